This design comes from an exercise in tuning for small area, a short achievable clock period and few clock cycles per item on the open sky130 flow, not from production work.
In this exercise RTL edits were held to simulation tests only and were not proved equivalent to the original.
Runs are listed by start time; runs that overlapped did not see each other's results, and the first one shown may already differ from the original design.
Some runs may be left out. An edit can pass the tests and still lose a function that they never use.

**design.v**
```verilog
module shse_fp_round (
    input                sgn,
    input  signed [10:0] e0,
    input         [27:0] t,
    input                st0,
    output        [31:0] y
);
    wire        sub  = (e0 <= 11'sd0);
    wire        l1   = ~t[27] & (t[26] | (e0 == 11'sd2)) & (e0 >= 11'sd2);
    wire        l2   = ~t[27] & ~t[26] & (e0 >= 11'sd3);
    wire signed [10:0] rs_full = 11'sd3 - e0;
    wire [4:0]  sh   = sub ? ((rs_full >= 11'sd28) ? 5'd28 : rs_full[4:0])
                           : {3'd0, ~l2 & ~l1, l1};
    wire [27:0] d     = t >> sh;
    wire        st_sh = |(t & ~({28{1'b1}} << sh));
    wire [23:0] mant = d[25:2];
    wire        g    = d[1];
    wire        st   = d[0] | st_sh | st0;
    wire        rnd  = g & (st | mant[0]);
    wire [7:0]  ef   = mant[23] ? (e0[7:0] - {6'd0, l2, l1}) : 8'd0;
    wire [30:0] mag  = {ef, mant[22:0]} + {30'd0, rnd};
    assign y = {sgn, mag};
endmodule
module shse_fp_mul (
    input                sa,
    input         [23:0] ma,
    input  signed [9:0]  xa,
    input                sb,
    input         [23:0] mb,
    input  signed [9:0]  xb,
    output               sgn,
    output signed [10:0] e0,
    output        [27:0] t,
    output               st0
);
    wire [47:0] p;
    shse_mul24 u_mul (.a(ma), .b(mb), .p(p));
    assign sgn = sa ^ sb;
    assign e0  = xa + xb - 11'sd126;
    assign t   = p[47:20];
    assign st0 = |p[19:0];
endmodule
module shse_mul24 (
    input  [23:0] a,
    input  [23:0] b,
    output [47:0] p
);
    wire [26:0] bx = {2'b00, b, 1'b0};
    wire ng0 = bx[2];
    wire on0 = bx[1] ^ bx[0];
    wire tw0 = (bx[2] & ~bx[1] & ~bx[0]) | (~bx[2] & bx[1] & bx[0]);
    wire [24:0] pp0;
    assign pp0[0] = ((on0 & a[0]) | (tw0 & 1'b0)) ^ ng0;
    assign pp0[1] = ((on0 & a[1]) | (tw0 & a[0])) ^ ng0;
    assign pp0[2] = ((on0 & a[2]) | (tw0 & a[1])) ^ ng0;
    assign pp0[3] = ((on0 & a[3]) | (tw0 & a[2])) ^ ng0;
    assign pp0[4] = ((on0 & a[4]) | (tw0 & a[3])) ^ ng0;
    assign pp0[5] = ((on0 & a[5]) | (tw0 & a[4])) ^ ng0;
    assign pp0[6] = ((on0 & a[6]) | (tw0 & a[5])) ^ ng0;
    assign pp0[7] = ((on0 & a[7]) | (tw0 & a[6])) ^ ng0;
    assign pp0[8] = ((on0 & a[8]) | (tw0 & a[7])) ^ ng0;
    assign pp0[9] = ((on0 & a[9]) | (tw0 & a[8])) ^ ng0;
    assign pp0[10] = ((on0 & a[10]) | (tw0 & a[9])) ^ ng0;
    assign pp0[11] = ((on0 & a[11]) | (tw0 & a[10])) ^ ng0;
    assign pp0[12] = ((on0 & a[12]) | (tw0 & a[11])) ^ ng0;
    assign pp0[13] = ((on0 & a[13]) | (tw0 & a[12])) ^ ng0;
    assign pp0[14] = ((on0 & a[14]) | (tw0 & a[13])) ^ ng0;
    assign pp0[15] = ((on0 & a[15]) | (tw0 & a[14])) ^ ng0;
    assign pp0[16] = ((on0 & a[16]) | (tw0 & a[15])) ^ ng0;
    assign pp0[17] = ((on0 & a[17]) | (tw0 & a[16])) ^ ng0;
    assign pp0[18] = ((on0 & a[18]) | (tw0 & a[17])) ^ ng0;
    assign pp0[19] = ((on0 & a[19]) | (tw0 & a[18])) ^ ng0;
    assign pp0[20] = ((on0 & a[20]) | (tw0 & a[19])) ^ ng0;
    assign pp0[21] = ((on0 & a[21]) | (tw0 & a[20])) ^ ng0;
    assign pp0[22] = ((on0 & a[22]) | (tw0 & a[21])) ^ ng0;
    assign pp0[23] = ((on0 & a[23]) | (tw0 & a[22])) ^ ng0;
    assign pp0[24] = ((on0 & 1'b0) | (tw0 & a[23])) ^ ng0;
    wire ng1 = bx[4];
    wire on1 = bx[3] ^ bx[2];
    wire tw1 = (bx[4] & ~bx[3] & ~bx[2]) | (~bx[4] & bx[3] & bx[2]);
    wire [24:0] pp1;
    assign pp1[0] = ((on1 & a[0]) | (tw1 & 1'b0)) ^ ng1;
    assign pp1[1] = ((on1 & a[1]) | (tw1 & a[0])) ^ ng1;
    assign pp1[2] = ((on1 & a[2]) | (tw1 & a[1])) ^ ng1;
    assign pp1[3] = ((on1 & a[3]) | (tw1 & a[2])) ^ ng1;
    assign pp1[4] = ((on1 & a[4]) | (tw1 & a[3])) ^ ng1;
    assign pp1[5] = ((on1 & a[5]) | (tw1 & a[4])) ^ ng1;
    assign pp1[6] = ((on1 & a[6]) | (tw1 & a[5])) ^ ng1;
    assign pp1[7] = ((on1 & a[7]) | (tw1 & a[6])) ^ ng1;
    assign pp1[8] = ((on1 & a[8]) | (tw1 & a[7])) ^ ng1;
    assign pp1[9] = ((on1 & a[9]) | (tw1 & a[8])) ^ ng1;
    assign pp1[10] = ((on1 & a[10]) | (tw1 & a[9])) ^ ng1;
    assign pp1[11] = ((on1 & a[11]) | (tw1 & a[10])) ^ ng1;
    assign pp1[12] = ((on1 & a[12]) | (tw1 & a[11])) ^ ng1;
    assign pp1[13] = ((on1 & a[13]) | (tw1 & a[12])) ^ ng1;
    assign pp1[14] = ((on1 & a[14]) | (tw1 & a[13])) ^ ng1;
    assign pp1[15] = ((on1 & a[15]) | (tw1 & a[14])) ^ ng1;
    assign pp1[16] = ((on1 & a[16]) | (tw1 & a[15])) ^ ng1;
    assign pp1[17] = ((on1 & a[17]) | (tw1 & a[16])) ^ ng1;
    assign pp1[18] = ((on1 & a[18]) | (tw1 & a[17])) ^ ng1;
    assign pp1[19] = ((on1 & a[19]) | (tw1 & a[18])) ^ ng1;
    assign pp1[20] = ((on1 & a[20]) | (tw1 & a[19])) ^ ng1;
    assign pp1[21] = ((on1 & a[21]) | (tw1 & a[20])) ^ ng1;
    assign pp1[22] = ((on1 & a[22]) | (tw1 & a[21])) ^ ng1;
    assign pp1[23] = ((on1 & a[23]) | (tw1 & a[22])) ^ ng1;
    assign pp1[24] = ((on1 & 1'b0) | (tw1 & a[23])) ^ ng1;
    wire ng2 = bx[6];
    wire on2 = bx[5] ^ bx[4];
    wire tw2 = (bx[6] & ~bx[5] & ~bx[4]) | (~bx[6] & bx[5] & bx[4]);
    wire [24:0] pp2;
    assign pp2[0] = ((on2 & a[0]) | (tw2 & 1'b0)) ^ ng2;
    assign pp2[1] = ((on2 & a[1]) | (tw2 & a[0])) ^ ng2;
    assign pp2[2] = ((on2 & a[2]) | (tw2 & a[1])) ^ ng2;
    assign pp2[3] = ((on2 & a[3]) | (tw2 & a[2])) ^ ng2;
    assign pp2[4] = ((on2 & a[4]) | (tw2 & a[3])) ^ ng2;
    assign pp2[5] = ((on2 & a[5]) | (tw2 & a[4])) ^ ng2;
    assign pp2[6] = ((on2 & a[6]) | (tw2 & a[5])) ^ ng2;
    assign pp2[7] = ((on2 & a[7]) | (tw2 & a[6])) ^ ng2;
    assign pp2[8] = ((on2 & a[8]) | (tw2 & a[7])) ^ ng2;
    assign pp2[9] = ((on2 & a[9]) | (tw2 & a[8])) ^ ng2;
    assign pp2[10] = ((on2 & a[10]) | (tw2 & a[9])) ^ ng2;
    assign pp2[11] = ((on2 & a[11]) | (tw2 & a[10])) ^ ng2;
    assign pp2[12] = ((on2 & a[12]) | (tw2 & a[11])) ^ ng2;
    assign pp2[13] = ((on2 & a[13]) | (tw2 & a[12])) ^ ng2;
    assign pp2[14] = ((on2 & a[14]) | (tw2 & a[13])) ^ ng2;
    assign pp2[15] = ((on2 & a[15]) | (tw2 & a[14])) ^ ng2;
    assign pp2[16] = ((on2 & a[16]) | (tw2 & a[15])) ^ ng2;
    assign pp2[17] = ((on2 & a[17]) | (tw2 & a[16])) ^ ng2;
    assign pp2[18] = ((on2 & a[18]) | (tw2 & a[17])) ^ ng2;
    assign pp2[19] = ((on2 & a[19]) | (tw2 & a[18])) ^ ng2;
    assign pp2[20] = ((on2 & a[20]) | (tw2 & a[19])) ^ ng2;
    assign pp2[21] = ((on2 & a[21]) | (tw2 & a[20])) ^ ng2;
    assign pp2[22] = ((on2 & a[22]) | (tw2 & a[21])) ^ ng2;
    assign pp2[23] = ((on2 & a[23]) | (tw2 & a[22])) ^ ng2;
    assign pp2[24] = ((on2 & 1'b0) | (tw2 & a[23])) ^ ng2;
    wire ng3 = bx[8];
    wire on3 = bx[7] ^ bx[6];
    wire tw3 = (bx[8] & ~bx[7] & ~bx[6]) | (~bx[8] & bx[7] & bx[6]);
    wire [24:0] pp3;
    assign pp3[0] = ((on3 & a[0]) | (tw3 & 1'b0)) ^ ng3;
    assign pp3[1] = ((on3 & a[1]) | (tw3 & a[0])) ^ ng3;
    assign pp3[2] = ((on3 & a[2]) | (tw3 & a[1])) ^ ng3;
    assign pp3[3] = ((on3 & a[3]) | (tw3 & a[2])) ^ ng3;
    assign pp3[4] = ((on3 & a[4]) | (tw3 & a[3])) ^ ng3;
    assign pp3[5] = ((on3 & a[5]) | (tw3 & a[4])) ^ ng3;
    assign pp3[6] = ((on3 & a[6]) | (tw3 & a[5])) ^ ng3;
    assign pp3[7] = ((on3 & a[7]) | (tw3 & a[6])) ^ ng3;
    assign pp3[8] = ((on3 & a[8]) | (tw3 & a[7])) ^ ng3;
    assign pp3[9] = ((on3 & a[9]) | (tw3 & a[8])) ^ ng3;
    assign pp3[10] = ((on3 & a[10]) | (tw3 & a[9])) ^ ng3;
    assign pp3[11] = ((on3 & a[11]) | (tw3 & a[10])) ^ ng3;
    assign pp3[12] = ((on3 & a[12]) | (tw3 & a[11])) ^ ng3;
    assign pp3[13] = ((on3 & a[13]) | (tw3 & a[12])) ^ ng3;
    assign pp3[14] = ((on3 & a[14]) | (tw3 & a[13])) ^ ng3;
    assign pp3[15] = ((on3 & a[15]) | (tw3 & a[14])) ^ ng3;
    assign pp3[16] = ((on3 & a[16]) | (tw3 & a[15])) ^ ng3;
    assign pp3[17] = ((on3 & a[17]) | (tw3 & a[16])) ^ ng3;
    assign pp3[18] = ((on3 & a[18]) | (tw3 & a[17])) ^ ng3;
    assign pp3[19] = ((on3 & a[19]) | (tw3 & a[18])) ^ ng3;
    assign pp3[20] = ((on3 & a[20]) | (tw3 & a[19])) ^ ng3;
    assign pp3[21] = ((on3 & a[21]) | (tw3 & a[20])) ^ ng3;
    assign pp3[22] = ((on3 & a[22]) | (tw3 & a[21])) ^ ng3;
    assign pp3[23] = ((on3 & a[23]) | (tw3 & a[22])) ^ ng3;
    assign pp3[24] = ((on3 & 1'b0) | (tw3 & a[23])) ^ ng3;
    wire ng4 = bx[10];
    wire on4 = bx[9] ^ bx[8];
    wire tw4 = (bx[10] & ~bx[9] & ~bx[8]) | (~bx[10] & bx[9] & bx[8]);
    wire [24:0] pp4;
    assign pp4[0] = ((on4 & a[0]) | (tw4 & 1'b0)) ^ ng4;
    assign pp4[1] = ((on4 & a[1]) | (tw4 & a[0])) ^ ng4;
    assign pp4[2] = ((on4 & a[2]) | (tw4 & a[1])) ^ ng4;
    assign pp4[3] = ((on4 & a[3]) | (tw4 & a[2])) ^ ng4;
    assign pp4[4] = ((on4 & a[4]) | (tw4 & a[3])) ^ ng4;
    assign pp4[5] = ((on4 & a[5]) | (tw4 & a[4])) ^ ng4;
    assign pp4[6] = ((on4 & a[6]) | (tw4 & a[5])) ^ ng4;
    assign pp4[7] = ((on4 & a[7]) | (tw4 & a[6])) ^ ng4;
    assign pp4[8] = ((on4 & a[8]) | (tw4 & a[7])) ^ ng4;
    assign pp4[9] = ((on4 & a[9]) | (tw4 & a[8])) ^ ng4;
    assign pp4[10] = ((on4 & a[10]) | (tw4 & a[9])) ^ ng4;
    assign pp4[11] = ((on4 & a[11]) | (tw4 & a[10])) ^ ng4;
    assign pp4[12] = ((on4 & a[12]) | (tw4 & a[11])) ^ ng4;
    assign pp4[13] = ((on4 & a[13]) | (tw4 & a[12])) ^ ng4;
    assign pp4[14] = ((on4 & a[14]) | (tw4 & a[13])) ^ ng4;
    assign pp4[15] = ((on4 & a[15]) | (tw4 & a[14])) ^ ng4;
    assign pp4[16] = ((on4 & a[16]) | (tw4 & a[15])) ^ ng4;
    assign pp4[17] = ((on4 & a[17]) | (tw4 & a[16])) ^ ng4;
    assign pp4[18] = ((on4 & a[18]) | (tw4 & a[17])) ^ ng4;
    assign pp4[19] = ((on4 & a[19]) | (tw4 & a[18])) ^ ng4;
    assign pp4[20] = ((on4 & a[20]) | (tw4 & a[19])) ^ ng4;
    assign pp4[21] = ((on4 & a[21]) | (tw4 & a[20])) ^ ng4;
    assign pp4[22] = ((on4 & a[22]) | (tw4 & a[21])) ^ ng4;
    assign pp4[23] = ((on4 & a[23]) | (tw4 & a[22])) ^ ng4;
    assign pp4[24] = ((on4 & 1'b0) | (tw4 & a[23])) ^ ng4;
    wire ng5 = bx[12];
    wire on5 = bx[11] ^ bx[10];
    wire tw5 = (bx[12] & ~bx[11] & ~bx[10]) | (~bx[12] & bx[11] & bx[10]);
    wire [24:0] pp5;
    assign pp5[0] = ((on5 & a[0]) | (tw5 & 1'b0)) ^ ng5;
    assign pp5[1] = ((on5 & a[1]) | (tw5 & a[0])) ^ ng5;
    assign pp5[2] = ((on5 & a[2]) | (tw5 & a[1])) ^ ng5;
    assign pp5[3] = ((on5 & a[3]) | (tw5 & a[2])) ^ ng5;
    assign pp5[4] = ((on5 & a[4]) | (tw5 & a[3])) ^ ng5;
    assign pp5[5] = ((on5 & a[5]) | (tw5 & a[4])) ^ ng5;
    assign pp5[6] = ((on5 & a[6]) | (tw5 & a[5])) ^ ng5;
    assign pp5[7] = ((on5 & a[7]) | (tw5 & a[6])) ^ ng5;
    assign pp5[8] = ((on5 & a[8]) | (tw5 & a[7])) ^ ng5;
    assign pp5[9] = ((on5 & a[9]) | (tw5 & a[8])) ^ ng5;
    assign pp5[10] = ((on5 & a[10]) | (tw5 & a[9])) ^ ng5;
    assign pp5[11] = ((on5 & a[11]) | (tw5 & a[10])) ^ ng5;
    assign pp5[12] = ((on5 & a[12]) | (tw5 & a[11])) ^ ng5;
    assign pp5[13] = ((on5 & a[13]) | (tw5 & a[12])) ^ ng5;
    assign pp5[14] = ((on5 & a[14]) | (tw5 & a[13])) ^ ng5;
    assign pp5[15] = ((on5 & a[15]) | (tw5 & a[14])) ^ ng5;
    assign pp5[16] = ((on5 & a[16]) | (tw5 & a[15])) ^ ng5;
    assign pp5[17] = ((on5 & a[17]) | (tw5 & a[16])) ^ ng5;
    assign pp5[18] = ((on5 & a[18]) | (tw5 & a[17])) ^ ng5;
    assign pp5[19] = ((on5 & a[19]) | (tw5 & a[18])) ^ ng5;
    assign pp5[20] = ((on5 & a[20]) | (tw5 & a[19])) ^ ng5;
    assign pp5[21] = ((on5 & a[21]) | (tw5 & a[20])) ^ ng5;
    assign pp5[22] = ((on5 & a[22]) | (tw5 & a[21])) ^ ng5;
    assign pp5[23] = ((on5 & a[23]) | (tw5 & a[22])) ^ ng5;
    assign pp5[24] = ((on5 & 1'b0) | (tw5 & a[23])) ^ ng5;
    wire ng6 = bx[14];
    wire on6 = bx[13] ^ bx[12];
    wire tw6 = (bx[14] & ~bx[13] & ~bx[12]) | (~bx[14] & bx[13] & bx[12]);
    wire [24:0] pp6;
    assign pp6[0] = ((on6 & a[0]) | (tw6 & 1'b0)) ^ ng6;
    assign pp6[1] = ((on6 & a[1]) | (tw6 & a[0])) ^ ng6;
    assign pp6[2] = ((on6 & a[2]) | (tw6 & a[1])) ^ ng6;
    assign pp6[3] = ((on6 & a[3]) | (tw6 & a[2])) ^ ng6;
    assign pp6[4] = ((on6 & a[4]) | (tw6 & a[3])) ^ ng6;
    assign pp6[5] = ((on6 & a[5]) | (tw6 & a[4])) ^ ng6;
    assign pp6[6] = ((on6 & a[6]) | (tw6 & a[5])) ^ ng6;
    assign pp6[7] = ((on6 & a[7]) | (tw6 & a[6])) ^ ng6;
    assign pp6[8] = ((on6 & a[8]) | (tw6 & a[7])) ^ ng6;
    assign pp6[9] = ((on6 & a[9]) | (tw6 & a[8])) ^ ng6;
    assign pp6[10] = ((on6 & a[10]) | (tw6 & a[9])) ^ ng6;
    assign pp6[11] = ((on6 & a[11]) | (tw6 & a[10])) ^ ng6;
    assign pp6[12] = ((on6 & a[12]) | (tw6 & a[11])) ^ ng6;
    assign pp6[13] = ((on6 & a[13]) | (tw6 & a[12])) ^ ng6;
    assign pp6[14] = ((on6 & a[14]) | (tw6 & a[13])) ^ ng6;
    assign pp6[15] = ((on6 & a[15]) | (tw6 & a[14])) ^ ng6;
    assign pp6[16] = ((on6 & a[16]) | (tw6 & a[15])) ^ ng6;
    assign pp6[17] = ((on6 & a[17]) | (tw6 & a[16])) ^ ng6;
    assign pp6[18] = ((on6 & a[18]) | (tw6 & a[17])) ^ ng6;
    assign pp6[19] = ((on6 & a[19]) | (tw6 & a[18])) ^ ng6;
    assign pp6[20] = ((on6 & a[20]) | (tw6 & a[19])) ^ ng6;
    assign pp6[21] = ((on6 & a[21]) | (tw6 & a[20])) ^ ng6;
    assign pp6[22] = ((on6 & a[22]) | (tw6 & a[21])) ^ ng6;
    assign pp6[23] = ((on6 & a[23]) | (tw6 & a[22])) ^ ng6;
    assign pp6[24] = ((on6 & 1'b0) | (tw6 & a[23])) ^ ng6;
    wire ng7 = bx[16];
    wire on7 = bx[15] ^ bx[14];
    wire tw7 = (bx[16] & ~bx[15] & ~bx[14]) | (~bx[16] & bx[15] & bx[14]);
    wire [24:0] pp7;
    assign pp7[0] = ((on7 & a[0]) | (tw7 & 1'b0)) ^ ng7;
    assign pp7[1] = ((on7 & a[1]) | (tw7 & a[0])) ^ ng7;
    assign pp7[2] = ((on7 & a[2]) | (tw7 & a[1])) ^ ng7;
    assign pp7[3] = ((on7 & a[3]) | (tw7 & a[2])) ^ ng7;
    assign pp7[4] = ((on7 & a[4]) | (tw7 & a[3])) ^ ng7;
    assign pp7[5] = ((on7 & a[5]) | (tw7 & a[4])) ^ ng7;
    assign pp7[6] = ((on7 & a[6]) | (tw7 & a[5])) ^ ng7;
    assign pp7[7] = ((on7 & a[7]) | (tw7 & a[6])) ^ ng7;
    assign pp7[8] = ((on7 & a[8]) | (tw7 & a[7])) ^ ng7;
    assign pp7[9] = ((on7 & a[9]) | (tw7 & a[8])) ^ ng7;
    assign pp7[10] = ((on7 & a[10]) | (tw7 & a[9])) ^ ng7;
    assign pp7[11] = ((on7 & a[11]) | (tw7 & a[10])) ^ ng7;
    assign pp7[12] = ((on7 & a[12]) | (tw7 & a[11])) ^ ng7;
    assign pp7[13] = ((on7 & a[13]) | (tw7 & a[12])) ^ ng7;
    assign pp7[14] = ((on7 & a[14]) | (tw7 & a[13])) ^ ng7;
    assign pp7[15] = ((on7 & a[15]) | (tw7 & a[14])) ^ ng7;
    assign pp7[16] = ((on7 & a[16]) | (tw7 & a[15])) ^ ng7;
    assign pp7[17] = ((on7 & a[17]) | (tw7 & a[16])) ^ ng7;
    assign pp7[18] = ((on7 & a[18]) | (tw7 & a[17])) ^ ng7;
    assign pp7[19] = ((on7 & a[19]) | (tw7 & a[18])) ^ ng7;
    assign pp7[20] = ((on7 & a[20]) | (tw7 & a[19])) ^ ng7;
    assign pp7[21] = ((on7 & a[21]) | (tw7 & a[20])) ^ ng7;
    assign pp7[22] = ((on7 & a[22]) | (tw7 & a[21])) ^ ng7;
    assign pp7[23] = ((on7 & a[23]) | (tw7 & a[22])) ^ ng7;
    assign pp7[24] = ((on7 & 1'b0) | (tw7 & a[23])) ^ ng7;
    wire ng8 = bx[18];
    wire on8 = bx[17] ^ bx[16];
    wire tw8 = (bx[18] & ~bx[17] & ~bx[16]) | (~bx[18] & bx[17] & bx[16]);
    wire [24:0] pp8;
    assign pp8[0] = ((on8 & a[0]) | (tw8 & 1'b0)) ^ ng8;
    assign pp8[1] = ((on8 & a[1]) | (tw8 & a[0])) ^ ng8;
    assign pp8[2] = ((on8 & a[2]) | (tw8 & a[1])) ^ ng8;
    assign pp8[3] = ((on8 & a[3]) | (tw8 & a[2])) ^ ng8;
    assign pp8[4] = ((on8 & a[4]) | (tw8 & a[3])) ^ ng8;
    assign pp8[5] = ((on8 & a[5]) | (tw8 & a[4])) ^ ng8;
    assign pp8[6] = ((on8 & a[6]) | (tw8 & a[5])) ^ ng8;
    assign pp8[7] = ((on8 & a[7]) | (tw8 & a[6])) ^ ng8;
    assign pp8[8] = ((on8 & a[8]) | (tw8 & a[7])) ^ ng8;
    assign pp8[9] = ((on8 & a[9]) | (tw8 & a[8])) ^ ng8;
    assign pp8[10] = ((on8 & a[10]) | (tw8 & a[9])) ^ ng8;
    assign pp8[11] = ((on8 & a[11]) | (tw8 & a[10])) ^ ng8;
    assign pp8[12] = ((on8 & a[12]) | (tw8 & a[11])) ^ ng8;
    assign pp8[13] = ((on8 & a[13]) | (tw8 & a[12])) ^ ng8;
    assign pp8[14] = ((on8 & a[14]) | (tw8 & a[13])) ^ ng8;
    assign pp8[15] = ((on8 & a[15]) | (tw8 & a[14])) ^ ng8;
    assign pp8[16] = ((on8 & a[16]) | (tw8 & a[15])) ^ ng8;
    assign pp8[17] = ((on8 & a[17]) | (tw8 & a[16])) ^ ng8;
    assign pp8[18] = ((on8 & a[18]) | (tw8 & a[17])) ^ ng8;
    assign pp8[19] = ((on8 & a[19]) | (tw8 & a[18])) ^ ng8;
    assign pp8[20] = ((on8 & a[20]) | (tw8 & a[19])) ^ ng8;
    assign pp8[21] = ((on8 & a[21]) | (tw8 & a[20])) ^ ng8;
    assign pp8[22] = ((on8 & a[22]) | (tw8 & a[21])) ^ ng8;
    assign pp8[23] = ((on8 & a[23]) | (tw8 & a[22])) ^ ng8;
    assign pp8[24] = ((on8 & 1'b0) | (tw8 & a[23])) ^ ng8;
    wire ng9 = bx[20];
    wire on9 = bx[19] ^ bx[18];
    wire tw9 = (bx[20] & ~bx[19] & ~bx[18]) | (~bx[20] & bx[19] & bx[18]);
    wire [24:0] pp9;
    assign pp9[0] = ((on9 & a[0]) | (tw9 & 1'b0)) ^ ng9;
    assign pp9[1] = ((on9 & a[1]) | (tw9 & a[0])) ^ ng9;
    assign pp9[2] = ((on9 & a[2]) | (tw9 & a[1])) ^ ng9;
    assign pp9[3] = ((on9 & a[3]) | (tw9 & a[2])) ^ ng9;
    assign pp9[4] = ((on9 & a[4]) | (tw9 & a[3])) ^ ng9;
    assign pp9[5] = ((on9 & a[5]) | (tw9 & a[4])) ^ ng9;
    assign pp9[6] = ((on9 & a[6]) | (tw9 & a[5])) ^ ng9;
    assign pp9[7] = ((on9 & a[7]) | (tw9 & a[6])) ^ ng9;
    assign pp9[8] = ((on9 & a[8]) | (tw9 & a[7])) ^ ng9;
    assign pp9[9] = ((on9 & a[9]) | (tw9 & a[8])) ^ ng9;
    assign pp9[10] = ((on9 & a[10]) | (tw9 & a[9])) ^ ng9;
    assign pp9[11] = ((on9 & a[11]) | (tw9 & a[10])) ^ ng9;
    assign pp9[12] = ((on9 & a[12]) | (tw9 & a[11])) ^ ng9;
    assign pp9[13] = ((on9 & a[13]) | (tw9 & a[12])) ^ ng9;
    assign pp9[14] = ((on9 & a[14]) | (tw9 & a[13])) ^ ng9;
    assign pp9[15] = ((on9 & a[15]) | (tw9 & a[14])) ^ ng9;
    assign pp9[16] = ((on9 & a[16]) | (tw9 & a[15])) ^ ng9;
    assign pp9[17] = ((on9 & a[17]) | (tw9 & a[16])) ^ ng9;
    assign pp9[18] = ((on9 & a[18]) | (tw9 & a[17])) ^ ng9;
    assign pp9[19] = ((on9 & a[19]) | (tw9 & a[18])) ^ ng9;
    assign pp9[20] = ((on9 & a[20]) | (tw9 & a[19])) ^ ng9;
    assign pp9[21] = ((on9 & a[21]) | (tw9 & a[20])) ^ ng9;
    assign pp9[22] = ((on9 & a[22]) | (tw9 & a[21])) ^ ng9;
    assign pp9[23] = ((on9 & a[23]) | (tw9 & a[22])) ^ ng9;
    assign pp9[24] = ((on9 & 1'b0) | (tw9 & a[23])) ^ ng9;
    wire ng10 = bx[22];
    wire on10 = bx[21] ^ bx[20];
    wire tw10 = (bx[22] & ~bx[21] & ~bx[20]) | (~bx[22] & bx[21] & bx[20]);
    wire [24:0] pp10;
    assign pp10[0] = ((on10 & a[0]) | (tw10 & 1'b0)) ^ ng10;
    assign pp10[1] = ((on10 & a[1]) | (tw10 & a[0])) ^ ng10;
    assign pp10[2] = ((on10 & a[2]) | (tw10 & a[1])) ^ ng10;
    assign pp10[3] = ((on10 & a[3]) | (tw10 & a[2])) ^ ng10;
    assign pp10[4] = ((on10 & a[4]) | (tw10 & a[3])) ^ ng10;
    assign pp10[5] = ((on10 & a[5]) | (tw10 & a[4])) ^ ng10;
    assign pp10[6] = ((on10 & a[6]) | (tw10 & a[5])) ^ ng10;
    assign pp10[7] = ((on10 & a[7]) | (tw10 & a[6])) ^ ng10;
    assign pp10[8] = ((on10 & a[8]) | (tw10 & a[7])) ^ ng10;
    assign pp10[9] = ((on10 & a[9]) | (tw10 & a[8])) ^ ng10;
    assign pp10[10] = ((on10 & a[10]) | (tw10 & a[9])) ^ ng10;
    assign pp10[11] = ((on10 & a[11]) | (tw10 & a[10])) ^ ng10;
    assign pp10[12] = ((on10 & a[12]) | (tw10 & a[11])) ^ ng10;
    assign pp10[13] = ((on10 & a[13]) | (tw10 & a[12])) ^ ng10;
    assign pp10[14] = ((on10 & a[14]) | (tw10 & a[13])) ^ ng10;
    assign pp10[15] = ((on10 & a[15]) | (tw10 & a[14])) ^ ng10;
    assign pp10[16] = ((on10 & a[16]) | (tw10 & a[15])) ^ ng10;
    assign pp10[17] = ((on10 & a[17]) | (tw10 & a[16])) ^ ng10;
    assign pp10[18] = ((on10 & a[18]) | (tw10 & a[17])) ^ ng10;
    assign pp10[19] = ((on10 & a[19]) | (tw10 & a[18])) ^ ng10;
    assign pp10[20] = ((on10 & a[20]) | (tw10 & a[19])) ^ ng10;
    assign pp10[21] = ((on10 & a[21]) | (tw10 & a[20])) ^ ng10;
    assign pp10[22] = ((on10 & a[22]) | (tw10 & a[21])) ^ ng10;
    assign pp10[23] = ((on10 & a[23]) | (tw10 & a[22])) ^ ng10;
    assign pp10[24] = ((on10 & 1'b0) | (tw10 & a[23])) ^ ng10;
    wire ng11 = bx[24];
    wire on11 = bx[23] ^ bx[22];
    wire tw11 = (bx[24] & ~bx[23] & ~bx[22]) | (~bx[24] & bx[23] & bx[22]);
    wire [24:0] pp11;
    assign pp11[0] = ((on11 & a[0]) | (tw11 & 1'b0)) ^ ng11;
    assign pp11[1] = ((on11 & a[1]) | (tw11 & a[0])) ^ ng11;
    assign pp11[2] = ((on11 & a[2]) | (tw11 & a[1])) ^ ng11;
    assign pp11[3] = ((on11 & a[3]) | (tw11 & a[2])) ^ ng11;
    assign pp11[4] = ((on11 & a[4]) | (tw11 & a[3])) ^ ng11;
    assign pp11[5] = ((on11 & a[5]) | (tw11 & a[4])) ^ ng11;
    assign pp11[6] = ((on11 & a[6]) | (tw11 & a[5])) ^ ng11;
    assign pp11[7] = ((on11 & a[7]) | (tw11 & a[6])) ^ ng11;
    assign pp11[8] = ((on11 & a[8]) | (tw11 & a[7])) ^ ng11;
    assign pp11[9] = ((on11 & a[9]) | (tw11 & a[8])) ^ ng11;
    assign pp11[10] = ((on11 & a[10]) | (tw11 & a[9])) ^ ng11;
    assign pp11[11] = ((on11 & a[11]) | (tw11 & a[10])) ^ ng11;
    assign pp11[12] = ((on11 & a[12]) | (tw11 & a[11])) ^ ng11;
    assign pp11[13] = ((on11 & a[13]) | (tw11 & a[12])) ^ ng11;
    assign pp11[14] = ((on11 & a[14]) | (tw11 & a[13])) ^ ng11;
    assign pp11[15] = ((on11 & a[15]) | (tw11 & a[14])) ^ ng11;
    assign pp11[16] = ((on11 & a[16]) | (tw11 & a[15])) ^ ng11;
    assign pp11[17] = ((on11 & a[17]) | (tw11 & a[16])) ^ ng11;
    assign pp11[18] = ((on11 & a[18]) | (tw11 & a[17])) ^ ng11;
    assign pp11[19] = ((on11 & a[19]) | (tw11 & a[18])) ^ ng11;
    assign pp11[20] = ((on11 & a[20]) | (tw11 & a[19])) ^ ng11;
    assign pp11[21] = ((on11 & a[21]) | (tw11 & a[20])) ^ ng11;
    assign pp11[22] = ((on11 & a[22]) | (tw11 & a[21])) ^ ng11;
    assign pp11[23] = ((on11 & a[23]) | (tw11 & a[22])) ^ ng11;
    assign pp11[24] = ((on11 & 1'b0) | (tw11 & a[23])) ^ ng11;
    wire ng12 = bx[26];
    wire on12 = bx[25] ^ bx[24];
    wire tw12 = (bx[26] & ~bx[25] & ~bx[24]) | (~bx[26] & bx[25] & bx[24]);
    wire [24:0] pp12;
    assign pp12[0] = (on12 & a[0]) | (tw12 & 1'b0);
    assign pp12[1] = (on12 & a[1]) | (tw12 & a[0]);
    assign pp12[2] = (on12 & a[2]) | (tw12 & a[1]);
    assign pp12[3] = (on12 & a[3]) | (tw12 & a[2]);
    assign pp12[4] = (on12 & a[4]) | (tw12 & a[3]);
    assign pp12[5] = (on12 & a[5]) | (tw12 & a[4]);
    assign pp12[6] = (on12 & a[6]) | (tw12 & a[5]);
    assign pp12[7] = (on12 & a[7]) | (tw12 & a[6]);
    assign pp12[8] = (on12 & a[8]) | (tw12 & a[7]);
    assign pp12[9] = (on12 & a[9]) | (tw12 & a[8]);
    assign pp12[10] = (on12 & a[10]) | (tw12 & a[9]);
    assign pp12[11] = (on12 & a[11]) | (tw12 & a[10]);
    assign pp12[12] = (on12 & a[12]) | (tw12 & a[11]);
    assign pp12[13] = (on12 & a[13]) | (tw12 & a[12]);
    assign pp12[14] = (on12 & a[14]) | (tw12 & a[13]);
    assign pp12[15] = (on12 & a[15]) | (tw12 & a[14]);
    assign pp12[16] = (on12 & a[16]) | (tw12 & a[15]);
    assign pp12[17] = (on12 & a[17]) | (tw12 & a[16]);
    assign pp12[18] = (on12 & a[18]) | (tw12 & a[17]);
    assign pp12[19] = (on12 & a[19]) | (tw12 & a[18]);
    assign pp12[20] = (on12 & a[20]) | (tw12 & a[19]);
    assign pp12[21] = (on12 & a[21]) | (tw12 & a[20]);
    assign pp12[22] = (on12 & a[22]) | (tw12 & a[21]);
    assign pp12[23] = (on12 & a[23]) | (tw12 & a[22]);
    assign pp12[24] = (on12 & 1'b0) | (tw12 & a[23]);
    wire s1 = ~ng0 ^ pp1[23];
    wire c2 = ~ng0 & pp1[23];
    wire s3 = pp1[24] ^ pp2[22];
    wire c4 = pp1[24] & pp2[22];
    wire s5 = pp0[16] ^ pp1[14];
    wire c6 = pp0[16] & pp1[14];
    wire s7 = pp0[17] ^ pp1[15];
    wire c8 = pp0[17] & pp1[15];
    wire s9 = pp0[18] ^ pp1[16] ^ pp2[14];
    wire c10 = (pp0[18] & pp1[16]) | (pp0[18] & pp2[14]) | (pp1[16] & pp2[14]);
    wire s11 = pp3[12] ^ pp4[10];
    wire c12 = pp3[12] & pp4[10];
    wire s13 = pp0[19] ^ pp1[17] ^ pp2[15];
    wire c14 = (pp0[19] & pp1[17]) | (pp0[19] & pp2[15]) | (pp1[17] & pp2[15]);
    wire s15 = pp3[13] ^ pp4[11];
    wire c16 = pp3[13] & pp4[11];
    wire s17 = pp0[20] ^ pp1[18] ^ pp2[16];
    wire c18 = (pp0[20] & pp1[18]) | (pp0[20] & pp2[16]) | (pp1[18] & pp2[16]);
    wire s19 = pp3[14] ^ pp4[12] ^ pp5[10];
    wire c20 = (pp3[14] & pp4[12]) | (pp3[14] & pp5[10]) | (pp4[12] & pp5[10]);
    wire s21 = pp6[8] ^ pp7[6];
    wire c22 = pp6[8] & pp7[6];
    wire s23 = pp0[21] ^ pp1[19] ^ pp2[17];
    wire c24 = (pp0[21] & pp1[19]) | (pp0[21] & pp2[17]) | (pp1[19] & pp2[17]);
    wire s25 = pp3[15] ^ pp4[13] ^ pp5[11];
    wire c26 = (pp3[15] & pp4[13]) | (pp3[15] & pp5[11]) | (pp4[13] & pp5[11]);
    wire s27 = pp6[9] ^ pp7[7];
    wire c28 = pp6[9] & pp7[7];
    wire s29 = pp0[22] ^ pp1[20] ^ pp2[18];
    wire c30 = (pp0[22] & pp1[20]) | (pp0[22] & pp2[18]) | (pp1[20] & pp2[18]);
    wire s31 = pp3[16] ^ pp4[14] ^ pp5[12];
    wire c32 = (pp3[16] & pp4[14]) | (pp3[16] & pp5[12]) | (pp4[14] & pp5[12]);
    wire s33 = pp6[10] ^ pp7[8] ^ pp8[6];
    wire c34 = (pp6[10] & pp7[8]) | (pp6[10] & pp8[6]) | (pp7[8] & pp8[6]);
    wire s35 = pp9[4] ^ pp10[2];
    wire c36 = pp9[4] & pp10[2];
    wire s37 = pp0[23] ^ pp1[21] ^ pp2[19];
    wire c38 = (pp0[23] & pp1[21]) | (pp0[23] & pp2[19]) | (pp1[21] & pp2[19]);
    wire s39 = pp3[17] ^ pp4[15] ^ pp5[13];
    wire c40 = (pp3[17] & pp4[15]) | (pp3[17] & pp5[13]) | (pp4[15] & pp5[13]);
    wire s41 = pp6[11] ^ pp7[9] ^ pp8[7];
    wire c42 = (pp6[11] & pp7[9]) | (pp6[11] & pp8[7]) | (pp7[9] & pp8[7]);
    wire s43 = pp9[5] ^ pp10[3];
    wire c44 = pp9[5] & pp10[3];
    wire s45 = pp0[24] ^ pp1[22] ^ pp2[20];
    wire c46 = (pp0[24] & pp1[22]) | (pp0[24] & pp2[20]) | (pp1[22] & pp2[20]);
    wire s47 = pp3[18] ^ pp4[16] ^ pp5[14];
    wire c48 = (pp3[18] & pp4[16]) | (pp3[18] & pp5[14]) | (pp4[16] & pp5[14]);
    wire s49 = pp6[12] ^ pp7[10] ^ pp8[8];
    wire c50 = (pp6[12] & pp7[10]) | (pp6[12] & pp8[8]) | (pp7[10] & pp8[8]);
    wire s51 = pp9[6] ^ pp10[4] ^ pp11[2];
    wire c52 = (pp9[6] & pp10[4]) | (pp9[6] & pp11[2]) | (pp10[4] & pp11[2]);
    wire s53 = s1 ^ pp2[21] ^ pp3[19];
    wire c54 = (s1 & pp2[21]) | (s1 & pp3[19]) | (pp2[21] & pp3[19]);
    wire s55 = pp4[17] ^ pp5[15] ^ pp6[13];
    wire c56 = (pp4[17] & pp5[15]) | (pp4[17] & pp6[13]) | (pp5[15] & pp6[13]);
    wire s57 = pp7[11] ^ pp8[9] ^ pp9[7];
    wire c58 = (pp7[11] & pp8[9]) | (pp7[11] & pp9[7]) | (pp8[9] & pp9[7]);
    wire s59 = pp10[5] ^ pp11[3] ^ pp12[1];
    wire c60 = (pp10[5] & pp11[3]) | (pp10[5] & pp12[1]) | (pp11[3] & pp12[1]);
    wire s61 = s3 ^ pp3[20] ^ pp4[18];
    wire c62 = (s3 & pp3[20]) | (s3 & pp4[18]) | (pp3[20] & pp4[18]);
    wire s63 = pp5[16] ^ pp6[14] ^ pp7[12];
    wire c64 = (pp5[16] & pp6[14]) | (pp5[16] & pp7[12]) | (pp6[14] & pp7[12]);
    wire s65 = pp8[10] ^ pp9[8] ^ pp10[6];
    wire c66 = (pp8[10] & pp9[8]) | (pp8[10] & pp10[6]) | (pp9[8] & pp10[6]);
    wire s67 = pp11[4] ^ pp12[2] ^ 1'b1;
    wire c68 = (pp11[4] & pp12[2]) | (pp11[4] & 1'b1) | (pp12[2] & 1'b1);
    wire s69 = ~ng1 ^ pp2[23] ^ pp3[21];
    wire c70 = (~ng1 & pp2[23]) | (~ng1 & pp3[21]) | (pp2[23] & pp3[21]);
    wire s71 = pp4[19] ^ pp5[17] ^ pp6[15];
    wire c72 = (pp4[19] & pp5[17]) | (pp4[19] & pp6[15]) | (pp5[17] & pp6[15]);
    wire s73 = pp7[13] ^ pp8[11] ^ pp9[9];
    wire c74 = (pp7[13] & pp8[11]) | (pp7[13] & pp9[9]) | (pp8[11] & pp9[9]);
    wire s75 = pp10[7] ^ pp11[5] ^ pp12[3];
    wire c76 = (pp10[7] & pp11[5]) | (pp10[7] & pp12[3]) | (pp11[5] & pp12[3]);
    wire s77 = pp2[24] ^ pp3[22] ^ pp4[20];
    wire c78 = (pp2[24] & pp3[22]) | (pp2[24] & pp4[20]) | (pp3[22] & pp4[20]);
    wire s79 = pp5[18] ^ pp6[16] ^ pp7[14];
    wire c80 = (pp5[18] & pp6[16]) | (pp5[18] & pp7[14]) | (pp6[16] & pp7[14]);
    wire s81 = pp8[12] ^ pp9[10] ^ pp10[8];
    wire c82 = (pp8[12] & pp9[10]) | (pp8[12] & pp10[8]) | (pp9[10] & pp10[8]);
    wire s83 = pp11[6] ^ pp12[4];
    wire c84 = pp11[6] & pp12[4];
    wire s85 = ~ng2 ^ pp3[23] ^ pp4[21];
    wire c86 = (~ng2 & pp3[23]) | (~ng2 & pp4[21]) | (pp3[23] & pp4[21]);
    wire s87 = pp5[19] ^ pp6[17] ^ pp7[15];
    wire c88 = (pp5[19] & pp6[17]) | (pp5[19] & pp7[15]) | (pp6[17] & pp7[15]);
    wire s89 = pp8[13] ^ pp9[11] ^ pp10[9];
    wire c90 = (pp8[13] & pp9[11]) | (pp8[13] & pp10[9]) | (pp9[11] & pp10[9]);
    wire s91 = pp3[24] ^ pp4[22] ^ pp5[20];
    wire c92 = (pp3[24] & pp4[22]) | (pp3[24] & pp5[20]) | (pp4[22] & pp5[20]);
    wire s93 = pp6[18] ^ pp7[16] ^ pp8[14];
    wire c94 = (pp6[18] & pp7[16]) | (pp6[18] & pp8[14]) | (pp7[16] & pp8[14]);
    wire s95 = pp9[12] ^ pp10[10];
    wire c96 = pp9[12] & pp10[10];
    wire s97 = ~ng3 ^ pp4[23] ^ pp5[21];
    wire c98 = (~ng3 & pp4[23]) | (~ng3 & pp5[21]) | (pp4[23] & pp5[21]);
    wire s99 = pp6[19] ^ pp7[17] ^ pp8[15];
    wire c100 = (pp6[19] & pp7[17]) | (pp6[19] & pp8[15]) | (pp7[17] & pp8[15]);
    wire s101 = pp4[24] ^ pp5[22] ^ pp6[20];
    wire c102 = (pp4[24] & pp5[22]) | (pp4[24] & pp6[20]) | (pp5[22] & pp6[20]);
    wire s103 = pp7[18] ^ pp8[16];
    wire c104 = pp7[18] & pp8[16];
    wire s105 = ~ng4 ^ pp5[23] ^ pp6[21];
    wire c106 = (~ng4 & pp5[23]) | (~ng4 & pp6[21]) | (pp5[23] & pp6[21]);
    wire s107 = pp5[24] ^ pp6[22];
    wire c108 = pp5[24] & pp6[22];
    wire s109 = pp0[10] ^ pp1[8];
    wire c110 = pp0[10] & pp1[8];
    wire s111 = pp0[11] ^ pp1[9];
    wire c112 = pp0[11] & pp1[9];
    wire s113 = pp0[12] ^ pp1[10] ^ pp2[8];
    wire c114 = (pp0[12] & pp1[10]) | (pp0[12] & pp2[8]) | (pp1[10] & pp2[8]);
    wire s115 = pp3[6] ^ pp4[4];
    wire c116 = pp3[6] & pp4[4];
    wire s117 = pp0[13] ^ pp1[11] ^ pp2[9];
    wire c118 = (pp0[13] & pp1[11]) | (pp0[13] & pp2[9]) | (pp1[11] & pp2[9]);
    wire s119 = pp3[7] ^ pp4[5];
    wire c120 = pp3[7] & pp4[5];
    wire s121 = pp0[14] ^ pp1[12] ^ pp2[10];
    wire c122 = (pp0[14] & pp1[12]) | (pp0[14] & pp2[10]) | (pp1[12] & pp2[10]);
    wire s123 = pp3[8] ^ pp4[6] ^ pp5[4];
    wire c124 = (pp3[8] & pp4[6]) | (pp3[8] & pp5[4]) | (pp4[6] & pp5[4]);
    wire s125 = pp6[2] ^ pp7[0];
    wire c126 = pp6[2] & pp7[0];
    wire s127 = pp0[15] ^ pp1[13] ^ pp2[11];
    wire c128 = (pp0[15] & pp1[13]) | (pp0[15] & pp2[11]) | (pp1[13] & pp2[11]);
    wire s129 = pp3[9] ^ pp4[7] ^ pp5[5];
    wire c130 = (pp3[9] & pp4[7]) | (pp3[9] & pp5[5]) | (pp4[7] & pp5[5]);
    wire s131 = pp6[3] ^ pp7[1];
    wire c132 = pp6[3] & pp7[1];
    wire s133 = s5 ^ pp2[12] ^ pp3[10];
    wire c134 = (s5 & pp2[12]) | (s5 & pp3[10]) | (pp2[12] & pp3[10]);
    wire s135 = pp4[8] ^ pp5[6] ^ pp6[4];
    wire c136 = (pp4[8] & pp5[6]) | (pp4[8] & pp6[4]) | (pp5[6] & pp6[4]);
    wire s137 = pp7[2] ^ pp8[0] ^ ng8;
    wire c138 = (pp7[2] & pp8[0]) | (pp7[2] & ng8) | (pp8[0] & ng8);
    wire s139 = s7 ^ pp2[13] ^ pp3[11];
    wire c140 = (s7 & pp2[13]) | (s7 & pp3[11]) | (pp2[13] & pp3[11]);
    wire s141 = pp4[9] ^ pp5[7] ^ pp6[5];
    wire c142 = (pp4[9] & pp5[7]) | (pp4[9] & pp6[5]) | (pp5[7] & pp6[5]);
    wire s143 = pp7[3] ^ pp8[1] ^ c6;
    wire c144 = (pp7[3] & pp8[1]) | (pp7[3] & c6) | (pp8[1] & c6);
    wire s145 = s9 ^ s11 ^ pp5[8];
    wire c146 = (s9 & s11) | (s9 & pp5[8]) | (s11 & pp5[8]);
    wire s147 = pp6[6] ^ pp7[4] ^ pp8[2];
    wire c148 = (pp6[6] & pp7[4]) | (pp6[6] & pp8[2]) | (pp7[4] & pp8[2]);
    wire s149 = pp9[0] ^ ng9 ^ c8;
    wire c150 = (pp9[0] & ng9) | (pp9[0] & c8) | (ng9 & c8);
    wire s151 = s13 ^ s15 ^ pp5[9];
    wire c152 = (s13 & s15) | (s13 & pp5[9]) | (s15 & pp5[9]);
    wire s153 = pp6[7] ^ pp7[5] ^ pp8[3];
    wire c154 = (pp6[7] & pp7[5]) | (pp6[7] & pp8[3]) | (pp7[5] & pp8[3]);
    wire s155 = pp9[1] ^ c10 ^ c12;
    wire c156 = (pp9[1] & c10) | (pp9[1] & c12) | (c10 & c12);
    wire s157 = s17 ^ s19 ^ s21;
    wire c158 = (s17 & s19) | (s17 & s21) | (s19 & s21);
    wire s159 = pp8[4] ^ pp9[2] ^ pp10[0];
    wire c160 = (pp8[4] & pp9[2]) | (pp8[4] & pp10[0]) | (pp9[2] & pp10[0]);
    wire s161 = ng10 ^ c14 ^ c16;
    wire c162 = (ng10 & c14) | (ng10 & c16) | (c14 & c16);
    wire s163 = s23 ^ s25 ^ s27;
    wire c164 = (s23 & s25) | (s23 & s27) | (s25 & s27);
    wire s165 = pp8[5] ^ pp9[3] ^ pp10[1];
    wire c166 = (pp8[5] & pp9[3]) | (pp8[5] & pp10[1]) | (pp9[3] & pp10[1]);
    wire s167 = c18 ^ c20 ^ c22;
    wire c168 = (c18 & c20) | (c18 & c22) | (c20 & c22);
    wire s169 = s29 ^ s31 ^ s33;
    wire c170 = (s29 & s31) | (s29 & s33) | (s31 & s33);
    wire s171 = s35 ^ pp11[0] ^ ng11;
    wire c172 = (s35 & pp11[0]) | (s35 & ng11) | (pp11[0] & ng11);
    wire s173 = c24 ^ c26 ^ c28;
    wire c174 = (c24 & c26) | (c24 & c28) | (c26 & c28);
    wire s175 = s37 ^ s39 ^ s41;
    wire c176 = (s37 & s39) | (s37 & s41) | (s39 & s41);
    wire s177 = s43 ^ pp11[1] ^ c30;
    wire c178 = (s43 & pp11[1]) | (s43 & c30) | (pp11[1] & c30);
    wire s179 = c32 ^ c34 ^ c36;
    wire c180 = (c32 & c34) | (c32 & c36) | (c34 & c36);
    wire s181 = s45 ^ s47 ^ s49;
    wire c182 = (s45 & s47) | (s45 & s49) | (s47 & s49);
    wire s183 = s51 ^ pp12[0] ^ c38;
    wire c184 = (s51 & pp12[0]) | (s51 & c38) | (pp12[0] & c38);
    wire s185 = c40 ^ c42 ^ c44;
    wire c186 = (c40 & c42) | (c40 & c44) | (c42 & c44);
    wire s187 = s53 ^ s55 ^ s57;
    wire c188 = (s53 & s55) | (s53 & s57) | (s55 & s57);
    wire s189 = s59 ^ 1'b1 ^ c46;
    wire c190 = (s59 & 1'b1) | (s59 & c46) | (1'b1 & c46);
    wire s191 = c48 ^ c50 ^ c52;
    wire c192 = (c48 & c50) | (c48 & c52) | (c50 & c52);
    wire s193 = s61 ^ s63 ^ s65;
    wire c194 = (s61 & s63) | (s61 & s65) | (s63 & s65);
    wire s195 = s67 ^ c2 ^ c54;
    wire c196 = (s67 & c2) | (s67 & c54) | (c2 & c54);
    wire s197 = c56 ^ c58 ^ c60;
    wire c198 = (c56 & c58) | (c56 & c60) | (c58 & c60);
    wire s199 = s69 ^ s71 ^ s73;
    wire c200 = (s69 & s71) | (s69 & s73) | (s71 & s73);
    wire s201 = s75 ^ c4 ^ c62;
    wire c202 = (s75 & c4) | (s75 & c62) | (c4 & c62);
    wire s203 = c64 ^ c66 ^ c68;
    wire c204 = (c64 & c66) | (c64 & c68) | (c66 & c68);
    wire s205 = s77 ^ s79 ^ s81;
    wire c206 = (s77 & s79) | (s77 & s81) | (s79 & s81);
    wire s207 = s83 ^ 1'b1 ^ c70;
    wire c208 = (s83 & 1'b1) | (s83 & c70) | (1'b1 & c70);
    wire s209 = c72 ^ c74 ^ c76;
    wire c210 = (c72 & c74) | (c72 & c76) | (c74 & c76);
    wire s211 = s85 ^ s87 ^ s89;
    wire c212 = (s85 & s87) | (s85 & s89) | (s87 & s89);
    wire s213 = pp11[7] ^ pp12[5] ^ c78;
    wire c214 = (pp11[7] & pp12[5]) | (pp11[7] & c78) | (pp12[5] & c78);
    wire s215 = c80 ^ c82 ^ c84;
    wire c216 = (c80 & c82) | (c80 & c84) | (c82 & c84);
    wire s217 = s91 ^ s93 ^ s95;
    wire c218 = (s91 & s93) | (s91 & s95) | (s93 & s95);
    wire s219 = pp11[8] ^ pp12[6] ^ 1'b1;
    wire c220 = (pp11[8] & pp12[6]) | (pp11[8] & 1'b1) | (pp12[6] & 1'b1);
    wire s221 = c86 ^ c88 ^ c90;
    wire c222 = (c86 & c88) | (c86 & c90) | (c88 & c90);
    wire s223 = s97 ^ s99 ^ pp9[13];
    wire c224 = (s97 & s99) | (s97 & pp9[13]) | (s99 & pp9[13]);
    wire s225 = pp10[11] ^ pp11[9] ^ pp12[7];
    wire c226 = (pp10[11] & pp11[9]) | (pp10[11] & pp12[7]) | (pp11[9] & pp12[7]);
    wire s227 = c92 ^ c94 ^ c96;
    wire c228 = (c92 & c94) | (c92 & c96) | (c94 & c96);
    wire s229 = s101 ^ s103 ^ pp9[14];
    wire c230 = (s101 & s103) | (s101 & pp9[14]) | (s103 & pp9[14]);
    wire s231 = pp10[12] ^ pp11[10] ^ pp12[8];
    wire c232 = (pp10[12] & pp11[10]) | (pp10[12] & pp12[8]) | (pp11[10] & pp12[8]);
    wire s233 = 1'b1 ^ c98 ^ c100;
    wire c234 = (1'b1 & c98) | (1'b1 & c100) | (c98 & c100);
    wire s235 = s105 ^ pp7[19] ^ pp8[17];
    wire c236 = (s105 & pp7[19]) | (s105 & pp8[17]) | (pp7[19] & pp8[17]);
    wire s237 = pp9[15] ^ pp10[13] ^ pp11[11];
    wire c238 = (pp9[15] & pp10[13]) | (pp9[15] & pp11[11]) | (pp10[13] & pp11[11]);
    wire s239 = pp12[9] ^ c102 ^ c104;
    wire c240 = (pp12[9] & c102) | (pp12[9] & c104) | (c102 & c104);
    wire s241 = s107 ^ pp7[20] ^ pp8[18];
    wire c242 = (s107 & pp7[20]) | (s107 & pp8[18]) | (pp7[20] & pp8[18]);
    wire s243 = pp9[16] ^ pp10[14] ^ pp11[12];
    wire c244 = (pp9[16] & pp10[14]) | (pp9[16] & pp11[12]) | (pp10[14] & pp11[12]);
    wire s245 = pp12[10] ^ 1'b1 ^ c106;
    wire c246 = (pp12[10] & 1'b1) | (pp12[10] & c106) | (1'b1 & c106);
    wire s247 = ~ng5 ^ pp6[23] ^ pp7[21];
    wire c248 = (~ng5 & pp6[23]) | (~ng5 & pp7[21]) | (pp6[23] & pp7[21]);
    wire s249 = pp8[19] ^ pp9[17] ^ pp10[15];
    wire c250 = (pp8[19] & pp9[17]) | (pp8[19] & pp10[15]) | (pp9[17] & pp10[15]);
    wire s251 = pp11[13] ^ pp12[11] ^ c108;
    wire c252 = (pp11[13] & pp12[11]) | (pp11[13] & c108) | (pp12[11] & c108);
    wire s253 = pp6[24] ^ pp7[22] ^ pp8[20];
    wire c254 = (pp6[24] & pp7[22]) | (pp6[24] & pp8[20]) | (pp7[22] & pp8[20]);
    wire s255 = pp9[18] ^ pp10[16] ^ pp11[14];
    wire c256 = (pp9[18] & pp10[16]) | (pp9[18] & pp11[14]) | (pp10[16] & pp11[14]);
    wire s257 = pp12[12] ^ 1'b1;
    wire c258 = pp12[12] & 1'b1;
    wire s259 = ~ng6 ^ pp7[23] ^ pp8[21];
    wire c260 = (~ng6 & pp7[23]) | (~ng6 & pp8[21]) | (pp7[23] & pp8[21]);
    wire s261 = pp9[19] ^ pp10[17] ^ pp11[15];
    wire c262 = (pp9[19] & pp10[17]) | (pp9[19] & pp11[15]) | (pp10[17] & pp11[15]);
    wire s263 = pp7[24] ^ pp8[22] ^ pp9[20];
    wire c264 = (pp7[24] & pp8[22]) | (pp7[24] & pp9[20]) | (pp8[22] & pp9[20]);
    wire s265 = pp10[18] ^ pp11[16];
    wire c266 = pp10[18] & pp11[16];
    wire s267 = ~ng7 ^ pp8[23] ^ pp9[21];
    wire c268 = (~ng7 & pp8[23]) | (~ng7 & pp9[21]) | (pp8[23] & pp9[21]);
    wire s269 = pp8[24] ^ pp9[22];
    wire c270 = pp8[24] & pp9[22];
    wire s271 = pp0[6] ^ pp1[4];
    wire c272 = pp0[6] & pp1[4];
    wire s273 = pp0[7] ^ pp1[5];
    wire c274 = pp0[7] & pp1[5];
    wire s275 = pp0[8] ^ pp1[6] ^ pp2[4];
    wire c276 = (pp0[8] & pp1[6]) | (pp0[8] & pp2[4]) | (pp1[6] & pp2[4]);
    wire s277 = pp3[2] ^ pp4[0];
    wire c278 = pp3[2] & pp4[0];
    wire s279 = pp0[9] ^ pp1[7] ^ pp2[5];
    wire c280 = (pp0[9] & pp1[7]) | (pp0[9] & pp2[5]) | (pp1[7] & pp2[5]);
    wire s281 = pp3[3] ^ pp4[1];
    wire c282 = pp3[3] & pp4[1];
    wire s283 = s109 ^ pp2[6] ^ pp3[4];
    wire c284 = (s109 & pp2[6]) | (s109 & pp3[4]) | (pp2[6] & pp3[4]);
    wire s285 = pp4[2] ^ pp5[0] ^ ng5;
    wire c286 = (pp4[2] & pp5[0]) | (pp4[2] & ng5) | (pp5[0] & ng5);
    wire s287 = s111 ^ pp2[7] ^ pp3[5];
    wire c288 = (s111 & pp2[7]) | (s111 & pp3[5]) | (pp2[7] & pp3[5]);
    wire s289 = pp4[3] ^ pp5[1] ^ c110;
    wire c290 = (pp4[3] & pp5[1]) | (pp4[3] & c110) | (pp5[1] & c110);
    wire s291 = s113 ^ s115 ^ pp5[2];
    wire c292 = (s113 & s115) | (s113 & pp5[2]) | (s115 & pp5[2]);
    wire s293 = pp6[0] ^ ng6 ^ c112;
    wire c294 = (pp6[0] & ng6) | (pp6[0] & c112) | (ng6 & c112);
    wire s295 = s117 ^ s119 ^ pp5[3];
    wire c296 = (s117 & s119) | (s117 & pp5[3]) | (s119 & pp5[3]);
    wire s297 = pp6[1] ^ c114 ^ c116;
    wire c298 = (pp6[1] & c114) | (pp6[1] & c116) | (c114 & c116);
    wire s299 = s121 ^ s123 ^ s125;
    wire c300 = (s121 & s123) | (s121 & s125) | (s123 & s125);
    wire s301 = ng7 ^ c118 ^ c120;
    wire c302 = (ng7 & c118) | (ng7 & c120) | (c118 & c120);
    wire s303 = s127 ^ s129 ^ s131;
    wire c304 = (s127 & s129) | (s127 & s131) | (s129 & s131);
    wire s305 = c122 ^ c124 ^ c126;
    wire c306 = (c122 & c124) | (c122 & c126) | (c124 & c126);
    wire s307 = s133 ^ s135 ^ s137;
    wire c308 = (s133 & s135) | (s133 & s137) | (s135 & s137);
    wire s309 = c128 ^ c130 ^ c132;
    wire c310 = (c128 & c130) | (c128 & c132) | (c130 & c132);
    wire s311 = s139 ^ s141 ^ s143;
    wire c312 = (s139 & s141) | (s139 & s143) | (s141 & s143);
    wire s313 = c134 ^ c136 ^ c138;
    wire c314 = (c134 & c136) | (c134 & c138) | (c136 & c138);
    wire s315 = s145 ^ s147 ^ s149;
    wire c316 = (s145 & s147) | (s145 & s149) | (s147 & s149);
    wire s317 = c140 ^ c142 ^ c144;
    wire c318 = (c140 & c142) | (c140 & c144) | (c142 & c144);
    wire s319 = s151 ^ s153 ^ s155;
    wire c320 = (s151 & s153) | (s151 & s155) | (s153 & s155);
    wire s321 = c146 ^ c148 ^ c150;
    wire c322 = (c146 & c148) | (c146 & c150) | (c148 & c150);
    wire s323 = s157 ^ s159 ^ s161;
    wire c324 = (s157 & s159) | (s157 & s161) | (s159 & s161);
    wire s325 = c152 ^ c154 ^ c156;
    wire c326 = (c152 & c154) | (c152 & c156) | (c154 & c156);
    wire s327 = s163 ^ s165 ^ s167;
    wire c328 = (s163 & s165) | (s163 & s167) | (s165 & s167);
    wire s329 = c158 ^ c160 ^ c162;
    wire c330 = (c158 & c160) | (c158 & c162) | (c160 & c162);
    wire s331 = s169 ^ s171 ^ s173;
    wire c332 = (s169 & s171) | (s169 & s173) | (s171 & s173);
    wire s333 = c164 ^ c166 ^ c168;
    wire c334 = (c164 & c166) | (c164 & c168) | (c166 & c168);
    wire s335 = s175 ^ s177 ^ s179;
    wire c336 = (s175 & s177) | (s175 & s179) | (s177 & s179);
    wire s337 = c170 ^ c172 ^ c174;
    wire c338 = (c170 & c172) | (c170 & c174) | (c172 & c174);
    wire s339 = s181 ^ s183 ^ s185;
    wire c340 = (s181 & s183) | (s181 & s185) | (s183 & s185);
    wire s341 = c176 ^ c178 ^ c180;
    wire c342 = (c176 & c178) | (c176 & c180) | (c178 & c180);
    wire s343 = s187 ^ s189 ^ s191;
    wire c344 = (s187 & s189) | (s187 & s191) | (s189 & s191);
    wire s345 = c182 ^ c184 ^ c186;
    wire c346 = (c182 & c184) | (c182 & c186) | (c184 & c186);
    wire s347 = s193 ^ s195 ^ s197;
    wire c348 = (s193 & s195) | (s193 & s197) | (s195 & s197);
    wire s349 = c188 ^ c190 ^ c192;
    wire c350 = (c188 & c190) | (c188 & c192) | (c190 & c192);
    wire s351 = s199 ^ s201 ^ s203;
    wire c352 = (s199 & s201) | (s199 & s203) | (s201 & s203);
    wire s353 = c194 ^ c196 ^ c198;
    wire c354 = (c194 & c196) | (c194 & c198) | (c196 & c198);
    wire s355 = s205 ^ s207 ^ s209;
    wire c356 = (s205 & s207) | (s205 & s209) | (s207 & s209);
    wire s357 = c200 ^ c202 ^ c204;
    wire c358 = (c200 & c202) | (c200 & c204) | (c202 & c204);
    wire s359 = s211 ^ s213 ^ s215;
    wire c360 = (s211 & s213) | (s211 & s215) | (s213 & s215);
    wire s361 = c206 ^ c208 ^ c210;
    wire c362 = (c206 & c208) | (c206 & c210) | (c208 & c210);
    wire s363 = s217 ^ s219 ^ s221;
    wire c364 = (s217 & s219) | (s217 & s221) | (s219 & s221);
    wire s365 = c212 ^ c214 ^ c216;
    wire c366 = (c212 & c214) | (c212 & c216) | (c214 & c216);
    wire s367 = s223 ^ s225 ^ s227;
    wire c368 = (s223 & s225) | (s223 & s227) | (s225 & s227);
    wire s369 = c218 ^ c220 ^ c222;
    wire c370 = (c218 & c220) | (c218 & c222) | (c220 & c222);
    wire s371 = s229 ^ s231 ^ s233;
    wire c372 = (s229 & s231) | (s229 & s233) | (s231 & s233);
    wire s373 = c224 ^ c226 ^ c228;
    wire c374 = (c224 & c226) | (c224 & c228) | (c226 & c228);
    wire s375 = s235 ^ s237 ^ s239;
    wire c376 = (s235 & s237) | (s235 & s239) | (s237 & s239);
    wire s377 = c230 ^ c232 ^ c234;
    wire c378 = (c230 & c232) | (c230 & c234) | (c232 & c234);
    wire s379 = s241 ^ s243 ^ s245;
    wire c380 = (s241 & s243) | (s241 & s245) | (s243 & s245);
    wire s381 = c236 ^ c238 ^ c240;
    wire c382 = (c236 & c238) | (c236 & c240) | (c238 & c240);
    wire s383 = s247 ^ s249 ^ s251;
    wire c384 = (s247 & s249) | (s247 & s251) | (s249 & s251);
    wire s385 = c242 ^ c244 ^ c246;
    wire c386 = (c242 & c244) | (c242 & c246) | (c244 & c246);
    wire s387 = s253 ^ s255 ^ s257;
    wire c388 = (s253 & s255) | (s253 & s257) | (s255 & s257);
    wire s389 = c248 ^ c250 ^ c252;
    wire c390 = (c248 & c250) | (c248 & c252) | (c250 & c252);
    wire s391 = s259 ^ s261 ^ pp12[13];
    wire c392 = (s259 & s261) | (s259 & pp12[13]) | (s261 & pp12[13]);
    wire s393 = c254 ^ c256 ^ c258;
    wire c394 = (c254 & c256) | (c254 & c258) | (c256 & c258);
    wire s395 = s263 ^ s265 ^ pp12[14];
    wire c396 = (s263 & s265) | (s263 & pp12[14]) | (s265 & pp12[14]);
    wire s397 = 1'b1 ^ c260 ^ c262;
    wire c398 = (1'b1 & c260) | (1'b1 & c262) | (c260 & c262);
    wire s399 = s267 ^ pp10[19] ^ pp11[17];
    wire c400 = (s267 & pp10[19]) | (s267 & pp11[17]) | (pp10[19] & pp11[17]);
    wire s401 = pp12[15] ^ c264 ^ c266;
    wire c402 = (pp12[15] & c264) | (pp12[15] & c266) | (c264 & c266);
    wire s403 = s269 ^ pp10[20] ^ pp11[18];
    wire c404 = (s269 & pp10[20]) | (s269 & pp11[18]) | (pp10[20] & pp11[18]);
    wire s405 = pp12[16] ^ 1'b1 ^ c268;
    wire c406 = (pp12[16] & 1'b1) | (pp12[16] & c268) | (1'b1 & c268);
    wire s407 = ~ng8 ^ pp9[23] ^ pp10[21];
    wire c408 = (~ng8 & pp9[23]) | (~ng8 & pp10[21]) | (pp9[23] & pp10[21]);
    wire s409 = pp11[19] ^ pp12[17] ^ c270;
    wire c410 = (pp11[19] & pp12[17]) | (pp11[19] & c270) | (pp12[17] & c270);
    wire s411 = pp9[24] ^ pp10[22] ^ pp11[20];
    wire c412 = (pp9[24] & pp10[22]) | (pp9[24] & pp11[20]) | (pp10[22] & pp11[20]);
    wire s413 = pp12[18] ^ 1'b1;
    wire c414 = pp12[18] & 1'b1;
    wire s415 = ~ng9 ^ pp10[23] ^ pp11[21];
    wire c416 = (~ng9 & pp10[23]) | (~ng9 & pp11[21]) | (pp10[23] & pp11[21]);
    wire s417 = pp10[24] ^ pp11[22];
    wire c418 = pp10[24] & pp11[22];
    wire s419 = pp0[4] ^ pp1[2];
    wire c420 = pp0[4] & pp1[2];
    wire s421 = pp0[5] ^ pp1[3];
    wire c422 = pp0[5] & pp1[3];
    wire s423 = s271 ^ pp2[2] ^ pp3[0];
    wire c424 = (s271 & pp2[2]) | (s271 & pp3[0]) | (pp2[2] & pp3[0]);
    wire s425 = s273 ^ pp2[3] ^ pp3[1];
    wire c426 = (s273 & pp2[3]) | (s273 & pp3[1]) | (pp2[3] & pp3[1]);
    wire s427 = s275 ^ s277 ^ ng4;
    wire c428 = (s275 & s277) | (s275 & ng4) | (s277 & ng4);
    wire s429 = s279 ^ s281 ^ c276;
    wire c430 = (s279 & s281) | (s279 & c276) | (s281 & c276);
    wire s431 = s283 ^ s285 ^ c280;
    wire c432 = (s283 & s285) | (s283 & c280) | (s285 & c280);
    wire s433 = s287 ^ s289 ^ c284;
    wire c434 = (s287 & s289) | (s287 & c284) | (s289 & c284);
    wire s435 = s291 ^ s293 ^ c288;
    wire c436 = (s291 & s293) | (s291 & c288) | (s293 & c288);
    wire s437 = s295 ^ s297 ^ c292;
    wire c438 = (s295 & s297) | (s295 & c292) | (s297 & c292);
    wire s439 = s299 ^ s301 ^ c296;
    wire c440 = (s299 & s301) | (s299 & c296) | (s301 & c296);
    wire s441 = s303 ^ s305 ^ c300;
    wire c442 = (s303 & s305) | (s303 & c300) | (s305 & c300);
    wire s443 = s307 ^ s309 ^ c304;
    wire c444 = (s307 & s309) | (s307 & c304) | (s309 & c304);
    wire s445 = s311 ^ s313 ^ c308;
    wire c446 = (s311 & s313) | (s311 & c308) | (s313 & c308);
    wire s447 = s315 ^ s317 ^ c312;
    wire c448 = (s315 & s317) | (s315 & c312) | (s317 & c312);
    wire s449 = s319 ^ s321 ^ c316;
    wire c450 = (s319 & s321) | (s319 & c316) | (s321 & c316);
    wire s451 = s323 ^ s325 ^ c320;
    wire c452 = (s323 & s325) | (s323 & c320) | (s325 & c320);
    wire s453 = s327 ^ s329 ^ c324;
    wire c454 = (s327 & s329) | (s327 & c324) | (s329 & c324);
    wire s455 = s331 ^ s333 ^ c328;
    wire c456 = (s331 & s333) | (s331 & c328) | (s333 & c328);
    wire s457 = s335 ^ s337 ^ c332;
    wire c458 = (s335 & s337) | (s335 & c332) | (s337 & c332);
    wire s459 = s339 ^ s341 ^ c336;
    wire c460 = (s339 & s341) | (s339 & c336) | (s341 & c336);
    wire s461 = s343 ^ s345 ^ c340;
    wire c462 = (s343 & s345) | (s343 & c340) | (s345 & c340);
    wire s463 = s347 ^ s349 ^ c344;
    wire c464 = (s347 & s349) | (s347 & c344) | (s349 & c344);
    wire s465 = s351 ^ s353 ^ c348;
    wire c466 = (s351 & s353) | (s351 & c348) | (s353 & c348);
    wire s467 = s355 ^ s357 ^ c352;
    wire c468 = (s355 & s357) | (s355 & c352) | (s357 & c352);
    wire s469 = s359 ^ s361 ^ c356;
    wire c470 = (s359 & s361) | (s359 & c356) | (s361 & c356);
    wire s471 = s363 ^ s365 ^ c360;
    wire c472 = (s363 & s365) | (s363 & c360) | (s365 & c360);
    wire s473 = s367 ^ s369 ^ c364;
    wire c474 = (s367 & s369) | (s367 & c364) | (s369 & c364);
    wire s475 = s371 ^ s373 ^ c368;
    wire c476 = (s371 & s373) | (s371 & c368) | (s373 & c368);
    wire s477 = s375 ^ s377 ^ c372;
    wire c478 = (s375 & s377) | (s375 & c372) | (s377 & c372);
    wire s479 = s379 ^ s381 ^ c376;
    wire c480 = (s379 & s381) | (s379 & c376) | (s381 & c376);
    wire s481 = s383 ^ s385 ^ c380;
    wire c482 = (s383 & s385) | (s383 & c380) | (s385 & c380);
    wire s483 = s387 ^ s389 ^ c384;
    wire c484 = (s387 & s389) | (s387 & c384) | (s389 & c384);
    wire s485 = s391 ^ s393 ^ c388;
    wire c486 = (s391 & s393) | (s391 & c388) | (s393 & c388);
    wire s487 = s395 ^ s397 ^ c392;
    wire c488 = (s395 & s397) | (s395 & c392) | (s397 & c392);
    wire s489 = s399 ^ s401 ^ c396;
    wire c490 = (s399 & s401) | (s399 & c396) | (s401 & c396);
    wire s491 = s403 ^ s405 ^ c400;
    wire c492 = (s403 & s405) | (s403 & c400) | (s405 & c400);
    wire s493 = s407 ^ s409 ^ c404;
    wire c494 = (s407 & s409) | (s407 & c404) | (s409 & c404);
    wire s495 = s411 ^ s413 ^ c408;
    wire c496 = (s411 & s413) | (s411 & c408) | (s413 & c408);
    wire s497 = s415 ^ pp12[19] ^ c412;
    wire c498 = (s415 & pp12[19]) | (s415 & c412) | (pp12[19] & c412);
    wire s499 = s417 ^ pp12[20] ^ 1'b1;
    wire c500 = (s417 & pp12[20]) | (s417 & 1'b1) | (pp12[20] & 1'b1);
    wire s501 = ~ng10 ^ pp11[23] ^ pp12[21];
    wire c502 = (~ng10 & pp11[23]) | (~ng10 & pp12[21]) | (pp11[23] & pp12[21]);
    wire s503 = pp11[24] ^ pp12[22];
    wire c504 = pp11[24] & pp12[22];
    wire s505 = pp0[2] ^ pp1[0];
    wire c506 = pp0[2] & pp1[0];
    wire s507 = pp0[3] ^ pp1[1];
    wire c508 = pp0[3] & pp1[1];
    wire s509 = s419 ^ pp2[0] ^ ng2;
    wire c510 = (s419 & pp2[0]) | (s419 & ng2) | (pp2[0] & ng2);
    wire s511 = s421 ^ pp2[1] ^ c420;
    wire c512 = (s421 & pp2[1]) | (s421 & c420) | (pp2[1] & c420);
    wire s513 = s423 ^ ng3 ^ c422;
    wire c514 = (s423 & ng3) | (s423 & c422) | (ng3 & c422);
    wire s515 = s425 ^ c272 ^ c424;
    wire c516 = (s425 & c272) | (s425 & c424) | (c272 & c424);
    wire s517 = s427 ^ c274 ^ c426;
    wire c518 = (s427 & c274) | (s427 & c426) | (c274 & c426);
    wire s519 = s429 ^ c278 ^ c428;
    wire c520 = (s429 & c278) | (s429 & c428) | (c278 & c428);
    wire s521 = s431 ^ c282 ^ c430;
    wire c522 = (s431 & c282) | (s431 & c430) | (c282 & c430);
    wire s523 = s433 ^ c286 ^ c432;
    wire c524 = (s433 & c286) | (s433 & c432) | (c286 & c432);
    wire s525 = s435 ^ c290 ^ c434;
    wire c526 = (s435 & c290) | (s435 & c434) | (c290 & c434);
    wire s527 = s437 ^ c294 ^ c436;
    wire c528 = (s437 & c294) | (s437 & c436) | (c294 & c436);
    wire s529 = s439 ^ c298 ^ c438;
    wire c530 = (s439 & c298) | (s439 & c438) | (c298 & c438);
    wire s531 = s441 ^ c302 ^ c440;
    wire c532 = (s441 & c302) | (s441 & c440) | (c302 & c440);
    wire s533 = s443 ^ c306 ^ c442;
    wire c534 = (s443 & c306) | (s443 & c442) | (c306 & c442);
    wire s535 = s445 ^ c310 ^ c444;
    wire c536 = (s445 & c310) | (s445 & c444) | (c310 & c444);
    wire s537 = s447 ^ c314 ^ c446;
    wire c538 = (s447 & c314) | (s447 & c446) | (c314 & c446);
    wire s539 = s449 ^ c318 ^ c448;
    wire c540 = (s449 & c318) | (s449 & c448) | (c318 & c448);
    wire s541 = s451 ^ c322 ^ c450;
    wire c542 = (s451 & c322) | (s451 & c450) | (c322 & c450);
    wire s543 = s453 ^ c326 ^ c452;
    wire c544 = (s453 & c326) | (s453 & c452) | (c326 & c452);
    wire s545 = s455 ^ c330 ^ c454;
    wire c546 = (s455 & c330) | (s455 & c454) | (c330 & c454);
    wire s547 = s457 ^ c334 ^ c456;
    wire c548 = (s457 & c334) | (s457 & c456) | (c334 & c456);
    wire s549 = s459 ^ c338 ^ c458;
    wire c550 = (s459 & c338) | (s459 & c458) | (c338 & c458);
    wire s551 = s461 ^ c342 ^ c460;
    wire c552 = (s461 & c342) | (s461 & c460) | (c342 & c460);
    wire s553 = s463 ^ c346 ^ c462;
    wire c554 = (s463 & c346) | (s463 & c462) | (c346 & c462);
    wire s555 = s465 ^ c350 ^ c464;
    wire c556 = (s465 & c350) | (s465 & c464) | (c350 & c464);
    wire s557 = s467 ^ c354 ^ c466;
    wire c558 = (s467 & c354) | (s467 & c466) | (c354 & c466);
    wire s559 = s469 ^ c358 ^ c468;
    wire c560 = (s469 & c358) | (s469 & c468) | (c358 & c468);
    wire s561 = s471 ^ c362 ^ c470;
    wire c562 = (s471 & c362) | (s471 & c470) | (c362 & c470);
    wire s563 = s473 ^ c366 ^ c472;
    wire c564 = (s473 & c366) | (s473 & c472) | (c366 & c472);
    wire s565 = s475 ^ c370 ^ c474;
    wire c566 = (s475 & c370) | (s475 & c474) | (c370 & c474);
    wire s567 = s477 ^ c374 ^ c476;
    wire c568 = (s477 & c374) | (s477 & c476) | (c374 & c476);
    wire s569 = s479 ^ c378 ^ c478;
    wire c570 = (s479 & c378) | (s479 & c478) | (c378 & c478);
    wire s571 = s481 ^ c382 ^ c480;
    wire c572 = (s481 & c382) | (s481 & c480) | (c382 & c480);
    wire s573 = s483 ^ c386 ^ c482;
    wire c574 = (s483 & c386) | (s483 & c482) | (c386 & c482);
    wire s575 = s485 ^ c390 ^ c484;
    wire c576 = (s485 & c390) | (s485 & c484) | (c390 & c484);
    wire s577 = s487 ^ c394 ^ c486;
    wire c578 = (s487 & c394) | (s487 & c486) | (c394 & c486);
    wire s579 = s489 ^ c398 ^ c488;
    wire c580 = (s489 & c398) | (s489 & c488) | (c398 & c488);
    wire s581 = s491 ^ c402 ^ c490;
    wire c582 = (s491 & c402) | (s491 & c490) | (c402 & c490);
    wire s583 = s493 ^ c406 ^ c492;
    wire c584 = (s493 & c406) | (s493 & c492) | (c406 & c492);
    wire s585 = s495 ^ c410 ^ c494;
    wire c586 = (s495 & c410) | (s495 & c494) | (c410 & c494);
    wire s587 = s497 ^ c414 ^ c496;
    wire c588 = (s497 & c414) | (s497 & c496) | (c414 & c496);
    wire s589 = s499 ^ c416 ^ c498;
    wire c590 = (s499 & c416) | (s499 & c498) | (c416 & c498);
    wire s591 = s501 ^ c418 ^ c500;
    wire c592 = (s501 & c418) | (s501 & c500) | (c418 & c500);
    wire s593 = s503 ^ 1'b1 ^ c502;
    wire c594 = (s503 & 1'b1) | (s503 & c502) | (1'b1 & c502);
    wire s595 = ~ng11 ^ pp12[23] ^ c504;
    wire c596 = (~ng11 & pp12[23]) | (~ng11 & c504) | (pp12[23] & c504);
    wire [47:0] ra, rb;
    assign ra[0] = pp0[0];
    assign rb[0] = ng0;
    assign ra[1] = pp0[1];
    assign rb[1] = 1'b0;
    assign ra[2] = s505;
    assign rb[2] = ng1;
    assign ra[3] = s507;
    assign rb[3] = c506;
    assign ra[4] = s509;
    assign rb[4] = c508;
    assign ra[5] = s511;
    assign rb[5] = c510;
    assign ra[6] = s513;
    assign rb[6] = c512;
    assign ra[7] = s515;
    assign rb[7] = c514;
    assign ra[8] = s517;
    assign rb[8] = c516;
    assign ra[9] = s519;
    assign rb[9] = c518;
    assign ra[10] = s521;
    assign rb[10] = c520;
    assign ra[11] = s523;
    assign rb[11] = c522;
    assign ra[12] = s525;
    assign rb[12] = c524;
    assign ra[13] = s527;
    assign rb[13] = c526;
    assign ra[14] = s529;
    assign rb[14] = c528;
    assign ra[15] = s531;
    assign rb[15] = c530;
    assign ra[16] = s533;
    assign rb[16] = c532;
    assign ra[17] = s535;
    assign rb[17] = c534;
    assign ra[18] = s537;
    assign rb[18] = c536;
    assign ra[19] = s539;
    assign rb[19] = c538;
    assign ra[20] = s541;
    assign rb[20] = c540;
    assign ra[21] = s543;
    assign rb[21] = c542;
    assign ra[22] = s545;
    assign rb[22] = c544;
    assign ra[23] = s547;
    assign rb[23] = c546;
    assign ra[24] = s549;
    assign rb[24] = c548;
    assign ra[25] = s551;
    assign rb[25] = c550;
    assign ra[26] = s553;
    assign rb[26] = c552;
    assign ra[27] = s555;
    assign rb[27] = c554;
    assign ra[28] = s557;
    assign rb[28] = c556;
    assign ra[29] = s559;
    assign rb[29] = c558;
    assign ra[30] = s561;
    assign rb[30] = c560;
    assign ra[31] = s563;
    assign rb[31] = c562;
    assign ra[32] = s565;
    assign rb[32] = c564;
    assign ra[33] = s567;
    assign rb[33] = c566;
    assign ra[34] = s569;
    assign rb[34] = c568;
    assign ra[35] = s571;
    assign rb[35] = c570;
    assign ra[36] = s573;
    assign rb[36] = c572;
    assign ra[37] = s575;
    assign rb[37] = c574;
    assign ra[38] = s577;
    assign rb[38] = c576;
    assign ra[39] = s579;
    assign rb[39] = c578;
    assign ra[40] = s581;
    assign rb[40] = c580;
    assign ra[41] = s583;
    assign rb[41] = c582;
    assign ra[42] = s585;
    assign rb[42] = c584;
    assign ra[43] = s587;
    assign rb[43] = c586;
    assign ra[44] = s589;
    assign rb[44] = c588;
    assign ra[45] = s591;
    assign rb[45] = c590;
    assign ra[46] = s593;
    assign rb[46] = c592;
    assign ra[47] = s595;
    assign rb[47] = c594;
    wire [47:0] g0 = ra & rb;
    wire [47:0] p0 = ra ^ rb;
    wire G597 = g0[1] | (p0[1] & g0[0]);
    wire P598 = p0[1] & p0[0];
    wire G599 = g0[3] | (p0[3] & g0[2]);
    wire P600 = p0[3] & p0[2];
    wire G601 = g0[5] | (p0[5] & g0[4]);
    wire P602 = p0[5] & p0[4];
    wire G603 = g0[7] | (p0[7] & g0[6]);
    wire P604 = p0[7] & p0[6];
    wire G605 = g0[9] | (p0[9] & g0[8]);
    wire P606 = p0[9] & p0[8];
    wire G607 = g0[11] | (p0[11] & g0[10]);
    wire P608 = p0[11] & p0[10];
    wire G609 = g0[13] | (p0[13] & g0[12]);
    wire P610 = p0[13] & p0[12];
    wire G611 = g0[15] | (p0[15] & g0[14]);
    wire P612 = p0[15] & p0[14];
    wire G613 = g0[17] | (p0[17] & g0[16]);
    wire P614 = p0[17] & p0[16];
    wire G615 = g0[19] | (p0[19] & g0[18]);
    wire P616 = p0[19] & p0[18];
    wire G617 = g0[21] | (p0[21] & g0[20]);
    wire P618 = p0[21] & p0[20];
    wire G619 = g0[23] | (p0[23] & g0[22]);
    wire P620 = p0[23] & p0[22];
    wire G621 = g0[25] | (p0[25] & g0[24]);
    wire P622 = p0[25] & p0[24];
    wire G623 = g0[27] | (p0[27] & g0[26]);
    wire P624 = p0[27] & p0[26];
    wire G625 = g0[29] | (p0[29] & g0[28]);
    wire P626 = p0[29] & p0[28];
    wire G627 = g0[31] | (p0[31] & g0[30]);
    wire P628 = p0[31] & p0[30];
    wire G629 = g0[33] | (p0[33] & g0[32]);
    wire P630 = p0[33] & p0[32];
    wire G631 = g0[35] | (p0[35] & g0[34]);
    wire P632 = p0[35] & p0[34];
    wire G633 = g0[37] | (p0[37] & g0[36]);
    wire P634 = p0[37] & p0[36];
    wire G635 = g0[39] | (p0[39] & g0[38]);
    wire P636 = p0[39] & p0[38];
    wire G637 = g0[41] | (p0[41] & g0[40]);
    wire P638 = p0[41] & p0[40];
    wire G639 = g0[43] | (p0[43] & g0[42]);
    wire P640 = p0[43] & p0[42];
    wire G641 = g0[45] | (p0[45] & g0[44]);
    wire P642 = p0[45] & p0[44];
    wire G643 = g0[47] | (p0[47] & g0[46]);
    wire P644 = p0[47] & p0[46];
    wire G645 = G599 | (P600 & G597);
    wire P646 = P600 & P598;
    wire G647 = G603 | (P604 & G601);
    wire P648 = P604 & P602;
    wire G649 = G607 | (P608 & G605);
    wire P650 = P608 & P606;
    wire G651 = G611 | (P612 & G609);
    wire P652 = P612 & P610;
    wire G653 = G615 | (P616 & G613);
    wire P654 = P616 & P614;
    wire G655 = G619 | (P620 & G617);
    wire P656 = P620 & P618;
    wire G657 = G623 | (P624 & G621);
    wire P658 = P624 & P622;
    wire G659 = G627 | (P628 & G625);
    wire P660 = P628 & P626;
    wire G661 = G631 | (P632 & G629);
    wire P662 = P632 & P630;
    wire G663 = G635 | (P636 & G633);
    wire P664 = P636 & P634;
    wire G665 = G639 | (P640 & G637);
    wire P666 = P640 & P638;
    wire G667 = G643 | (P644 & G641);
    wire P668 = P644 & P642;
    wire G669 = G647 | (P648 & G645);
    wire P670 = P648 & P646;
    wire G671 = G651 | (P652 & G649);
    wire P672 = P652 & P650;
    wire G673 = G655 | (P656 & G653);
    wire P674 = P656 & P654;
    wire G675 = G659 | (P660 & G657);
    wire P676 = P660 & P658;
    wire G677 = G663 | (P664 & G661);
    wire P678 = P664 & P662;
    wire G679 = G667 | (P668 & G665);
    wire P680 = P668 & P666;
    wire G681 = G671 | (P672 & G669);
    wire P682 = P672 & P670;
    wire G683 = G675 | (P676 & G673);
    wire P684 = P676 & P674;
    wire G685 = G679 | (P680 & G677);
    wire P686 = P680 & P678;
    wire G687 = G683 | (P684 & G681);
    wire P688 = P684 & P682;
    wire G689 = G685 | (P686 & G687);
    wire P690 = P686 & P688;
    wire G691 = G673 | (P674 & G681);
    wire P692 = P674 & P682;
    wire G693 = G677 | (P678 & G687);
    wire P694 = P678 & P688;
    wire G695 = G649 | (P650 & G669);
    wire P696 = P650 & P670;
    wire G697 = G653 | (P654 & G681);
    wire P698 = P654 & P682;
    wire G699 = G657 | (P658 & G691);
    wire P700 = P658 & P692;
    wire G701 = G661 | (P662 & G687);
    wire P702 = P662 & P688;
    wire G703 = G665 | (P666 & G693);
    wire P704 = P666 & P694;
    wire G705 = G601 | (P602 & G645);
    wire P706 = P602 & P646;
    wire G707 = G605 | (P606 & G669);
    wire P708 = P606 & P670;
    wire G709 = G609 | (P610 & G695);
    wire P710 = P610 & P696;
    wire G711 = G613 | (P614 & G681);
    wire P712 = P614 & P682;
    wire G713 = G617 | (P618 & G697);
    wire P714 = P618 & P698;
    wire G715 = G621 | (P622 & G691);
    wire P716 = P622 & P692;
    wire G717 = G625 | (P626 & G699);
    wire P718 = P626 & P700;
    wire G719 = G629 | (P630 & G687);
    wire P720 = P630 & P688;
    wire G721 = G633 | (P634 & G701);
    wire P722 = P634 & P702;
    wire G723 = G637 | (P638 & G693);
    wire P724 = P638 & P694;
    wire G725 = G641 | (P642 & G703);
    wire P726 = P642 & P704;
    wire G727 = g0[2] | (p0[2] & G597);
    wire P728 = p0[2] & P598;
    wire G729 = g0[4] | (p0[4] & G645);
    wire P730 = p0[4] & P646;
    wire G731 = g0[6] | (p0[6] & G705);
    wire P732 = p0[6] & P706;
    wire G733 = g0[8] | (p0[8] & G669);
    wire P734 = p0[8] & P670;
    wire G735 = g0[10] | (p0[10] & G707);
    wire P736 = p0[10] & P708;
    wire G737 = g0[12] | (p0[12] & G695);
    wire P738 = p0[12] & P696;
    wire G739 = g0[14] | (p0[14] & G709);
    wire P740 = p0[14] & P710;
    wire G741 = g0[16] | (p0[16] & G681);
    wire P742 = p0[16] & P682;
    wire G743 = g0[18] | (p0[18] & G711);
    wire P744 = p0[18] & P712;
    wire G745 = g0[20] | (p0[20] & G697);
    wire P746 = p0[20] & P698;
    wire G747 = g0[22] | (p0[22] & G713);
    wire P748 = p0[22] & P714;
    wire G749 = g0[24] | (p0[24] & G691);
    wire P750 = p0[24] & P692;
    wire G751 = g0[26] | (p0[26] & G715);
    wire P752 = p0[26] & P716;
    wire G753 = g0[28] | (p0[28] & G699);
    wire P754 = p0[28] & P700;
    wire G755 = g0[30] | (p0[30] & G717);
    wire P756 = p0[30] & P718;
    wire G757 = g0[32] | (p0[32] & G687);
    wire P758 = p0[32] & P688;
    wire G759 = g0[34] | (p0[34] & G719);
    wire P760 = p0[34] & P720;
    wire G761 = g0[36] | (p0[36] & G701);
    wire P762 = p0[36] & P702;
    wire G763 = g0[38] | (p0[38] & G721);
    wire P764 = p0[38] & P722;
    wire G765 = g0[40] | (p0[40] & G693);
    wire P766 = p0[40] & P694;
    wire G767 = g0[42] | (p0[42] & G723);
    wire P768 = p0[42] & P724;
    wire G769 = g0[44] | (p0[44] & G703);
    wire P770 = p0[44] & P704;
    wire G771 = g0[46] | (p0[46] & G725);
    wire P772 = p0[46] & P726;
    assign p[0] = p0[0];
    assign p[1] = p0[1] ^ g0[0];
    assign p[2] = p0[2] ^ G597;
    assign p[3] = p0[3] ^ G727;
    assign p[4] = p0[4] ^ G645;
    assign p[5] = p0[5] ^ G729;
    assign p[6] = p0[6] ^ G705;
    assign p[7] = p0[7] ^ G731;
    assign p[8] = p0[8] ^ G669;
    assign p[9] = p0[9] ^ G733;
    assign p[10] = p0[10] ^ G707;
    assign p[11] = p0[11] ^ G735;
    assign p[12] = p0[12] ^ G695;
    assign p[13] = p0[13] ^ G737;
    assign p[14] = p0[14] ^ G709;
    assign p[15] = p0[15] ^ G739;
    assign p[16] = p0[16] ^ G681;
    assign p[17] = p0[17] ^ G741;
    assign p[18] = p0[18] ^ G711;
    assign p[19] = p0[19] ^ G743;
    assign p[20] = p0[20] ^ G697;
    assign p[21] = p0[21] ^ G745;
    assign p[22] = p0[22] ^ G713;
    assign p[23] = p0[23] ^ G747;
    assign p[24] = p0[24] ^ G691;
    assign p[25] = p0[25] ^ G749;
    assign p[26] = p0[26] ^ G715;
    assign p[27] = p0[27] ^ G751;
    assign p[28] = p0[28] ^ G699;
    assign p[29] = p0[29] ^ G753;
    assign p[30] = p0[30] ^ G717;
    assign p[31] = p0[31] ^ G755;
    assign p[32] = p0[32] ^ G687;
    assign p[33] = p0[33] ^ G757;
    assign p[34] = p0[34] ^ G719;
    assign p[35] = p0[35] ^ G759;
    assign p[36] = p0[36] ^ G701;
    assign p[37] = p0[37] ^ G761;
    assign p[38] = p0[38] ^ G721;
    assign p[39] = p0[39] ^ G763;
    assign p[40] = p0[40] ^ G693;
    assign p[41] = p0[41] ^ G765;
    assign p[42] = p0[42] ^ G723;
    assign p[43] = p0[43] ^ G767;
    assign p[44] = p0[44] ^ G703;
    assign p[45] = p0[45] ^ G769;
    assign p[46] = p0[46] ^ G725;
    assign p[47] = p0[47] ^ G771;
endmodule
module shse_fp_add_align (
    input  [31:0] a,
    input  [31:0] b,
    output [23:0] mg,       
    output [26:0] al,       
    output [7:0]  xg,       
    output        sgn,      
    output        sub       
);
    wire        swap = a[30:0] < b[30:0];
    wire [31:0] big  = swap ? b : a;
    wire [31:0] sml  = swap ? a : b;
    wire [7:0]  eg = big[30:23];
    wire [7:0]  es = sml[30:23];
    wire [23:0] ms = {es != 8'd0, sml[22:0]};
    wire [7:0]  xs = (es == 8'd0) ? 8'd1 : es;
    assign mg = {eg != 8'd0, big[22:0]};
    assign xg = (eg == 8'd0) ? 8'd1 : eg;
    wire [7:0]  dx = xg - xs;
    wire [4:0]  sh     = (dx >= 8'd27) ? 5'd27 : dx[4:0];
    wire [26:0] ms_ext = {ms, 3'd0};
    wire [26:0] sa     = ms_ext >> sh;
    wire        sticky = |(ms_ext & ~({27{1'b1}} << sh));
    assign al  = {sa[26:1], sa[0] | sticky};
    assign sgn = big[31];
    assign sub = big[31] ^ sml[31];
endmodule
module shse_fp_add (
    input  [23:0] mg,
    input  [26:0] al,
    input  [7:0]  xg,
    input         sgn,
    input         sub,
    input         pass,
    input         zsgn,
    output [31:0] y
);
    wire [27:0] sum = {1'b0, mg, 3'd0} + ({1'b0, al} ^ {28{sub}}) + {27'd0, sub};
    integer i;
    reg [4:0] lz;
    always @* begin
        lz = 5'd27;
        for (i = 0; i < 27; i = i + 1)
            if (sum[i]) lz = 5'd26 - i[4:0];
    end
    wire [7:0]  lmax = xg - 8'd1;
    wire [4:0]  k    = ({3'd0, lz} > lmax) ? lmax[4:0] : lz;
    wire [26:0] nl   = sum[26:0] << k;
    wire [23:0] mant = sum[27] ? sum[27:4] : nl[26:3];
    wire        g    = sum[27] ? sum[3]    : nl[2];
    wire        st   = sum[27] ? (|sum[2:0]) : (|nl[1:0]);
    wire        rnd  = g & (st | mant[0]);
    wire [7:0]  ef   = ~mant[23] ? 8'd0 : sum[27] ? xg + 8'd1 : xg - {3'd0, k};
    wire [30:0] mag  = {ef, mant[22:0]} + {30'd0, rnd};
    wire zero = (sum == 28'd0);
    assign y = zero ? {pass & zsgn, 31'd0} : {sgn, mag};
endmodule
module shse_smoother (
    input             clk,
    input             rst,
    input             in_valid,
    output            in_ready,
    input      [1:0]  in_op,
    input      [4:0]  in_band,
    input      [31:0] in_data,
    output reg        out_valid,
    output reg [31:0] out_data
);
    localparam OP_STEP     = 2'd0;
    localparam OP_READ     = 2'd1;
    localparam OP_SETALPHA = 2'd2;
    localparam OP_SEED     = 2'd3;
    localparam [31:0] OMA_RESET = 32'h3E4CCCCC;   
    localparam [23:0] ALPHA_M_RESET = 24'hCCCCCD;
    localparam [9:0]  ALPHA_X_RESET = 10'd126;
    reg rst_q;
    always @(posedge clk) rst_q <= rst;
    reg [4:0] ph;
    always @(posedge clk) ph <= rst_q ? 5'd0 : ph + 5'd1;
    reg        t_v;
    reg        rdy;        
    reg [3:0]  t_op;       
    reg [4:0]  t_band;
    reg [31:0] t_data;
    reg        s_v;
    reg [3:0]  s_op;
    reg [4:0]  s_band;
    reg [31:0] s_data;
    reg [2:0]  s_cnt;      
    wire is_step  = s_op[0];
    wire is_read  = s_op[1];
    wire is_setal = s_op[2];
    wire is_seed  = s_op[3];
    reg        r1_v, r1_wb, r1_seed, r1_setal, r1_pass, r1_zsgn;
    reg [1:0]  r1_tap;
    reg        r1_s1, r1_s2, r1_st1, r1_st2;
    reg [10:0] r1_e1, r1_e2;
    reg [27:0] r1_t1, r1_t2;
    reg        r2_v, r2_wb, r2_seed, r2_setal, r2_pass, r2_zsgn;
    reg [1:0]  r2_tap;
    reg [23:0] r2_mg;
    reg [26:0] r2_al;
    reg [7:0]  r2_xg;
    reg        r2_sgn, r2_sub;
    reg [23:0] a_m;
    reg [9:0]  a_x;
    reg [31:0] oma;
    wire a_busy = ~a_m[23] & (|a_m);      
    wire [1023:0] ring;                   
    wire [31:0] tap0 = ring[32*0  +: 32];
    wire [31:0] tap1 = ring[32*8  +: 32];
    wire [31:0] tap2 = ring[32*16 +: 32];
    wire [31:0] tap3 = ring[32*24 +: 32];
    wire       aligned = (ph[2:0] == s_band[2:0]);
    wire [1:0] tap     = ph[4:3] - s_band[4:3];
    wire leave = s_v & (is_setal
                      | (is_seed & (s_cnt == 3'd6))
                      | (is_read & aligned)
                      | (is_step & aligned & ~r1_setal & ~r2_setal & ~a_busy));
    wire fire   = is_seed ? (s_v & (s_cnt == 3'd0)) : leave;
    wire s_free = ~s_v | leave;
    assign in_ready = rdy;
    wire [3:0] in_op1 = {in_op == OP_SEED, in_op == OP_SETALPHA, in_op == OP_READ, in_op == OP_STEP};
    always @(posedge clk) begin
        if (rst) begin
            t_v <= 1'b0;
            rdy <= 1'b1;
            s_v <= 1'b0;
        end else begin
            t_v <= t_v ? ~s_free : (in_valid & ~s_free);
            rdy <= t_v ? s_free : ~(in_valid & ~s_free);
            if (s_free) s_v <= t_v | in_valid;
        end
        if (~t_v) begin
            t_op   <= in_op1;
            t_band <= in_band;
            t_data <= in_data;
        end
        if (s_free) begin
            s_op   <= t_v ? t_op   : in_op1;
            s_band <= t_v ? t_band : in_band;
            s_data <= t_v ? t_data : in_data;
            s_cnt  <= 3'd0;
        end else begin
            s_cnt  <= s_cnt + 3'd1;
        end
    end
    wire [31:0] sm = (tap == 2'd0) ? tap0 : (tap == 2'd1) ? tap1 :
                     (tap == 2'd2) ? tap2 : tap3;
    wire        one_a = is_read | is_setal;
    wire [23:0] m_a = one_a ? 24'h800000 : is_seed ? 24'd0 : a_m;
    wire [9:0]  x_a = one_a ? 10'd127 : a_x;
    wire        sm_n = (sm[30:23] != 8'd0);
    wire [23:0] m_b = is_setal ? 24'h800000 : {sm_n, sm[22:0]};
    wire [9:0]  x_b = is_setal ? 10'd127 : {2'd0, sm[30:24], sm[23] | ~sm_n};
    wire        s_b = ~is_setal & sm[31];
    wire        oma_n = (oma[30:23] != 8'd0);    
    wire [23:0] m_c = is_step ? {oma_n, oma[22:0]} : is_read ? 24'd0 : 24'h800000;
    wire [9:0]  x_c = is_step ? {2'd0, oma[30:23]} : 10'd127;
    wire        s_c = is_setal | (is_step & oma[31]);
    wire        d_n = (s_data[30:23] != 8'd0);
    wire [23:0] m_d = {d_n, s_data[22:0]};
    wire [9:0]  x_d = {2'd0, s_data[30:24], s_data[23] | ~d_n};
    wire        f_s1, f_s2, f_st1, f_st2;
    wire [10:0] f_e1, f_e2;
    wire [27:0] f_t1, f_t2;
    shse_fp_mul u_mul1 (.sa(s_b),        .ma(m_b), .xa(x_b), .sb(1'b0), .mb(m_a), .xb(x_a),
                        .sgn(f_s1), .e0(f_e1), .t(f_t1), .st0(f_st1));
    shse_fp_mul u_mul2 (.sa(s_data[31]), .ma(m_d), .xa(x_d), .sb(s_c),  .mb(m_c), .xb(x_c),
                        .sgn(f_s2), .e0(f_e2), .t(f_t2), .st0(f_st2));
    always @(posedge clk) begin
        r1_v     <= ~rst & fire;
        r1_wb    <= ~rst & is_step & leave;
        r1_seed  <= ~rst & s_v & is_seed;
        r1_setal <= ~rst & s_v & is_setal;
        r1_tap   <= tap;
        r1_pass  <= is_read | is_seed;
        r1_zsgn  <= is_read ? sm[31] : s_data[31];
        r1_s1 <= f_s1;  r1_e1 <= f_e1;  r1_t1 <= f_t1;  r1_st1 <= f_st1;
        r1_s2 <= f_s2;  r1_e2 <= f_e2;  r1_t2 <= f_t2;  r1_st2 <= f_st2;
    end
    wire [31:0] p1, p2;
    shse_fp_round u_rnd1 (.sgn(r1_s1), .e0(r1_e1), .t(r1_t1), .st0(r1_st1), .y(p1));
    shse_fp_round u_rnd2 (.sgn(r1_s2), .e0(r1_e2), .t(r1_t2), .st0(r1_st2), .y(p2));
    wire [23:0] g_mg;
    wire [26:0] g_al;
    wire [7:0]  g_xg;
    wire        g_sgn, g_sub;
    shse_fp_add_align u_align (.a(p1), .b(p2), .mg(g_mg), .al(g_al), .xg(g_xg),
                               .sgn(g_sgn), .sub(g_sub));
    always @(posedge clk) begin
        r2_v     <= ~rst & r1_v;
        r2_wb    <= ~rst & r1_wb;
        r2_seed  <= ~rst & r1_seed;
        r2_setal <= ~rst & r1_setal;
        r2_tap   <= r1_tap;
        r2_pass  <= r1_pass;
        r2_zsgn  <= r1_zsgn;
        r2_mg  <= g_mg;
        r2_al  <= g_al;
        r2_xg  <= g_xg;
        r2_sgn <= g_sgn;
        r2_sub <= g_sub;
    end
    always @(posedge clk) begin
        if (rst_q) begin
            a_m <= ALPHA_M_RESET;
            a_x <= ALPHA_X_RESET;
        end else if (s_v & is_setal) begin
            a_m <= m_d;
            a_x <= x_d;
        end else if (a_busy) begin
            a_m <= {a_m[22:0], 1'b0};
            a_x <= a_x - 10'd1;
        end
    end
    wire [31:0] sum;
    shse_fp_add u_add (.mg(r2_mg), .al(r2_al), .xg(r2_xg), .sgn(r2_sgn), .sub(r2_sub),
                       .pass(r2_pass), .zsgn(r2_zsgn), .y(sum));
    always @(posedge clk) begin
        out_valid <= ~rst & r2_v;
        out_data  <= sum;
        if (rst_q)
            oma <= OMA_RESET;
        else if (r2_setal)
            oma <= sum;
    end
    wire        seed1   = s_v & is_seed & (s_cnt == 3'd1);
    wire [31:0] wb_data = seed1 ? s_data : sum;
    wire        wb_all  = seed1 | r2_seed;
    genvar gj;
    generate
        for (gj = 0; gj < 32; gj = gj + 1) begin : g_ring
            reg [31:0] q;
            if (gj % 8 == 3) begin : g_port
                wire en = wb_all | (r2_wb & (r2_tap == gj / 8));
                always @(posedge clk) q <= en ? wb_data : ring[32*(gj-1) +: 32];
            end else begin : g_pass
                always @(posedge clk) q <= ring[32*((gj+31)%32) +: 32];
            end
            assign ring[32*gj +: 32] = q;
        end
    endgenerate
endmodule
```
**run.sh**
```bash
#!/bin/bash
# synth_recipe.tcl (not shown) runs the flow's synth.tcl, then flattens the netlist and writes it again
# the make line also repeats each setting of config.mk as NAME=value (left out here)
make -C /OpenROAD-flow-scripts/flow DESIGN_CONFIG=/design/flow/config.mk WORK_HOME=/design/flow/orfs CLKGATE_MAP_FILE= SYNTH_SCRIPT=/design/flow/synth_recipe.tcl finish
```
**config.mk**
```make
export PLATFORM = sky130hd
export DESIGN_NAME = shse_smoother
export DESIGN_NICKNAME = shse_smoother
export VERILOG_FILES = /design/flow/design.v
export SDC_FILE = /design/flow/constraint.sdc
export NUM_CORES = 4
export LEC_CHECK = 0
export ABC_AREA = 1
export CAP_MARGIN = 20
export CORE_MARGIN = 2
export CORE_UTILIZATION = 40
export SETUP_SLACK_MARGIN = 2
export SLEW_MARGIN = 20
```
**constraint.sdc**
```tcl
create_clock -name core_clock -period 60.0 [get_ports {clk}]
set_input_delay 12.0000 -clock core_clock [delete_from_list [all_inputs] [get_ports {clk}]]
set_output_delay 12.0000 -clock core_clock [all_outputs]
set_load 0.01 [all_outputs]
```
==> results_dict.tcl, run 1 <==
set metrics [dict create \
    outcome "finished clean" \
    hp-class "flip-flop to flip-flop" \
    yosysUniqueCellTypes 79 \
    worst_pin_slew_ps 1130 \
    cp_num_buf_inv 1 \
    critPathMaxStageDelay_ps 530 \
    timing_worst_setup_path_type "flip-flop to primary output" \
    worst-path-max-fanout 1 \
    min_from "g_ring[30].q[7]$_DFF_P_" \
    die_h_um 444 \
    coreArea_um2 192000 \
    slew_headroom_pct 23.9 \
    worst_setup_path_start_kind "flip-flop" \
    areaGrowthSynthToFinish_pct 10.8 \
    r2r_cells 65 \
    antenna_left 0 \
    cts.clk_slew.worst_paths_ps 60 \
    drtPass1Iterations 9 \
    dpl.hpwl_um 182000 \
    fmax_mhz 73.3 \
    r2r_start "r1_e1[2]$_DFF_P_" \
    finalCriticalPeriod_ps 13640 \
    synth_area_leaders "dfxtp_1, fa_1, nand2_1" \
    hold_violations 0 \
    regArea_um2 28000 \
    die_x_um 444 \
    cp_num_cells 1 \
    syn_nets 10000 \
    numCtsBuffers 139 \
    fillers 18600 \
    cts_tree "done" \
    skew_ps 60.7 \
    first_global_vias 62700 \
    cts-hold-fix-buffers 0 \
    whs_path_depth 0 \
    synth_area_per_cell_um2 8.49 \
    drv_cap 0 \
    clock_sinks 1376 \
    initial_core_util_pct 40.2 \
    worstSkewPairLatency_ps 810 \
    fin_crit_sh_pct 22.7 \
    totalWireLength_um 254000 \
    postCtsSetupBuffers 0 \
    ys_seq_elements 1376 \
    tns_ps 0 \
    setup.worst_path.start "out_data[1]$_DFF_P_" \
    wl_per_cell_um 21.7 \
    routed-via-count 63100 \
    antenna_found_initial 3 \
    yosysTopAreaCellShare_pct 34.5 \
    grt-ovfl-total 0 \
    crit_chain "clkdlybuf4s50_1" \
    grt_max_degree 66 \
    cts_root_buffer "clkbuf_16" \
    rsz0062_at_grt "no" \
    yosys.area.top_type "dfxtp_1" \
    row_count 161 \
    clockBufferDepth 3 \
    io-pin-count 76 \
    synth_ff_type "dfxtp_1" \
    grt_usage_pct 25.4 \
    synth_edf_count 41 \
    arrival_ps 1640 \
    first_iter_violations 5960 \
    finalWeightedCongestion 0.938 \
    route.detailed.drc 0 \
    cts.htree.levels 4 \
    setup_viol 0 \
    syn-cell-area_um2 77400 \
    netlist_instances 9115 \
    place_ws_ps 46730 \
    critPathRequiredTime_ps 48000 \
    cp-end-kind "primary output" \
    synth_seq_area_share_pct 36.1 \
    cts-resized-gates 0 \
    drive_above_1_share_pct 7.28 \
    multi_input_area_um2 43200 \
    yosysWarnings 2 \
    nNetsFinal 9950 \
    ys_async_sr_fraction_pct 0 \
    io_buffers 75 \
    critPathSlowestCell "clkdlybuf4s50_1" \
    utilization_pct 44.6 \
    vias_per_cell 5.39 \
    maxSlewViolCount 0 \
    grt_pass1_wl_um 384000 \
    critical_path.top_delay_family "buffers and inverters" \
    dieArea_um2 197000 \
    layout_setup_ws_ps 46360 \
]
## Yosys cell counts, types with 6 or more instances
| cell | count |
|---|---|
| nand2_1 | 1850 |
| dfxtp_1 | 1335 |
| inv_1 | 1145 |
| xor2_1 | 717 |
| nand3_1 | 577 |
| o22ai_1 | 553 |
| fa_1 | 546 |
| nor2_1 | 435 |
| clkbuf_1 | 327 |
| ha_1 | 297 |
| o21ai_0 | 264 |
| a21oi_1 | 168 |
| o21ai_1 | 100 |
| nand4_1 | 57 |
| inv_2 | 54 |
| xnor2_1 | 53 |
| o211ai_1 | 42 |
| edfxtp_1 | 41 |
| nor3_1 | 37 |
| nand2_2 | 33 |
| buf_1 | 32 |
| buf_2 | 32 |
| nor2_2 | 32 |
| or2_2 | 30 |
| clkinv_1 | 28 |
| a31oi_1 | 26 |
| nor4_1 | 23 |
| o21ai_2 | 22 |
| a211oi_1 | 19 |
| buf_6 | 19 |
| o2111ai_1 | 17 |
| buf_4 | 15 |
| or2_1 | 14 |
| o32ai_1 | 13 |
| a221oi_1 | 12 |
| nand3_2 | 12 |
| nor2_4 | 12 |
| o21bai_1 | 10 |
| o31ai_1 | 9 |
| a21o_1 | 8 |
| nand3b_1 | 8 |
| mux2i_1 | 6 |
| nand2_4 | 6 |
## per-layer routing
layer / wire (µm) / track usage [%]
met1: 106000 / 33.3
met2: 113000 / 40.3
met3: 20000 / 4.62
met4: 14500 / 12.8
met5: 13 / 0
## metrics by stage
stage / std cells / area [µm²] / hold WS, ps
final: 11700 / 85700 / 297
after global routing: 11700 / 85700 / 310
after CTS: 11700 / 85700 / 301
after detailed placement: 11500 / 80900 / 312
after global placement: 11500 / 80900 / 310
after floorplan: 9115 / 77400 / 310
## final cells by class
cell class | instances | area share, %
inverters | 1232 | 5.41
diodes | 7 | 0.0204
clock buffers | 182 | 4.55
well taps | 2526 | 3.69
flip-flops and latches | 1376 | 32.6
multi-input cells | 6078 | 50.3
clock inverters | 70 | 1.08
repair buffers | 238 | 2.30
## registers in the layout, indices dropped and copies added, names as in the netlist, 8 cells and up
signal and flops:
g_ring.q 1024, r1_e2 11, oma 32, r2_mg 24, a_m 24, r1_t2 28
out_data 32, r2_xg 8, s_data 32, a_x 10, r1_e1 11, r1_t1 28
r2_al 27, t_data 32
## cells in the final DEF, fill, tap and decap left out, types with 12 or more instances in the layout
| cell type | synthesis | routed |
|---|---|---|
| nand2_1 | 1850 | 1845 |
| dfxtp_1 | 1335 | 1334 |
| inv_1 | 1145 | 1144 |
| xor2_1 | 717 | 717 |
| nand3_1 | 577 | 577 |
| o22ai_1 | 553 | 553 |
| fa_1 | 546 | 546 |
| nor2_1 | 435 | 431 |
| ha_1 | 297 | 297 |
| o21ai_0 | 264 | 264 |
| a21oi_1 | 168 | 167 |
| buf_4 | 15 | 163 |
| clkbuf_16 | 0 | 141 |
| o21ai_1 | 100 | 99 |
| clkdlybuf4s50_1 | 0 | 75 |
| nand4_1 | 57 | 57 |
| inv_2 | 54 | 55 |
| xnor2_1 | 53 | 53 |
| o211ai_1 | 42 | 42 |
| edfxtp_1 | 41 | 41 |
| nand2_2 | 33 | 38 |
| nor3_1 | 37 | 36 |
| nor2_2 | 32 | 35 |
| or2_2 | 30 | 30 |
| clkinv_1 | 28 | 28 |
| clkinv_2 | 0 | 26 |
| nor4_1 | 23 | 23 |
| o21ai_2 | 22 | 22 |
| clkbuf_8 | 0 | 22 |
| a211oi_1 | 19 | 19 |
| clkbuf_1 | 327 | 19 |
| o2111ai_1 | 17 | 17 |
| or2_1 | 14 | 14 |
| nor2_4 | 12 | 13 |
| o32ai_1 | 13 | 13 |
| nand3_2 | 12 | 12 |
| a221oi_1 | 12 | 12 |
## cells by family after synthesis
kind of cell / share of synthesized area [%]
and+or+nand+nor: 17.5
buffers and inverters: 8.44
DFF: 36.1
AOI/OAI and AO/OA: 10.2
adders and majority gates: 18.9
xor gates and xnor gates: 8.71
muxes: 0.0776
## worst reg2reg max path, delay by kind of cell (launching register included)
kind,cells,cell delay [ps]
AND/OR/NAND/NOR,38,5890
buffers and inverters,17,3250
adder cells (fa/ha/maj),5,1420
AO/OA/AOI/OAI,3,560
flip-flops,1,380
XOR/XNOR,2,360
## path summary, 6_finish.rpt
path                                   to  slack [ps]
setup / recovery              out_data[1]       46360
hold / removal    g_ring[31].q[7]$_DFF_P_         300
setup reg to reg         r2_al[0]$_DFF_P_       48050
hold reg to reg   g_ring[31].q[7]$_DFF_P_         300
Testbench counts, summed over its fixed seeds: cycles 7,184, items 7,072.
Power of run 1 is not shown: default switching activity piles up to over one toggle a cycle in this logic, so the estimate is an artifact.
==> run 2, diff against run 1 <==
==> flow/run.sh (new file) <==
#!/bin/bash
# Standard layout, with the port buffers made from buf_2 cells instead of
# the default pick.
cp standard.sh flow_standard_copy.txt 2>/dev/null
export BUFFER_PORTS_ARGS="-buffer_cell sky130_fd_sc_hd__buf_2"
bash standard.sh > standard.log 2>&1
==> standard.sh (new file) <==
#!/bin/bash
# synth_recipe.tcl (not shown) runs the flow's synth.tcl, then flattens the netlist and writes it again
# the make line also repeats each setting of config.mk as NAME=value (left out here)
make -C /OpenROAD-flow-scripts/flow DESIGN_CONFIG=/design/flow/config.mk WORK_HOME=/design/flow/orfs CLKGATE_MAP_FILE= SYNTH_SCRIPT=/design/flow/synth_recipe.tcl "${@:-finish}"
removed: run.sh
==> run 2 against run 1 <==
Effect of this change: register-to-register slack gained 320 ps; via count shrank 0.36%; flip-flop and latch count unchanged; cell count about the same; routed wire length rose by 0.45%; clock skew decreased by 24 ps; hold slack gained 11 ps; first-iteration DRC count grew 1.6%; clock-buffer cell count is 4 lower; design area shrank 0.38%; critical path type unchanged; critical endpoint unchanged; largest cell class unchanged.
==> results_dict.tcl, run 2 <==
set metrics [dict create \
    syn_nets 10000 \
    cts-resized-gates 0 \
    die_h_um 444 \
    yosysWarnings 2 \
    r2r_start "r1_e1[2]$_DFF_P_" \
    hold_violations 0 \
    synth_seq_area_share_pct 36.1 \
    critPathRequiredTime_ps 48000 \
    fmax_mhz 75.6 \
    tns_ps 0 \
    largest_register_ffs 1024 \
    drtPass1Iterations 7 \
    worst_pin_slew_ps 1150 \
    timing_worst_setup_path_type "flip-flop to primary output" \
    yosysMostFrequentCell "nand2_1" \
    fin_crit_sh_pct 22.0 \
    setup.worst_path.start "out_data[1]$_DFF_P_" \
    r2r_cells 60 \
    stdcell_count 11700 \
    cts_root_buffer "clkbuf_16" \
    routed-via-count 62900 \
    grt_util_met3_pct 5.00 \
    totalWireLength_um 255000 \
    arrival_ps 1230 \
    wl_per_cell_um 21.8 \
    nNetsFinal 9942 \
    worstReg2RegEnd "r2_al[0]$_DFF_P_" \
    yosysUniqueCellTypes 79 \
    top_register "g_ring.q" \
    multi_input_area_um2 43200 \
    yosysTopAreaCellShare_pct 34.5 \
    worstSkewPairLatency_ps 790 \
    cts-hold-fix-buffers 0 \
    fin_area_um2 85400 \
    dp_cells 11400 \
    critPathMaxStageDelay_ps 320 \
    cts.htree.levels 4 \
    maxSlewViolCount 0 \
    postCtsSetupBuffers 0 \
    rsz0062_at_grt "no" \
    yosys.area.top_type "dfxtp_1" \
    ys_async_sr_fraction_pct 0 \
    slew_headroom_pct 23.6 \
    row_count 161 \
    clockBufferDepth 3 \
    grt_max_degree 102 \
    cts_tree "done" \
    critPathSlowestCell "dfxtp_1" \
    initial_core_util_pct 40.2 \
    drive_above_1_share_pct 8.06 \
    areaGrowthSynthToFinish_pct 10.4 \
    layout_commonest_cell "nand2_1" \
    outcome "finished clean" \
    clock_sinks 1376 \
    reg2reg_slack_ps 48370 \
    worst_setup_path_start_kind "flip-flop" \
    numCtsBuffers 137 \
    dpl.hpwl_um 182000 \
    first_iter_violations 6055 \
    grt_pass1_wl_um 385000 \
    cts.clk_slew.worst_paths_ps 60 \
    antenna_left 0 \
    synth_edf_count 41 \
    coreArea_um2 192000 \
    grt_use_met2_pct 40.1 \
    finalCriticalPeriod_ps 13230 \
    worst-path-max-fanout 1 \
    drv_cap 0 \
    cp-end-kind "primary output" \
    layout_setup_ws_ps 46770 \
    hp-class "flip-flop to flip-flop" \
    critical_path.top_delay_family "flip-flops" \
    grt-ovfl-total 0 \
    regArea_um2 28000 \
    syn-cell-area_um2 77400 \
    route.detailed.drc 0 \
    crit_chain "buf_2" \
    synth_area_per_cell_um2 8.49 \
    finalWeightedCongestion 0.948 \
    io-pin-count 76 \
    dpl-instance-area_um2 80500 \
    whs_path_depth 0 \
    vias_per_cell 5.37 \
    skew_ps 36.6 \
    fillers 18700 \
    globalRoute.busiestLayer "met2" \
    grt_usage_pct 25.5 \
    grt_util_met1_pct 33.1 \
    synth_ff_type "dfxtp_1" \
    place_ws_ps 47170 \
    hold_end "g_ring[24].q[9]$_DFF_P_" \
    setup_viol 0 \
    antenna_found_initial 7 \
    min_from "g_ring[23].q[9]$_DFF_P_" \
    cp_num_buf_inv 1 \
    dieArea_um2 197000 \
    synth_commonest_cells "nand2_1, dfxtp_1, inv_1, xor2_1, nand3_1" \
    final_cell_mix "nand2_1, dfxtp_1, inv_1" \
    die_x_um 444 \
    io_buffers 75 \
    netlist_instances 9115 \
    first_global_vias 63000 \
    synth_area_leaders "dfxtp_1, fa_1, nand2_1" \
    ys_seq_elements 1376 \
]
run 2: worst max-delay path by stage:
stage / endpoint / slack [ps] / cells past startpoint
finish: out_data[1] / 46770 / 1
global placement: s_op[2]$_DFFE_PN_ / 47230 / 3
CTS: out_data[1] / 46700 / 1
detailed placement: s_op[2]$_DFFE_PN_ / 47170 / 3
global route: out_data[1] / 46700 / 1
floorplan: s_op[0]$_DFFE_PN_ / 47400 / 2
run 2: logic make-up after synthesis:
| kind of cell | synth area share [%] |
|---|---|
| DFF | 36.1 |
| muxes | 0.0776 |
| AOI/OAI and AO/OA | 10.2 |
| adders and majority gates | 18.9 |
| and+or+nand+nor | 17.5 |
| buffers and inverters | 8.44 |
| xor gates and xnor gates | 8.71 |
run 2: layer usage:
| layer | up-vias | routed length [µm] |
|---|---|---|
| met1 | 30400 | 107000 |
| met3 | 686 | 20400 |
| met2 | 2713 | 113000 |
| li1 | 29100 | - |
| met4 | 2 | 14800 |
| met5 | - | 13 |
run 2: through the flow:
step,hold WS [ps],util [%]
after floorplan,310,-
after global placement,310,41.8
after detailed placement,312,41.8
after CTS,311,44.4
after global routing,310,44.4
final,308,44.4
run 2: final cells by class:
| type | instances | area share [%] |
|---|---|---|
| multi-input combinational | 6078 | 50.6 |
| sequential | 1376 | 32.7 |
| inverter | 1232 | 5.43 |
| clock buffer | 178 | 4.45 |
| tap | 2526 | 3.70 |
| timing repair buffer | 232 | 1.82 |
| clock inverter | 73 | 1.28 |
| antenna | 10 | 0.0293 |
Power of run 2 is left out for the same reason.
==> run 3, diff against run 2 <==
--- a/design.v
+++ b/design.v
@@ -1424,9 +1424,6 @@
     always @(posedge clk) ph <= rst_q ? 5'd0 : ph + 5'd1;
-    reg        t_v;
     reg        rdy;        
-    reg [3:0]  t_op;       
-    reg [4:0]  t_band;
-    reg [31:0] t_data;
+    reg        busy_o;     
     reg        s_v;
-    reg [3:0]  s_op;
+    reg [3:0]  s_op;       
     reg [4:0]  s_band;
@@ -1458,31 +1455,30 @@
     wire [31:0] tap3 = ring[32*24 +: 32];
-    wire       aligned = (ph[2:0] == s_band[2:0]);
-    wire [1:0] tap     = ph[4:3] - s_band[4:3];
-    wire leave = s_v & (is_setal
-                      | (is_seed & (s_cnt == 3'd6))
-                      | (is_read & aligned)
-                      | (is_step & aligned & ~r1_setal & ~r2_setal & ~a_busy));
-    wire fire   = is_seed ? (s_v & (s_cnt == 3'd0)) : leave;
-    wire s_free = ~s_v | leave;
-    assign in_ready = rdy;
-    wire [3:0] in_op1 = {in_op == OP_SEED, in_op == OP_SETALPHA, in_op == OP_READ, in_op == OP_STEP};
+    wire       leave = s_v & rdy;
+    wire [1:0] tap   = ph[4:3] - s_band[4:3];
+    wire       fire  = is_seed ? (s_v & (s_cnt == 3'd0)) : leave;
+    assign in_ready = ~busy_o;
+    wire accept = in_valid & rdy;
+    wire [2:0] ph_n    = rst_q ? 3'd0 : ph[2:0] + 3'd1;
+    wire       ld_a    = s_v & is_setal & rdy;             
+    wire       busy_n  = ld_a ? (~d_n & (|s_data[22:0])) : (a_busy & ~a_m[22]);
+    wire       blk_n   = (s_v & is_setal) | r1_setal | busy_n;
+    wire [3:0] in_op1  = {in_op == OP_SEED, in_op == OP_SETALPHA, in_op == OP_READ, in_op == OP_STEP};
+    wire       go_new  = in_op1[2] | ((in_band[2:0] == ph_n) & (in_op1[1] | (in_op1[0] & ~blk_n)));
+    wire       go_old  = is_setal | (is_seed & (s_cnt == 3'd5))
+                       | ((s_band[2:0] == ph_n) & (is_read | (is_step & ~blk_n)));
+    wire       rdy_n   = accept ? go_new : (rdy ? 1'b1 : go_old);
     always @(posedge clk) begin
         if (rst) begin
-            t_v <= 1'b0;
-            rdy <= 1'b1;
-            s_v <= 1'b0;
+            rdy    <= 1'b1;
+            busy_o <= 1'b0;
+            s_v    <= 1'b0;
         end else begin
-            t_v <= t_v ? ~s_free : (in_valid & ~s_free);
-            rdy <= t_v ? s_free : ~(in_valid & ~s_free);
-            if (s_free) s_v <= t_v | in_valid;
+            rdy    <= rdy_n;
+            busy_o <= ~rdy_n;
+            if (rdy) s_v <= in_valid;
         end
-        if (~t_v) begin
-            t_op   <= in_op1;
-            t_band <= in_band;
-            t_data <= in_data;
-        end
-        if (s_free) begin
-            s_op   <= t_v ? t_op   : in_op1;
-            s_band <= t_v ? t_band : in_band;
-            s_data <= t_v ? t_data : in_data;
+        if (rdy) begin
+            s_op   <= in_op1;
+            s_band <= in_band;
+            s_data <= in_data;
             s_cnt  <= 3'd0;
==> run.sh (new file) <==
#!/bin/bash
# synth_recipe.tcl (not shown) runs the flow's synth.tcl, then flattens the netlist and writes it again
# the make line also repeats each setting of config.mk as NAME=value (left out here)
make -C /OpenROAD-flow-scripts/flow DESIGN_CONFIG=/design/flow/config.mk WORK_HOME=/design/flow/orfs CLKGATE_MAP_FILE= SYNTH_SCRIPT=/design/flow/synth_recipe.tcl finish
--- a/config.mk
+++ b/config.mk
@@ -10,3 +10,5 @@
 export CORE_MARGIN = 2
-export CORE_UTILIZATION = 40
+export CORE_UTILIZATION = 55
+export CTS_CLUSTER_DIAMETER = 80
+export CTS_CLUSTER_SIZE = 30
 export SETUP_SLACK_MARGIN = 2
removed: flow/run.sh
removed: standard.sh
==> run 3 against run 2 <==
Effect of this change: utilization up 15 points; hold slack better by 4.3 ps; design area down 4.7%; sequential share of layout area up 0.61 points; first-iteration DRC count up 4.4%; clock-buffer cell count down 109; critical path type unchanged; synthesized cell count down 0.88%; routed wire length down 3.2%; critical path depth up 1.
==> results_dict.tcl, run 3 <==
set metrics [dict create \
    fmax_mhz 73.3 \
    yosysWarnings 2 \
    final_cell_mix "nand2_1, dfxtp_1, inv_1" \
    skew_ps 76.0 \
    die_h_um 377 \
    route.detailed.drc 0 \
    cts-hold-fix-buffers 0 \
    cts_root_buffer "clkbuf_16" \
    ys_seq_elements 1335 \
    io-pin-count 76 \
    synth_commonest_cells "nand2_1, dfxtp_1, inv_1, xor2_1, nand3_1" \
    layout_commonest_cell "nand2_1" \
    clockBufferDepth 3 \
    drive_above_1_share_pct 6.06 \
    routed-via-count 62000 \
    cp-end-kind "primary output" \
    grt_usage_pct 34.5 \
    fillers 12500 \
    syn_nets 9919 \
    synth_ff_type "dfxtp_1" \
    worst-path-max-fanout 1 \
    dpl.hpwl_um 176000 \
    grt_max_degree 87 \
    syn-cell-area_um2 76500 \
    yosysTopAreaCellShare_pct 33.9 \
    arrival_ps 1650 \
    worst_pin_slew_ps 1130 \
    slew_headroom_pct 24.7 \
    tns_ps 0 \
    first_iter_violations 6321 \
    vias_per_cell 5.78 \
    synth_area_per_cell_um2 8.47 \
    maxSlewViolCount 0 \
    antenna_found_initial 13 \
    dieArea_um2 142000 \
    cts.clk_slew.worst_paths_ps 110 \
    ys_async_sr_fraction_pct 0 \
    row_count 136 \
    nNetsFinal 9800 \
    fin_crit_sh_pct 22.7 \
    initial_core_util_pct 55.5 \
    yosysMostFrequentCell "nand2_1" \
    cts-resized-gates 0 \
    hold_violations 0 \
    numCtsBuffers 67 \
    finalCriticalPeriod_ps 13650 \
    setup_viol 0 \
    timing_worst_setup_path_type "flip-flop to primary output" \
    wl_per_cell_um 23.0 \
    top_register "g_ring.q" \
    grt-ovfl-total 0 \
    drv_cap 0 \
    clock_sinks 1335 \
    outcome "finished clean" \
    critPathRequiredTime_ps 48000 \
    synth_area_leaders "dfxtp_1, fa_1, nand2_1" \
    cts_tree "done" \
    first_global_vias 60300 \
    netlist_instances 9035 \
    synth_edf_count 41 \
    rsz0062_at_grt "no" \
    yosysUniqueCellTypes 80 \
    yosys.area.top_type "dfxtp_1" \
    hp-class "flip-flop to flip-flop" \
    multi_input_area_um2 43100 \
    worstSkewPairLatency_ps 740 \
    drtPass1Iterations 8 \
    antenna_left 0 \
    cts.htree.levels 3 \
    finalWeightedCongestion 0.992 \
    areaGrowthSynthToFinish_pct 6.40 \
    io_buffers 75 \
    die_x_um 377 \
    postCtsSetupBuffers 0 \
    worst_setup_path_start_kind "flip-flop" \
    largest_register_ffs 1024 \
    totalWireLength_um 247000 \
    synth_seq_area_share_pct 35.5 \
    coreArea_um2 138000 \
    regArea_um2 27100 \
    grt_pass1_wl_um 371000 \
]
## run 3: cell count changes in the layout (fill, tap and decap cells not counted), sizes merged, moves of 20 or more
cell           delta
buf              -71
clkbuf          -109
clkdlybuf4s50    +75
clkinv           -24
dfxtp            -41
nand2            -28
nand3            -23
xor2             +20
## run 3: per-stage QoR
step	setup slack (ps)	utilization [%]	hold WS, ps	area, µm²	instances
after global routing	46280	59.0	308	81400	10700
after detailed placement	46700	57.4	312	79000	10600
after global placement	46610	57.4	310	79000	10600
after CTS	46300	59.0	308	81400	10700
final	46350	59.0	312	81400	10700
after floorplan	47290	-	310	76500	9035
## run 3: cell type report
type | count | share of cell area [%]
Clock inverter | 30 | 0.769
Tap cell | 1794 | 2.76
Inverter | 1239 | 5.72
Sequential cell | 1335 | 33.3
Timing Repair Buffer | 236 | 2.41
Multi-Input combinational cell | 6037 | 52.9
Clock buffer | 69 | 2.07
Antenna cell | 3 | 0.00922
## run 3: cells by family (layout without fill, tap and decap cells)
family	count (synthesis)	in the layout	share of synthesized area (%)
AOI/OAI and AO/OA	1296	1296	10.3
muxes	4	4	0.0523
other	0	3	0
and+or+nand+nor	3106	3106	17.3
xor gates and xnor gates	789	789	9.08
buffers and inverters	1663	1574	8.67
DFF	1335	1335	35.5
adders and majority gates	842	842	19.1
## run 3: per-layer routing
metal / share of wire, % / GRT usage [%] / up-vias
met3: 9.5 / 6.45 / 581
li1: - / - / 28600
met5: 0 / 0 / -
met1: 44 / 49.2 / 29900
met2: 42 / 51.2 / 2980
met4: 4.5 / 14.6 / 0
## run 3: final timing paths
| check | to | slack [ps] | depth (start not counted) | start |
|---|---|---|---|---|
| setup reg to reg | r2_al[0]$_DFF_P_ | 48230 | 60 | r1_e1[2]$_DFF_P_ |
| setup / recovery | in_ready | 46350 | 2 | busy_o$_SDFF_PP0_ |
| hold reg to reg | g_ring[14].q[30]$_DFF_P_ | 310 | 0 | g_ring[13].q[30]$_DFF_P_ |
| hold / removal | g_ring[14].q[30]$_DFF_P_ | 310 | 0 | g_ring[13].q[30]$_DFF_P_ |
## run 3: worst max-delay path: stages (launching register included)
cell and delay, ps:
dfxtp_1 310, inv_1 50, clkdlybuf4s50_1 540
Testbench counts for the RTL of run 3, summed over its fixed seeds: cycles 7,184, items 7,072.
Power of run 3 is left out for the same reason.
==> run 4, diff against run 3 <==
==> flow/run.sh (new file) <==
#!/bin/bash
# Standard layout (standard.sh, unchanged synthesis), with the port buffers
# made from buf_2 cells instead of the default pick. Each tool's output goes
# to ORFS's own logs; make's output goes to standard.log here.
export BUFFER_PORTS_ARGS="-buffer_cell sky130_fd_sc_hd__buf_2"
bash standard.sh > standard.log 2>&1
==> standard.sh (new file) <==
#!/bin/bash
# synth_recipe.tcl (not shown) runs the flow's synth.tcl, then flattens the netlist and writes it again
# the make line also repeats each setting of config.mk as NAME=value (left out here)
make -C /OpenROAD-flow-scripts/flow DESIGN_CONFIG=/design/flow/config.mk WORK_HOME=/design/flow/orfs CLKGATE_MAP_FILE= SYNTH_SCRIPT=/design/flow/synth_recipe.tcl "${@:-finish}"
--- a/config.mk
+++ b/config.mk
@@ -11,4 +11,4 @@
 export CORE_UTILIZATION = 55
-export CTS_CLUSTER_DIAMETER = 80
-export CTS_CLUSTER_SIZE = 30
+export CTS_CLUSTER_DIAMETER = 70
+export CTS_CLUSTER_SIZE = 25
 export SETUP_SLACK_MARGIN = 2
removed: run.sh
==> run 4 against run 3 <==
Effect of this change: utilization down 0.22 points; routed wire length rose by 0.70%; clock-buffer cell count increased by 9; largest cell class unchanged; critical endpoint unchanged; register-to-register slack gained 200 ps; flip-flop and latch count is the same; area after synthesis did not move; worst setup slack improved by 470 ps; first-iteration DRC count shrank 2.3%.
==> results_dict.tcl, run 4 <==
set metrics [dict create \
    outcome "finished clean" \
    hp-class "flip-flop to flip-flop" \
    r2r_start "r1_e2[2]$_DFF_P_" \
    syn-cell-area_um2 76500 \
    finalCriticalPeriod_ps 13180 \
    yosysUniqueCellTypes 80 \
    postCtsSetupBuffers 0 \
    areaGrowthSynthToFinish_pct 6.00 \
    whs_path_depth 0 \
    first_iter_violations 6177 \
    grt-ovfl-total 0 \
    routed-via-count 62000 \
    grt_usage_pct 34.8 \
    worst-path-max-fanout 1 \
    dpl.hpwl_um 177000 \
    drv_cap 0 \
    timing_worst_setup_path_type "flip-flop to primary output" \
    setup_viol 0 \
    first_global_vias 61000 \
    stdcell_count 10700 \
    coreArea_um2 138000 \
    largest_register_ffs 1024 \
    antenna_found_initial 25 \
    dieArea_um2 142000 \
    layout_commonest_cell "nand2_1" \
    cts.clk_slew.worst_paths_ps 90 \
    tns_ps 0 \
    reg2reg_slack_ps 48430 \
    numCtsBuffers 76 \
    rsz0062_at_grt "no" \
    arrival_ps 1180 \
    dp_cells 10600 \
    fmax_mhz 75.9 \
    clockBufferDepth 3 \
    place_ws_ps 47050 \
    cp-end-kind "primary output" \
    drtPass1Iterations 6 \
    top_register "g_ring.q" \
    synth_area_per_cell_um2 8.47 \
    layout_setup_ws_ps 46820 \
    synth_edf_count 41 \
    synth_commonest_cells "nand2_1, dfxtp_1, inv_1, xor2_1, nand3_1" \
    final_cell_mix "nand2_1, dfxtp_1, inv_1" \
    wl_per_cell_um 23.1 \
    r2r_cells 60 \
    worst_pin_slew_ps 1240 \
    slew_headroom_pct 16.2 \
    nNetsFinal 9804 \
    fin_area_um2 81100 \
    setup.worst_path.start "busy_o$_SDFF_PP0_" \
    drive_above_1_share_pct 6.89 \
    yosysMostFrequentCell "nand2_1" \
    netlist_instances 9035 \
    worstReg2RegEnd "r2_al[0]$_DFF_P_" \
    fillers 12600 \
    skew_ps 88.0 \
    io-pin-count 76 \
    die_h_um 377 \
    totalWireLength_um 249000 \
    cts.htree.levels 3 \
    hold_violations 0 \
    cts-resized-gates 0 \
    syn_nets 9919 \
    antenna_left 0 \
    dpl-instance-area_um2 78600 \
    ys_seq_elements 1335 \
    ys_async_sr_fraction_pct 0 \
    cts_tree "done" \
    finalWeightedCongestion 0.995 \
    grt_max_degree 90 \
    yosysTopAreaCellShare_pct 33.9 \
    maxSlewViolCount 0 \
    synth_seq_area_share_pct 35.5 \
    yosys.area.top_type "dfxtp_1" \
    die_x_um 377 \
    synth_ff_type "dfxtp_1" \
    worst_setup_path_start_kind "flip-flop" \
    initial_core_util_pct 55.5 \
    route.detailed.drc 0 \
    grt_pass1_wl_um 374000 \
    vias_per_cell 5.77 \
    io_buffers 75 \
    worstSkewPairLatency_ps 740 \
    yosysWarnings 2 \
    cts_root_buffer "clkbuf_16" \
    endpoint "in_ready" \
    clock_sinks 1335 \
    critPathRequiredTime_ps 48000 \
    synth_area_leaders "dfxtp_1, fa_1, nand2_1" \
    cts-hold-fix-buffers 0 \
    row_count 136 \
    fin_crit_sh_pct 22.0 \
]
-- run 4: cell count changes in the layout (fill, tap and decap cells not counted), sizes merged --
cell           change
clkdlybuf4s50     -75
bufinv             -1
clkbuf             +9
buf               +70
-- run 4: worst min-delay path by stage --
stage,start,endpoint
6_report,g_ring[30].q[31]$_DFF_P_,g_ring[31].q[31]$_DFF_P_
5_1_grt,g_ring[30].q[31]$_DFF_P_,g_ring[31].q[31]$_DFF_P_
4_1_cts,g_ring[30].q[31]$_DFF_P_,g_ring[31].q[31]$_DFF_P_
3_5_place_dp,g_ring[1].q[18]$_DFF_P_,g_ring[2].q[18]$_DFF_P_
3_3_place_gp,g_ring[11].q[26]$_DFF_P_,g_ring[12].q[26]$_DFF_P_
2_1_floorplan,g_ring[31].q[0]$_DFF_P_,g_ring[0].q[0]$_DFF_P_
-- run 4: logic make-up (layout without fill, tap and decap cells) --
family / Yosys count / after routing / share of synthesized area (%)
compound gates: 1296 / 1296 / 10.3
buf+inv: 1663 / 1577 / 8.67
other cells: 0 / 3 / 0
simple gates: 3106 / 3106 / 17.3
mux: 4 / 4 / 0.0523
fa+ha+maj: 842 / 842 / 19.1
flops: 1335 / 1335 / 35.5
xor+xnor: 789 / 789 / 9.08
-- run 4: per-layer routing --
| metal | up-vias | GRT usage, % | share of wire (%) |
|---|---|---|---|
| met5 | - | 0.892 | 0.088 |
| met4 | 10 | 14.2 | 4.4 |
| met3 | 649 | 7.90 | 9.6 |
| met2 | 2917 | 52.5 | 43 |
| met1 | 29800 | 48.2 | 43 |
| li1 | 28600 | - | - |
-- run 4: worst max-delay path, stage by stage (launching register included) --
cell and delay [ps]:
dfxtp_1 300, inv_1 60, buf_2 130
-- run 4: through the flow --
stage / hold slack (ps) / util (%)
after floorplan: 310 / -
after global placement: 310 / 57.0
after detailed placement: 312 / 57.0
after CTS: 278 / 58.8
after global routing: 291 / 58.8
final: 284 / 58.8
-- run 4: layout make-up --
type | count | area (µm²) | area share, %
clock inverters | 29 | 541 | 0.667
well taps | 1794 | 2240 | 2.77
inverters | 1239 | 4650 | 5.74
multi-input cells | 6037 | 43000 | 53.1
flip-flops and latches | 1335 | 27100 | 33.5
clock buffers | 78 | 1910 | 2.35
repair buffers | 231 | 1550 | 1.91
diodes | 3 | 7.51 | 0.00926
Power of run 4 is left out for the same reason.
==> run 5, diff against run 4 <==
--- a/config.mk
+++ b/config.mk
@@ -8,5 +8,5 @@
 export ABC_AREA = 1
-export CAP_MARGIN = 20
+export CAP_MARGIN = 10
 export CORE_MARGIN = 2
-export CORE_UTILIZATION = 55
+export CORE_UTILIZATION = 65
 export CTS_CLUSTER_DIAMETER = 70
@@ -14,2 +14,2 @@
 export SETUP_SLACK_MARGIN = 2
-export SLEW_MARGIN = 20
+export SLEW_MARGIN = 10
==> run 5 against run 4 <==
Effect of this change: design area is 0.75% lower; flip-flop and latch count stayed put; maximum frequency is 0.60% lower; register-to-register slack worse by 100 ps; global-route usage is 4.7 points higher; hold slack worse by 5.7 ps; utilization is 10 points higher; first-iteration DRC count is 15% higher; clock-buffer cell count is 1 lower; non-clock buffer count is 1 lower; via count is 2.4% higher; clock skew is 7.6 ps lower; critical path type unchanged; critical endpoint unchanged; largest cell class unchanged.
==> results_dict.tcl, run 5 <==
set metrics [dict create \
    netlist_instances 9035 \
    synth_commonest_cells "nand2_1, dfxtp_1, inv_1, xor2_1, nand3_1" \
    worst-path-max-fanout 1 \
    postCtsSetupBuffers 0 \
    critPathMaxStageDelay_ps 350 \
    routed-via-count 63500 \
    outcome "finished clean" \
    fin_hold_ws_ps 278 \
    grt_pass1_wl_um 365000 \
    timing_worst_setup_path_type "flip-flop to primary output" \
    synth_area_per_cell_um2 8.47 \
    yosysMostFrequentCell "nand2_1" \
    die_h_um 347 \
    finalCriticalPeriod_ps 13260 \
    fillers 9382 \
    largest_register_ffs 1024 \
    wl_per_cell_um 22.9 \
    die_x_um 347 \
    layout_commonest_cell "nand2_1" \
    critical_path.top_delay_family "flip-flops" \
    rsz0062_at_grt "no" \
    top_register "g_ring.q" \
    coreArea_um2 117000 \
    hold_violations 0 \
    final_cell_mix "nand2_1, dfxtp_1, inv_1" \
    antenna_left 0 \
    worst_setup_path_start_kind "flip-flop" \
    yosysUniqueCellTypes 80 \
    regArea_um2 27100 \
    yosys.area.top_type "dfxtp_1" \
    worst_pin_slew_ps 1240 \
    skew_ps 80.4 \
    hp-class "flip-flop to flip-flop" \
    multi_input_area_um2 43000 \
    cts-hold-fix-buffers 0 \
    syn_nets 9919 \
    clockBufferDepth 3 \
    grt-ovfl-total 0 \
    cts-resized-gates 0 \
    dpl.hpwl_um 171000 \
    nNetsFinal 9799 \
    ys_async_sr_fraction_pct 0 \
    io-pin-count 76 \
    synth_ff_type "dfxtp_1" \
    fmax_mhz 75.4 \
    cts_root_buffer "clkbuf_16" \
    slew_headroom_pct 17.1 \
    setup_viol 0 \
    critPathRequiredTime_ps 48000 \
    vias_per_cell 6.06 \
    drive_above_1_share_pct 6.74 \
    cts.htree.levels 3 \
    fin_crit_sh_pct 22.1 \
    cp-end-kind "primary output" \
    initial_core_util_pct 65.6 \
    row_count 125 \
    tns_ps 0 \
    syn-cell-area_um2 76500 \
    first_global_vias 62900 \
    worstSkewPairLatency_ps 710 \
    synth_edf_count 41 \
    cts.clk_slew.worst_paths_ps 90 \
    yosysTopAreaCellShare_pct 33.9 \
    route.detailed.drc 0 \
    totalWireLength_um 240000 \
    cts_tree "done" \
    ys_seq_elements 1335 \
    numCtsBuffers 72 \
    drtPass1Iterations 7 \
    first_iter_violations 7110 \
    yosysWarnings 2 \
    synth_area_leaders "dfxtp_1, fa_1, nand2_1" \
    dieArea_um2 120000 \
    grt_max_degree 107 \
    drv_cap 0 \
    cp_num_buf_inv 2 \
    clock_sinks 1335 \
    antenna_found_initial 9 \
    synth_seq_area_share_pct 35.5 \
    crit_chain "inv_1 -> buf_2" \
    finalWeightedCongestion 1.02 \
    grt_usage_pct 39.5 \
    arrival_ps 1260 \
    critPathSlowestCell "dfxtp_1" \
    io_buffers 75 \
    areaGrowthSynthToFinish_pct 5.21 \
    maxSlewViolCount 0 \
]
==> run 5: changes by cell type in the layout (fill, tap and decap cells not counted), sizes merged <==
| cell | delta |
|---|---|
| clkbuf | -1 |
| buf | -1 |
| clkinvlp | +1 |
| diode | +4 |
| inv | -2 |
| clkinv | -6 |
==> run 5: logic make-up (layout without fill, tap and decap cells) <==
kind of cell | Yosys count | count (layout) | synth area share (%)
other | 0 | 7 | 0
muxes | 4 | 4 | 0.0523
AOI/OAI and AO/OA | 1296 | 1296 | 10.3
and+or+nand+nor | 3106 | 3106 | 17.3
adders and majority gates | 842 | 842 | 19.1
buffers and inverters | 1663 | 1568 | 8.67
DFF | 1335 | 1335 | 35.5
xor gates and xnor gates | 789 | 789 | 9.08
==> run 5: layout make-up <==
class	count	share of cell area [%]
diodes	7	0.0218
clock buffers	77	2.29
clock inverters	22	0.471
inverters	1239	5.78
multi-input cells	6037	53.4
flip-flops and latches	1335	33.7
well taps	1524	2.37
repair buffers	230	1.91
==> run 5: path summary, 6_finish.rpt <==
kind                             from                  endpoint  slack, ps  cells past startpoint
min reg2reg  g_ring[12].q[29]$_DFF_P_  g_ring[13].q[29]$_DFF_P_        280                      0
min          g_ring[12].q[29]$_DFF_P_  g_ring[13].q[29]$_DFF_P_        280                      0
max reg2reg          r1_e1[2]$_DFF_P_          r2_al[0]$_DFF_P_      48330                     58
max                 busy_o$_SDFF_PP0_                  in_ready      46740                      2
==> run 5: layer usage <==
metal	GRT usage (%)	up-vias	part of all wire, %
li1	-	28600	-
met1	51.8	30000	40
met2	59.1	3791	42
met3	11.6	1046	12
met4	20.2	14	5.9
met5	1.68	-	0.16
==> run 5: metrics by stage <==
step           setup slack (ps)  std cells  utilization [%]  area [µm²]
3_5_place_dp              47070      10400             67.1       78200
6_report                  46740      10500             69.1       80500
4_1_cts                   46720      10500             69.0       80500
2_1_floorplan             47290       9035                -       76500
5_1_grt                   46680      10500             69.0       80500
3_3_place_gp              47030      10400             67.1       78200
==> run 5: worst reg2reg max path, delay by kind of cell (launching register included) <==
kind | cells | cell delay [ps]
XOR/XNOR | 2 | 610
adder cells (fa/ha/maj) | 4 | 1200
flip-flops | 1 | 420
AND/OR/NAND/NOR | 39 | 7010
AO/OA/AOI/OAI | 2 | 350
buffers and inverters | 11 | 2000
Power of run 5 is left out for the same reason.
==> run 6, diff against run 5 <==
--- a/design.v
+++ b/design.v
@@ -1365,5 +1365,11 @@
     wire [4:0]  sh     = (dx >= 8'd27) ? 5'd27 : dx[4:0];
-    wire [26:0] ms_ext = {ms, 3'd0};
-    wire [26:0] sa     = ms_ext >> sh;
-    wire        sticky = |(ms_ext & ~({27{1'b1}} << sh));
+    wire [26:0] sa     = {ms, 3'd0} >> sh;
+    integer i;
+    reg [4:0] tz;
+    always @* begin
+        tz = 5'd31;
+        for (i = 23; i >= 0; i = i - 1)
+            if (ms[i]) tz = i[4:0];
+    end
+    wire        sticky = ({1'b0, tz} + 6'd3 < {1'b0, sh});
     assign al  = {sa[26:1], sa[0] | sticky};
@@ -1425,3 +1431,3 @@
     reg        rdy;        
-    reg        busy_o;     
+    reg        rdy_o;      
     reg        s_v;
@@ -1458,3 +1464,3 @@
     wire       fire  = is_seed ? (s_v & (s_cnt == 3'd0)) : leave;
-    assign in_ready = ~busy_o;
+    assign in_ready = rdy_o;
     wire accept = in_valid & rdy;
@@ -1469,2 +1475,3 @@
     wire       rdy_n   = accept ? go_new : (rdy ? 1'b1 : go_old);
+    wire       rdy_n2  = (in_valid & rdy_o) ? go_new : (rdy_o | go_old);
     always @(posedge clk) begin
@@ -1472,3 +1479,3 @@
             rdy    <= 1'b1;
-            busy_o <= 1'b0;
+            rdy_o  <= 1'b1;
             s_v    <= 1'b0;
@@ -1476,3 +1483,3 @@
             rdy    <= rdy_n;
-            busy_o <= ~rdy_n;
+            rdy_o  <= rdy_n2;
             if (rdy) s_v <= in_valid;
--- a/config.mk
+++ b/config.mk
@@ -8,5 +8,5 @@
 export ABC_AREA = 1
-export CAP_MARGIN = 10
+export CAP_MARGIN = 20
 export CORE_MARGIN = 2
-export CORE_UTILIZATION = 65
+export CORE_UTILIZATION = 55
 export CTS_CLUSTER_DIAMETER = 70
@@ -14,2 +14,2 @@
 export SETUP_SLACK_MARGIN = 2
-export SLEW_MARGIN = 10
+export SLEW_MARGIN = 20
==> run 6 against run 5 <==
Effect of this change: register-to-register slack worse by 700 ps; hold slack better by 13 ps; clock-buffer cell count up 8; area after synthesis down 1.2%; sequential share of layout area up 0.062 points; global-route usage down 6.4 points; via count down 6.2%.
==> results_dict.tcl, run 6 <==
set metrics [dict create \
    grt_usage_pct 33.1 \
    grt_max_degree 81 \
    cts_root_buffer "clkbuf_16" \
    largest_register_ffs 1024 \
    slew_headroom_pct 22.7 \
    nNetsFinal 9560 \
    timing_worst_setup_path_type "flip-flop to primary output" \
    wl_per_cell_um 22.3 \
    totalWireLength_um 234000 \
    stdcell_count 10500 \
    worst_setup_path_start_kind "flip-flop" \
    clock_sinks 1335 \
    io-pin-count 76 \
    areaGrowthSynthToFinish_pct 6.29 \
    yosysWarnings 3 \
    setup.worst_path.start "rdy_o$_SDFF_PP1_" \
    cts-hold-fix-buffers 0 \
    syn-cell-area_um2 75600 \
    finalWeightedCongestion 0.936 \
    critPathSlowestCell "dfxtp_1" \
    arrival_ps 1230 \
    drv_cap 0 \
    synth_commonest_cells "nand2_1, dfxtp_1, inv_1, xor2_1, o22ai_1" \
    grt_pass1_wl_um 354000 \
    critPathRequiredTime_ps 48000 \
    fin_crit_sh_pct 22.0 \
    first_global_vias 58200 \
    tns_ps 0 \
    yosys.area.top_type "dfxtp_1" \
    dp_cells 10400 \
    synth_area_per_cell_um2 8.60 \
    top_register "g_ring.q" \
    critical_path.top_delay_family "flip-flops" \
    final_cell_mix "nand2_1, dfxtp_1, inv_1" \
    reg2reg_slack_ps 47630 \
    cp_num_buf_inv 1 \
    route.detailed.drc 0 \
    skew_ps 51.1 \
    layout_commonest_cell "nand2_1" \
    first_iter_violations 5915 \
    finalCriticalPeriod_ps 13230 \
    clockBufferDepth 3 \
    yosysTopAreaCellShare_pct 34.3 \
    antenna_found_initial 7 \
    cp-end-kind "primary output" \
    fin_hold_ws_ps 291 \
    initial_core_util_pct 55.2 \
    ys_async_sr_fraction_pct 0 \
    fillers 12400 \
    hp-class "flip-flop to flip-flop" \
    synth_edf_count 41 \
    antenna_left 0 \
    routed-via-count 59500 \
    netlist_instances 8786 \
    outcome "finished clean" \
    cts.clk_slew.worst_paths_ps 90 \
    dieArea_um2 140000 \
    postCtsSetupBuffers 0 \
    die_h_um 375 \
    hold_violations 0 \
    vias_per_cell 5.67 \
    cts-resized-gates 0 \
    yosysMostFrequentCell "nand2_1" \
    worst_pin_slew_ps 1160 \
    yosysUniqueCellTypes 84 \
    numCtsBuffers 76 \
    grt-ovfl-total 0 \
    syn_nets 9675 \
    maxSlewViolCount 0 \
    ys_seq_elements 1335 \
    io_buffers 75 \
    die_x_um 375 \
    cts_tree "done" \
    setup_viol 0 \
    cts.htree.levels 3 \
    drive_above_1_share_pct 7.11 \
    min_from "g_ring[7].q[24]$_DFF_P_" \
    fmax_mhz 75.6 \
    synth_seq_area_share_pct 35.9 \
    crit_chain "buf_2" \
    dpl.hpwl_um 171000 \
    critPathMaxStageDelay_ps 370 \
    r2r_start "r1_e2[2]$_DFF_P_" \
    worstSkewPairLatency_ps 740 \
    worst-path-max-fanout 3 \
    drtPass1Iterations 6 \
    synth_ff_type "dfxtp_1" \
    coreArea_um2 137000 \
    synth_area_leaders "dfxtp_1, fa_1, xor2_1" \
    rsz0062_at_grt "no" \
    row_count 136 \
]
[run 6: final cells by class]
| cell class | count | area (µm²) | share of cell area (%) |
|---|---|---|---|
| multi-input combinational | 5810 | 42300 | 52.7 |
| sequential | 1335 | 27100 | 33.8 |
| inverter | 1220 | 4580 | 5.70 |
| tap | 1794 | 2240 | 2.79 |
| clock buffer | 85 | 1960 | 2.44 |
| timing repair buffer | 228 | 1530 | 1.90 |
| clock inverter | 30 | 542 | 0.674 |
| antenna | 1 | 2.50 | 0.00312 |
[run 6: per-layer routing]
metal | vias to the layer above | track usage (%) | part of all wire [%]
li1 | 27900 | - | -
met2 | 2562 | 50.8 | 43
met3 | 478 | 5.80 | 8.7
met1 | 28600 | 46.8 | 44
met5 | - | 0 | 0.0055
met4 | 2 | 12.0 | 3.9
[run 6: kinds of logic (layout without fill, tap and decap cells)]
kind of cell	after synthesis	in the layout	synth area share (%)
buffers and inverters	1641	1563	8.44
flip-flops	1335	1335	35.9
AND/OR/NAND/NOR	2742	2742	15.5
multiplexers	8	8	0.106
adder cells (fa/ha/maj)	847	847	19.4
AO/OA/AOI/OAI	1423	1423	11.3
other	0	1	0
XOR/XNOR	790	790	9.24
[run 6: final timing paths]
path | end | cells past startpoint
worst min register to register | g_ring[8].q[24]$_DFF_P_ | 0
worst max register to register | r2_al[0]$_DFF_P_ | 60
worst min-delay path | g_ring[8].q[24]$_DFF_P_ | 0
worst max-delay path | in_ready | 1
[run 6: stage by stage]
step | util [%] | cell area, µm² | setup slack (ps)
finish | 58.6 | 80300 | 46770
global route | 58.6 | 80300 | 46460
CTS | 58.6 | 80300 | 46730
detailed placement | 56.8 | 77800 | 47090
global placement | 56.8 | 77800 | 47020
floorplan | - | 75600 | 47300
Testbench counts for the RTL of run 6, summed over its fixed seeds: cycles 7,184, items 7,072.
Power of run 6 is left out for the same reason.
==> run 7, diff against run 6 <==
--- a/design.v
+++ b/design.v
@@ -20,3 +20,5 @@
     wire [7:0]  ef   = mant[23] ? (e0[7:0] - {6'd0, l2, l1}) : 8'd0;
-    wire [30:0] mag  = {ef, mant[22:0]} + {30'd0, rnd};
+    wire [30:0] mag;
+    wire        mag_co;
+    shse_bk_add #(31) u_inc (.a({ef, mant[22:0]}), .b(31'd0), .ci(rnd), .s(mag), .co(mag_co));
     assign y = {sgn, mag};
@@ -1350,2 +1352,4 @@
     output [26:0] al,       
+    output [2:0]  sh_lo,    
+    output        st,       
     output [7:0]  xg,       
@@ -1365,3 +1369,4 @@
     wire [4:0]  sh     = (dx >= 8'd27) ? 5'd27 : dx[4:0];
-    wire [26:0] sa     = {ms, 3'd0} >> sh;
+    assign al    = {ms, 3'd0} >> {sh[4:3], 3'd0};
+    assign sh_lo = sh[2:0];
     integer i;
@@ -1373,4 +1378,3 @@
     end
-    wire        sticky = ({1'b0, tz} + 6'd3 < {1'b0, sh});
-    assign al  = {sa[26:1], sa[0] | sticky};
+    assign st  = ({1'b0, tz} + 6'd3 < {1'b0, sh});
     assign sgn = big[31];
@@ -1380,3 +1384,5 @@
     input  [23:0] mg,
-    input  [26:0] al,
+    input  [26:0] al8,      
+    input  [2:0]  sh_lo,    
+    input         al_st,    
     input  [7:0]  xg,
@@ -1388,3 +1394,8 @@
 );
-    wire [27:0] sum = {1'b0, mg, 3'd0} + ({1'b0, al} ^ {28{sub}}) + {27'd0, sub};
+    wire [26:0] sa = al8 >> sh_lo;
+    wire [26:0] al = {sa[26:1], sa[0] | al_st};
+    wire [27:0] sum;
+    wire        sum_co;
+    shse_bk_add #(28) u_sum (.a({1'b0, mg, 3'd0}), .b({1'b0, al} ^ {28{sub}}), .ci(sub),
+                             .s(sum), .co(sum_co));
     integer i;
@@ -1404,3 +1415,5 @@
     wire [7:0]  ef   = ~mant[23] ? 8'd0 : sum[27] ? xg + 8'd1 : xg - {3'd0, k};
-    wire [30:0] mag  = {ef, mant[22:0]} + {30'd0, rnd};
+    wire [30:0] mag;
+    wire        mag_co;
+    shse_bk_add #(31) u_inc (.a({ef, mant[22:0]}), .b(31'd0), .ci(rnd), .s(mag), .co(mag_co));
     wire zero = (sum == 28'd0);
@@ -1408,2 +1421,45 @@
 endmodule
+module shse_bk_add #(parameter W = 28) (
+    input  [W-1:0] a,
+    input  [W-1:0] b,
+    input          ci,
+    output [W-1:0] s,
+    output         co
+);
+    wire [W-1:0] g0 = (a & b) | ({{(W-1){1'b0}}, ci} & (a | b));
+    wire [W-1:0] p0 = a ^ b;
+    localparam L = (W > 32) ? 6 : (W > 16) ? 5 : (W > 8) ? 4 : (W > 4) ? 3 : (W > 2) ? 2 : 1;
+    wire [W-1:0] g [0:2*L];
+    wire [W-1:0] p [0:2*L];
+    assign g[0] = g0;
+    assign p[0] = p0;
+    genvar lv, i;
+    generate
+        for (lv = 0; lv < L; lv = lv + 1) begin : up
+            for (i = 0; i < W; i = i + 1) begin : b
+                if ((i % (2 << lv)) == ((2 << lv) - 1)) begin : n
+                    assign g[lv+1][i] = g[lv][i] | (p[lv][i] & g[lv][i - (1 << lv)]);
+                    assign p[lv+1][i] = p[lv][i] & p[lv][i - (1 << lv)];
+                end else begin : k
+                    assign g[lv+1][i] = g[lv][i];
+                    assign p[lv+1][i] = p[lv][i];
+                end
+            end
+        end
+        for (lv = L - 2; lv >= 0; lv = lv - 1) begin : dn
+            for (i = 0; i < W; i = i + 1) begin : b
+                if ((i % (2 << lv)) == ((1 << lv) - 1) && i >= (2 << lv)) begin : n
+                    assign g[2*L-1-lv][i] = g[2*L-2-lv][i] | (p[2*L-2-lv][i] & g[2*L-2-lv][i - (1 << lv)]);
+                    assign p[2*L-1-lv][i] = p[2*L-2-lv][i] & p[2*L-2-lv][i - (1 << lv)];
+                end else begin : k
+                    assign g[2*L-1-lv][i] = g[2*L-2-lv][i];
+                    assign p[2*L-1-lv][i] = p[2*L-2-lv][i];
+                end
+            end
+        end
+    endgenerate
+    wire [W-1:0] c = g[2*L-1];      
+    assign s  = p0 ^ {c[W-2:0], ci};
+    assign co = c[W-1];
+endmodule
 module shse_smoother (
@@ -1450,2 +1506,4 @@
     reg [26:0] r2_al;
+    reg [2:0]  r2_shlo;
+    reg        r2_st;
     reg [7:0]  r2_xg;
@@ -1475,3 +1533,6 @@
     wire       rdy_n   = accept ? go_new : (rdy ? 1'b1 : go_old);
-    wire       rdy_n2  = (in_valid & rdy_o) ? go_new : (rdy_o | go_old);
+    wire       al_now  = (ph[2:0] == s_band[2:0]);
+    wire       free    = ~s_v | is_setal | (is_seed & (s_cnt == 3'd6)) | (is_read & al_now)
+                       | (is_step & al_now & ~r1_setal & ~r2_setal & ~a_busy);
+    wire       rdy_n2  = (in_valid & free) ? go_new : (free | go_old);
     always @(posedge clk) begin
@@ -1534,6 +1595,8 @@
     wire [26:0] g_al;
+    wire [2:0]  g_shlo;
+    wire        g_st;
     wire [7:0]  g_xg;
     wire        g_sgn, g_sub;
-    shse_fp_add_align u_align (.a(p1), .b(p2), .mg(g_mg), .al(g_al), .xg(g_xg),
-                               .sgn(g_sgn), .sub(g_sub));
+    shse_fp_add_align u_align (.a(p1), .b(p2), .mg(g_mg), .al(g_al), .sh_lo(g_shlo), .st(g_st),
+                               .xg(g_xg), .sgn(g_sgn), .sub(g_sub));
     always @(posedge clk) begin
@@ -1548,2 +1611,4 @@
         r2_al  <= g_al;
+        r2_shlo <= g_shlo;
+        r2_st  <= g_st;
         r2_xg  <= g_xg;
@@ -1565,3 +1630,4 @@
     wire [31:0] sum;
-    shse_fp_add u_add (.mg(r2_mg), .al(r2_al), .xg(r2_xg), .sgn(r2_sgn), .sub(r2_sub),
+    shse_fp_add u_add (.mg(r2_mg), .al8(r2_al), .sh_lo(r2_shlo), .al_st(r2_st), .xg(r2_xg),
+                       .sgn(r2_sgn), .sub(r2_sub),
                        .pass(r2_pass), .zsgn(r2_zsgn), .y(sum));
==> run 7 against run 6 <==
Effect of this change: highest routed layer unchanged; worst setup slack worse by 34 ps; largest cell class unchanged; maximum frequency down 0.26%; critical endpoint is now out_data[21]; design area shrank 1.7%; routed wire length decreased by 3.0%; sequential share of layout area is 0.67 points higher; area after synthesis fell by 2.0%; critical path depth unchanged; hold slack improved by 16 ps.
==> results_dict.tcl, run 7 <==
set metrics [dict create \
    outcome "finished clean" \
    numCtsBuffers 78 \
    first_global_vias 56900 \
    maxSlewViolCount 0 \
    nNetsFinal 9249 \
    cp-end-kind "primary output" \
    synth_ff_type "dfxtp_1" \
    totalWireLength_um 228000 \
    route.detailed.drc 0 \
    antenna_left 0 \
    synth_commonest_cells "nand2_1, dfxtp_1, inv_1, xor2_1, o22ai_1" \
    io_buffers 75 \
    top_register "g_ring.q" \
    grt_pass1_wl_um 346000 \
    cts.clk_slew.worst_paths_ps 90 \
    skew_ps 91.9 \
    syn_nets 9349 \
    row_count 134 \
    critPathMaxStageDelay_ps 340 \
    die_x_um 371 \
    grt_max_degree 106 \
    cts.htree.levels 3 \
    cts_root_buffer "clkbuf_16" \
    timing_worst_setup_path_type "flip-flop to primary output" \
    worst-path-max-fanout 1 \
    cts-resized-gates 0 \
    yosysUniqueCellTypes 73 \
    arrival_ps 1260 \
    slew_headroom_pct 19.4 \
    clockBufferDepth 3 \
    drv_cap 0 \
    synth_edf_count 41 \
    cts_tree "done" \
    synth_seq_area_share_pct 36.7 \
    min_from "g_ring[15].q[25]$_DFF_P_" \
    drive_above_1_share_pct 6.59 \
    largest_register_ffs 1024 \
    wl_per_cell_um 22.5 \
    io-pin-count 76 \
    dieArea_um2 138000 \
    hold_violations 0 \
    setup_viol 0 \
    tns_ps 0 \
    routed-via-count 57700 \
    die_h_um 371 \
    worst_pin_slew_ps 1210 \
    syn-cell-area_um2 74100 \
    setup.worst_path.start "out_data[21]$_DFF_P_" \
    fmax_mhz 75.4 \
    yosys.area.top_type "dfxtp_1" \
    critPathSlowestCell "dfxtp_1" \
    synth_area_per_cell_um2 8.81 \
    ys_async_sr_fraction_pct 0 \
    layout_commonest_cell "nand2_1" \
    hp-class "flip-flop to flip-flop" \
    critPathRequiredTime_ps 48000 \
    antenna_found_initial 8 \
    vias_per_cell 5.70 \
    fin_crit_sh_pct 22.1 \
    rsz0062_at_grt "no" \
    yosysWarnings 5 \
    critical_path.top_delay_family "flip-flops" \
    areaGrowthSynthToFinish_pct 6.64 \
    worst_setup_path_start_kind "flip-flop" \
    yosysTopAreaCellShare_pct 35.1 \
    r2r_start "r2_shlo[1]$_DFF_P_" \
    worstSkewPairLatency_ps 740 \
    final_cell_mix "nand2_1, dfxtp_1, inv_1" \
    initial_core_util_pct 55.4 \
    coreArea_um2 134000 \
    dpl.hpwl_um 163000 \
    finalCriticalPeriod_ps 13260 \
    ys_seq_elements 1339 \
    finalWeightedCongestion 0.946 \
    grt-ovfl-total 0 \
    netlist_instances 8405 \
    crit_chain "buf_2" \
    first_iter_violations 5321 \
    postCtsSetupBuffers 0 \
    cts-hold-fix-buffers 0 \
    yosysMostFrequentCell "nand2_1" \
    cp_num_buf_inv 1 \
    drtPass1Iterations 6 \
    clock_sinks 1339 \
    synth_area_leaders "dfxtp_1, fa_1, xor2_1" \
    grt_usage_pct 33.0 \
]
run 7: cell type report:
class	instances	area [µm²]
sequential	1339	27200
timing repair buffer	242	1630
clock buffer	81	1960
tap	1768	2210
inverter	1168	4390
antenna	4	10.0
fill	12000	54600
clock inverter	34	563
multi-input combinational	5476	41000
run 7: logic make-up (layout without fill, tap and decap cells):
| kind of cell | after synthesis | count (layout) | synth area share, % |
|---|---|---|---|
| simple gates | 2312 | 2312 | 12.9 |
| buf+inv | 1590 | 1525 | 8.33 |
| compound gates | 1495 | 1495 | 12.0 |
| flops | 1339 | 1339 | 36.7 |
| fa+ha+maj | 902 | 902 | 20.9 |
| xor+xnor | 745 | 745 | 8.85 |
| mux | 22 | 22 | 0.297 |
| other cells | 0 | 4 | 0 |
run 7: path summary, 6_finish.rpt:
path,endpoint,depth (start not counted),slack (ps)
max,out_data[21],1,46740
min,g_ring[16].q[25]$_DFF_P_,0,310
max reg2reg,g_ring[3].q[29]$_DFF_P_,61,47260
min reg2reg,g_ring[16].q[25]$_DFF_P_,0,310
run 7: layer usage:
layer  track usage, %  wire [µm]  part of all wire, %  up-vias
li1                 -          -                    -    26800
met4             10.9       7590                  3.3        4
met3             6.74      20500                  9.0      499
met5                0         27                0.012        -
met1             46.7     101000                   44    27800
met2             50.4      98500                   43     2519
run 7: stage by stage:
stage	utilization [%]	instance area, µm²	hold WS (ps)	cells	setup slack (ps)
after floorplan	-	74100	310	8405	47380
after global placement	57.2	76400	310	9993	47090
after detailed placement	57.2	76400	312	9993	47130
after CTS	59.1	79000	296	10100	46720
after global routing	59.1	79000	302	10100	45730
final	59.1	79000	307	10100	46740
Testbench counts for the RTL of run 7, summed over its fixed seeds: cycles 7,184, items 7,072.
Power of run 7 is left out for the same reason.
==> run 8, diff against run 7 <==
--- a/design.v
+++ b/design.v
@@ -1371,10 +1371,4 @@
     assign sh_lo = sh[2:0];
-    integer i;
-    reg [4:0] tz;
-    always @* begin
-        tz = 5'd31;
-        for (i = 23; i >= 0; i = i - 1)
-            if (ms[i]) tz = i[4:0];
-    end
-    assign st  = ({1'b0, tz} + 6'd3 < {1'b0, sh});
+    wire [26:0] ms_ext = {ms, 3'd0};
+    assign st  = |(ms_ext & ~({27{1'b1}} << sh));
     assign sgn = big[31];
==> run 8 against run 7 <==
Effect of this change: hold slack improved by 8.9 ps; global-route usage is 1.8 points higher; first-iteration DRC count grew 10%; largest cell class unchanged; non-clock buffer count up 11.
==> results_dict.tcl, run 8 <==
set metrics [dict create \
    synth_seq_area_share_pct 36.6 \
    layout_commonest_cell "nand2_1" \
    route.detailed.drc 0 \
    worst_pin_slew_ps 1150 \
    grt_max_degree 93 \
    worst_setup_path_start_kind "flip-flop" \
    fin_crit_sh_pct 21.9 \
    dpl-instance-area_um2 76900 \
    hp-class "flip-flop to flip-flop" \
    outcome "finished clean" \
    cts.htree.levels 3 \
    timing_worst_setup_path_type "flip-flop to primary output" \
    syn-cell-area_um2 74400 \
    first_global_vias 58100 \
    antenna_found_initial 14 \
    dpl.hpwl_um 173000 \
    routed-via-count 58800 \
    yosysWarnings 4 \
    postCtsSetupBuffers 0 \
    arrival_ps 1140 \
    r2r_cells 62 \
    grt_usage_pct 34.8 \
    critPathSlowestCell "dfxtp_1" \
    coreArea_um2 134000 \
    yosysUniqueCellTypes 76 \
    worstReg2RegEnd "g_ring[19].q[27]$_DFF_P_" \
    critical_path.top_delay_family "flip-flops" \
    setup_viol 0 \
    yosys.area.top_type "dfxtp_1" \
    numCtsBuffers 75 \
    cts-hold-fix-buffers 0 \
    drive_above_1_share_pct 6.39 \
    dieArea_um2 138000 \
    largest_register_ffs 1024 \
    whs_path_depth 0 \
    netlist_instances 8507 \
    cp_num_cells 1 \
    drv_cap 0 \
    fin_area_um2 79300 \
    worst-path-max-fanout 1 \
    dp_cells 10100 \
    die_x_um 372 \
    top_register "g_ring.q" \
    synth_area_leaders "dfxtp_1, fa_1, xor2_1" \
    areaGrowthSynthToFinish_pct 6.57 \
    hold_end "g_ring[24].q[20]$_DFF_P_" \
    maxSlewViolCount 0 \
    cts.clk_slew.worst_paths_ps 100 \
    reg2reg_slack_ps 47180 \
    grt-ovfl-total 0 \
    skew_ps 31.1 \
    yosysTopAreaCellShare_pct 34.9 \
    r2r_start "r2_shlo[0]$_DFF_P_" \
    cts_tree "done" \
    io_buffers 75 \
    finalCriticalPeriod_ps 13140 \
    critPathRequiredTime_ps 48000 \
    die_h_um 372 \
    row_count 134 \
    io-pin-count 76 \
    worstSkewPairLatency_ps 710 \
    final_cell_mix "nand2_1, dfxtp_1, inv_1" \
    yosysMostFrequentCell "nand2_1" \
    ys_seq_elements 1339 \
    clockBufferDepth 3 \
    stdcell_count 10200 \
    clock_sinks 1339 \
    vias_per_cell 5.76 \
    cp-end-kind "primary output" \
    min_from "g_ring[23].q[20]$_DFF_P_" \
    cp_num_buf_inv 1 \
    synth_ff_type "dfxtp_1" \
    hold_violations 0 \
    drtPass1Iterations 7 \
    critPathMaxStageDelay_ps 320 \
    ys_async_sr_fraction_pct 0 \
    cts-resized-gates 0 \
    fin_hold_ws_ps 316 \
    first_iter_violations 5854 \
    nNetsFinal 9349 \
    crit_chain "buf_2" \
    tns_ps 0 \
    synth_edf_count 41 \
    initial_core_util_pct 55.6 \
    totalWireLength_um 241000 \
    cts_root_buffer "clkbuf_16" \
    antenna_left 0 \
    fmax_mhz 76.1 \
    syn_nets 9446 \
    synth_commonest_cells "nand2_1, dfxtp_1, inv_1, xor2_1, fa_1" \
    synth_area_per_cell_um2 8.74 \
    finalWeightedCongestion 0.971 \
    grt_pass1_wl_um 360000 \
    wl_per_cell_um 23.6 \
    rsz0062_at_grt "no" \
    slew_headroom_pct 23.0 \
]
[run 8: cell types whose count changed after synthesis, sizes merged, moves of 6 or more]
cell,before,now
clkbuf,327,347
nand4,39,45
a21oi,179,158
a31oi,46,36
nor2,409,425
xor2,681,675
nand3,257,398
o21ai,532,486
or2,22,50
o22ai,567,549
buf,95,80
[run 8: layer usage]
metal  wire (µm)  vias to the layer above  GRT usage (%)
li1            -                    27100              -
met1       99000                    28300           45.1
met2      106000                     2702           53.9
met3       21700                      702           8.05
met4       14900                        8           19.0
met5          61                        -              0
[run 8: final cells by class]
cell class | count | area [µm²]
tap | 1768 | 2210
inverter | 1170 | 4390
clock buffer | 79 | 1900
multi-input combinational | 5571 | 41300
fill | 11900 | 54500
clock inverter | 27 | 477
timing repair buffer | 253 | 1740
sequential | 1339 | 27200
antenna | 6 | 15.0
[run 8: through the flow]
| stage | worst slack [ps] | util, % |
|---|---|---|
| after floorplan | 47140 | - |
| after global placement | 46830 | 57.4 |
| after detailed placement | 46830 | 57.5 |
| after CTS | 46800 | 59.2 |
| after global routing | 45920 | 59.2 |
| final | 46860 | 59.2 |
[run 8: cells by family after synthesis]
| group | synth area share (%) |
|---|---|
| buffers and inverters | 8.25 |
| flip-flops | 36.6 |
| AND/OR/NAND/NOR | 14.1 |
| XOR/XNOR | 8.67 |
| multiplexers | 0.256 |
| adder cells (fa/ha/maj) | 20.7 |
| AO/OA/AOI/OAI | 11.4 |
[run 8: worst max-delay path by stage]
stage,from,to,slack (ps)
2_1_floorplan,in_band[2],rdy_o$_SDFF_PP1_,47140
3_3_place_gp,in_band[2],rdy_o$_SDFF_PP1_,46830
3_5_place_dp,in_band[2],rdy_o$_SDFF_PP1_,46830
4_1_cts,rdy_o$_SDFF_PP1_,in_ready,46800
5_1_grt,r2_shlo[0]$_DFF_P_,g_ring[19].q[27]$_DFF_P_,45920
6_report,rdy_o$_SDFF_PP1_,in_ready,46860
Testbench counts for the RTL of run 8, summed over its fixed seeds: cycles 7,184, items 7,072.
Power of run 8 is left out for the same reason.

## static timing again, ports no longer ideal
In the flow no input, the clock included, has a driving cell. The finished layouts below were timed again as built, in two steps. Step 1 (the two cells are an assumption about what drives the block):
set clk [get_ports {clk}]
set_driving_cell -lib_cell sky130_fd_sc_hd__clkbuf_16 $clk
set_driving_cell -lib_cell sky130_fd_sc_hd__buf_2 [delete_from_list [all_inputs] $clk]
Step 2 also shifts input and output timing later by t, the mid clock arrival at the registers, as if the neighbouring blocks saw the same clock. Three values: ideal ports, drivers, drivers and shift; two values: the first two.
run	shift t [ns]	setup WS [ns]	worst data-port slew with drivers (ns)
run 1	0.857	46.357 / 46.281 / 46.700	0.06
run 2	0.855	46.771 / 46.691 / 47.158	0.06
run 3	0.791	46.351 / 46.261 / 46.715	0.04
run 4	0.784	46.824 / 46.736 / 47.018	0.04
run 5	0.758	46.744 / 46.661 / 47.092	0.04
run 6	0.790	46.774 / 46.696 / 47.054	0.04
run 7	0.775	46.740 / 46.656 / 47.114	0.05
run 8	0.780	46.858 / 46.773 / 46.850	0.04
After both steps setup and hold are still met in every run listed. The setup slack of run 8, which loses most, moves by -0.085 ns with the drivers and by -0.008 ns with both steps.
